This is an optimization exercise on Yosys and OpenROAD, whose aim is small area, not a production implementation. At most, simulation tests tie the RTL to the original design; equivalence was not proved. Runs are listed by start time; runs that overlapped did not see each other's results, and the first one shown may already differ from the original design. Some runs may be left out. An edit can pass the tests and still lose a function that they never use. For runs 2, 14, 17 and 21, only the layout was checked, not whether the RTL still works. No activity file was given, so power comes from the tool's default toggle rates.

<file path="flow/run.sh">
#!/bin/bash
# synth_recipe.tcl (not shown) runs the flow's synth.tcl, then flattens the netlist and writes it again
# the make line also repeats each setting of config.mk as NAME=value (left out here)
make -C /OpenROAD-flow-scripts/flow DESIGN_CONFIG=/design/flow/config.mk WORK_HOME=/design/flow/orfs CLKGATE_MAP_FILE= SYNTH_SCRIPT=/design/flow/synth_recipe.tcl finish
</file>
<file path="flow/config.mk">
export PLATFORM = sky130hd
export DESIGN_NAME = mnt_fxu
export DESIGN_NICKNAME = mnt_fxu
export VERILOG_FILES = /design/flow/design.v
export SDC_FILE = /design/flow/constraint.sdc
export NUM_CORES = 4
export LEC_CHECK = 0
export CAP_MARGIN = 20
export CORE_MARGIN = 2
export CORE_UTILIZATION = 40
export SLEW_MARGIN = 20
</file>
<file path="flow/constraint.sdc">
create_clock -name core_clock -period 14.0 [get_ports {clk}]
set_input_delay 2.8000 -clock core_clock [delete_from_list [all_inputs] [get_ports {clk}]]
set_output_delay 2.8000 -clock core_clock [all_outputs]
set_load 0.01 [all_outputs]
</file>
<file path="flow/design.v">
module mnt_fxu (
    input  wire        clk,
    input  wire        rst,       
    input  wire        req,
    input  wire        we,
    input  wire [5:0]  addr,      
    input  wire [31:0] wdata,
    output wire        ready,
    output wire [31:0] rdata
);
    localparam [31:0] ID_VALUE = 32'h4D4E5431;
    reg [31:0] regs [0:15];
    reg [4:0]  ph;
    reg        run;
    reg [1:0]  pc;
    reg        ill, lipend;
    reg [3:0]  lird;
    reg [31:0] T, U, ACC;
    reg        cx, cy, c, sa, sb, nz, guard, sticky, hb;
    reg [4:0]  L;
    wire [5:0]  op = wdata[31:26];
    wire [3:0]  rd = wdata[25:22];
    wire [3:0]  ra = wdata[21:18];
    wire [3:0]  rb = wdata[17:14];
    wire [4:0]  k  = wdata[4:0];
    wire fmt_rrr = (op >= 6'h01 && op <= 6'h07) || op == 6'h0A;
    wire fmt_rrs = (op == 6'h08) || (op == 6'h09);
    wire fmt_rr  = (op == 6'h0B) || (op == 6'h0C) || (op >= 6'h10 && op <= 6'h17);
    wire fmt_ri  = (op == 6'h30);
    reg legal;
    always @(*) begin
        if (fmt_rrr)      legal = (wdata[13:0] == 14'd0);
        else if (fmt_rrs) legal = (wdata[17:5] == 13'd0);
        else if (fmt_rr)  legal = (wdata[17:0] == 18'd0);
        else if (fmt_ri)  legal = (wdata[21:0] == 22'd0);
        else              legal = 1'b0;
    end
    wire is_reg  = addr[5:4] == 2'b10;
    wire is_cmd  = we && addr == 6'h03;
    wire k_rd    = !we;
    wire k_wrr   = we && is_reg;
    wire k_li    = is_cmd && lipend;
    wire k_cmd   = is_cmd && !lipend && legal && !fmt_ri;
    wire k_long  = k_rd || k_wrr || k_li || k_cmd;
    wire imm     = req && !k_long;
    wire o_mul   = op == 6'h05 || op == 6'h06;
    wire o_div   = op == 6'h07;
    wire o_tof   = op == 6'h17;
    wire o_fromf = op == 6'h13;
    wire o_simple = fmt_rrr && !o_mul && !o_div;
    wire [1:0] last = k_rd ? 2'd1 : (k_wrr || k_li) ? 2'd0 :
                      (o_mul || o_div) ? 2'd3 : o_tof ? 2'd2 : 2'd1;
    wire p_load  = run && pc == 2'd0 && k_cmd;
    wire p_out   = run && k_cmd && pc == last;
    wire p_mul   = run && k_cmd && o_mul && pc == 2'd1;
    wire p_shout = run && k_cmd && o_mul && pc == 2'd2;
    wire p_div   = run && k_cmd && o_div && pc == 2'd1;
    wire p_copy  = run && k_cmd && o_div && pc == 2'd2;
    wire p_gs    = run && k_cmd && o_tof && pc == 2'd1;
    wire p_wr    = run && pc == 2'd0 && (k_wrr || k_li);
    wire ph0  = ph == 5'd0;
    wire ph31 = ph == 5'd31;
    assign ready = imm || (run && (k_rd ? (pc == 2'd1) : (ph31 && pc == last)));
    wire [3:0] idx_x = k_rd ? addr[3:0] : (p_copy ? rd : ra);
    wire       x = regs[idx_x][0];
    wire       y = regs[rb][0];
    wire negx = (o_div || o_tof) && sa;
    wire negy = o_div && sb;
    wire xn = x ^ (negx && cx);
    wire yn = y ^ (negy && cy);
    wire u_in = fmt_rrr ? yn : xn;
    wire [7:0] fe = U[30:23];
    reg  [5:0] dd;
    always @(*) begin
        case (op)
            6'h03, 6'h04:             dd = 6'h36;            
            6'h08:                    dd = -{1'b0, k};
            6'h09:                    dd = {1'b0, k};
            6'h10, 6'h11, 6'h12:      dd = 6'h36;            
            6'h14, 6'h15, 6'h16:      dd = 6'd10;
            6'h13:                    dd = 6'd12 - fe[5:0];   
            6'h17:                    dd = p_gs ? (6'd24 - {1'b0, L}) : ({1'b0, L} - 6'd23);
            default:                  dd = 6'd0;
        endcase
    end
    wire       rev = p_mul || p_div || (p_out && (o_mul || o_div));
    wire [4:0] base = rev ? {~ph[3:0], 1'b1} : 5'd0;
    wire [4:0] off  = rev ? ((p_out && op == 6'h05) ? 5'd22 : 5'd0) : dd[4:0];
    wire [4:0] sel  = base + off;
    wire       tp   = T[sel];
    wire [6:0] j    = {2'b00, ph} + {dd[5], dd};
    wire       jneg = j[6];
    wire       jbig = !j[6] && j[5];
    wire seen = ph0 ? 1'b0 : c;
    reg  o, c_nx;
    wire sub   = op == 6'h02 || op == 6'h04;
    wire w_add = (jneg ? 1'b0 : tp) ^ sub;
    wire cin_a = ph0 ? sub : c;
    wire fill  = (op == 6'h09 || op == 6'h14 || op == 6'h15) ? sa : 1'b0;
    wire v_sh  = jneg ? 1'b0 : jbig ? fill : tp;
    reg  win;
    always @(*) begin
        case (op)
            6'h0B:   win = ph >= 5'd10;
            6'h0C:   win = ph <  5'd10;
            6'h12:   win = ph >= 5'd10 && ph <= 5'd17;
            6'h16:   win = ph <= 5'd7;
            default: win = 1'b1;
        endcase
    end
    wire f_fnz  = |U[22:0];
    wire f_zero = (fe == 8'hFF && f_fnz) || fe <= 8'd116;
    wire f_sat  = fe >= 8'd148;
    wire v_ff   = jneg ? 1'b0 : (j <= 7'd22) ? tp : (j == 7'd23);
    wire       m_t   = jneg ? 1'b0 : tp;
    wire       up    = guard && (sticky || m_t);
    wire [7:0] e8    = {3'd0, L} + 8'd117;
    wire       ebit  = e8[ph[2:0] + 3'd1];
    wire       t_add = (ph <= 5'd22) ? m_t : ebit;
    wire       t_cc  = ph0 ? up : c;
    always @(*) begin
        o = 1'b0;
        c_nx = c;
        if (o_simple) begin
            if (op == 6'h0A) o = x & tp;
            else begin
                o    = x ^ w_add ^ cin_a;
                c_nx = (x & w_add) | (x & cin_a) | (w_add & cin_a);
            end
        end else if (o_mul) begin
            o = (op == 6'h05 && ph > 5'd21) ? hb : tp;
        end else if (o_div) begin
            o    = nz ? (tp ^ ((sa ^ sb) & seen)) : 1'b0;
            c_nx = seen | tp;
        end else if (o_fromf) begin
            o    = f_zero ? 1'b0 : f_sat ? (ph31 ? sa : !sa) : (v_ff ^ (sa & seen));
            c_nx = seen | v_ff;
        end else if (o_tof) begin
            o    = !nz ? 1'b0 : ph31 ? sa : (t_add ^ t_cc);
            c_nx = t_add & t_cc;
        end else begin
            o = v_sh & win;
        end
    end
    wire        bsub = p_div && !ACC[31];
    wire        ben  = p_div || (p_mul && tp);
    wire        ain  = p_div && tp;
    wire [31:0] sum  = {ACC[30:0], ain} + ((U & {32{ben}}) ^ {32{bsub}}) + {31'd0, bsub};
    wire        q    = !sum[31];
    wire       wr   = p_wr || p_out || p_div;
    wire [3:0] widx = k_wrr ? addr[3:0] : k_li ? lird : rd;
    wire       wbit = p_wr ? wdata[ph] : p_div ? q : o;
    integer r;
    always @(posedge clk) begin
        for (r = 0; r < 16; r = r + 1)
            regs[r] <= {(wr && widx == r) ? wbit : regs[r][0], regs[r][31:1]};
    end
    wire [31:0] id_v = ID_VALUE;
    wire cst = (addr == 6'h00) ? id_v[ph] :
               (addr == 6'h02) ? ((ph == 5'd1 && ill) || (ph == 5'd4 && lipend)) : 1'b0;
    reg t_in;
    always @(*) begin
        if (run && k_rd)  t_in = is_reg ? x : cst;
        else if (p_load)  t_in = o_simple ? y : xn;
        else if (p_shout) t_in = ACC[31];
        else if (p_copy)  t_in = x;
        else              t_in = T[0];
    end
    always @(posedge clk) begin
        T   <= {t_in, T[31:1]};
        ACC <= sum;
        if (p_load) U <= {u_in, U[31:1]};
        cx <= ph31 ? 1'b0 : (cx | x);
        cy <= ph31 ? 1'b0 : (cy | y);
        c  <= c_nx;
        if (p_out && ph == 5'd21) hb <= tp;
    end
    always @(posedge clk) begin
        if (rst) begin
            ph     <= 5'd0;
            run    <= 1'b0;
            pc     <= 2'd0;
            ill    <= 1'b0;
            lipend <= 1'b0;
            lird   <= 4'd0;
        end else begin
            ph <= ph + 5'd1;
            if (!run) begin
                if (req && k_long && ph31) begin
                    run <= 1'b1;
                    pc  <= 2'd0;
                end
                if (imm && we) begin
                    if (addr == 6'h02) begin
                        if (wdata[1]) ill <= 1'b0;
                    end else if (addr == 6'h03) begin
                        if (!legal) ill <= 1'b1;
                        else if (fmt_ri) begin
                            lipend <= 1'b1;
                            lird   <= rd;
                        end
                    end
                end
            end else if (ready) begin
                run <= 1'b0;
                if (k_li) lipend <= 1'b0;
            end else if (ph31) begin
                pc <= pc + 2'd1;
            end
        end
    end
    always @(posedge clk) begin
        if (!run && ph31) begin
            sa     <= x;
            sb     <= y;
            nz     <= 1'b0;
            guard  <= 1'b0;
            sticky <= 1'b0;
        end else begin
            if (p_load && u_in) begin
                nz <= 1'b1;
                L  <= ph;
            end
            if (p_gs) begin
                if (j == 7'd0) guard <= T[0];
                if (jneg) sticky <= sticky | T[0];
            end
        end
    end
    assign rdata = T;
endmodule
</file>
==> impl_metrics.prom, run 1 <==
# TYPE chip_impl_metric gauge
chip_impl_info{name="status",value="no timing/DRC/antenna violations"} 1
chip_impl_metric{name="grt_overflow",unit=""} 0
chip_impl_metric{name="post_route_cells_drive_above_1_share",unit="%"} 10.5
chip_impl_metric{name="drtPass1Iterations",unit=""} 5
chip_impl_metric{name="synth_warn",unit=""} 2
chip_impl_metric{name="start_util",unit="%"} 40.5
chip_impl_metric{name="route.detailed.vias_per_inst",unit=""} 4.89
chip_impl_metric{name="grt.total_usage",unit="%"} 16.0
chip_impl_metric{name="routed-wl-met3",unit="um"} 2390
chip_impl_metric{name="clk_path_buf_depth",unit=""} 3
chip_impl_metric{name="syn-cell-area",unit="um2"} 19400
chip_impl_metric{name="fill_cells",unit=""} 4254
chip_impl_metric{name="final.min_clock_period",unit="ns"} 12.55
chip_impl_metric{name="ir_worst_vdd",unit="mV"} 0.130
chip_impl_metric{name="worst-slew-pin-transition",unit="ns"} 1.11
chip_impl_metric{name="ffs_latches_synth",unit=""} 636
chip_impl_metric{name="syn_inst",unit=""} 1547
chip_impl_metric{name="pwr_density_cell",unit="nW/um2"} 154
chip_impl_metric{name="design.final.nets",unit=""} 1748
chip_impl_metric{name="coreArea",unit="um2"} 47800
chip_impl_metric{name="layout_overhead_on_the_synthesized_area",unit="%"} 17.8
chip_impl_metric{name="worst-endpoint-arrival",unit="ns"} 13.05
chip_impl_metric{name="die_width",unit="um"} 224
chip_impl_info{name="worst_min_delay_path_category",value="register to register"} 1
chip_impl_metric{name="achievable-frequency",unit="MHz"} 79.7
chip_impl_metric{name="netlist-cell-type-count",unit=""} 83
chip_impl_metric{name="timing.clock.skew",unit="ns"} 0.0630
chip_impl_metric{name="final_layout_setup_total_negative_slack",unit="ns"} 0
chip_impl_metric{name="placementRows",unit=""} 80
chip_impl_metric{name="clock_insertion_delay_worst_skew",unit="ns"} 0.63
chip_impl_metric{name="numPortBuffers",unit=""} 74
chip_impl_metric{name="fin_util",unit="%"} 47.7
chip_impl_metric{name="cp.required",unit="ns"} 14.50
chip_impl_metric{name="power.static_leakage",unit="nW"} 8.93
chip_impl_metric{name="totalWireLength",unit="um"} 39600
chip_impl_metric{name="detail_route.iter0.violations",unit=""} 630
chip_impl_metric{name="sequential_fraction_of_the_synthesis_area",unit="%"} 67.8
chip_impl_metric{name="met2_length",unit="um"} 17100
chip_impl_metric{name="place.gp.congestion",unit=""} 0.925
chip_impl_info{name="maxUsedRoutingLayer",value="met5"} 1
chip_impl_metric{name="hold_viol_final",unit=""} 0
chip_impl_metric{name="routed-via-count",unit=""} 11300
chip_impl_info{name="clock_tree.root_cell",value="sky130_fd_sc_hd__clkbuf_16"} 1
chip_impl_metric{name="cap_violations",unit=""} 0
chip_impl_info{name="setup_repair_after_global_routing_missed_its_margin",value="false"} 1
chip_impl_info{name="cp-start-kind",value="input pin"} 1
chip_impl_info{name="cp_slowest_cell",value="sky130_fd_sc_hd__clkdlybuf4s50_1"} 1
chip_impl_metric{name="timing.final.crit_share",unit="%"} 89.6
chip_impl_metric{name="cts_resized",unit=""} 0
chip_impl_metric{name="async_reset_ff_share",unit="%"} 0
chip_impl_metric{name="antenna_found_initial",unit=""} 3
chip_impl_metric{name="antenna_left",unit=""} 0
chip_impl_metric{name="timing.max_slew.rel_slack",unit="%"} 26.1
chip_impl_metric{name="grt_max_degree",unit=""} 32
chip_impl_metric{name="syn_nets",unit=""} 1645
chip_impl_metric{name="global_route_wire_length_before_repair",unit="um"} 62100
chip_impl_metric{name="setup-violations-final",unit=""} 0
chip_impl_metric{name="io_pins",unit=""} 75
chip_impl_metric{name="synth_edf_count",unit=""} 41
chip_impl_metric{name="detail_route.drc_violations",unit=""} 0
chip_impl_metric{name="holdBufCountCts",unit=""} 0
chip_impl_metric{name="number_of_setup_buffers_added_after_cts",unit=""} 0
chip_impl_metric{name="h-tree-depth",unit=""} 2
chip_impl_metric{name="synth.avg_cell_area",unit="um2"} 12.5
chip_impl_metric{name="critical_path.max_stage_delay",unit="ns"} 0.84
chip_impl_metric{name="fp.dieArea",unit="um2"} 50300
chip_impl_metric{name="hpwlAfterDp",unit="um"} 27800
chip_impl_metric{name="clkTransAtPathRegs",unit="ns"} 0.06
chip_impl_info{name="setup.worst_path.end_class",value="register"} 1
chip_impl_metric{name="drt-wirelength-per-cell",unit="um"} 17.1
chip_impl_metric{name="met1_length",unit="um"} 19100
chip_impl_metric{name="insertedDiodeCount",unit=""} 0
chip_impl_info{name="setup.worst_path.class",value="input pin to register"} 1
chip_impl_metric{name="grt_pass1_vias",unit=""} 11200
chip_impl_info{name="most_instantiated_flip_flop_cell_in_the_synthesis_netlist",value="sky130_fd_sc_hd__dfxtp_1"} 1
chip_impl_metric{name="chipHeight",unit="um"} 224
chip_impl_metric{name="worst_hold_slack",unit="ns"} 0.320
chip_impl_metric{name="cp_max_fo",unit=""} 19
chip_impl_info{name="cts_tree",value="built"} 1
chip_impl_metric{name="tritoncts.num_buffers",unit=""} 57
chip_impl_metric{name="power",unit="mW"} 3.51
chip_impl_metric{name="final-max-slew-violation-count",unit=""} 0
chip_impl_metric{name="clock-sinks",unit=""} 636
-- synth_stat cells (4+ instances only) --
cell / number / area share (%)
sky130_fd_sc_hd__and3_1: 10 / 0.32
sky130_fd_sc_hd__nand2_1: 96 / 1.9
sky130_fd_sc_hd__nand3_1: 20 / 0.52
sky130_fd_sc_hd__ha_1: 52 / 3.4
sky130_fd_sc_hd__or2_2: 6 / 0.19
sky130_fd_sc_hd__o22ai_1: 5 / 0.16
sky130_fd_sc_hd__o21a_1: 8 / 0.31
sky130_fd_sc_hd__dfxtp_1: 595 / 61
sky130_fd_sc_hd__a21oi_1: 80 / 2.1
sky130_fd_sc_hd__a211oi_1: 6 / 0.23
sky130_fd_sc_hd__o21ai_2: 11 / 0.50
sky130_fd_sc_hd__nand4_1: 10 / 0.32
sky130_fd_sc_hd__or3_1: 4 / 0.13
sky130_fd_sc_hd__fa_1: 4 / 0.41
sky130_fd_sc_hd__a221oi_1: 4 / 0.18
sky130_fd_sc_hd__edfxtp_1: 41 / 6.3
sky130_fd_sc_hd__nor4_1: 15 / 0.48
sky130_fd_sc_hd__and2_1: 10 / 0.32
sky130_fd_sc_hd__inv_1: 44 / 0.85
sky130_fd_sc_hd__a21o_1: 15 / 0.58
sky130_fd_sc_hd__o211ai_1: 4 / 0.15
sky130_fd_sc_hd__buf_2: 6 / 0.15
sky130_fd_sc_hd__nor2_1: 119 / 2.3
sky130_fd_sc_hd__a31oi_1: 9 / 0.29
sky130_fd_sc_hd__nor3_1: 20 / 0.52
sky130_fd_sc_hd__o31ai_1: 5 / 0.19
sky130_fd_sc_hd__xnor2_1: 67 / 3.0
sky130_fd_sc_hd__nand2b_1: 11 / 0.35
sky130_fd_sc_hd__nor2b_1: 19 / 0.61
sky130_fd_sc_hd__buf_1: 7 / 0.14
sky130_fd_sc_hd__clkbuf_1: 34 / 0.66
sky130_fd_sc_hd__mux2i_1: 28 / 1.4
sky130_fd_sc_hd__mux2_2: 4 / 0.23
sky130_fd_sc_hd__o21ai_0: 54 / 1.4
sky130_fd_sc_hd__xor2_1: 24 / 1.1
sky130_fd_sc_hd__nor4b_1: 4 / 0.18
sky130_fd_sc_hd__mux4_2: 24 / 2.8
-- layout by cell type, fill, tap and decap left out, drive strengths merged, types with 5 or more instances in the layout --
cell type,n
nor3,21
mux4,24
inv,45
a21oi,81
clkbuf,81
clkinv,15
o31ai,6
dfxtp,595
o21ai,68
ha,52
nand2b,11
nor2b,19
mux2,5
o21a,8
xnor2,67
nand2,96
buf,18
mux2i,28
and2,10
clkdlybuf4s50,74
nor4,17
a211oi,8
nor2,120
a21o,15
o22ai,5
and3,10
a221oi,5
xor2,25
or2,7
edfxtp,41
a31oi,10
nand4,10
nand3,20
-- cell type report --
class | instances | area, um2 | area share [%]
Multi-Input combinational cell | 819 | 5900 | 25.8
Clock inverter | 23 | 332 | 1.45
Timing Repair Buffer | 92 | 876 | 3.84
Clock buffer | 81 | 1660 | 7.25
Inverter | 44 | 165 | 0.723
Sequential cell | 636 | 13100 | 57.5
Tap cell | 615 | 769 | 3.37
-- routing by layer --
metal  vias to the layer above  GRT usage (%)
met5                         -              0
met4                         6           5.23
met3                        71           3.80
met2                       278           24.0
met1                      5410           22.6
li1                       5520              -
-- report_power, final --
part	internal (mW)	total, mW	switching, mW
Clock	0.909	1.58	0.669
Combinational	0.0414	0.103	0.0616
Sequential	1.83	1.83	0.000653
Total	2.78	3.51	0.731
-- worst max-delay path: cells and delay by family --
| kind | cells | cell delay, ns |
|---|---|---|
| xor gates and xnor gates | 3 | 0.96 |
| muxes | 3 | 0.96 |
| buffers and inverters | 3 | 1.12 |
| AOI/OAI and AO/OA | 21 | 4.17 |
| and+or+nand+nor | 9 | 2.37 |
| adders and majority gates | 2 | 0.65 |
-- final timing paths --
path | startpoint | endpoint | slack, ns | cells past startpoint
worst min register to register | regs[15][13] | regs[15][12] | 0.32 | 0
worst min-delay path | regs[15][13] | regs[15][12] | 0.32 | 0
worst max-delay path | wdata[26] | ACC[30] | 1.45 | 41
worst max register to register | run | ACC[30] | 4.45 | 40
-- flip-flops by register name, summed over array words and instances (netlist names), 2 cells and up --
name  flops
ACC      32
L         5
T        32
U        32
lird      4
pc        2
ph        5
regs    512
-- logic make-up (layout without fill, tap and decap cells) --
logic type / Yosys count / after routing / share of synthesized area, %
mux: 57 / 57 / 4.54
compound gates: 248 / 248 / 8.56
simple gates: 365 / 365 / 9.28
buf+inv: 92 / 240 / 1.86
fa+ha+maj: 56 / 56 / 3.77
other cells: 1 / 1 / 0.0193
xor+xnor: 92 / 92 / 4.19
flops: 636 / 636 / 67.8
-- metrics by stage --
step	setup WS [ns]	instances	cell area [um2]
detailed placement	0.944	2206	20800
floorplan	3.04	1547	19400
finish	1.45	2310	22800
CTS	1.53	2310	22800
global route	0.655	2310	22800
global placement	1.21	2206	20800
==> run 2, diff against run 1 <==
--- a/flow/design.v
+++ b/flow/design.v
@@ -12,11 +12,11 @@
     reg [31:0] regs [0:15];
     reg [4:0]  ph;
     reg        run;
-    reg [1:0]  pc;
+    reg [2:0]  pc;
     reg        ill, lipend;
     reg [3:0]  lird;
     reg [31:0] T, U, ACC;
-    reg        cx, cy, c, sa, sb, nz, guard, sticky, hb;
+    reg        cx, c, sa, sb, nz, guard, sticky, hb;
     reg [4:0]  L;
     wire [5:0]  op = wdata[31:26];
     wire [3:0]  rd = wdata[25:22];
@@ -48,27 +48,30 @@
     wire o_tof   = op == 6'h17;
     wire o_fromf = op == 6'h13;
     wire o_simple = fmt_rrr && !o_mul && !o_div;
-    wire [1:0] last = k_rd ? 2'd1 : (k_wrr || k_li) ? 2'd0 :
-                      (o_mul || o_div) ? 2'd3 : o_tof ? 2'd2 : 2'd1;
-    wire p_load  = run && pc == 2'd0 && k_cmd;
+    wire [2:0] last = k_rd ? 3'd1 : (k_wrr || k_li) ? 3'd0 :
+                      (o_mul || o_div) ? 3'd4 : o_tof ? 3'd2 : 3'd1;
+    wire md      = o_mul || o_div;
+    wire p_load  = run && k_cmd && pc == 3'd0;
+    wire p_loadu = run && k_cmd && (md ? pc == 3'd1 : pc == 3'd0);
     wire p_out   = run && k_cmd && pc == last;
-    wire p_mul   = run && k_cmd && o_mul && pc == 2'd1;
-    wire p_shout = run && k_cmd && o_mul && pc == 2'd2;
-    wire p_div   = run && k_cmd && o_div && pc == 2'd1;
-    wire p_copy  = run && k_cmd && o_div && pc == 2'd2;
-    wire p_gs    = run && k_cmd && o_tof && pc == 2'd1;
-    wire p_wr    = run && pc == 2'd0 && (k_wrr || k_li);
+    wire p_mul   = run && k_cmd && o_mul && pc == 3'd2;
+    wire p_shout = run && k_cmd && o_mul && pc == 3'd3;
+    wire p_div   = run && k_cmd && o_div && pc == 3'd2;
+    wire p_copy  = run && k_cmd && o_div && pc == 3'd3;
+    wire p_gs    = run && k_cmd && o_tof && pc == 3'd1;
+    wire p_wr    = run && pc == 3'd0 && (k_wrr || k_li);
     wire ph0  = ph == 5'd0;
     wire ph31 = ph == 5'd31;
-    assign ready = imm || (run && (k_rd ? (pc == 2'd1) : (ph31 && pc == last)));
-    wire [3:0] idx_x = k_rd ? addr[3:0] : (p_copy ? rd : ra);
+    assign ready = imm || (run && (k_rd ? (pc == 3'd1) : (ph31 && pc == last)));
+    wire [3:0] idx_x = k_rd ? addr[3:0] :
+                       !run ? ra :
+                       (pc == 3'd0) ? (o_simple ? rb : ra) :
+                       (pc == 3'd1 && md) ? rb :
+                       p_copy ? rd : ra;
     wire       x = regs[idx_x][0];
-    wire       y = regs[rb][0];
-    wire negx = (o_div || o_tof) && sa;
-    wire negy = o_div && sb;
+    wire negx = (o_div || o_tof) && sa && pc == 3'd0;
     wire xn = x ^ (negx && cx);
-    wire yn = y ^ (negy && cy);
-    wire u_in = fmt_rrr ? yn : xn;
+    wire u_in = xn;
     wire [7:0] fe = U[30:23];
     reg  [5:0] dd;
     always @(*) begin
@@ -142,10 +145,19 @@
             o = v_sh & win;
         end
     end
-    wire        bsub = p_div && !ACC[31];
+    wire        bsub = p_div && (!ACC[31] ^ sb);
     wire        ben  = p_div || (p_mul && tp);
     wire        ain  = p_div && tp;
-    wire [31:0] sum  = {ACC[30:0], ain} + ((U & {32{ben}}) ^ {32{bsub}}) + {31'd0, bsub};
+    wire [31:0] sum;
+    wire [31:0] aa   = {ACC[30:0], ain};
+    wire [31:0] bb   = (U & {32{ben}}) ^ {32{bsub}};
+    wire [32:0] cy;
+    assign cy[0] = bsub;
+    genvar gi;
+    generate for (gi = 0; gi < 32; gi = gi + 1) begin : rca
+        assign sum[gi]  = aa[gi] ^ bb[gi] ^ cy[gi];
+        assign cy[gi+1] = (aa[gi] & bb[gi]) | (aa[gi] & cy[gi]) | (bb[gi] & cy[gi]);
+    end endgenerate
     wire        q    = !sum[31];
     wire       wr   = p_wr || p_out || p_div;
     wire [3:0] widx = k_wrr ? addr[3:0] : k_li ? lird : rd;
@@ -161,7 +173,7 @@
     reg t_in;
     always @(*) begin
         if (run && k_rd)  t_in = is_reg ? x : cst;
-        else if (p_load)  t_in = o_simple ? y : xn;
+        else if (p_load)  t_in = xn;
         else if (p_shout) t_in = ACC[31];
         else if (p_copy)  t_in = x;
         else              t_in = T[0];
@@ -169,9 +181,8 @@
     always @(posedge clk) begin
         T   <= {t_in, T[31:1]};
         ACC <= sum;
-        if (p_load) U <= {u_in, U[31:1]};
+        if (p_loadu) U <= {u_in, U[31:1]};
         cx <= ph31 ? 1'b0 : (cx | x);
-        cy <= ph31 ? 1'b0 : (cy | y);
         c  <= c_nx;
         if (p_out && ph == 5'd21) hb <= tp;
     end
@@ -179,7 +190,7 @@
         if (rst) begin
             ph     <= 5'd0;
             run    <= 1'b0;
-            pc     <= 2'd0;
+            pc     <= 3'd0;
             ill    <= 1'b0;
             lipend <= 1'b0;
             lird   <= 4'd0;
@@ -188,7 +199,7 @@
             if (!run) begin
                 if (req && k_long && ph31) begin
                     run <= 1'b1;
-                    pc  <= 2'd0;
+                    pc  <= 3'd0;
                 end
                 if (imm && we) begin
                     if (addr == 6'h02) begin
@@ -205,19 +216,19 @@
                 run <= 1'b0;
                 if (k_li) lipend <= 1'b0;
             end else if (ph31) begin
-                pc <= pc + 2'd1;
+                pc <= pc + 3'd1;
             end
         end
     end
     always @(posedge clk) begin
         if (!run && ph31) begin
             sa     <= x;
-            sb     <= y;
             nz     <= 1'b0;
             guard  <= 1'b0;
             sticky <= 1'b0;
         end else begin
-            if (p_load && u_in) begin
+            if (p_loadu && ph31) sb <= x;
+            if (p_loadu && u_in) begin
                 nz <= 1'b1;
                 L  <= ph;
             end
==> impl_metrics.prom, run 2 <==
# TYPE chip_impl_metric gauge
chip_impl_info{name="status",value="failed layout checks"} 1
chip_impl_info{name="so_faults",value="setup timing"} 1
chip_impl_metric{name="global_route_wire_length_before_repair",unit="um"} 64200
chip_impl_metric{name="critical_path.max_stage_delay",unit="ns"} 0.63
chip_impl_metric{name="worst_slack",unit="ns"} -4.43
chip_impl_metric{name="routed-via-count",unit=""} 11400
chip_impl_metric{name="final.min_clock_period",unit="ns"} 18.43
chip_impl_metric{name="hpwlAfterDp",unit="um"} 28400
chip_impl_metric{name="clkTransAtPathRegs",unit="ns"} 0.06
chip_impl_metric{name="design.final.nets",unit=""} 1853
chip_impl_metric{name="placementRows",unit=""} 80
chip_impl_info{name="critical-path-top-delay-family",value="adder cells"} 1
chip_impl_metric{name="fp.dieArea",unit="um2"} 49400
chip_impl_metric{name="postLayoutCellArea",unit="um2"} 24400
chip_impl_metric{name="layout_overhead_on_the_synthesized_area",unit="%"} 28.0
chip_impl_metric{name="achievable-frequency",unit="MHz"} 54.3
chip_impl_metric{name="die_width",unit="um"} 222
chip_impl_metric{name="timing.max_slew.rel_slack",unit="%"} 40.6
chip_impl_metric{name="coreArea",unit="um2"} 47400
chip_impl_info{name="cp_common_cell",value="sky130_fd_sc_hd__fa_2"} 1
chip_impl_metric{name="met1_length",unit="um"} 19600
chip_impl_metric{name="drtPass1Iterations",unit=""} 5
chip_impl_metric{name="setup-violations-final",unit=""} 26
chip_impl_info{name="setup.worst_path.end_class",value="register"} 1
chip_impl_metric{name="routed-wl-met3",unit="um"} 1810
chip_impl_metric{name="reg2regPathDepth",unit=""} 61
chip_impl_metric{name="antenna_found_initial",unit=""} 1
chip_impl_metric{name="critical_path_buf_inv_count",unit=""} 8
chip_impl_metric{name="p_comb_share",unit="%"} 4.5
chip_impl_metric{name="async_reset_ff_share",unit="%"} 0
chip_impl_info{name="most-common-layout-cells",value="595 x sky130_fd_sc_hd__dfxtp_1, 187 x sky130_fd_sc_hd__buf_4, 93 x sky130_fd_sc_hd__nand2_1"} 1
chip_impl_metric{name="syn_inst",unit=""} 1462
chip_impl_metric{name="detail_route.iter0.violations",unit=""} 697
chip_impl_info{name="yosys-top-cells-count",value="595 x sky130_fd_sc_hd__dfxtp_1, 97 x sky130_fd_sc_hd__nand2_1, 87 x sky130_fd_sc_hd__inv_1"} 1
chip_impl_metric{name="fin_util",unit="%"} 51.4
chip_impl_info{name="r2r_start",value="pc[1]"} 1
chip_impl_metric{name="final_layout_setup_total_negative_slack",unit="ns"} -89.31
chip_impl_metric{name="grt_max_degree",unit=""} 35
chip_impl_metric{name="clock-sinks",unit=""} 636
chip_impl_metric{name="chipHeight",unit="um"} 222
chip_impl_metric{name="ffs_latches_synth",unit=""} 636
chip_impl_metric{name="syn-cell-area",unit="um2"} 19100
chip_impl_metric{name="ir_worst_vdd",unit="mV"} 0.123
chip_impl_info{name="post-synth-top-count-cell",value="sky130_fd_sc_hd__dfxtp_1"} 1
chip_impl_metric{name="clock_insertion_delay_worst_skew",unit="ns"} 0.62
chip_impl_info{name="most_area_consuming_cells_after_synthesis",value="sky130_fd_sc_hd__dfxtp_1 62%, sky130_fd_sc_hd__edfxtp_1 6.5%, sky130_fd_sc_hd__fa_1 3.5%"} 1
chip_impl_metric{name="netlist-cell-type-count",unit=""} 89
chip_impl_metric{name="route.detailed.vias_per_inst",unit=""} 4.71
chip_impl_metric{name="share_of_the_synthesized_area_in_the_top_cell_type",unit="%"} 62.5
chip_impl_metric{name="timing.clock.skew",unit="ns"} 0.0408
chip_impl_info{name="cp-start-kind",value="input pin"} 1
chip_impl_metric{name="r2r_slack",unit="ns"} -2.16
chip_impl_metric{name="drt-wirelength-per-cell",unit="um"} 16.8
chip_impl_metric{name="h-tree-depth",unit=""} 2
chip_impl_metric{name="pwr_density_cell",unit="nW/um2"} 146
chip_impl_metric{name="swShare",unit="%"} 20.9
chip_impl_metric{name="dpl-instance-area",unit="um2"} 21900
chip_impl_metric{name="detail_route.drc_violations",unit=""} 0
chip_impl_metric{name="critical_path_cell_count",unit=""} 62
chip_impl_info{name="layout_commonest_cell",value="sky130_fd_sc_hd__dfxtp_1"} 1
chip_impl_metric{name="cp.required",unit="ns"} 14.50
chip_impl_metric{name="numPortBuffers",unit=""} 74
chip_impl_metric{name="grt_overflow",unit=""} 0
chip_impl_info{name="cts_tree",value="built"} 1
chip_impl_info{name="registers.top_by_ff_count",value="regs"} 1
chip_impl_metric{name="final-max-slew-violation-count",unit=""} 0
chip_impl_metric{name="grt_pass1_vias",unit=""} 11700
chip_impl_info{name="most_instantiated_flip_flop_cell_in_the_synthesis_netlist",value="sky130_fd_sc_hd__dfxtp_1"} 1
chip_impl_metric{name="switching_power",unit="mW"} 0.746
chip_impl_info{name="clock_tree.root_cell",value="sky130_fd_sc_hd__clkbuf_16"} 1
chip_impl_metric{name="power.share.sequential",unit="%"} 51.3
chip_impl_metric{name="antenna_left",unit=""} 0
chip_impl_metric{name="hold_viol_final",unit=""} 0
chip_impl_metric{name="start_util",unit="%"} 40.2
chip_impl_info{name="setup_repair_after_global_routing_missed_its_margin",value="true"} 1
chip_impl_metric{name="timing.final.crit_share",unit="%"} 132
chip_impl_metric{name="met2_length",unit="um"} 18400
chip_impl_metric{name="largest_reg_flops",unit=""} 512
chip_impl_info{name="worst_min_delay_path_category",value="register to register"} 1
chip_impl_metric{name="clk_path_buf_depth",unit=""} 3
chip_impl_metric{name="cap_violations",unit=""} 0
chip_impl_metric{name="clkPwrFrac",unit="%"} 44.2
chip_impl_info{name="critical_r2r_capture",value="regs[12][31]"} 1
chip_impl_info{name="hold_start",value="regs[3][25]"} 1
chip_impl_metric{name="holdBufCountCts",unit=""} 0
chip_impl_info{name="cp_slowest_cell",value="sky130_fd_sc_hd__fa_2"} 1
chip_impl_metric{name="sequential_fraction_of_the_synthesis_area",unit="%"} 68.9
chip_impl_metric{name="place.gp.congestion",unit=""} 0.900
chip_impl_metric{name="io_pins",unit=""} 75
chip_impl_metric{name="hold_path_depth",unit=""} 0
chip_impl_metric{name="placement.setup.worst_slack",unit="ns"} -5.50
chip_impl_metric{name="synth.avg_cell_area",unit="um2"} 13.0
chip_impl_metric{name="grt.total_usage",unit="%"} 16.6
chip_impl_metric{name="syn_nets",unit=""} 1561
chip_impl_metric{name="worst-slew-pin-transition",unit="ns"} 0.889
chip_impl_metric{name="totalWireLength",unit="um"} 40600
chip_impl_metric{name="power.static_leakage",unit="nW"} 9.87
chip_impl_metric{name="synth_warn",unit=""} 2
chip_impl_info{name="setup.worst_path.class",value="input pin to register"} 1
chip_impl_info{name="maxUsedRoutingLayer",value="met4"} 1
chip_impl_metric{name="synth_edf_count",unit=""} 41
chip_impl_metric{name="intPower",unit="mW"} 2.82
chip_impl_metric{name="post_route_cells_drive_above_1_share",unit="%"} 24.9
chip_impl_metric{name="tritoncts.num_buffers",unit=""} 57
chip_impl_metric{name="cp_max_fo",unit=""} 8
chip_impl_metric{name="worst-endpoint-arrival",unit="ns"} 18.93
chip_impl_info{name="hold_path_end",value="regs[3][24]"} 1
chip_impl_info{name="synthDominantAreaCellType",value="sky130_fd_sc_hd__dfxtp_1"} 1
-- run 2: worst reg2reg max path: cells and delay by family, from the launching register on --
family	cells	cell delay, ns
xor gates and xnor gates	5	1.06
muxes	1	0.26
AOI/OAI and AO/OA	12	1.78
buffers and inverters	6	0.70
DFF	1	0.31
and+or+nand+nor	5	1.25
adders and majority gates	32	10.70
-- run 2: cell families (layout without fill, tap and decap cells) --
family                     Yosys count  count (layout)  share of synthesized area [%]
buffers and inverters              130             465                           2.74
muxes                               65              65                           4.89
xor gates and xnor gates            58              58                           2.66
AOI/OAI and AO/OA                  179             179                           6.63
adders and majority gates           58              58                           5.09
other                                1               4                         0.0197
and+or+nand+nor                    335             335                           9.07
DFF                                636             636                           68.9
-- run 2: area by class of cell --
type | instances | area [um2]
well taps | 615 | 769
clock buffers | 83 | 1710
flip-flops and latches | 636 | 13100
inverters | 90 | 339
diodes | 3 | 7.51
multi-input cells | 696 | 5820
fillers | 4179 | 23000
clock inverters | 19 | 272
repair buffers | 273 | 2350
-- run 2: how the worst max path moves through the flow --
stage | slack, ns | start | to
finish | -4.43 | addr[4] | regs[12][31]
global route | -4.80 | wdata[14] | regs[12][31]
CTS | -4.35 | wdata[14] | regs[12][31]
detailed placement | -5.50 | wdata[27] | regs[13][31]
global placement | -5.31 | wdata[27] | regs[10][31]
floorplan | -4.40 | wdata[14] | regs[1][31]
-- run 2: timing repair --
action / 4_1_cts / 5_1_grt
resized for setup: 42 / 66
pin swaps: 11 / 12
cloned: 1 / 1
setup buffers: 12 / 17
endpoints found under the setup margin: 28 / 28
-- run 2: routing by layer --
metal	GRT usage, %	up-vias
li1	-	5533
met3	3.52	63
met4	5.13	0
met1	22.8	5542
met5	0	-
met2	26.2	235
-- run 2: through the flow --
stage	instances	total power [mW]	hold slack, ns
finish	2415	3.57	0.309
global placement	2282	2.01	0.310
CTS	2397	3.60	0.304
detailed placement	2282	2.01	0.312
global route	2412	3.69	0.309
floorplan	1462	1.94	0.310
-- run 2: power groups by stage --
stage	registers (mW)	logic, mW	clock network (mW)
after detailed placement	1.87	0.144	0
after global routing	1.83	0.172	1.69
after global placement	1.87	0.143	0
after CTS	1.83	0.152	1.62
final	1.83	0.162	1.58
after floorplan	1.87	0.0742	0
==> run 3, diff against run 2 <==
--- a/flow/design.v
+++ b/flow/design.v
@@ -17,6 +17,9 @@
     reg [3:0]  lird;
     reg [31:0] T, U, ACC;
     reg        cx, c, sa, sb, nz, guard, sticky, hb;
+    reg        tq;            
+    reg        bq;            
+    reg        m_mul, m_div;  
     reg [4:0]  L;
     wire [5:0]  op = wdata[31:26];
     wire [3:0]  rd = wdata[25:22];
@@ -47,19 +50,20 @@
     wire o_div   = op == 6'h07;
     wire o_tof   = op == 6'h17;
     wire o_fromf = op == 6'h13;
-    wire o_simple = fmt_rrr && !o_mul && !o_div;
+    wire md      = o_mul || o_div;
+    wire o_simple = fmt_rrr && !md;
     wire [2:0] last = k_rd ? 3'd1 : (k_wrr || k_li) ? 3'd0 :
-                      (o_mul || o_div) ? 3'd4 : o_tof ? 3'd2 : 3'd1;
-    wire md      = o_mul || o_div;
+                      md ? 3'd4 : o_tof ? 3'd2 : 3'd1;
     wire p_load  = run && k_cmd && pc == 3'd0;
     wire p_loadu = run && k_cmd && (md ? pc == 3'd1 : pc == 3'd0);
     wire p_out   = run && k_cmd && pc == last;
-    wire p_mul   = run && k_cmd && o_mul && pc == 3'd2;
     wire p_shout = run && k_cmd && o_mul && pc == 3'd3;
-    wire p_div   = run && k_cmd && o_div && pc == 3'd2;
     wire p_copy  = run && k_cmd && o_div && pc == 3'd3;
     wire p_gs    = run && k_cmd && o_tof && pc == 3'd1;
     wire p_wr    = run && pc == 3'd0 && (k_wrr || k_li);
+    wire s_md    = run && pc == 3'd2;
+    wire s_mul   = s_md && m_mul;
+    wire s_div   = s_md && m_div;
     wire ph0  = ph == 5'd0;
     wire ph31 = ph == 5'd31;
     assign ready = imm || (run && (k_rd ? (pc == 3'd1) : (ph31 && pc == last)));
@@ -70,8 +74,7 @@
                        p_copy ? rd : ra;
     wire       x = regs[idx_x][0];
     wire negx = (o_div || o_tof) && sa && pc == 3'd0;
-    wire xn = x ^ (negx && cx);
-    wire u_in = xn;
+    wire xn   = x ^ (negx && cx);
     wire [7:0] fe = U[30:23];
     reg  [5:0] dd;
     always @(*) begin
@@ -86,9 +89,11 @@
             default:                  dd = 6'd0;
         endcase
     end
-    wire       rev = p_mul || p_div || (p_out && (o_mul || o_div));
-    wire [4:0] base = rev ? {~ph[3:0], 1'b1} : 5'd0;
-    wire [4:0] off  = rev ? ((p_out && op == 6'h05) ? 5'd22 : 5'd0) : dd[4:0];
+    wire       rev  = md && pc != 3'd0;
+    wire [4:0] base = rev ? {~ph[3:0], 1'b0} : 5'd0;
+    wire [4:0] off  = !rev ? dd[4:0] :
+                      (pc == 3'd4 || (pc == 3'd3 && ph31)) ?
+                          ((op == 6'h05) ? 5'd22 : o_div ? 5'd1 : 5'd0) : 5'd0;
     wire [4:0] sel  = base + off;
     wire       tp   = T[sel];
     wire [6:0] j    = {2'b00, ph} + {dd[5], dd};
@@ -131,10 +136,10 @@
                 c_nx = (x & w_add) | (x & cin_a) | (w_add & cin_a);
             end
         end else if (o_mul) begin
-            o = (op == 6'h05 && ph > 5'd21) ? hb : tp;
+            o = (op == 6'h05 && ph > 5'd21) ? hb : tq;
         end else if (o_div) begin
-            o    = nz ? (tp ^ ((sa ^ sb) & seen)) : 1'b0;
-            c_nx = seen | tp;
+            o    = nz ? (tq ^ ((sa ^ sb) & seen)) : 1'b0;
+            c_nx = seen | tq;
         end else if (o_fromf) begin
             o    = f_zero ? 1'b0 : f_sat ? (ph31 ? sa : !sa) : (v_ff ^ (sa & seen));
             c_nx = seen | v_ff;
@@ -145,12 +150,12 @@
             o = v_sh & win;
         end
     end
-    wire        bsub = p_div && (!ACC[31] ^ sb);
-    wire        ben  = p_div || (p_mul && tp);
-    wire        ain  = p_div && tp;
-    wire [31:0] sum;
+    wire        bsub = s_div && (bq ^ sb);
+    wire        ben  = s_div || (s_mul && tq);
+    wire        ain  = s_div && tq;
     wire [31:0] aa   = {ACC[30:0], ain};
     wire [31:0] bb   = (U & {32{ben}}) ^ {32{bsub}};
+    wire [31:0] sum;
     wire [32:0] cy;
     assign cy[0] = bsub;
     genvar gi;
@@ -158,33 +163,33 @@
         assign sum[gi]  = aa[gi] ^ bb[gi] ^ cy[gi];
         assign cy[gi+1] = (aa[gi] & bb[gi]) | (aa[gi] & cy[gi]) | (bb[gi] & cy[gi]);
     end endgenerate
-    wire        q    = !sum[31];
-    wire       wr   = p_wr || p_out || p_div;
+    wire       wr   = p_wr || p_out || s_div;
     wire [3:0] widx = k_wrr ? addr[3:0] : k_li ? lird : rd;
-    wire       wbit = p_wr ? wdata[ph] : p_div ? q : o;
+    wire       wbit = p_wr ? wdata[ph] : s_div ? bq : o;
     integer r;
     always @(posedge clk) begin
         for (r = 0; r < 16; r = r + 1)
             regs[r] <= {(wr && widx == r) ? wbit : regs[r][0], regs[r][31:1]};
     end
-    wire [31:0] id_v = ID_VALUE;
-    wire cst = (addr == 6'h00) ? id_v[ph] :
-               (addr == 6'h02) ? ((ph == 5'd1 && ill) || (ph == 5'd4 && lipend)) : 1'b0;
     reg t_in;
     always @(*) begin
-        if (run && k_rd)  t_in = is_reg ? x : cst;
+        if (run && k_rd)  t_in = is_reg && x;
         else if (p_load)  t_in = xn;
         else if (p_shout) t_in = ACC[31];
-        else if (p_copy)  t_in = x;
+        else if (p_copy)  t_in = ph0 ? bq : x;
         else              t_in = T[0];
     end
     always @(posedge clk) begin
         T   <= {t_in, T[31:1]};
         ACC <= sum;
-        if (p_loadu) U <= {u_in, U[31:1]};
+        if (p_loadu) U <= {xn, U[31:1]};
         cx <= ph31 ? 1'b0 : (cx | x);
         c  <= c_nx;
-        if (p_out && ph == 5'd21) hb <= tp;
+        tq <= (p_shout && ph31 && op == 6'h06) ? ACC[31] : tp;    
+        bq <= !sum[31];
+        m_mul <= o_mul;
+        m_div <= o_div;
+        if (p_out && ph == 5'd21) hb <= tq;
     end
     always @(posedge clk) begin
         if (rst) begin
@@ -228,7 +233,7 @@
             sticky <= 1'b0;
         end else begin
             if (p_loadu && ph31) sb <= x;
-            if (p_loadu && u_in) begin
+            if (p_loadu && xn) begin
                 nz <= 1'b1;
                 L  <= ph;
             end
@@ -238,5 +243,8 @@
             end
         end
     end
-    assign rdata = T;
+    wire rd_id  = addr == 6'h00;
+    wire rd_st  = addr == 6'h02;
+    assign rdata = T | ({32{rd_id}} & ID_VALUE) |
+                   {27'd0, rd_st & lipend, 2'b00, rd_st & ill, 1'b0};
 endmodule
==> impl_metrics.prom, run 3 <==
# TYPE chip_impl_metric gauge
chip_impl_info{name="status",value="no timing/DRC/antenna violations"} 1
chip_impl_metric{name="cp_max_fo",unit=""} 6
chip_impl_metric{name="placementRows",unit=""} 80
chip_impl_metric{name="grt_max_degree",unit=""} 35
chip_impl_metric{name="cts_resized",unit=""} 0
chip_impl_metric{name="hpwlAfterDp",unit="um"} 25900
chip_impl_info{name="registers.top_by_ff_count",value="regs"} 1
chip_impl_metric{name="cp.required",unit="ns"} 14.51
chip_impl_metric{name="io_pins",unit=""} 75
chip_impl_metric{name="die_width",unit="um"} 223
chip_impl_metric{name="route.detailed.vias_per_inst",unit=""} 4.81
chip_impl_metric{name="start_util",unit="%"} 40.4
chip_impl_metric{name="holdBufCountCts",unit=""} 0
chip_impl_metric{name="fin_util",unit="%"} 47.5
chip_impl_metric{name="setup-violations-final",unit=""} 0
chip_impl_metric{name="hold_path_depth",unit=""} 0
chip_impl_metric{name="hold_viol_final",unit=""} 0
chip_impl_metric{name="r2r_slack",unit="ns"} 0.55
chip_impl_info{name="hold_path_end",value="regs[4][5]"} 1
chip_impl_metric{name="ffs_latches_synth",unit=""} 640
chip_impl_info{name="setup.worst_path.end_class",value="register"} 1
chip_impl_metric{name="detail_route.iter0.violations",unit=""} 600
chip_impl_info{name="most_area_consuming_cells_after_synthesis",value="sky130_fd_sc_hd__dfxtp_1 62%, sky130_fd_sc_hd__edfxtp_1 6.4%, sky130_fd_sc_hd__fa_1 3.4%"} 1
chip_impl_info{name="critical_r2r_capture",value="ACC[31]"} 1
chip_impl_metric{name="synth_warn",unit=""} 2
chip_impl_metric{name="timing.final.crit_share",unit="%"} 96.0
chip_impl_metric{name="cap_violations",unit=""} 0
chip_impl_metric{name="power.static_leakage",unit="nW"} 8.91
chip_impl_metric{name="dpl.cell_count",unit=""} 2141
chip_impl_metric{name="insertedDiodeCount",unit=""} 0
chip_impl_info{name="setup.worst_path.class",value="register to register"} 1
chip_impl_metric{name="achievable-frequency",unit="MHz"} 74.4
chip_impl_metric{name="antenna_left",unit=""} 0
chip_impl_metric{name="tritoncts.num_buffers",unit=""} 59
chip_impl_metric{name="reg2regPathDepth",unit=""} 42
chip_impl_metric{name="largest_reg_flops",unit=""} 512
chip_impl_metric{name="detail_route.drc_violations",unit=""} 0
chip_impl_metric{name="ir_worst_vdd",unit="mV"} 0.109
chip_impl_metric{name="routed-via-count",unit=""} 10800
chip_impl_metric{name="coreArea",unit="um2"} 47500
chip_impl_metric{name="h-tree-depth",unit=""} 2
chip_impl_metric{name="timing.max_slew.rel_slack",unit="%"} 38.4
chip_impl_metric{name="share_of_the_synthesized_area_in_the_top_cell_type",unit="%"} 62.5
chip_impl_metric{name="antenna_found_initial",unit=""} 0
chip_impl_metric{name="netlist-cell-type-count",unit=""} 82
chip_impl_metric{name="drtPass1Iterations",unit=""} 7
chip_impl_metric{name="post_route_cells_drive_above_1_share",unit="%"} 12.1
chip_impl_info{name="cp-start-kind",value="register"} 1
chip_impl_metric{name="pwr_density_cell",unit="nW/um2"} 158
chip_impl_metric{name="fp.dieArea",unit="um2"} 49800
chip_impl_metric{name="clkTransAtPathRegs",unit="ns"} 0.06
chip_impl_info{name="layout_commonest_cell",value="sky130_fd_sc_hd__dfxtp_1"} 1
chip_impl_metric{name="place.gp.congestion",unit=""} 0.883
chip_impl_metric{name="final.min_clock_period",unit="ns"} 13.45
chip_impl_info{name="r2r_start",value="pc[0]"} 1
chip_impl_metric{name="grt_pass1_vias",unit=""} 10900
chip_impl_metric{name="sequential_fraction_of_the_synthesis_area",unit="%"} 68.9
chip_impl_metric{name="syn-cell-area",unit="um2"} 19200
chip_impl_metric{name="clock_insertion_delay_worst_skew",unit="ns"} 0.62
chip_impl_metric{name="clock-sinks",unit=""} 640
chip_impl_metric{name="timing.clock.skew",unit="ns"} 0.0463
chip_impl_info{name="worst_min_delay_path_category",value="register to register"} 1
chip_impl_metric{name="final_layout_setup_total_negative_slack",unit="ns"} 0
chip_impl_metric{name="synth_edf_count",unit=""} 41
chip_impl_metric{name="final-max-slew-violation-count",unit=""} 0
chip_impl_metric{name="power",unit="mW"} 3.57
chip_impl_metric{name="async_reset_ff_share",unit="%"} 0
chip_impl_metric{name="syn_inst",unit=""} 1497
chip_impl_metric{name="worst-slew-pin-transition",unit="ns"} 0.922
chip_impl_info{name="cts_tree",value="built"} 1
chip_impl_metric{name="fill_cells",unit=""} 4193
chip_impl_info{name="most-common-layout-cells",value="598 x sky130_fd_sc_hd__dfxtp_1, 115 x sky130_fd_sc_hd__nor2_1, 88 x sky130_fd_sc_hd__inv_1"} 1
chip_impl_metric{name="numPortBuffers",unit=""} 74
chip_impl_metric{name="critical_path.max_stage_delay",unit="ns"} 0.41
chip_impl_metric{name="synth.avg_cell_area",unit="um2"} 12.8
chip_impl_metric{name="worst_hold_slack",unit="ns"} 0.298
chip_impl_metric{name="chipHeight",unit="um"} 223
chip_impl_metric{name="design.final.nets",unit=""} 1686
chip_impl_metric{name="syn_nets",unit=""} 1596
chip_impl_metric{name="clk_path_buf_depth",unit=""} 3
chip_impl_info{name="most_instantiated_flip_flop_cell_in_the_synthesis_netlist",value="sky130_fd_sc_hd__dfxtp_1"} 1
chip_impl_info{name="setup_repair_after_global_routing_missed_its_margin",value="false"} 1
chip_impl_info{name="yosys-top-cells-count",value="599 x sky130_fd_sc_hd__dfxtp_1, 116 x sky130_fd_sc_hd__nor2_1, 88 x sky130_fd_sc_hd__inv_1"} 1
chip_impl_metric{name="worst-endpoint-arrival",unit="ns"} 13.96
chip_impl_info{name="post-synth-top-count-cell",value="sky130_fd_sc_hd__dfxtp_1"} 1
chip_impl_info{name="cp_slowest_cell",value="sky130_fd_sc_hd__fa_1"} 1
chip_impl_info{name="synthDominantAreaCellType",value="sky130_fd_sc_hd__dfxtp_1"} 1
chip_impl_metric{name="post_layout_nonfiller_instances",unit=""} 2251
chip_impl_info{name="hold_start",value="regs[4][6]"} 1
chip_impl_metric{name="totalWireLength",unit="um"} 38100
chip_impl_metric{name="global_route_wire_length_before_repair",unit="um"} 60200
chip_impl_metric{name="grt_overflow",unit=""} 0
chip_impl_metric{name="number_of_setup_buffers_added_after_cts",unit=""} 0
chip_impl_metric{name="critical_path_buf_inv_count",unit=""} 3
chip_impl_info{name="clock_tree.root_cell",value="sky130_fd_sc_hd__clkbuf_16"} 1
chip_impl_metric{name="layout_overhead_on_the_synthesized_area",unit="%"} 17.6
chip_impl_info{name="cp_common_cell",value="sky130_fd_sc_hd__fa_1"} 1
chip_impl_metric{name="drt-wirelength-per-cell",unit="um"} 16.9
chip_impl_metric{name="grt.total_usage",unit="%"} 15.5
chip_impl_info{name="critical-path-top-delay-family",value="adder cells"} 1
-- run 3: cell types whose count changed in the layout (fill, tap and decap cells not counted), moves of 9 or more --
cell | previous run | this run
sky130_fd_sc_hd__a21oi_1 | 36 | 70
sky130_fd_sc_hd__buf_4 | 187 | 14
sky130_fd_sc_hd__clkdlybuf4s50_1 | 47 | 74
sky130_fd_sc_hd__dlymetal6s2s_1 | 12 | 0
sky130_fd_sc_hd__fa_1 | 2 | 27
sky130_fd_sc_hd__fa_2 | 31 | 6
sky130_fd_sc_hd__inv_1 | 79 | 88
sky130_fd_sc_hd__inv_2 | 10 | 0
sky130_fd_sc_hd__mux2i_1 | 25 | 39
sky130_fd_sc_hd__nand2_1 | 93 | 58
sky130_fd_sc_hd__nor2_1 | 73 | 115
sky130_fd_sc_hd__or2_2 | 4 | 17
sky130_fd_sc_hd__xnor2_1 | 41 | 15
-- run 3: layout make-up --
type	count	area [um2]	share of cell area (%)
flip-flops and latches	640	13200	58.6
repair buffers	88	846	3.75
clock buffers	82	1740	7.69
inverters	90	338	1.50
well taps	615	769	3.41
multi-input cells	708	5370	23.8
clock inverters	28	294	1.30
-- run 3: worst max path at each step --
stage                     start  endpoint  cells after the start
after CTS                 pc[0]   ACC[31]                     42
after global placement    pc[0]   ACC[31]                     42
after floorplan             run   ACC[31]                     43
after global routing      pc[0]   ACC[31]                     42
after detailed placement  pc[0]   ACC[31]                     42
final                     pc[0]   ACC[31]                     42
-- run 3: report_power, final --
part,internal [mW],switching (mW),leakage (nW)
sequential,1.84,0.00157,5.20
combinational,0.0450,0.0647,2.70
clock,0.933,0.682,1.01
total,2.82,0.748,8.91
-- run 3: stage by stage --
stage / setup WS [ns] / instance area [um2]
finish: 0.554 / 22600
detailed placement: 0.273 / 20500
global placement: 0.533 / 20500
CTS: 0.235 / 22600
global route: 0.0444 / 22600
floorplan: 0.543 / 19200
-- run 3: logic make-up (layout without fill, tap and decap cells) --
family                   after synthesis  after routing  share of synthesized area [%]
flip-flops                           640            640                           68.9
AO/OA/AOI/OAI                        200            200                           6.97
adder cells (fa/ha/maj)               57             57                           5.01
AND/OR/NAND/NOR                      349            349                           9.59
XOR/XNOR                              28             28                           1.28
buffers and inverters                149            288                           3.30
multiplexers                          74             74                           4.97
-- run 3: routing by layer --
| layer | routed length, um | global-route usage [%] | vias to the layer above |
|---|---|---|---|
| li1 | - | - | 5237 |
| met1 | 17200 | 20.3 | 5242 |
| met2 | 17600 | 24.9 | 256 |
| met3 | 1930 | 3.33 | 82 |
| met4 | 1320 | 6.52 | 0 |
| met5 | 0 | 0 | - |
==> run 4, diff against run 3 <==
--- a/flow/config.mk
+++ b/flow/config.mk
@@ -8,4 +8,7 @@
 export CAP_MARGIN = 20
 export CORE_MARGIN = 2
 export CORE_UTILIZATION = 40
+export CTS_BUF_LIST = sky130_fd_sc_hd__clkbuf_8
+export CTS_CLUSTER_DIAMETER = 50
+export CTS_CLUSTER_SIZE = 20
 export SLEW_MARGIN = 20
==> impl_metrics.prom, run 4 <==
# TYPE chip_impl_metric gauge
chip_impl_metric{name="clock_insertion_delay_worst_skew",unit="ns"} 0.64
chip_impl_metric{name="numPortBuffers",unit=""} 74
chip_impl_metric{name="worst-slew-pin-transition",unit="ns"} 0.912
chip_impl_metric{name="holdBufCountCts",unit=""} 0
chip_impl_metric{name="antenna_found_initial",unit=""} 0
chip_impl_info{name="cp_slowest_cell",value="sky130_fd_sc_hd__fa_1"} 1
chip_impl_metric{name="clkTransAtPathRegs",unit="ns"} 0.11
chip_impl_metric{name="die_width",unit="um"} 223
chip_impl_info{name="most-common-layout-cells",value="598 x sky130_fd_sc_hd__dfxtp_1, 115 x sky130_fd_sc_hd__nor2_1, 90 x sky130_fd_sc_hd__inv_1"} 1
chip_impl_info{name="most_instantiated_flip_flop_cell_in_the_synthesis_netlist",value="sky130_fd_sc_hd__dfxtp_1"} 1
chip_impl_metric{name="postLayoutCellArea",unit="um2"} 21600
chip_impl_metric{name="detail_route.drc_violations",unit=""} 0
chip_impl_info{name="cts_tree",value="built"} 1
chip_impl_info{name="cp_common_cell",value="sky130_fd_sc_hd__fa_1"} 1
chip_impl_metric{name="setup-violations-final",unit=""} 0
chip_impl_metric{name="timing.final.crit_share",unit="%"} 96.3
chip_impl_metric{name="grt.total_usage",unit="%"} 15.2
chip_impl_metric{name="placementRows",unit=""} 80
chip_impl_metric{name="syn-cell-area",unit="um2"} 19200
chip_impl_metric{name="fp.dieArea",unit="um2"} 49800
chip_impl_metric{name="totalWireLength",unit="um"} 37600
chip_impl_metric{name="coreArea",unit="um2"} 47500
chip_impl_metric{name="chipHeight",unit="um"} 223
chip_impl_metric{name="reg2regPathDepth",unit=""} 42
chip_impl_metric{name="hold_path_depth",unit=""} 0
chip_impl_metric{name="cp.required",unit="ns"} 14.54
chip_impl_info{name="cp-start-kind",value="register"} 1
chip_impl_info{name="setup_repair_after_global_routing_missed_its_margin",value="false"} 1
chip_impl_metric{name="post_route_cells_drive_above_1_share",unit="%"} 10.6
chip_impl_metric{name="r2r_slack",unit="ns"} 0.52
chip_impl_metric{name="cap_violations",unit=""} 0
chip_impl_metric{name="synth_edf_count",unit=""} 41
chip_impl_metric{name="fin_util",unit="%"} 45.4
chip_impl_metric{name="cp_max_fo",unit=""} 6
chip_impl_metric{name="design.final.nets",unit=""} 1676
chip_impl_metric{name="routed-via-count",unit=""} 10700
chip_impl_metric{name="timing.max_slew.rel_slack",unit="%"} 39.0
chip_impl_metric{name="final_layout_setup_total_negative_slack",unit="ns"} 0
chip_impl_metric{name="io_pins",unit=""} 75
chip_impl_info{name="post-synth-top-count-cell",value="sky130_fd_sc_hd__dfxtp_1"} 1
chip_impl_info{name="synthDominantAreaCellType",value="sky130_fd_sc_hd__dfxtp_1"} 1
chip_impl_info{name="most_area_consuming_cells_after_synthesis",value="sky130_fd_sc_hd__dfxtp_1 62%, sky130_fd_sc_hd__edfxtp_1 6.4%, sky130_fd_sc_hd__fa_1 3.4%"} 1
chip_impl_metric{name="clock-sinks",unit=""} 640
chip_impl_info{name="r2r_start",value="pc[0]"} 1
chip_impl_metric{name="global_route_wire_length_before_repair",unit="um"} 59100
chip_impl_metric{name="power.static_leakage",unit="nW"} 8.43
chip_impl_info{name="registers.top_by_ff_count",value="regs"} 1
chip_impl_metric{name="grt_overflow",unit=""} 0
chip_impl_metric{name="route.detailed.vias_per_inst",unit=""} 4.82
chip_impl_metric{name="final-max-slew-violation-count",unit=""} 0
chip_impl_info{name="clock_tree.root_cell",value="sky130_fd_sc_hd__clkbuf_8"} 1
chip_impl_metric{name="final.min_clock_period",unit="ns"} 13.48
chip_impl_metric{name="synth.avg_cell_area",unit="um2"} 12.8
chip_impl_metric{name="ir_worst_vdd",unit="mV"} 0.110
chip_impl_metric{name="layout_overhead_on_the_synthesized_area",unit="%"} 12.5
chip_impl_info{name="status",value="no timing/DRC/antenna violations"} 1
chip_impl_info{name="critical_r2r_capture",value="ACC[31]"} 1
chip_impl_metric{name="number_of_setup_buffers_added_after_cts",unit=""} 0
chip_impl_info{name="layout_commonest_cell",value="sky130_fd_sc_hd__dfxtp_1"} 1
chip_impl_metric{name="ffs_latches_synth",unit=""} 640
chip_impl_metric{name="grt_pass1_vias",unit=""} 10700
chip_impl_metric{name="share_of_the_synthesized_area_in_the_top_cell_type",unit="%"} 62.5
chip_impl_metric{name="grt_max_degree",unit=""} 35
chip_impl_metric{name="antenna_left",unit=""} 0
chip_impl_info{name="setup.worst_path.class",value="register to register"} 1
chip_impl_metric{name="power",unit="mW"} 2.98
chip_impl_metric{name="largest_reg_flops",unit=""} 512
chip_impl_metric{name="synth_warn",unit=""} 2
chip_impl_info{name="worst_min_delay_path_category",value="register to register"} 1
chip_impl_info{name="yosys-top-cells-count",value="599 x sky130_fd_sc_hd__dfxtp_1, 116 x sky130_fd_sc_hd__nor2_1, 88 x sky130_fd_sc_hd__inv_1"} 1
chip_impl_metric{name="worst-endpoint-arrival",unit="ns"} 14.02
chip_impl_metric{name="hold_viol_final",unit=""} 0
chip_impl_metric{name="drtPass1Iterations",unit=""} 5
chip_impl_metric{name="netlist-cell-type-count",unit=""} 82
chip_impl_metric{name="clk_path_buf_depth",unit=""} 3
chip_impl_info{name="hold_start",value="regs[13][16]"} 1
chip_impl_info{name="setup.worst_path.end_class",value="register"} 1
chip_impl_metric{name="sequential_fraction_of_the_synthesis_area",unit="%"} 68.9
chip_impl_metric{name="pwr_density_cell",unit="nW/um2"} 138
chip_impl_metric{name="timing.clock.skew",unit="ns"} 0.0310
chip_impl_metric{name="place.gp.congestion",unit=""} 0.883
chip_impl_info{name="hold_path_end",value="regs[13][15]"} 1
chip_impl_metric{name="hpwlAfterDp",unit="um"} 25900
chip_impl_metric{name="drt-wirelength-per-cell",unit="um"} 17.0
chip_impl_metric{name="detail_route.iter0.violations",unit=""} 610
chip_impl_metric{name="syn_inst",unit=""} 1497
chip_impl_metric{name="dpl-instance-area",unit="um2"} 20500
chip_impl_metric{name="critical_path.max_stage_delay",unit="ns"} 0.42
chip_impl_metric{name="insertedDiodeCount",unit=""} 0
chip_impl_metric{name="async_reset_ff_share",unit="%"} 0
chip_impl_metric{name="h-tree-depth",unit=""} 2
chip_impl_metric{name="achievable-frequency",unit="MHz"} 74.2
chip_impl_metric{name="tritoncts.num_buffers",unit=""} 49
chip_impl_metric{name="syn_nets",unit=""} 1596
chip_impl_metric{name="start_util",unit="%"} 40.4
==> run 4: cell count changes in the layout (fill, tap and decap cells not counted), moves of 2 or more <==
cell and delta:
sky130_fd_sc_hd__inv_4 -3, sky130_fd_sc_hd__clkbuf_1 -9, sky130_fd_sc_hd__inv_1 +2, sky130_fd_sc_hd__clkinv_2 -10, sky130_fd_sc_hd__clkbuf_16 -62, sky130_fd_sc_hd__clkbuf_8 +41
sky130_fd_sc_hd__clkinv_8 +6, sky130_fd_sc_hd__inv_12 +3
==> run 4: worst max-delay path by stage <==
stage | start | end | slack, ns
after floorplan | run | ACC[31] | 0.54
after global placement | pc[0] | ACC[31] | 0.53
after detailed placement | pc[0] | ACC[31] | 0.27
after CTS | pc[0] | ACC[31] | 0.25
after global routing | pc[0] | ACC[31] | 0.02
final | pc[0] | ACC[31] | 0.52
==> run 4: routing by layer <==
layer | up-vias | routed length (um) | track usage [%]
li1 | 5185 | - | -
met1 | 5175 | 17300 | 20.1
met2 | 254 | 17200 | 24.4
met3 | 78 | 1770 | 3.08
met4 | 0 | 1370 | 6.54
met5 | - | 0 | 0
==> run 4: through the flow <==
stage | hold slack [ns] | setup WS [ns] | cells
final | 0.319 | 0.520 | 2217
after global placement | 0.310 | 0.533 | 2141
after global routing | 0.293 | 0.0247 | 2217
after CTS | 0.304 | 0.251 | 2217
after floorplan | 0.310 | 0.543 | 1497
after detailed placement | 0.312 | 0.273 | 2141
==> run 4: report_power, final <==
part | switching [mW] | total, mW | internal, mW
sequential | 0.00156 | 1.84 | 1.84
clock | 0.617 | 1.03 | 0.416
combinational | 0.0647 | 0.110 | 0.0451
total | 0.683 | 2.98 | 2.30
==> run 4: cell families after synthesis <==
logic type | after synthesis | synth area share [%]
simple gates | 349 | 9.59
buf+inv | 149 | 3.30
mux | 74 | 4.97
xor+xnor | 28 | 1.28
compound gates | 200 | 6.97
fa+ha+maj | 57 | 5.01
flops | 640 | 68.9
==> run 4: critical path, delay by kind of cell, from the launching register on <==
kind,cells,cell delay [ns]
flops,1,0.38
fa+ha+maj,31,11.55
compound gates,1,0.12
simple gates,4,0.59
buf+inv,3,0.22
xor+xnor,3,0.51
==> run 4: repair_timing <==
action                                 CTS  global route
setup endpoints to repair                0             2
endpoints found under the hold margin    0             0
resized for setup                        0            10
==> run 4: layout make-up <==
| cell class | instances | area (um2) |
|---|---|---|
| fill | 4277 | 25900 |
| sequential | 640 | 13200 |
| inverter | 90 | 338 |
| clock buffer | 52 | 716 |
| clock inverter | 24 | 334 |
| multi-input combinational | 708 | 5370 |
| timing repair buffer | 88 | 846 |
| tap | 615 | 769 |
==> run 5, diff against run 4 <==
==> flow/flow/run.sh (new file) <==
#!/bin/bash
# Standard ORFS layout, with small port buffers and a clock tree without dummy loads.
set -euo pipefail
export BUFFER_PORTS_ARGS="-buffer_cell sky130_fd_sc_hd__buf_1"
export CTS_ARGS="-sink_clustering_enable -repair_clock_nets -dont_use_dummy_load -sink_clustering_size 16 -sink_clustering_max_diameter 50 -buf_list sky130_fd_sc_hd__clkbuf_8"
bash standard.sh > standard_flow.log 2>&1
==> flow/standard.sh (new file) <==
#!/bin/bash
# synth_recipe.tcl (not shown) runs the flow's synth.tcl, then flattens the netlist and writes it again
# the make line also repeats each setting of config.mk as NAME=value (left out here)
make -C /OpenROAD-flow-scripts/flow DESIGN_CONFIG=/design/flow/config.mk WORK_HOME=/design/flow/orfs CLKGATE_MAP_FILE= SYNTH_SCRIPT=/design/flow/synth_recipe.tcl "${@:-finish}"
--- a/flow/config.mk
+++ b/flow/config.mk
@@ -8,7 +8,4 @@
 export CAP_MARGIN = 20
 export CORE_MARGIN = 2
 export CORE_UTILIZATION = 40
-export CTS_BUF_LIST = sky130_fd_sc_hd__clkbuf_8
-export CTS_CLUSTER_DIAMETER = 50
-export CTS_CLUSTER_SIZE = 20
 export SLEW_MARGIN = 20
removed: flow/run.sh
==> impl_metrics.prom, run 5 <==
# TYPE chip_impl_metric gauge
chip_impl_info{name="cp_slowest_cell",value="sky130_fd_sc_hd__fa_1"} 1
chip_impl_metric{name="pwr_density_cell",unit="nW/um2"} 134
chip_impl_metric{name="worst-endpoint-arrival",unit="ns"} 13.93
chip_impl_metric{name="antenna_left",unit=""} 0
chip_impl_metric{name="detail_route.drc_violations",unit=""} 0
chip_impl_metric{name="syn-cell-area",unit="um2"} 19200
chip_impl_metric{name="ffs_latches_synth",unit=""} 640
chip_impl_metric{name="timing.clock.skew",unit="ns"} 0.101
chip_impl_info{name="critical_r2r_capture",value="ACC[31]"} 1
chip_impl_metric{name="netlist-cell-type-count",unit=""} 82
chip_impl_info{name="worst_min_delay_path_category",value="register to register"} 1
chip_impl_metric{name="r2r_slack",unit="ns"} 0.57
chip_impl_metric{name="placementRows",unit=""} 80
chip_impl_metric{name="totalWireLength",unit="um"} 35800
chip_impl_metric{name="share_of_the_synthesized_area_in_the_top_cell_type",unit="%"} 62.5
chip_impl_metric{name="drtPass1Iterations",unit=""} 6
chip_impl_metric{name="detail_route.iter0.violations",unit=""} 710
chip_impl_metric{name="routed-via-count",unit=""} 10500
chip_impl_metric{name="grt.total_usage",unit="%"} 14.7
chip_impl_metric{name="final.min_clock_period",unit="ns"} 13.43
chip_impl_metric{name="synth.avg_cell_area",unit="um2"} 12.8
chip_impl_metric{name="cap_violations",unit=""} 0
chip_impl_info{name="post-synth-top-count-cell",value="sky130_fd_sc_hd__dfxtp_1"} 1
chip_impl_metric{name="numPortBuffers",unit=""} 74
chip_impl_metric{name="synth_warn",unit=""} 2
chip_impl_metric{name="global_route_wire_length_before_repair",unit="um"} 58000
chip_impl_info{name="status",value="no timing/DRC/antenna violations"} 1
chip_impl_metric{name="reg2regPathDepth",unit=""} 42
chip_impl_metric{name="cts_resized",unit=""} 0
chip_impl_metric{name="ir_worst_vdd",unit="mV"} 0.112
chip_impl_metric{name="insertedDiodeCount",unit=""} 0
chip_impl_info{name="setup.worst_path.class",value="register to register"} 1
chip_impl_metric{name="layout_overhead_on_the_synthesized_area",unit="%"} 8.38
chip_impl_metric{name="holdBufCountCts",unit=""} 0
chip_impl_metric{name="h-tree-depth",unit=""} 2
chip_impl_metric{name="antenna_found_initial",unit=""} 1
chip_impl_info{name="most-common-layout-cells",value="598 x sky130_fd_sc_hd__dfxtp_1, 115 x sky130_fd_sc_hd__nor2_1, 88 x sky130_fd_sc_hd__inv_1"} 1
chip_impl_metric{name="fp.dieArea",unit="um2"} 49800
chip_impl_metric{name="drt-wirelength-per-cell",unit="um"} 16.3
chip_impl_metric{name="power",unit="mW"} 2.78
chip_impl_metric{name="route.detailed.vias_per_inst",unit=""} 4.78
chip_impl_metric{name="power.static_leakage",unit="nW"} 8.09
chip_impl_info{name="registers.top_by_ff_count",value="regs"} 1
chip_impl_metric{name="sequential_fraction_of_the_synthesis_area",unit="%"} 68.9
chip_impl_metric{name="final_layout_setup_total_negative_slack",unit="ns"} 0
chip_impl_info{name="clock_tree.root_cell",value="sky130_fd_sc_hd__clkbuf_8"} 1
chip_impl_metric{name="grt_max_degree",unit=""} 35
chip_impl_info{name="most_instantiated_flip_flop_cell_in_the_synthesis_netlist",value="sky130_fd_sc_hd__dfxtp_1"} 1
chip_impl_metric{name="final-max-slew-violation-count",unit=""} 0
chip_impl_metric{name="syn_inst",unit=""} 1497
chip_impl_metric{name="timing.max_slew.rel_slack",unit="%"} 40.7
chip_impl_metric{name="grt_pass1_vias",unit=""} 10500
chip_impl_metric{name="synth_edf_count",unit=""} 41
chip_impl_metric{name="timing.final.crit_share",unit="%"} 95.9
chip_impl_metric{name="number_of_setup_buffers_added_after_cts",unit=""} 0
chip_impl_info{name="r2r_start",value="pc[0]"} 1
chip_impl_metric{name="coreArea",unit="um2"} 47500
chip_impl_metric{name="syn_nets",unit=""} 1596
chip_impl_info{name="setup_repair_after_global_routing_missed_its_margin",value="false"} 1
chip_impl_metric{name="post_route_cells_drive_above_1_share",unit="%"} 9.37
chip_impl_metric{name="cp_max_fo",unit=""} 6
chip_impl_info{name="cp-start-kind",value="register"} 1
chip_impl_metric{name="clk_path_buf_depth",unit=""} 3
chip_impl_info{name="hold_path_end",value="regs[6][0]"} 1
chip_impl_metric{name="hpwlAfterDp",unit="um"} 24900
chip_impl_metric{name="setup-violations-final",unit=""} 0
chip_impl_metric{name="io_pins",unit=""} 75
chip_impl_info{name="yosys-top-cells-count",value="599 x sky130_fd_sc_hd__dfxtp_1, 116 x sky130_fd_sc_hd__nor2_1, 88 x sky130_fd_sc_hd__inv_1"} 1
chip_impl_metric{name="hold_viol_final",unit=""} 0
chip_impl_metric{name="critical_path.max_stage_delay",unit="ns"} 0.42
chip_impl_info{name="setup.worst_path.end_class",value="register"} 1
chip_impl_metric{name="hold_path_depth",unit=""} 0
chip_impl_metric{name="largest_reg_flops",unit=""} 512
chip_impl_info{name="hold_start",value="regs[6][1]"} 1
chip_impl_metric{name="start_util",unit="%"} 40.4
chip_impl_metric{name="clkTransAtPathRegs",unit="ns"} 0.09
chip_impl_info{name="cp_common_cell",value="sky130_fd_sc_hd__fa_1"} 1
chip_impl_metric{name="die_width",unit="um"} 223
chip_impl_metric{name="place.gp.congestion",unit=""} 0.887
chip_impl_metric{name="chipHeight",unit="um"} 223
chip_impl_metric{name="clock_insertion_delay_worst_skew",unit="ns"} 0.66
chip_impl_info{name="synthDominantAreaCellType",value="sky130_fd_sc_hd__dfxtp_1"} 1
chip_impl_metric{name="achievable-frequency",unit="MHz"} 74.5
chip_impl_metric{name="grt_overflow",unit=""} 0
chip_impl_info{name="most_area_consuming_cells_after_synthesis",value="sky130_fd_sc_hd__dfxtp_1 62%, sky130_fd_sc_hd__edfxtp_1 6.4%, sky130_fd_sc_hd__fa_1 3.4%"} 1
chip_impl_info{name="cts_tree",value="built"} 1
chip_impl_metric{name="worst-slew-pin-transition",unit="ns"} 0.886
chip_impl_info{name="layout_commonest_cell",value="sky130_fd_sc_hd__dfxtp_1"} 1
chip_impl_metric{name="design.final.nets",unit=""} 1680
chip_impl_metric{name="clock-sinks",unit=""} 640
chip_impl_metric{name="async_reset_ff_share",unit="%"} 0
chip_impl_metric{name="tritoncts.num_buffers",unit=""} 52
chip_impl_metric{name="cp.required",unit="ns"} 14.49
==> run 5: cell count changes in the layout (fill, tap and decap cells not counted), moves of 2 or more <==
cell	previous run	this run
sky130_fd_sc_hd__buf_1	0	74
sky130_fd_sc_hd__clkdlybuf4s50_1	74	0
sky130_fd_sc_hd__inv_16	2	0
sky130_fd_sc_hd__bufinv_16	2	0
sky130_fd_sc_hd__inv_6	4	0
sky130_fd_sc_hd__inv_12	3	0
sky130_fd_sc_hd__clkinv_8	6	0
sky130_fd_sc_hd__inv_1	90	88
sky130_fd_sc_hd__inv_8	2	0
==> run 5: per-layer routing <==
metal	GRT usage (%)	wire [um]	vias to the layer above	part of all wire, %
met1	19.8	16600	5055	46
met3	2.74	1540	66	4.3
met4	5.61	1070	2	3.0
met5	0	8	-	0.022
met2	23.6	16600	217	46
li1	-	-	5156	-
==> run 5: how the worst max path moves through the flow <==
stage / from / endpoint / slack [ns] / cells past startpoint
after floorplan: run / ACC[31] / 0.54 / 43
after global placement: pc[0] / ACC[31] / 0.51 / 42
after detailed placement: pc[0] / ACC[31] / 0.31 / 42
after CTS: pc[0] / ACC[31] / 0.29 / 42
after global routing: pc[0] / ACC[31] / 0.01 / 42
final: pc[0] / ACC[31] / 0.57 / 42
==> run 5: per-stage QoR <==
| step | hold slack (ns) | util (%) | cells | area (um2) | setup WS, ns |
|---|---|---|---|---|---|
| final | 0.254 | 43.8 | 2194 | 20800 | 0.569 |
| after global routing | 0.243 | 43.8 | 2194 | 20800 | 0.0112 |
| after CTS | 0.237 | 43.7 | 2194 | 20800 | 0.288 |
| after detailed placement | 0.312 | 42.2 | 2142 | 20100 | 0.313 |
| after global placement | 0.310 | 42.2 | 2142 | 20100 | 0.515 |
| after floorplan | 0.310 | - | 1497 | 19200 | 0.543 |
==> run 5: kinds of logic after synthesis <==
logic type,synth area share [%]
buffers and inverters,3.30
flip-flops,68.9
AND/OR/NAND/NOR,9.59
AO/OA/AOI/OAI,6.97
multiplexers,4.97
XOR/XNOR,1.28
adder cells (fa/ha/maj),5.01
==> run 5: report_power, final <==
part,internal [mW],total [mW],switching (mW)
Sequential,1.84,1.84,0.00137
Clock,0.331,0.844,0.514
Combinational,0.0368,0.100,0.0635
Total,2.20,2.78,0.579
==> run 5: area by class of cell <==
| class | count | area [um2] |
|---|---|---|
| inverter | 90 | 338 |
| tap | 615 | 769 |
| multi-input combinational | 708 | 5370 |
| fill | 4362 | 26700 |
| timing repair buffer | 89 | 390 |
| sequential | 640 | 13200 |
| clock buffer | 52 | 716 |
==> run 5: worst max-delay path, delay by kind of cell, from the launching register on <==
kind	cells	cell delay, ns
buffers and inverters	3	0.20
adders and majority gates	31	11.55
DFF	1	0.37
xor gates and xnor gates	3	0.50
and+or+nand+nor	4	0.61
AOI/OAI and AO/OA	1	0.12
==> run 6, diff against run 5 <==
==> flow/flow/run.sh (replaced) <==
#!/bin/bash
# Standard ORFS layout, with small port buffers and a clock tree without dummy loads.
set -euo pipefail
export BUFFER_PORTS_ARGS="-buffer_cell sky130_fd_sc_hd__buf_1"
export CTS_ARGS='-sink_clustering_enable -repair_clock_nets -dont_use_dummy_load -sink_clustering_size 12 -sink_clustering_max_diameter 40 -buf_list {sky130_fd_sc_hd__clkbuf_4 sky130_fd_sc_hd__clkbuf_8}'
bash standard.sh > standard_flow.log 2>&1
==> impl_metrics.prom, run 6 <==
# TYPE chip_impl_metric gauge
chip_impl_metric{name="routed-wl-met3",unit="um"} 1680
chip_impl_metric{name="cap_violations",unit=""} 0
chip_impl_metric{name="met2_length",unit="um"} 16300
chip_impl_metric{name="grt_max_degree",unit=""} 35
chip_impl_metric{name="drtPass1Iterations",unit=""} 5
chip_impl_info{name="clock_tree.root_cell",value="sky130_fd_sc_hd__clkbuf_8"} 1
chip_impl_metric{name="synth_warn",unit=""} 2
chip_impl_metric{name="critical_path_cell_count",unit=""} 42
chip_impl_metric{name="synth.avg_cell_area",unit="um2"} 12.8
chip_impl_metric{name="syn-cell-area",unit="um2"} 19200
chip_impl_info{name="layout_commonest_cell",value="sky130_fd_sc_hd__dfxtp_1"} 1
chip_impl_metric{name="synth_edf_count",unit=""} 41
chip_impl_metric{name="final_layout_setup_total_negative_slack",unit="ns"} 0
chip_impl_metric{name="insertedDiodeCount",unit=""} 0
chip_impl_metric{name="timing.final.crit_share",unit="%"} 96.1
chip_impl_info{name="most_area_consuming_cells_after_synthesis",value="sky130_fd_sc_hd__dfxtp_1 62%, sky130_fd_sc_hd__edfxtp_1 6.4%, sky130_fd_sc_hd__fa_1 3.4%"} 1
chip_impl_metric{name="achievable-frequency",unit="MHz"} 74.3
chip_impl_metric{name="cp_max_fo",unit=""} 6
chip_impl_metric{name="fin_util",unit="%"} 44.4
chip_impl_metric{name="totalWireLength",unit="um"} 36200
chip_impl_metric{name="numPortBuffers",unit=""} 74
chip_impl_info{name="r2r_start",value="pc[0]"} 1
chip_impl_metric{name="tritoncts.num_buffers",unit=""} 75
chip_impl_metric{name="layout_overhead_on_the_synthesized_area",unit="%"} 10.0
chip_impl_metric{name="number_of_setup_buffers_added_after_cts",unit=""} 0
chip_impl_metric{name="h-tree-depth",unit=""} 3
chip_impl_info{name="maxUsedRoutingLayer",value="met5"} 1
chip_impl_metric{name="pwr_density_cell",unit="nW/um2"} 140
chip_impl_metric{name="hold_viol_final",unit=""} 0
chip_impl_metric{name="async_reset_ff_share",unit="%"} 0
chip_impl_metric{name="setup-violations-final",unit=""} 0
chip_impl_metric{name="antenna_found_initial",unit=""} 1
chip_impl_metric{name="power.static_leakage",unit="nW"} 8.26
chip_impl_metric{name="holdBufCountCts",unit=""} 0
chip_impl_metric{name="post_route_cells_drive_above_1_share",unit="%"} 10.7
chip_impl_metric{name="placement.setup.worst_slack",unit="ns"} 0.313
chip_impl_metric{name="timing.max_slew.rel_slack",unit="%"} 40.8
chip_impl_metric{name="ffs_latches_synth",unit=""} 640
chip_impl_metric{name="post_layout_nonfiller_instances",unit=""} 2217
chip_impl_metric{name="critical_path.max_stage_delay",unit="ns"} 0.42
chip_impl_metric{name="io_pins",unit=""} 75
chip_impl_metric{name="sequential_fraction_of_the_synthesis_area",unit="%"} 68.9
chip_impl_metric{name="placementRows",unit=""} 80
chip_impl_metric{name="ir_worst_vdd",unit="mV"} 0.120
chip_impl_info{name="cts_tree",value="built"} 1
chip_impl_metric{name="die_width",unit="um"} 223
chip_impl_info{name="status",value="no timing/DRC/antenna violations"} 1
chip_impl_info{name="most_instantiated_flip_flop_cell_in_the_synthesis_netlist",value="sky130_fd_sc_hd__dfxtp_1"} 1
chip_impl_info{name="setup.worst_path.class",value="register to register"} 1
chip_impl_info{name="cp_common_cell",value="sky130_fd_sc_hd__fa_1"} 1
chip_impl_info{name="most-common-layout-cells",value="598 x sky130_fd_sc_hd__dfxtp_1, 115 x sky130_fd_sc_hd__nor2_1, 88 x sky130_fd_sc_hd__inv_1"} 1
chip_impl_metric{name="hold_path_depth",unit=""} 0
chip_impl_metric{name="dpl-instance-area",unit="um2"} 20100
chip_impl_metric{name="largest_reg_flops",unit=""} 512
chip_impl_metric{name="grt_overflow",unit=""} 0
chip_impl_metric{name="design.final.nets",unit=""} 1703
chip_impl_metric{name="coreArea",unit="um2"} 47500
chip_impl_info{name="cp_slowest_cell",value="sky130_fd_sc_hd__fa_1"} 1
chip_impl_metric{name="final-max-slew-violation-count",unit=""} 0
chip_impl_info{name="worst_min_delay_path_category",value="register to register"} 1
chip_impl_info{name="post-synth-top-count-cell",value="sky130_fd_sc_hd__dfxtp_1"} 1
chip_impl_metric{name="share_of_the_synthesized_area_in_the_top_cell_type",unit="%"} 62.5
chip_impl_metric{name="grt.total_usage",unit="%"} 14.9
chip_impl_metric{name="clk_path_buf_depth",unit=""} 3
chip_impl_info{name="setup.worst_path.end_class",value="register"} 1
chip_impl_metric{name="antenna_left",unit=""} 0
chip_impl_metric{name="postLayoutCellArea",unit="um2"} 21100
chip_impl_metric{name="clock_insertion_delay_worst_skew",unit="ns"} 0.64
chip_impl_metric{name="cp.required",unit="ns"} 14.50
chip_impl_metric{name="worst_hold_slack",unit="ns"} 0.269
chip_impl_metric{name="route.detailed.vias_per_inst",unit=""} 4.81
chip_impl_metric{name="clock-sinks",unit=""} 640
chip_impl_metric{name="met1_length",unit="um"} 16600
chip_impl_metric{name="worst_slack",unit="ns"} 0.547
chip_impl_metric{name="worst-slew-pin-transition",unit="ns"} 0.885
chip_impl_metric{name="grt_pass1_vias",unit=""} 10800
chip_impl_metric{name="fp.dieArea",unit="um2"} 49800
chip_impl_info{name="hold_path_end",value="regs[5][14]"} 1
chip_impl_metric{name="drt-wirelength-per-cell",unit="um"} 16.3
chip_impl_metric{name="timing.clock.skew",unit="ns"} 0.112
chip_impl_metric{name="r2r_slack",unit="ns"} 0.55
chip_impl_metric{name="fill_cells",unit=""} 4348
chip_impl_info{name="cp-start-kind",value="register"} 1
chip_impl_metric{name="global_route_wire_length_before_repair",unit="um"} 58400
chip_impl_metric{name="worst-endpoint-arrival",unit="ns"} 13.95
chip_impl_metric{name="chipHeight",unit="um"} 223
chip_impl_info{name="hold_start",value="regs[5][15]"} 1
chip_impl_metric{name="dpl.cell_count",unit=""} 2142
chip_impl_metric{name="critical_path_buf_inv_count",unit=""} 3
chip_impl_metric{name="detail_route.drc_violations",unit=""} 0
chip_impl_info{name="synthDominantAreaCellType",value="sky130_fd_sc_hd__dfxtp_1"} 1
chip_impl_metric{name="syn_nets",unit=""} 1596
chip_impl_metric{name="detail_route.iter0.violations",unit=""} 726
chip_impl_metric{name="place.gp.congestion",unit=""} 0.887
chip_impl_info{name="registers.top_by_ff_count",value="regs"} 1
chip_impl_metric{name="syn_inst",unit=""} 1497
chip_impl_info{name="critical-path-top-delay-family",value="adder cells"} 1
chip_impl_metric{name="start_util",unit="%"} 40.4
chip_impl_info{name="yosys-top-cells-count",value="599 x sky130_fd_sc_hd__dfxtp_1, 116 x sky130_fd_sc_hd__nor2_1, 88 x sky130_fd_sc_hd__inv_1"} 1
chip_impl_info{name="setup_repair_after_global_routing_missed_its_margin",value="false"} 1
chip_impl_metric{name="power",unit="mW"} 2.96
chip_impl_metric{name="clkTransAtPathRegs",unit="ns"} 0.07
chip_impl_info{name="critical_r2r_capture",value="ACC[31]"} 1
chip_impl_metric{name="routed-via-count",unit=""} 10700
chip_impl_metric{name="netlist-cell-type-count",unit=""} 82
chip_impl_metric{name="reg2regPathDepth",unit=""} 42
chip_impl_metric{name="final.min_clock_period",unit="ns"} 13.45
chip_impl_metric{name="hpwlAfterDp",unit="um"} 24900
-- run 6: worst max-delay path by stage --
stage	from	endpoint
global route	pc[0]	ACC[31]
finish	pc[0]	ACC[31]
global placement	pc[0]	ACC[31]
floorplan	run	ACC[31]
detailed placement	pc[0]	ACC[31]
CTS	pc[0]	ACC[31]
-- run 6: kinds of logic after synthesis --
logic type      after synthesis  synth area share, %
flops                       640                 68.9
simple gates                349                 9.59
compound gates              200                 6.97
buf+inv                     149                 3.30
mux                          74                 4.97
fa+ha+maj                    57                 5.01
xor+xnor                     28                 1.28
-- run 6: area by class of cell --
cell class,count,area (um2),share of cell area [%]
Clock buffer,75,1030,4.89
Inverter,90,338,1.60
Multi-Input combinational cell,708,5370,25.4
Sequential cell,640,13200,62.6
Tap cell,615,769,3.64
Timing Repair Buffer,89,390,1.85
-- run 6: power by group --
group          switching, mW  internal (mW)
clock                  0.544          0.474
combinational         0.0640         0.0368
sequential           0.00138           1.84
total                  0.609           2.35
-- run 6: what timing repair did --
item / in CTS / in global routing
hold endpoints to repair: 0 / 0
resized for setup: 0 / 8
setup endpoints to repair: 0 / 2
-- run 6: worst register-to-register path: cells and delay by family, from the launching register on --
kind                       cells  cell delay, ns
xor gates and xnor gates       3            0.51
buffers and inverters          3            0.20
AOI/OAI and AO/OA              1            0.12
adders and majority gates     31           11.57
DFF                            1            0.36
and+or+nand+nor                4            0.61
-- run 6: metal layers --
metal	vias to the layer above	track usage, %
met2	245	23.1
met3	101	3.60
met4	2	7.45
met1	5101	19.7
li1	5217	-
met5	-	0
==> run 7, diff against run 6 <==
==> flow/flow/run.sh (replaced) <==
#!/bin/bash
# Standard ORFS layout, with small port buffers and a clock tree without dummy loads.
set -euo pipefail
export BUFFER_PORTS_ARGS="-buffer_cell sky130_fd_sc_hd__buf_1"
export CTS_ARGS='-sink_clustering_enable -repair_clock_nets -dont_use_dummy_load -sink_clustering_size 10 -sink_clustering_max_diameter 30 -buf_list sky130_fd_sc_hd__clkbuf_4'
bash standard.sh > standard_flow.log 2>&1
==> impl_metrics.prom, run 7 <==
# TYPE chip_impl_metric gauge
chip_impl_info{name="status",value="no timing/DRC/antenna violations"} 1
chip_impl_metric{name="cap_violations",unit=""} 0
chip_impl_metric{name="routed-via-count",unit=""} 10800
chip_impl_metric{name="number_of_setup_buffers_added_after_cts",unit=""} 0
chip_impl_metric{name="synth_edf_count",unit=""} 41
chip_impl_metric{name="grt_pass1_vias",unit=""} 11000
chip_impl_metric{name="cts_resized",unit=""} 0
chip_impl_metric{name="setup-violations-final",unit=""} 0
chip_impl_metric{name="final_layout_setup_total_negative_slack",unit="ns"} 0
chip_impl_metric{name="post_route_cells_drive_above_1_share",unit="%"} 12.0
chip_impl_metric{name="cp.required",unit="ns"} 14.64
chip_impl_metric{name="clkTransAtPathRegs",unit="ns"} 0.10
chip_impl_info{name="cp_slowest_cell",value="sky130_fd_sc_hd__fa_1"} 1
chip_impl_metric{name="synth.avg_cell_area",unit="um2"} 12.8
chip_impl_metric{name="timing.final.crit_share",unit="%"} 95.9
chip_impl_metric{name="achievable-frequency",unit="MHz"} 74.5
chip_impl_metric{name="worst_hold_slack",unit="ns"} 0.272
chip_impl_info{name="most_area_consuming_cells_after_synthesis",value="sky130_fd_sc_hd__dfxtp_1 62%, sky130_fd_sc_hd__edfxtp_1 6.4%, sky130_fd_sc_hd__fa_1 3.4%"} 1
chip_impl_info{name="registers.top_by_ff_count",value="regs"} 1
chip_impl_metric{name="cp_max_fo",unit=""} 6
chip_impl_metric{name="grt.total_usage",unit="%"} 15.0
chip_impl_metric{name="design.final.nets",unit=""} 1725
chip_impl_metric{name="global_route_wire_length_before_repair",unit="um"} 58800
chip_impl_metric{name="totalWireLength",unit="um"} 36300
chip_impl_metric{name="timing.clock.skew",unit="ns"} 0.129
chip_impl_metric{name="place.gp.congestion",unit=""} 0.887
chip_impl_metric{name="share_of_the_synthesized_area_in_the_top_cell_type",unit="%"} 62.5
chip_impl_metric{name="fp.dieArea",unit="um2"} 49800
chip_impl_info{name="setup.worst_path.end_class",value="register"} 1
chip_impl_metric{name="worst-endpoint-arrival",unit="ns"} 14.07
chip_impl_metric{name="clock_insertion_delay_worst_skew",unit="ns"} 0.83
chip_impl_info{name="post-synth-top-count-cell",value="sky130_fd_sc_hd__dfxtp_1"} 1
chip_impl_metric{name="largest_reg_flops",unit=""} 512
chip_impl_info{name="cp_common_cell",value="sky130_fd_sc_hd__fa_1"} 1
chip_impl_info{name="most_instantiated_flip_flop_cell_in_the_synthesis_netlist",value="sky130_fd_sc_hd__dfxtp_1"} 1
chip_impl_metric{name="die_width",unit="um"} 223
chip_impl_info{name="yosys-top-cells-count",value="599 x sky130_fd_sc_hd__dfxtp_1, 116 x sky130_fd_sc_hd__nor2_1, 88 x sky130_fd_sc_hd__inv_1"} 1
chip_impl_info{name="layout_commonest_cell",value="sky130_fd_sc_hd__dfxtp_1"} 1
chip_impl_metric{name="syn-cell-area",unit="um2"} 19200
chip_impl_metric{name="postLayoutCellArea",unit="um2"} 20800
chip_impl_metric{name="clk_path_buf_depth",unit=""} 3
chip_impl_metric{name="antenna_found_initial",unit=""} 2
chip_impl_metric{name="synth_warn",unit=""} 2
chip_impl_metric{name="coreArea",unit="um2"} 47500
chip_impl_info{name="setup_repair_after_global_routing_missed_its_margin",value="false"} 1
chip_impl_metric{name="netlist-cell-type-count",unit=""} 82
chip_impl_metric{name="power.static_leakage",unit="nW"} 8.17
chip_impl_metric{name="io_pins",unit=""} 75
chip_impl_metric{name="syn_nets",unit=""} 1596
chip_impl_metric{name="grt_max_degree",unit=""} 35
chip_impl_info{name="setup.worst_path.class",value="register to register"} 1
chip_impl_info{name="most-common-layout-cells",value="598 x sky130_fd_sc_hd__dfxtp_1, 115 x sky130_fd_sc_hd__nor2_1, 97 x sky130_fd_sc_hd__clkbuf_4"} 1
chip_impl_metric{name="sequential_fraction_of_the_synthesis_area",unit="%"} 68.9
chip_impl_metric{name="layout_overhead_on_the_synthesized_area",unit="%"} 8.48
chip_impl_metric{name="antenna_left",unit=""} 0
chip_impl_metric{name="drt-wirelength-per-cell",unit="um"} 16.2
chip_impl_metric{name="detail_route.drc_violations",unit=""} 0
chip_impl_metric{name="start_util",unit="%"} 40.4
chip_impl_metric{name="clock-sinks",unit=""} 640
chip_impl_metric{name="route.detailed.vias_per_inst",unit=""} 4.80
chip_impl_metric{name="async_reset_ff_share",unit="%"} 0
chip_impl_metric{name="chipHeight",unit="um"} 223
chip_impl_info{name="clock_tree.root_cell",value="sky130_fd_sc_hd__clkbuf_4"} 1
chip_impl_info{name="cts_tree",value="built"} 1
chip_impl_metric{name="worst-slew-pin-transition",unit="ns"} 0.909
chip_impl_metric{name="hold_viol_final",unit=""} 0
chip_impl_metric{name="critical_path.max_stage_delay",unit="ns"} 0.42
chip_impl_metric{name="tritoncts.num_buffers",unit=""} 97
chip_impl_metric{name="ir_worst_vdd",unit="mV"} 0.100
chip_impl_metric{name="pwr_density_cell",unit="nW/um2"} 134
chip_impl_metric{name="fill_cells",unit=""} 4425
chip_impl_metric{name="detail_route.iter0.violations",unit=""} 650
chip_impl_metric{name="hpwlAfterDp",unit="um"} 24900
chip_impl_metric{name="placementRows",unit=""} 80
chip_impl_metric{name="drtPass1Iterations",unit=""} 5
chip_impl_info{name="synthDominantAreaCellType",value="sky130_fd_sc_hd__dfxtp_1"} 1
chip_impl_metric{name="h-tree-depth",unit=""} 3
chip_impl_metric{name="dpl-instance-area",unit="um2"} 20100
chip_impl_metric{name="numPortBuffers",unit=""} 74
chip_impl_metric{name="grt_overflow",unit=""} 0
chip_impl_metric{name="holdBufCountCts",unit=""} 0
chip_impl_metric{name="syn_inst",unit=""} 1497
chip_impl_metric{name="final-max-slew-violation-count",unit=""} 0
chip_impl_info{name="worst_min_delay_path_category",value="register to register"} 1
chip_impl_metric{name="timing.max_slew.rel_slack",unit="%"} 38.8
chip_impl_metric{name="final.min_clock_period",unit="ns"} 13.42
chip_impl_info{name="cp-start-kind",value="register"} 1
chip_impl_metric{name="ffs_latches_synth",unit=""} 640
-- run 7: cell counts after synthesis --
No cell type changed its count.
-- run 7: final timing paths --
path               start          end  slack, ns  cells past startpoint
min reg2reg  regs[14][1]  regs[14][0]       0.27                      0
max                pc[0]      ACC[31]       0.58                     42
min          regs[14][1]  regs[14][0]       0.27                      0
max reg2reg        pc[0]      ACC[31]       0.58                     42
-- run 7: critical path, delay by kind of cell (launching register included) --
kind                     cells  cell delay [ns]
AO/OA/AOI/OAI                1             0.12
XOR/XNOR                     3             0.51
adder cells (fa/ha/maj)     31            11.52
buffers and inverters        3             0.20
flip-flops                   1             0.37
AND/OR/NAND/NOR              4             0.58
-- run 7: logic make-up after synthesis --
kind of cell	Yosys count	share of synthesized area (%)
and+or+nand+nor	349	9.59
xor gates and xnor gates	28	1.28
muxes	74	4.97
AOI/OAI and AO/OA	200	6.97
adders and majority gates	57	5.01
buffers and inverters	149	3.30
DFF	640	68.9
-- run 7: power breakdown --
part / internal (mW) / leakage, nW / switching (mW)
clock: 0.316 / 0.446 / 0.525
sequential: 1.84 / 5.20 / 0.00134
combinational: 0.0368 / 2.52 / 0.0640
total: 2.19 / 8.17 / 0.590
-- run 7: per-stage QoR --
step / cells / utilization (%) / power (mW) / worst slack, ns
2_1_floorplan: 1497 / - / 1.95 / 0.543
3_3_place_gp: 2142 / 42.2 / 1.98 / 0.515
3_5_place_dp: 2142 / 42.2 / 1.98 / 0.313
4_1_cts: 2239 / 43.7 / 2.83 / 0.243
5_1_grt: 2240 / 43.8 / 2.92 / 0.0448
6_report: 2240 / 43.8 / 2.78 / 0.576
-- run 7: area by class of cell --
cell class | instances | area [um2] | share of cell area, %
well taps | 615 | 769 | 3.70
flip-flops and latches | 640 | 13200 | 63.5
multi-input cells | 708 | 5370 | 25.8
repair buffers | 89 | 390 | 1.87
clock buffers | 97 | 728 | 3.50
diodes | 1 | 2.50 | 0.0120
inverters | 90 | 338 | 1.62
-- run 7: routing by layer --
metal	vias to the layer above	part of all wire, %	global-route usage [%]
met5	-	0.022	0
li1	5281	-	-
met4	2	3.5	7.40
met1	5112	46	19.4
met3	84	5.1	3.78
met2	283	46	23.5
==> run 8, diff against run 7 <==
==> flow/flow/run.sh (replaced) <==
#!/bin/bash
# Standard ORFS layout, with small port buffers and a clock tree without dummy loads.
set -euo pipefail
export BUFFER_PORTS_ARGS="-buffer_cell sky130_fd_sc_hd__buf_1"
export CTS_ARGS='-sink_clustering_enable -repair_clock_nets -dont_use_dummy_load -sink_clustering_size 20 -sink_clustering_max_diameter 45 -buf_list sky130_fd_sc_hd__clkbuf_8'
bash standard.sh > standard_flow.log 2>&1
==> impl_metrics.prom, run 8 <==
# TYPE chip_impl_metric gauge
chip_impl_metric{name="critical_path_buf_inv_count",unit=""} 3
chip_impl_info{name="registers.top_by_ff_count",value="regs"} 1
chip_impl_info{name="setup_repair_after_global_routing_missed_its_margin",value="false"} 1
chip_impl_metric{name="worst_hold_slack",unit="ns"} 0.254
chip_impl_metric{name="ir_worst_vdd",unit="mV"} 0.0937
chip_impl_metric{name="insertedDiodeCount",unit=""} 0
chip_impl_metric{name="timing.clock.skew",unit="ns"} 0.100
chip_impl_metric{name="numPortBuffers",unit=""} 74
chip_impl_metric{name="worst-endpoint-arrival",unit="ns"} 13.91
chip_impl_metric{name="die_width",unit="um"} 223
chip_impl_info{name="critical-path-top-delay-family",value="adder cells"} 1
chip_impl_metric{name="drtPass1Iterations",unit=""} 6
chip_impl_metric{name="io_pins",unit=""} 75
chip_impl_metric{name="grt_pass1_vias",unit=""} 10500
chip_impl_info{name="worst_min_delay_path_category",value="register to register"} 1
chip_impl_info{name="cp_slowest_cell",value="sky130_fd_sc_hd__fa_1"} 1
chip_impl_metric{name="totalWireLength",unit="um"} 36000
chip_impl_metric{name="pwr_density_cell",unit="nW/um2"} 134
chip_impl_metric{name="post_route_cells_drive_above_1_share",unit="%"} 9.55
chip_impl_metric{name="grt_overflow",unit=""} 0
chip_impl_info{name="most_instantiated_flip_flop_cell_in_the_synthesis_netlist",value="sky130_fd_sc_hd__dfxtp_1"} 1
chip_impl_metric{name="hold_viol_final",unit=""} 0
chip_impl_metric{name="synth_edf_count",unit=""} 41
chip_impl_metric{name="antenna_left",unit=""} 0
chip_impl_metric{name="final_layout_setup_total_negative_slack",unit="ns"} 0
chip_impl_info{name="cp-start-kind",value="register"} 1
chip_impl_metric{name="largest_reg_flops",unit=""} 512
chip_impl_metric{name="ffs_latches_synth",unit=""} 640
chip_impl_info{name="clock_tree.root_cell",value="sky130_fd_sc_hd__clkbuf_8"} 1
chip_impl_metric{name="syn_inst",unit=""} 1497
chip_impl_metric{name="setup-violations-final",unit=""} 0
chip_impl_info{name="cts_tree",value="built"} 1
chip_impl_metric{name="hpwlAfterDp",unit="um"} 24900
chip_impl_metric{name="clock-sinks",unit=""} 640
chip_impl_metric{name="place.gp.congestion",unit=""} 0.887
chip_impl_metric{name="number_of_setup_buffers_added_after_cts",unit=""} 0
chip_impl_info{name="most_area_consuming_cells_after_synthesis",value="sky130_fd_sc_hd__dfxtp_1 62%, sky130_fd_sc_hd__edfxtp_1 6.4%, sky130_fd_sc_hd__fa_1 3.4%"} 1
chip_impl_info{name="layout_commonest_cell",value="sky130_fd_sc_hd__dfxtp_1"} 1
chip_impl_metric{name="synth_warn",unit=""} 2
chip_impl_metric{name="syn-cell-area",unit="um2"} 19200
chip_impl_info{name="setup.worst_path.class",value="register to register"} 1
chip_impl_metric{name="placementRows",unit=""} 80
chip_impl_metric{name="coreArea",unit="um2"} 47500
chip_impl_metric{name="route.detailed.vias_per_inst",unit=""} 4.81
chip_impl_metric{name="share_of_the_synthesized_area_in_the_top_cell_type",unit="%"} 62.5
chip_impl_metric{name="power",unit="mW"} 2.80
chip_impl_metric{name="power.static_leakage",unit="nW"} 8.11
chip_impl_metric{name="chipHeight",unit="um"} 223
chip_impl_metric{name="worst-slew-pin-transition",unit="ns"} 0.835
chip_impl_metric{name="routed-via-count",unit=""} 10600
chip_impl_metric{name="drt-wirelength-per-cell",unit="um"} 16.4
chip_impl_metric{name="netlist-cell-type-count",unit=""} 82
chip_impl_metric{name="critical_path.max_stage_delay",unit="ns"} 0.42
chip_impl_metric{name="layout_overhead_on_the_synthesized_area",unit="%"} 8.53
chip_impl_metric{name="design.final.nets",unit=""} 1682
chip_impl_metric{name="sequential_fraction_of_the_synthesis_area",unit="%"} 68.9
chip_impl_info{name="most-common-layout-cells",value="598 x sky130_fd_sc_hd__dfxtp_1, 115 x sky130_fd_sc_hd__nor2_1, 88 x sky130_fd_sc_hd__inv_1"} 1
chip_impl_info{name="cp_common_cell",value="sky130_fd_sc_hd__fa_1"} 1
chip_impl_metric{name="cap_violations",unit=""} 0
chip_impl_metric{name="final-max-slew-violation-count",unit=""} 0
chip_impl_metric{name="h-tree-depth",unit=""} 2
chip_impl_metric{name="syn_nets",unit=""} 1596
chip_impl_metric{name="cp_max_fo",unit=""} 6
chip_impl_metric{name="async_reset_ff_share",unit="%"} 0
chip_impl_metric{name="detail_route.iter0.violations",unit=""} 812
chip_impl_metric{name="antenna_found_initial",unit=""} 1
chip_impl_metric{name="detail_route.drc_violations",unit=""} 0
chip_impl_info{name="yosys-top-cells-count",value="599 x sky130_fd_sc_hd__dfxtp_1, 116 x sky130_fd_sc_hd__nor2_1, 88 x sky130_fd_sc_hd__inv_1"} 1
chip_impl_metric{name="final.min_clock_period",unit="ns"} 13.44
chip_impl_metric{name="clock_insertion_delay_worst_skew",unit="ns"} 0.65
chip_impl_metric{name="tritoncts.num_buffers",unit=""} 54
chip_impl_metric{name="achievable-frequency",unit="MHz"} 74.4
chip_impl_metric{name="timing.max_slew.rel_slack",unit="%"} 43.7
chip_impl_info{name="setup.worst_path.end_class",value="register"} 1
chip_impl_metric{name="clkTransAtPathRegs",unit="ns"} 0.10
chip_impl_metric{name="global_route_wire_length_before_repair",unit="um"} 57700
chip_impl_metric{name="cp.required",unit="ns"} 14.47
chip_impl_info{name="status",value="no timing/DRC/antenna violations"} 1
chip_impl_info{name="synthDominantAreaCellType",value="sky130_fd_sc_hd__dfxtp_1"} 1
chip_impl_metric{name="timing.final.crit_share",unit="%"} 96.0
chip_impl_metric{name="grt_max_degree",unit=""} 35
chip_impl_metric{name="clk_path_buf_depth",unit=""} 3
chip_impl_metric{name="fp.dieArea",unit="um2"} 49800
chip_impl_metric{name="synth.avg_cell_area",unit="um2"} 12.8
chip_impl_metric{name="grt.total_usage",unit="%"} 14.7
chip_impl_metric{name="start_util",unit="%"} 40.4
chip_impl_info{name="post-synth-top-count-cell",value="sky130_fd_sc_hd__dfxtp_1"} 1
-- run 8: changes by cell type in the layout (fill, tap and decap cells not counted), sizes merged --
cell / previous run / this run
clkbuf: 97 / 54
diode: 1 / 0
-- run 8: per-layer routing --
layer  track usage, %  wire, um  vias to the layer above
met5                0         8                        -
met4             6.30      1210                        2
met3             2.63      1620                       73
met2             23.3     16400                      236
met1             19.7     16700                     5075
li1                 -         -                     5168
-- run 8: repair_timing --
action                     in CTS  in global routing
resized for setup               0                  9
setup endpoints to repair       0                  2
hold buffers                    0                  0
-- run 8: logic make-up after synthesis --
family | Yosys count | synth area share (%)
adders and majority gates | 57 | 5.01
AOI/OAI and AO/OA | 200 | 6.97
xor gates and xnor gates | 28 | 1.28
DFF | 640 | 68.9
buffers and inverters | 149 | 3.30
muxes | 74 | 4.97
and+or+nand+nor | 349 | 9.59
-- run 8: path summary, 6_finish.rpt --
kind / from / depth (start not counted) / slack, ns / endpoint
worst max-delay path: pc[0] / 42 / 0.56 / ACC[31]
worst min-delay path: regs[5][15] / 0 / 0.25 / regs[5][14]
worst max register to register: pc[0] / 42 / 0.56 / ACC[31]
worst min register to register: regs[5][15] / 0 / 0.25 / regs[5][14]
-- run 8: final cells by class --
| type | count | area, um2 |
|---|---|---|
| Sequential cell | 640 | 13200 |
| Timing Repair Buffer | 89 | 390 |
| Fill cell | 4369 | 26700 |
| Tap cell | 615 | 769 |
| Clock buffer | 54 | 743 |
| Inverter | 90 | 338 |
| Multi-Input combinational cell | 708 | 5370 |
-- run 8: per-stage QoR --
| step | utilization (%) | instances | instance area [um2] | setup slack (ns) |
|---|---|---|---|---|
| after floorplan | - | 1497 | 19200 | 0.543 |
| after global placement | 42.2 | 2142 | 20100 | 0.515 |
| after detailed placement | 42.2 | 2142 | 20100 | 0.313 |
| after CTS | 43.8 | 2196 | 20800 | 0.260 |
| after global routing | 43.8 | 2196 | 20800 | 0.00967 |
| final | 43.8 | 2196 | 20800 | 0.561 |
-- run 8: report_power, final --
part	internal [mW]	switching, mW	leakage [nW]
combinational	0.0368	0.0640	2.52
clock	0.342	0.514	0.388
sequential	1.84	0.00137	5.20
==> run 9, diff against run 8 <==
==> flow/flow/run.sh (replaced) <==
#!/bin/bash
# Standard ORFS layout, with small port buffers and a clock tree without dummy loads.
set -euo pipefail
export BUFFER_PORTS_ARGS="-buffer_cell sky130_fd_sc_hd__buf_1"
export CTS_ARGS="-sink_clustering_enable -repair_clock_nets -dont_use_dummy_load -sink_clustering_size 16 -sink_clustering_max_diameter 50 -buf_list sky130_fd_sc_hd__clkbuf_8"
bash standard.sh > standard_flow.log 2>&1
--- a/flow/config.mk
+++ b/flow/config.mk
@@ -5,6 +5,7 @@
 export SDC_FILE = /design/flow/constraint.sdc
 export NUM_CORES = 4
 export LEC_CHECK = 0
+export ABC_AREA = 1
 export CAP_MARGIN = 20
 export CORE_MARGIN = 2
 export CORE_UTILIZATION = 40
==> impl_metrics.prom, run 9 <==
# TYPE chip_impl_metric gauge
chip_impl_metric{name="drt-wirelength-per-cell",unit="um"} 14.9
chip_impl_metric{name="power.static_leakage",unit="nW"} 8.92
chip_impl_info{name="worst_setup_path_startpoint",value="pc[0]"} 1
chip_impl_info{name="critical_r2r_capture",value="bq"} 1
chip_impl_metric{name="start_util",unit="%"} 40.5
chip_impl_metric{name="grt.total_usage",unit="%"} 14.8
chip_impl_metric{name="muxShareOfSynthArea",unit="%"} 0.0519
chip_impl_metric{name="cp_max_fo",unit=""} 12
chip_impl_metric{name="post_route_cells_drive_above_1_share",unit="%"} 7.27
chip_impl_info{name="crit_path_end",value="bq"} 1
chip_impl_metric{name="critical_path.max_stage_delay",unit="ns"} 0.41
chip_impl_info{name="most-common-layout-cells",value="599 x sky130_fd_sc_hd__dfxtp_1, 226 x sky130_fd_sc_hd__inv_1, 219 x sky130_fd_sc_hd__nand2_1"} 1
chip_impl_info{name="r2r_start",value="pc[0]"} 1
chip_impl_metric{name="syn_nets",unit=""} 1851
chip_impl_info{name="clock_tree.root_cell",value="sky130_fd_sc_hd__clkbuf_8"} 1
chip_impl_info{name="critical-path-top-delay-family",value="adder cells"} 1
chip_impl_metric{name="synth.avg_cell_area",unit="um2"} 11.0
chip_impl_metric{name="ffs_latches_synth",unit=""} 640
chip_impl_info{name="setup.worst_path.end_class",value="register"} 1
chip_impl_info{name="cts_tree",value="built"} 1
chip_impl_metric{name="place.gp.congestion",unit=""} 0.892
chip_impl_metric{name="insertedDiodeCount",unit=""} 0
chip_impl_metric{name="worst_slack",unit="ns"} 0.625
chip_impl_info{name="post-synth-top-count-cell",value="sky130_fd_sc_hd__dfxtp_1"} 1
chip_impl_metric{name="clk_path_buf_depth",unit=""} 3
chip_impl_metric{name="clkTransAtPathRegs",unit="ns"} 0.09
chip_impl_metric{name="hold_viol_final",unit=""} 0
chip_impl_metric{name="placementRows",unit=""} 80
chip_impl_metric{name="post_layout_nonfiller_instances",unit=""} 2459
chip_impl_metric{name="dpl.cell_count",unit=""} 2405
chip_impl_metric{name="clkPwrFrac",unit="%"} 30.4
chip_impl_info{name="most_instantiated_flip_flop_cell_in_the_synthesis_netlist",value="sky130_fd_sc_hd__dfxtp_1"} 1
chip_impl_metric{name="synth_compound_gate_area_share",unit="%"} 6.53
chip_impl_metric{name="totalWireLength",unit="um"} 36600
chip_impl_metric{name="final-max-slew-violation-count",unit=""} 0
chip_impl_metric{name="power",unit="mW"} 2.80
chip_impl_metric{name="clock_insertion_delay_worst_skew",unit="ns"} 0.66
chip_impl_metric{name="pwr_density_cell",unit="nW/um2"} 134
chip_impl_metric{name="synth_warn",unit=""} 2
chip_impl_metric{name="timing.max_slew.rel_slack",unit="%"} 32.9
chip_impl_metric{name="tritoncts.num_buffers",unit=""} 52
chip_impl_metric{name="fp.dieArea",unit="um2"} 50000
chip_impl_info{name="synth_comb_area_leader",value="simple AND/OR/NAND/NOR gates"} 1
chip_impl_info{name="synthDominantAreaCellType",value="sky130_fd_sc_hd__dfxtp_1"} 1
chip_impl_info{name="layout_commonest_cell",value="sky130_fd_sc_hd__dfxtp_1"} 1
chip_impl_metric{name="grt_max_degree",unit=""} 34
chip_impl_info{name="yosys-top-cells-count",value="599 x sky130_fd_sc_hd__dfxtp_1, 227 x sky130_fd_sc_hd__inv_1, 219 x sky130_fd_sc_hd__nand2_1"} 1
chip_impl_metric{name="worst-endpoint-arrival",unit="ns"} 13.87
chip_impl_metric{name="antenna_found_initial",unit=""} 2
chip_impl_metric{name="intPower",unit="mW"} 2.20
chip_impl_info{name="setup.worst_path.class",value="register to register"} 1
chip_impl_metric{name="final_layout_setup_total_negative_slack",unit="ns"} 0
chip_impl_metric{name="io_pins",unit=""} 75
chip_impl_metric{name="ir_worst_vdd",unit="mV"} 0.113
chip_impl_metric{name="syn-cell-area",unit="um2"} 19300
chip_impl_metric{name="timing.final.crit_share",unit="%"} 95.5
chip_impl_metric{name="power.share.sequential",unit="%"} 65.9
chip_impl_metric{name="route.detailed.vias_per_inst",unit=""} 4.64
chip_impl_metric{name="swShare",unit="%"} 21.4
chip_impl_metric{name="layout_overhead_on_the_synthesized_area",unit="%"} 8.37
chip_impl_metric{name="critical_path_buf_inv_count",unit=""} 4
chip_impl_metric{name="cp.required",unit="ns"} 14.49
chip_impl_metric{name="setup-violations-final",unit=""} 0
chip_impl_metric{name="yosys.area_share.adder",unit="%"} 4.98
chip_impl_info{name="worst_min_delay_path_category",value="register to register"} 1
chip_impl_metric{name="grt_pass1_vias",unit=""} 11100
chip_impl_metric{name="detail_route.drc_violations",unit=""} 0
chip_impl_metric{name="die_width",unit="um"} 224
chip_impl_metric{name="synth_simple_gate_area_share",unit="%"} 12.9
chip_impl_metric{name="placement.setup.worst_slack",unit="ns"} 0.402
chip_impl_metric{name="worst-slew-pin-transition",unit="ns"} 0.994
chip_impl_metric{name="hpwlAfterDp",unit="um"} 26000
chip_impl_metric{name="design.final.nets",unit=""} 1945
chip_impl_metric{name="critical_path_cell_count",unit=""} 42
chip_impl_metric{name="largest_reg_flops",unit=""} 512
chip_impl_metric{name="async_reset_ff_share",unit="%"} 0
chip_impl_metric{name="chipHeight",unit="um"} 224
chip_impl_metric{name="synthXorXnorAreaFrac",unit="%"} 0.953
chip_impl_metric{name="r2r_slack",unit="ns"} 0.63
chip_impl_metric{name="clock-sinks",unit=""} 640
chip_impl_metric{name="reg2regPathDepth",unit=""} 42
chip_impl_info{name="status",value="no timing/DRC/antenna violations"} 1
chip_impl_metric{name="h-tree-depth",unit=""} 2
chip_impl_info{name="cp_common_cell",value="sky130_fd_sc_hd__fa_1"} 1
chip_impl_metric{name="syn_inst",unit=""} 1752
chip_impl_metric{name="global_route_wire_length_before_repair",unit="um"} 58500
chip_impl_metric{name="drtPass1Iterations",unit=""} 7
chip_impl_info{name="setup_repair_after_global_routing_missed_its_margin",value="false"} 1
chip_impl_metric{name="final.min_clock_period",unit="ns"} 13.37
chip_impl_info{name="most_area_consuming_cells_after_synthesis",value="sky130_fd_sc_hd__dfxtp_1 62%, sky130_fd_sc_hd__edfxtp_1 6.4%, sky130_fd_sc_hd__inv_1 4.4%"} 1
chip_impl_metric{name="synth_edf_count",unit=""} 41
chip_impl_metric{name="grt_overflow",unit=""} 0
chip_impl_metric{name="share_of_the_synthesized_area_in_the_top_cell_type",unit="%"} 62.2
chip_impl_metric{name="netlist-cell-type-count",unit=""} 58
chip_impl_metric{name="achievable-frequency",unit="MHz"} 74.8
chip_impl_info{name="cp-start-kind",value="register"} 1
chip_impl_metric{name="antenna_left",unit=""} 0
chip_impl_info{name="cp_slowest_cell",value="sky130_fd_sc_hd__fa_1"} 1
chip_impl_metric{name="switching_power",unit="mW"} 0.598
chip_impl_metric{name="coreArea",unit="um2"} 47600
chip_impl_metric{name="p_comb_share",unit="%"} 3.8
chip_impl_metric{name="timing.clock.skew",unit="ns"} 0.0945
chip_impl_info{name="registers.top_by_ff_count",value="regs"} 1
chip_impl_metric{name="detail_route.iter0.violations",unit=""} 741
chip_impl_metric{name="cap_violations",unit=""} 0
chip_impl_metric{name="sequential_fraction_of_the_synthesis_area",unit="%"} 68.5
chip_impl_metric{name="numPortBuffers",unit=""} 74
chip_impl_metric{name="routed-via-count",unit=""} 11400
[run 9: final cells by class]
type / instances / area [um2]
Multi-Input combinational cell: 828 / 4940
Timing Repair Buffer: 83 / 349
Clock buffer: 52 / 716
Tap cell: 615 / 769
Fill cell: 4514 / 26700
Sequential cell: 640 / 13200
Inverter: 241 / 910
[run 9: layer usage]
layer | vias to the layer above | global-route usage [%] | part of all wire (%)
met4 | 4 | 6.15 | 3.4
met5 | - | 0 | 0.074
met1 | 5308 | 20.8 | 48
li1 | 5724 | - | -
met3 | 86 | 3.44 | 5.7
met2 | 280 | 22.1 | 42
[run 9: repair_timing]
action	in CTS	in global routing
gates resized for setup	0	10
hold buffers	0	0
endpoints found under the setup margin	0	3
setup buffers	0	2
[run 9: power by group through the flow]
stage | combinational, mW | sequential (mW) | clock [mW]
after floorplan | 0.0723 | 1.88 | 0
after global placement | 0.103 | 1.88 | 0
after detailed placement | 0.103 | 1.88 | 0
after CTS | 0.104 | 1.84 | 0.889
after global routing | 0.117 | 1.84 | 0.959
final | 0.105 | 1.84 | 0.850
[run 9: kinds of logic after synthesis]
logic type	Yosys count
flip-flops	640
AND/OR/NAND/NOR	528
buffers and inverters	284
AO/OA/AOI/OAI	221
adder cells (fa/ha/maj)	57
XOR/XNOR	21
multiplexers	1
[run 9: worst min-delay path by stage]
stage	from	endpoint	depth (start not counted)
after detailed placement	regs[10][17]	regs[10][16]	0
after floorplan	regs[0][1]	regs[0][0]	0
final	regs[9][2]	regs[9][1]	0
after CTS	regs[9][2]	regs[9][1]	0
after global routing	regs[5][22]	regs[5][21]	0
after global placement	regs[14][11]	regs[14][10]	0
[run 9: stage by stage]
step,cell area [um2],util [%],hold slack [ns]
after global placement,20100,42.3,0.311
after CTS,20900,43.8,0.269
after global routing,20900,43.9,0.294
after detailed placement,20100,42.3,0.312
final,20900,43.9,0.280
after floorplan,19300,-,0.310
==> run 10, diff against run 9 <==
--- a/flow/config.mk
+++ b/flow/config.mk
@@ -8,5 +8,5 @@
 export ABC_AREA = 1
 export CAP_MARGIN = 20
 export CORE_MARGIN = 2
-export CORE_UTILIZATION = 40
+export CORE_UTILIZATION = 70
 export SLEW_MARGIN = 20
==> impl_metrics.prom, run 10 <==
# TYPE chip_impl_metric gauge
chip_impl_metric{name="power",unit="mW"} 2.77
chip_impl_metric{name="placement.setup.worst_slack",unit="ns"} 0.0894
chip_impl_metric{name="dpl.cell_count",unit=""} 2131
chip_impl_metric{name="power.static_leakage",unit="nW"} 8.92
chip_impl_info{name="most_area_consuming_cells_after_synthesis",value="sky130_fd_sc_hd__dfxtp_1 62%, sky130_fd_sc_hd__edfxtp_1 6.4%, sky130_fd_sc_hd__inv_1 4.4%"} 1
chip_impl_info{name="layout_commonest_cell",value="sky130_fd_sc_hd__dfxtp_1"} 1
chip_impl_metric{name="achievable-frequency",unit="MHz"} 73.8
chip_impl_metric{name="syn-cell-area",unit="um2"} 19300
chip_impl_metric{name="io_pins",unit=""} 75
chip_impl_metric{name="multi_input_comb_area",unit="um2"} 4950
chip_impl_info{name="setup.worst_path.end_class",value="register"} 1
chip_impl_metric{name="routed-via-count",unit=""} 11800
chip_impl_info{name="r2r_start",value="pc[1]"} 1
chip_impl_metric{name="clock_insertion_delay_worst_skew",unit="ns"} 0.59
chip_impl_info{name="worst_setup_path_startpoint",value="pc[1]"} 1
chip_impl_metric{name="final_layout_setup_total_negative_slack",unit="ns"} 0
chip_impl_metric{name="ffs_latches_synth",unit=""} 640
chip_impl_metric{name="placementRows",unit=""} 60
chip_impl_metric{name="clkTransAtPathRegs",unit="ns"} 0.10
chip_impl_info{name="worst_min_delay_path_category",value="register to register"} 1
chip_impl_metric{name="final.min_clock_period",unit="ns"} 13.55
chip_impl_metric{name="antenna_left",unit=""} 0
chip_impl_metric{name="timing.final.crit_share",unit="%"} 96.8
chip_impl_info{name="most-common-layout-cells",value="598 x sky130_fd_sc_hd__dfxtp_1, 225 x sky130_fd_sc_hd__inv_1, 219 x sky130_fd_sc_hd__nand2_1"} 1
chip_impl_metric{name="p_comb_share",unit="%"} 3.8
chip_impl_metric{name="timing.max_slew.rel_slack",unit="%"} 39.1
chip_impl_metric{name="grt.total_usage",unit="%"} 26.6
chip_impl_metric{name="seqCellArea",unit="um2"} 13200
chip_impl_info{name="cts_tree",value="built"} 1
chip_impl_metric{name="sequential_fraction_of_the_synthesis_area",unit="%"} 68.5
chip_impl_metric{name="numPortBuffers",unit=""} 74
chip_impl_metric{name="grt_pass1_vias",unit=""} 11400
chip_impl_metric{name="grt_overflow",unit=""} 0
chip_impl_metric{name="antenna_found_initial",unit=""} 2
chip_impl_metric{name="global_route_wire_length_before_repair",unit="um"} 59200
chip_impl_metric{name="coreArea",unit="um2"} 27000
chip_impl_metric{name="detail_route.drc_violations",unit=""} 0
chip_impl_metric{name="switching_power",unit="mW"} 0.586
chip_impl_info{name="cp_common_cell",value="sky130_fd_sc_hd__fa_1"} 1
chip_impl_metric{name="die_width",unit="um"} 170
chip_impl_info{name="cp_slowest_cell",value="sky130_fd_sc_hd__dfxtp_1"} 1
chip_impl_metric{name="largest_reg_flops",unit=""} 512
chip_impl_metric{name="cp_max_fo",unit=""} 23
chip_impl_info{name="synthDominantAreaCellType",value="sky130_fd_sc_hd__dfxtp_1"} 1
chip_impl_metric{name="cp.required",unit="ns"} 14.44
chip_impl_metric{name="critical_path.max_stage_delay",unit="ns"} 0.42
chip_impl_info{name="registers.top_by_ff_count",value="regs"} 1
chip_impl_metric{name="intPower",unit="mW"} 2.18
chip_impl_info{name="hold_start",value="regs[10][2]"} 1
chip_impl_metric{name="clk_path_buf_depth",unit=""} 3
chip_impl_metric{name="async_reset_ff_share",unit="%"} 0
chip_impl_metric{name="worst-endpoint-arrival",unit="ns"} 13.99
chip_impl_metric{name="chipHeight",unit="um"} 170
chip_impl_metric{name="synth_edf_count",unit=""} 41
chip_impl_info{name="most_instantiated_flip_flop_cell_in_the_synthesis_netlist",value="sky130_fd_sc_hd__dfxtp_1"} 1
chip_impl_metric{name="synth.avg_cell_area",unit="um2"} 11.0
chip_impl_metric{name="fp.dieArea",unit="um2"} 28900
chip_impl_metric{name="drtPass1Iterations",unit=""} 5
chip_impl_metric{name="clkPwrFrac",unit="%"} 29.7
chip_impl_metric{name="post_route_cells_drive_above_1_share",unit="%"} 7.33
chip_impl_info{name="status",value="no timing/DRC/antenna violations"} 1
chip_impl_metric{name="tritoncts.num_buffers",unit=""} 49
chip_impl_metric{name="hold_viol_final",unit=""} 0
chip_impl_metric{name="worst-slew-pin-transition",unit="ns"} 0.913
chip_impl_metric{name="setup-violations-final",unit=""} 0
chip_impl_metric{name="drt-wirelength-per-cell",unit="um"} 17.4
chip_impl_metric{name="pwr_density_cell",unit="nW/um2"} 135
chip_impl_metric{name="syn_inst",unit=""} 1752
chip_impl_metric{name="fill_cells",unit=""} 1682
chip_impl_metric{name="clock-sinks",unit=""} 640
chip_impl_metric{name="share_of_the_synthesized_area_in_the_top_cell_type",unit="%"} 62.2
chip_impl_metric{name="grt_max_degree",unit=""} 34
chip_impl_info{name="clock_tree.root_cell",value="sky130_fd_sc_hd__clkbuf_8"} 1
chip_impl_metric{name="detail_route.iter0.violations",unit=""} 952
chip_impl_info{name="yosys-top-cells-count",value="599 x sky130_fd_sc_hd__dfxtp_1, 227 x sky130_fd_sc_hd__inv_1, 219 x sky130_fd_sc_hd__nand2_1"} 1
chip_impl_metric{name="hpwlAfterDp",unit="um"} 27100
chip_impl_metric{name="route.detailed.vias_per_inst",unit=""} 5.41
chip_impl_metric{name="power.share.sequential",unit="%"} 66.5
chip_impl_metric{name="totalWireLength",unit="um"} 37900
chip_impl_metric{name="layout_overhead_on_the_synthesized_area",unit="%"} 6.59
chip_impl_metric{name="timing.clock.skew",unit="ns"} 0.0815
chip_impl_info{name="cp-start-kind",value="register"} 1
chip_impl_metric{name="final-max-slew-violation-count",unit=""} 0
chip_impl_metric{name="place.gp.congestion",unit=""} 0.915
chip_impl_metric{name="syn_nets",unit=""} 1851
chip_impl_metric{name="post_layout_nonfiller_instances",unit=""} 2186
chip_impl_metric{name="ir_worst_vdd",unit="mV"} 0.123
chip_impl_metric{name="swShare",unit="%"} 21.2
chip_impl_metric{name="design.final.nets",unit=""} 1944
chip_impl_info{name="setup.worst_path.class",value="register to register"} 1
chip_impl_metric{name="worst_slack",unit="ns"} 0.452
chip_impl_metric{name="synth_warn",unit=""} 2
chip_impl_metric{name="cap_violations",unit=""} 0
chip_impl_info{name="post-synth-top-count-cell",value="sky130_fd_sc_hd__dfxtp_1"} 1
chip_impl_metric{name="h-tree-depth",unit=""} 2
chip_impl_metric{name="start_util",unit="%"} 71.4
chip_impl_metric{name="netlist-cell-type-count",unit=""} 58
-- run 10: worst max-delay path: cells and delay by family (launching register included) --
kind                     cells  cell delay, ns
AND/OR/NAND/NOR              3            0.47
adder cells (fa/ha/maj)     31           11.73
buffers and inverters        4            0.42
XOR/XNOR                     1            0.21
AO/OA/AOI/OAI                1            0.16
flip-flops                   1            0.42
-- run 10: path summary, 6_finish.rpt --
check / endpoint / slack [ns] / cells after the start
setup reg to reg: bq / 0.45 / 40
hold / removal: regs[10][1] / 0.31 / 0
hold reg to reg: regs[10][1] / 0.31 / 0
setup / recovery: bq / 0.45 / 40
-- run 10: cell families after synthesis --
group	count (synthesis)	share of synthesized area [%]
flip-flops	640	68.5
AO/OA/AOI/OAI	221	6.53
buffers and inverters	284	6.00
adder cells (fa/ha/maj)	57	4.98
XOR/XNOR	21	0.953
AND/OR/NAND/NOR	528	12.9
multiplexers	1	0.0519
-- run 10: layout make-up --
type | count | share of cell area (%)
inverter | 241 | 4.42
timing repair buffer | 85 | 1.81
sequential | 640 | 64.3
clock buffer | 49 | 3.28
tap | 341 | 2.08
antenna | 2 | 0.0243
multi-input combinational | 828 | 24.1
-- run 10: timing repair --
item / CTS / global route
hold buffers: 0 / 0
setup endpoints to repair: 1 / 3
setup buffers: 0 / 4
pin swaps: 0 / 3
cloned: 0 / 0
resized for setup: 1 / 16
-- run 10: through the flow --
step	hold slack (ns)	utilization [%]	area, um2
final	0.307	76.1	20600
after global routing	0.292	76.1	20600
after CTS	0.283	75.8	20500
after detailed placement	0.312	73.3	19800
after global placement	0.310	73.3	19800
after floorplan	0.310	-	19300
-- run 10: routing by layer --
layer	GRT usage, %	wire (um)	part of all wire [%]
met2	42.1	17200	45
met1	37.4	16900	45
met3	4.79	2610	6.9
met4	9.14	1170	3.1
met5	0	0	0
-- run 10: power by group through the flow --
stage,registers (mW),clock network (mW),logic (mW)
after floorplan,1.88,0,0.0723
after global placement,1.88,0,0.101
after detailed placement,1.88,0,0.102
after CTS,1.84,0.835,0.103
after global routing,1.84,0.897,0.116
final,1.84,0.822,0.106
==> run 11, diff against run 10 <==
--- a/flow/design.v
+++ b/flow/design.v
@@ -16,7 +16,7 @@
     reg        ill, lipend;
     reg [3:0]  lird;
     reg [31:0] T, U, ACC;
-    reg        cx, c, sa, sb, nz, guard, sticky, hb;
+    reg        cx, c, sa, sb, nz, guard, sticky, hb, rs;
     reg        tq;            
     reg        bq;            
     reg        m_mul, m_div;  
@@ -53,13 +53,12 @@
     wire md      = o_mul || o_div;
     wire o_simple = fmt_rrr && !md;
     wire [2:0] last = k_rd ? 3'd1 : (k_wrr || k_li) ? 3'd0 :
-                      md ? 3'd4 : o_tof ? 3'd2 : 3'd1;
-    wire p_load  = run && k_cmd && pc == 3'd0;
-    wire p_loadu = run && k_cmd && (md ? pc == 3'd1 : pc == 3'd0);
+                      md ? 3'd4 : 3'd1;
+    wire p_load  = run && k_cmd && (md ? pc == 3'd1 : pc == 3'd0);
+    wire p_loadu = run && k_cmd && pc == 3'd0;
     wire p_out   = run && k_cmd && pc == last;
     wire p_shout = run && k_cmd && o_mul && pc == 3'd3;
     wire p_copy  = run && k_cmd && o_div && pc == 3'd3;
-    wire p_gs    = run && k_cmd && o_tof && pc == 3'd1;
     wire p_wr    = run && pc == 3'd0 && (k_wrr || k_li);
     wire s_md    = run && pc == 3'd2;
     wire s_mul   = s_md && m_mul;
@@ -68,12 +67,10 @@
     wire ph31 = ph == 5'd31;
     assign ready = imm || (run && (k_rd ? (pc == 3'd1) : (ph31 && pc == last)));
     wire [3:0] idx_x = k_rd ? addr[3:0] :
-                       !run ? ra :
-                       (pc == 3'd0) ? (o_simple ? rb : ra) :
-                       (pc == 3'd1 && md) ? rb :
-                       p_copy ? rd : ra;
+                       (run && pc == 3'd0 && fmt_rrr) ? rb :
+                       (run && pc == 3'd3) ? rd : ra;
     wire       x = regs[idx_x][0];
-    wire negx = (o_div || o_tof) && sa && pc == 3'd0;
+    wire negx = ((o_div && pc == 3'd1) || (o_tof && pc == 3'd0)) && sa;
     wire xn   = x ^ (negx && cx);
     wire [7:0] fe = U[30:23];
     reg  [5:0] dd;
@@ -85,7 +82,7 @@
             6'h10, 6'h11, 6'h12:      dd = 6'h36;            
             6'h14, 6'h15, 6'h16:      dd = 6'd10;
             6'h13:                    dd = 6'd12 - fe[5:0];   
-            6'h17:                    dd = p_gs ? (6'd24 - {1'b0, L}) : ({1'b0, L} - 6'd23);
+            6'h17:                    dd = {1'b0, L} - 6'd23;
             default:                  dd = 6'd0;
         endcase
     end
@@ -99,11 +96,7 @@
     wire [6:0] j    = {2'b00, ph} + {dd[5], dd};
     wire       jneg = j[6];
     wire       jbig = !j[6] && j[5];
-    wire seen = ph0 ? 1'b0 : c;
-    reg  o, c_nx;
     wire sub   = op == 6'h02 || op == 6'h04;
-    wire w_add = (jneg ? 1'b0 : tp) ^ sub;
-    wire cin_a = ph0 ? sub : c;
     wire fill  = (op == 6'h09 || op == 6'h14 || op == 6'h15) ? sa : 1'b0;
     wire v_sh  = jneg ? 1'b0 : jbig ? fill : tp;
     reg  win;
@@ -120,36 +113,45 @@
     wire f_zero = (fe == 8'hFF && f_fnz) || fe <= 8'd116;
     wire f_sat  = fe >= 8'd148;
     wire v_ff   = jneg ? 1'b0 : (j <= 7'd22) ? tp : (j == 7'd23);
-    wire       m_t   = jneg ? 1'b0 : tp;
-    wire       up    = guard && (sticky || m_t);
+    wire       up    = guard && (sticky || v_sh);
     wire [7:0] e8    = {3'd0, L} + 8'd117;
     wire       ebit  = e8[ph[2:0] + 3'd1];
-    wire       t_add = (ph <= 5'd22) ? m_t : ebit;
-    wire       t_cc  = ph0 ? up : c;
-    always @(*) begin
-        o = 1'b0;
-        c_nx = c;
+    reg  a_bit, inv, c0, use_x;
+    always @(*) begin
+        a_bit = v_sh & win;
+        inv   = 1'b0;
+        c0    = 1'b0;
+        use_x = 1'b0;
         if (o_simple) begin
-            if (op == 6'h0A) o = x & tp;
+            if (op == 6'h0A) a_bit = x & tp;
             else begin
-                o    = x ^ w_add ^ cin_a;
-                c_nx = (x & w_add) | (x & cin_a) | (w_add & cin_a);
+                a_bit = v_sh;
+                inv   = sub;
+                c0    = sub;
+                use_x = 1'b1;
             end
         end else if (o_mul) begin
-            o = (op == 6'h05 && ph > 5'd21) ? hb : tq;
+            a_bit = (op == 6'h05 && ph > 5'd21) ? hb : tq;
         end else if (o_div) begin
-            o    = nz ? (tq ^ ((sa ^ sb) & seen)) : 1'b0;
-            c_nx = seen | tq;
+            a_bit = tq;
+            inv   = sa ^ sb;
+            c0    = sa ^ sb;
         end else if (o_fromf) begin
-            o    = f_zero ? 1'b0 : f_sat ? (ph31 ? sa : !sa) : (v_ff ^ (sa & seen));
-            c_nx = seen | v_ff;
+            a_bit = v_ff;
+            inv   = sa;
+            c0    = sa;
         end else if (o_tof) begin
-            o    = !nz ? 1'b0 : ph31 ? sa : (t_add ^ t_cc);
-            c_nx = t_add & t_cc;
-        end else begin
-            o = v_sh & win;
+            a_bit = (ph <= 5'd22) ? v_sh : ebit;
+            c0    = up;
         end
     end
+    wire sa_in = a_bit ^ inv;
+    wire sb_in = use_x & x;
+    wire s_cin = ph0 ? c0 : c;
+    wire c_nx  = (sa_in & sb_in) | (sa_in & s_cin) | (sb_in & s_cin);
+    wire o     = (((o_div || o_tof) && !nz) || (o_fromf && f_zero)) ? 1'b0 :
+                 (o_fromf && f_sat) ? (ph31 ? sa : !sa) :
+                 (o_tof && ph31) ? sa : (sa_in ^ sb_in ^ s_cin);
     wire        bsub = s_div && (bq ^ sb);
     wire        ben  = s_div || (s_mul && tq);
     wire        ain  = s_div && tq;
@@ -171,9 +173,11 @@
         for (r = 0; r < 16; r = r + 1)
             regs[r] <= {(wr && widx == r) ? wbit : regs[r][0], regs[r][31:1]};
     end
+    wire [31:0] id_v = ID_VALUE;
     reg t_in;
     always @(*) begin
-        if (run && k_rd)  t_in = is_reg && x;
+        if (run && k_rd)  t_in = is_reg ? x : (addr == 6'h00) ? id_v[ph] :
+                                 (addr == 6'h02) && ((ph == 5'd1 && ill) || (ph == 5'd4 && lipend));
         else if (p_load)  t_in = xn;
         else if (p_shout) t_in = ACC[31];
         else if (p_copy)  t_in = ph0 ? bq : x;
@@ -182,10 +186,10 @@
     always @(posedge clk) begin
         T   <= {t_in, T[31:1]};
         ACC <= sum;
-        if (p_loadu) U <= {xn, U[31:1]};
+        if (p_loadu) U <= {o_tof ? xn : x, U[31:1]};
         cx <= ph31 ? 1'b0 : (cx | x);
         c  <= c_nx;
-        tq <= (p_shout && ph31 && op == 6'h06) ? ACC[31] : tp;    
+        tq <= !ph31 ? tp : (p_shout && op == 6'h06) ? ACC[31] : (p_load && md) ? xn : tp;
         bq <= !sum[31];
         m_mul <= o_mul;
         m_div <= o_div;
@@ -231,20 +235,17 @@
             nz     <= 1'b0;
             guard  <= 1'b0;
             sticky <= 1'b0;
+            rs     <= 1'b0;
         end else begin
             if (p_loadu && ph31) sb <= x;
-            if (p_loadu && xn) begin
-                nz <= 1'b1;
-                L  <= ph;
-            end
-            if (p_gs) begin
-                if (j == 7'd0) guard <= T[0];
-                if (jneg) sticky <= sticky | T[0];
+            if (p_loadu && o_tof && ph >= 5'd25) rs <= rs | T[7];
+            if (p_loadu && (o_tof ? xn : x)) begin
+                nz     <= 1'b1;
+                L      <= ph;
+                guard  <= ph >= 5'd24 && T[8];
+                sticky <= ph >= 5'd25 && (rs || T[7]);
             end
         end
     end
-    wire rd_id  = addr == 6'h00;
-    wire rd_st  = addr == 6'h02;
-    assign rdata = T | ({32{rd_id}} & ID_VALUE) |
-                   {27'd0, rd_st & lipend, 2'b00, rd_st & ill, 1'b0};
+    assign rdata = T;
 endmodule
--- a/flow/config.mk
+++ b/flow/config.mk
@@ -5,8 +5,7 @@
 export SDC_FILE = /design/flow/constraint.sdc
 export NUM_CORES = 4
 export LEC_CHECK = 0
-export ABC_AREA = 1
 export CAP_MARGIN = 20
 export CORE_MARGIN = 2
-export CORE_UTILIZATION = 70
+export CORE_UTILIZATION = 40
 export SLEW_MARGIN = 20
==> impl_metrics.prom, run 11 <==
# TYPE chip_impl_metric gauge
chip_impl_metric{name="die_width",unit="um"} 220
chip_impl_info{name="synth_comb_area_leader",value="simple AND/OR/NAND/NOR gates"} 1
chip_impl_metric{name="clk_path_buf_depth",unit=""} 3
chip_impl_info{name="critical_r2r_capture",value="ACC[31]"} 1
chip_impl_metric{name="totalWireLength",unit="um"} 33000
chip_impl_metric{name="io_pins",unit=""} 75
chip_impl_metric{name="global_route_wire_length_before_repair",unit="um"} 53700
chip_impl_metric{name="netlist-cell-type-count",unit=""} 83
chip_impl_info{name="setup.worst_path.class",value="register to register"} 1
chip_impl_metric{name="clock_insertion_delay_worst_skew",unit="ns"} 0.61
chip_impl_metric{name="intPower",unit="mW"} 2.20
chip_impl_metric{name="final_layout_setup_total_negative_slack",unit="ns"} 0
chip_impl_metric{name="hold_path_depth",unit=""} 0
chip_impl_info{name="yosys-top-cells-count",value="601 x sky130_fd_sc_hd__dfxtp_1, 95 x sky130_fd_sc_hd__nor2_1, 93 x sky130_fd_sc_hd__inv_1"} 1
chip_impl_metric{name="power.static_leakage",unit="nW"} 7.78
chip_impl_metric{name="hold_viol_final",unit=""} 0
chip_impl_metric{name="largest_reg_flops",unit=""} 512
chip_impl_metric{name="swShare",unit="%"} 21.0
chip_impl_metric{name="syn_nets",unit=""} 1521
chip_impl_metric{name="clock-sinks",unit=""} 641
chip_impl_metric{name="design.final.nets",unit=""} 1617
chip_impl_metric{name="power.share.sequential",unit="%"} 66.0
chip_impl_info{name="worst_min_delay_path_category",value="register to register"} 1
chip_impl_info{name="status",value="no timing/DRC/antenna violations"} 1
chip_impl_metric{name="chipHeight",unit="um"} 220
chip_impl_info{name="r2r_start",value="pc[0]"} 1
chip_impl_metric{name="synth_simple_gate_area_share",unit="%"} 8.19
chip_impl_metric{name="muxShareOfSynthArea",unit="%"} 4.11
chip_impl_metric{name="route.detailed.vias_per_inst",unit=""} 4.78
chip_impl_metric{name="drt-wirelength-per-cell",unit="um"} 15.5
chip_impl_metric{name="ffs_latches_synth",unit=""} 641
chip_impl_metric{name="async_reset_ff_share",unit="%"} 0
chip_impl_metric{name="h-tree-depth",unit=""} 2
chip_impl_metric{name="synth_warn",unit=""} 2
chip_impl_metric{name="power",unit="mW"} 2.79
chip_impl_metric{name="synth.avg_cell_area",unit="um2"} 13.1
chip_impl_metric{name="grt_overflow",unit=""} 0
chip_impl_metric{name="synthXorXnorAreaFrac",unit="%"} 1.13
chip_impl_info{name="most_area_consuming_cells_after_synthesis",value="sky130_fd_sc_hd__dfxtp_1 65%, sky130_fd_sc_hd__edfxtp_1 6.4%, sky130_fd_sc_hd__fa_1 3.5%"} 1
chip_impl_info{name="most_instantiated_flip_flop_cell_in_the_synthesis_netlist",value="sky130_fd_sc_hd__dfxtp_1"} 1
chip_impl_metric{name="p_comb_share",unit="%"} 3.7
chip_impl_metric{name="timing.max_slew.rel_slack",unit="%"} 33.8
chip_impl_metric{name="r2r_slack",unit="ns"} 0.53
chip_impl_info{name="setup.worst_path.end_class",value="register"} 1
chip_impl_metric{name="drtPass1Iterations",unit=""} 5
chip_impl_metric{name="grt_max_degree",unit=""} 36
chip_impl_metric{name="routed-via-count",unit=""} 10200
chip_impl_metric{name="holdBufCountCts",unit=""} 0
chip_impl_info{name="registers.top_by_ff_count",value="regs"} 1
chip_impl_metric{name="met2_length",unit="um"} 14600
chip_impl_info{name="cts_tree",value="built"} 1
chip_impl_metric{name="final.min_clock_period",unit="ns"} 13.47
chip_impl_metric{name="setup-violations-final",unit=""} 0
chip_impl_metric{name="post_route_cells_drive_above_1_share",unit="%"} 8.10
chip_impl_metric{name="reg2regPathDepth",unit=""} 41
chip_impl_metric{name="numPortBuffers",unit=""} 74
chip_impl_info{name="hold_path_end",value="regs[1][12]"} 1
chip_impl_metric{name="achievable-frequency",unit="MHz"} 74.2
chip_impl_info{name="setup_repair_after_global_routing_missed_its_margin",value="false"} 1
chip_impl_info{name="hold_start",value="regs[1][13]"} 1
chip_impl_metric{name="switching_power",unit="mW"} 0.586
chip_impl_metric{name="hpwlAfterDp",unit="um"} 22300
chip_impl_metric{name="ir_worst_vdd",unit="mV"} 0.112
chip_impl_metric{name="routed-wl-met3",unit="um"} 1520
chip_impl_metric{name="share_of_the_synthesized_area_in_the_top_cell_type",unit="%"} 64.5
chip_impl_metric{name="syn-cell-area",unit="um2"} 18600
chip_impl_metric{name="detail_route.iter0.violations",unit=""} 551
chip_impl_metric{name="grt_pass1_vias",unit=""} 10200
chip_impl_metric{name="clkPwrFrac",unit="%"} 30.2
chip_impl_info{name="layout_commonest_cell",value="sky130_fd_sc_hd__dfxtp_1"} 1
chip_impl_metric{name="tritoncts.num_buffers",unit=""} 51
chip_impl_metric{name="fill_cells",unit=""} 4284
chip_impl_metric{name="synth_compound_gate_area_share",unit="%"} 7.64
chip_impl_metric{name="cap_violations",unit=""} 0
chip_impl_metric{name="worst-slew-pin-transition",unit="ns"} 0.993
chip_impl_metric{name="coreArea",unit="um2"} 46300
chip_impl_metric{name="placementRows",unit=""} 79
chip_impl_info{name="cp-start-kind",value="register"} 1
chip_impl_metric{name="cp.required",unit="ns"} 14.46
chip_impl_metric{name="timing.final.crit_share",unit="%"} 96.2
chip_impl_metric{name="detail_route.drc_violations",unit=""} 0
chip_impl_metric{name="clkTransAtPathRegs",unit="ns"} 0.10
chip_impl_info{name="post-synth-top-count-cell",value="sky130_fd_sc_hd__dfxtp_1"} 1
chip_impl_metric{name="timing.clock.skew",unit="ns"} 0.0661
chip_impl_metric{name="critical_path.max_stage_delay",unit="ns"} 0.42
chip_impl_metric{name="layout_overhead_on_the_synthesized_area",unit="%"} 8.99
chip_impl_metric{name="antenna_left",unit=""} 0
chip_impl_info{name="cp_slowest_cell",value="sky130_fd_sc_hd__fa_1"} 1
chip_impl_metric{name="yosys.area_share.adder",unit="%"} 5.02
chip_impl_metric{name="place.gp.congestion",unit=""} 0.866
chip_impl_metric{name="antenna_found_initial",unit=""} 0
chip_impl_info{name="maxUsedRoutingLayer",value="met4"} 1
chip_impl_metric{name="grt.total_usage",unit="%"} 13.9
chip_impl_metric{name="cp_max_fo",unit=""} 15
chip_impl_info{name="cp_common_cell",value="sky130_fd_sc_hd__fa_1"} 1
chip_impl_metric{name="pwr_density_cell",unit="nW/um2"} 137
chip_impl_metric{name="sequential_fraction_of_the_synthesis_area",unit="%"} 71.0
chip_impl_info{name="synthDominantAreaCellType",value="sky130_fd_sc_hd__dfxtp_1"} 1
chip_impl_metric{name="synth_edf_count",unit=""} 40
chip_impl_metric{name="insertedDiodeCount",unit=""} 0
chip_impl_metric{name="met1_length",unit="um"} 16100
chip_impl_info{name="most-common-layout-cells",value="600 x sky130_fd_sc_hd__dfxtp_1, 94 x sky130_fd_sc_hd__nor2_1, 93 x sky130_fd_sc_hd__inv_1"} 1
chip_impl_metric{name="worst-endpoint-arrival",unit="ns"} 13.94
chip_impl_metric{name="start_util",unit="%"} 40.3
chip_impl_metric{name="final-max-slew-violation-count",unit=""} 0
chip_impl_metric{name="syn_inst",unit=""} 1424
chip_impl_info{name="clock_tree.root_cell",value="sky130_fd_sc_hd__clkbuf_8"} 1
chip_impl_metric{name="fp.dieArea",unit="um2"} 48400
-- run 11: worst max path at each step --
stage / from / to / cells past startpoint
after floorplan: run / ACC[31] / 43
after global placement: pc[2] / ACC[31] / 40
after detailed placement: pc[2] / ACC[31] / 40
after CTS: pc[2] / ACC[31] / 40
after global routing: pc[0] / ACC[31] / 41
final: pc[0] / ACC[31] / 41
-- run 11: power by group through the flow --
stage                     Sequential, mW  Combinational, mW  Clock [mW]
after floorplan                     1.89             0.0697           0
after global placement              1.89              0.102           0
after detailed placement            1.89              0.103           0
after CTS                           1.84              0.103       0.879
after global routing                1.84              0.114       0.946
final                               1.84              0.104       0.844
-- run 11: final cells by class --
class / count / area (um2) / share of cell area (%)
sequential: 641 / 13200 / 65.1
multi-input combinational: 644 / 4890 / 24.1
tap: 607 / 759 / 3.74
clock buffer: 51 / 702 / 3.45
timing repair buffer: 88 / 383 / 1.88
inverter: 94 / 353 / 1.74
-- run 11: timing repair --
action / CTS / global route
gates resized for setup: 0 / 12
setup buffers: 0 / 0
setup endpoints to repair: 0 / 2
-- run 11: worst max-delay path: cells and delay by family (launching register included) --
kind | cells | cell delay (ns)
DFF | 1 | 0.38
buffers and inverters | 4 | 0.39
adders and majority gates | 31 | 11.60
AOI/OAI and AO/OA | 1 | 0.17
xor gates and xnor gates | 3 | 0.52
and+or+nand+nor | 2 | 0.27
-- run 11: kinds of logic after synthesis --
family                     Yosys count
DFF                                641
and+or+nand+nor                    294
AOI/OAI and AO/OA                  210
buffers and inverters              139
muxes                               61
adders and majority gates           55
xor gates and xnor gates            24
-- run 11: metal layers --
layer,global-route usage (%),vias to the layer above
met2,21.7,190
met3,2.73,66
met4,4.94,0
met1,19.1,4915
met5,0,-
li1,-,4985
-- run 11: through the flow --
step	utilization (%)	worst slack, ns	instance area [um2]	hold slack (ns)	cells
after global placement	42.4	0.490	19600	0.310	2074
after CTS	43.9	0.211	20300	0.283	2125
after floorplan	-	0.498	18600	0.310	1424
after detailed placement	42.4	0.214	19600	0.312	2074
after global routing	43.9	0.0579	20300	0.279	2125
final	43.9	0.525	20300	0.284	2125
==> run 12, diff against run 11 <==
--- a/flow/config.mk
+++ b/flow/config.mk
@@ -6,6 +6,6 @@
 export NUM_CORES = 4
 export LEC_CHECK = 0
 export CAP_MARGIN = 20
-export CORE_MARGIN = 2
-export CORE_UTILIZATION = 40
+export CORE_AREA = 2 2 221.07 221.07
+export DIE_AREA = 0 0 223.07 223.07
 export SLEW_MARGIN = 20
==> impl_metrics.prom, run 12 <==
# TYPE chip_impl_metric gauge
chip_impl_metric{name="setup-violations-final",unit=""} 0
chip_impl_metric{name="grt.total_usage",unit="%"} 13.3
chip_impl_metric{name="clock_insertion_delay_worst_skew",unit="ns"} 0.61
chip_impl_info{name="most_instantiated_flip_flop_cell_in_the_synthesis_netlist",value="sky130_fd_sc_hd__dfxtp_1"} 1
chip_impl_info{name="clock_tree.root_cell",value="sky130_fd_sc_hd__clkbuf_8"} 1
chip_impl_info{name="r2r_start",value="pc[0]"} 1
chip_impl_metric{name="worst-endpoint-arrival",unit="ns"} 13.96
chip_impl_metric{name="grt_pass1_vias",unit=""} 10300
chip_impl_metric{name="met3_usage",unit="%"} 2.53
chip_impl_metric{name="detail_route.drc_violations",unit=""} 0
chip_impl_info{name="registers.top_by_ff_count",value="regs"} 1
chip_impl_info{name="synthDominantAreaCellType",value="sky130_fd_sc_hd__dfxtp_1"} 1
chip_impl_metric{name="drtPass1Iterations",unit=""} 5
chip_impl_metric{name="insertedDiodeCount",unit=""} 0
chip_impl_metric{name="cp_max_fo",unit=""} 31
chip_impl_metric{name="grt_overflow",unit=""} 0
chip_impl_metric{name="ir_worst_vdd",unit="mV"} 0.0994
chip_impl_info{name="cp_slowest_cell",value="sky130_fd_sc_hd__fa_1"} 1
chip_impl_metric{name="fill_cells",unit=""} 4359
chip_impl_metric{name="drt-wirelength-per-cell",unit="um"} 15.2
chip_impl_metric{name="design.final.nets",unit=""} 1617
chip_impl_metric{name="synth_edf_count",unit=""} 40
chip_impl_metric{name="h-tree-depth",unit=""} 2
chip_impl_metric{name="async_reset_ff_share",unit="%"} 0
chip_impl_metric{name="final-max-slew-violation-count",unit=""} 0
chip_impl_metric{name="seqCellArea",unit="um2"} 13200
chip_impl_metric{name="multi_input_comb_area",unit="um2"} 4890
chip_impl_metric{name="postLayoutCellArea",unit="um2"} 20300
chip_impl_metric{name="routed-via-count",unit=""} 10200
chip_impl_metric{name="placement.setup.worst_slack",unit="ns"} 0.244
chip_impl_metric{name="worst-slew-pin-transition",unit="ns"} 1.05
chip_impl_metric{name="place.gp.congestion",unit=""} 0.895
chip_impl_metric{name="route.detailed.vias_per_inst",unit=""} 4.79
chip_impl_metric{name="r2r_slack",unit="ns"} 0.55
chip_impl_info{name="setup.worst_path.class",value="register to register"} 1
chip_impl_info{name="yosys-top-cells-count",value="601 x sky130_fd_sc_hd__dfxtp_1, 95 x sky130_fd_sc_hd__nor2_1, 93 x sky130_fd_sc_hd__inv_1"} 1
chip_impl_metric{name="clock-sinks",unit=""} 641
chip_impl_metric{name="globalRouteMet1Util",unit="%"} 18.7
chip_impl_metric{name="coreArea",unit="um2"} 47500
chip_impl_metric{name="global_route_wire_length_before_repair",unit="um"} 53500
chip_impl_metric{name="placementRows",unit=""} 80
chip_impl_metric{name="reg2regPathDepth",unit=""} 41
chip_impl_info{name="cts_tree",value="built"} 1
chip_impl_metric{name="critical_path.max_stage_delay",unit="ns"} 0.41
chip_impl_metric{name="globalRouteMet2Util",unit="%"} 20.2
chip_impl_info{name="status",value="no timing/DRC/antenna violations"} 1
chip_impl_info{name="layout_commonest_cell",value="sky130_fd_sc_hd__dfxtp_1"} 1
chip_impl_info{name="most_area_consuming_cells_after_synthesis",value="sky130_fd_sc_hd__dfxtp_1 65%, sky130_fd_sc_hd__edfxtp_1 6.4%, sky130_fd_sc_hd__fa_1 3.5%"} 1
chip_impl_metric{name="detail_route.iter0.violations",unit=""} 593
chip_impl_metric{name="post_layout_nonfiller_instances",unit=""} 2133
chip_impl_metric{name="largest_reg_flops",unit=""} 512
chip_impl_info{name="cp-start-kind",value="register"} 1
chip_impl_metric{name="hold_path_depth",unit=""} 0
chip_impl_metric{name="die_width",unit="um"} 223
chip_impl_metric{name="hold_viol_final",unit=""} 0
chip_impl_metric{name="final.min_clock_period",unit="ns"} 13.45
chip_impl_metric{name="syn_nets",unit=""} 1521
chip_impl_info{name="hold_start",value="regs[8][21]"} 1
chip_impl_metric{name="antenna_found_initial",unit=""} 0
chip_impl_info{name="hold_path_end",value="regs[8][20]"} 1
chip_impl_metric{name="dpl-instance-area",unit="um2"} 19600
chip_impl_metric{name="power.static_leakage",unit="nW"} 7.79
chip_impl_metric{name="io_pins",unit=""} 75
chip_impl_metric{name="hpwlAfterDp",unit="um"} 21800
chip_impl_metric{name="clkTransAtPathRegs",unit="ns"} 0.10
chip_impl_metric{name="share_of_the_synthesized_area_in_the_top_cell_type",unit="%"} 64.5
chip_impl_metric{name="achievable-frequency",unit="MHz"} 74.3
chip_impl_metric{name="sequential_fraction_of_the_synthesis_area",unit="%"} 71.0
chip_impl_metric{name="synth.avg_cell_area",unit="um2"} 13.1
chip_impl_metric{name="ffs_latches_synth",unit=""} 641
chip_impl_info{name="worst_min_delay_path_category",value="register to register"} 1
chip_impl_metric{name="cap_violations",unit=""} 0
chip_impl_metric{name="clk_path_buf_depth",unit=""} 3
chip_impl_metric{name="timing.final.crit_share",unit="%"} 96.1
chip_impl_metric{name="layout_overhead_on_the_synthesized_area",unit="%"} 9.09
chip_impl_metric{name="worst_slack",unit="ns"} 0.546
chip_impl_info{name="most-common-layout-cells",value="600 x sky130_fd_sc_hd__dfxtp_1, 94 x sky130_fd_sc_hd__nor2_1, 93 x sky130_fd_sc_hd__inv_1"} 1
chip_impl_metric{name="pwr_density_cell",unit="nW/um2"} 137
chip_impl_info{name="setup.worst_path.end_class",value="register"} 1
chip_impl_metric{name="grt_max_degree",unit=""} 36
chip_impl_info{name="post-synth-top-count-cell",value="sky130_fd_sc_hd__dfxtp_1"} 1
chip_impl_metric{name="timing.clock.skew",unit="ns"} 0.0611
chip_impl_metric{name="numPortBuffers",unit=""} 74
chip_impl_metric{name="fin_util",unit="%"} 42.8
chip_impl_info{name="setup_repair_after_global_routing_missed_its_margin",value="false"} 1
chip_impl_metric{name="chipHeight",unit="um"} 223
chip_impl_metric{name="syn_inst",unit=""} 1424
chip_impl_metric{name="syn-cell-area",unit="um2"} 18600
chip_impl_metric{name="tritoncts.num_buffers",unit=""} 51
chip_impl_metric{name="synth_warn",unit=""} 2
chip_impl_metric{name="post_route_cells_drive_above_1_share",unit="%"} 8.10
chip_impl_info{name="grt-busiest-layer",value="met2"} 1
chip_impl_info{name="cp_common_cell",value="sky130_fd_sc_hd__fa_1"} 1
chip_impl_metric{name="final_layout_setup_total_negative_slack",unit="ns"} 0
chip_impl_metric{name="start_util",unit="%"} 39.2
chip_impl_metric{name="antenna_left",unit=""} 0
chip_impl_info{name="critical_r2r_capture",value="ACC[31]"} 1
chip_impl_metric{name="totalWireLength",unit="um"} 32400
chip_impl_metric{name="timing.max_slew.rel_slack",unit="%"} 29.8
chip_impl_metric{name="dpl.cell_count",unit=""} 2082
chip_impl_metric{name="netlist-cell-type-count",unit=""} 83
chip_impl_metric{name="fp.dieArea",unit="um2"} 49800
chip_impl_metric{name="cp.required",unit="ns"} 14.50
run 12: layout make-up:
type	instances	share of cell area [%]
flip-flops and latches	641	65.1
well taps	615	3.78
inverters	94	1.73
clock buffers	51	3.45
multi-input cells	644	24.0
repair buffers	88	1.94
run 12: power by group:
group	internal, mW	switching, mW	total, mW
combinational	0.0370	0.0655	0.103
sequential	1.84	0.00107	1.84
clock	0.325	0.517	0.841
total	2.20	0.583	2.79
run 12: logic make-up after synthesis:
logic type      count (synthesis)  synth area share, %
mux                            61                 4.11
xor+xnor                       24                 1.13
simple gates                  294                 8.19
flops                         641                 71.0
fa+ha+maj                      55                 5.02
compound gates                210                 7.64
buf+inv                       139                 2.95
run 12: what timing repair did:
item / 4_1_cts / 5_1_grt
endpoints found under the setup margin: 0 / 2
hold buffers: 0 / 0
setup buffers: 0 / 0
gates resized for setup: 0 / 14
run 12: critical path: cells and delay by family (launching register included):
family	cells	cell delay, ns
AND/OR/NAND/NOR	2	0.34
buffers and inverters	4	0.39
AO/OA/AOI/OAI	1	0.15
XOR/XNOR	3	0.52
flip-flops	1	0.34
adder cells (fa/ha/maj)	31	11.67
run 12: worst max-delay path by stage:
stage | end | from | slack [ns] | cells past startpoint
floorplan | ACC[31] | run | 0.50 | 43
global placement | ACC[31] | pc[2] | 0.35 | 40
detailed placement | ACC[31] | pc[2] | 0.24 | 40
CTS | ACC[31] | pc[2] | 0.25 | 40
global route | ACC[31] | pc[0] | 0.008 | 41
finish | ACC[31] | pc[0] | 0.55 | 41
run 12: through the flow:
stage                     power (mW)  hold WS (ns)
final                           2.79         0.270
after global routing            2.91         0.276
after CTS                       2.83         0.270
after detailed placement        1.99         0.312
after global placement          1.99         0.310
after floorplan                 1.96         0.310
run 12: metal layers:
| metal | up-vias | routed length, um |
|---|---|---|
| met5 | - | 0 |
| met4 | 0 | 1140 |
| met3 | 81 | 1610 |
| met2 | 256 | 14000 |
| met1 | 4901 | 15700 |
| li1 | 4987 | - |
==> run 13, diff against run 12 <==
--- a/flow/config.mk
+++ b/flow/config.mk
@@ -6,6 +6,6 @@
 export NUM_CORES = 4
 export LEC_CHECK = 0
 export CAP_MARGIN = 20
-export CORE_AREA = 2 2 221.07 221.07
-export DIE_AREA = 0 0 223.07 223.07
+export CORE_MARGIN = 2
+export CORE_UTILIZATION = 45
 export SLEW_MARGIN = 20
==> impl_metrics.prom, run 13 <==
# TYPE chip_impl_metric gauge
chip_impl_metric{name="numPortBuffers",unit=""} 74
chip_impl_metric{name="antenna_found_initial",unit=""} 0
chip_impl_metric{name="timing.final.crit_share",unit="%"} 95.7
chip_impl_info{name="cp_slowest_cell",value="sky130_fd_sc_hd__fa_1"} 1
chip_impl_info{name="clock_tree.root_cell",value="sky130_fd_sc_hd__clkbuf_8"} 1
chip_impl_metric{name="pwr_density_cell",unit="nW/um2"} 138
chip_impl_metric{name="ir_worst_vdd",unit="mV"} 0.0990
chip_impl_metric{name="final_layout_setup_total_negative_slack",unit="ns"} 0
chip_impl_metric{name="place.gp.congestion",unit=""} 0.887
chip_impl_metric{name="clkTransAtPathRegs",unit="ns"} 0.10
chip_impl_metric{name="final-max-slew-violation-count",unit=""} 0
chip_impl_metric{name="detail_route.iter0.violations",unit=""} 659
chip_impl_metric{name="detail_route.drc_violations",unit=""} 0
chip_impl_metric{name="syn-cell-area",unit="um2"} 18600
chip_impl_info{name="setup.worst_path.end_class",value="register"} 1
chip_impl_metric{name="timing.clock.skew",unit="ns"} 0.0767
chip_impl_metric{name="synth_edf_count",unit=""} 40
chip_impl_metric{name="start_util",unit="%"} 45.7
chip_impl_metric{name="chipHeight",unit="um"} 208
chip_impl_metric{name="layout_overhead_on_the_synthesized_area",unit="%"} 8.40
chip_impl_metric{name="worst_slack",unit="ns"} 0.601
chip_impl_metric{name="clock-sinks",unit=""} 641
chip_impl_metric{name="syn_nets",unit=""} 1521
chip_impl_metric{name="holdBufCountCts",unit=""} 0
chip_impl_metric{name="antenna_left",unit=""} 0
chip_impl_metric{name="post_route_cells_drive_above_1_share",unit="%"} 7.98
chip_impl_metric{name="insertedDiodeCount",unit=""} 0
chip_impl_metric{name="power.static_leakage",unit="nW"} 7.78
chip_impl_metric{name="routed-via-count",unit=""} 10200
chip_impl_info{name="worst_min_delay_path_category",value="register to register"} 1
chip_impl_metric{name="achievable-frequency",unit="MHz"} 74.6
chip_impl_metric{name="sequential_fraction_of_the_synthesis_area",unit="%"} 71.0
chip_impl_metric{name="h-tree-depth",unit=""} 2
chip_impl_metric{name="worst_hold_slack",unit="ns"} 0.272
chip_impl_metric{name="hold_viol_final",unit=""} 0
chip_impl_metric{name="final.min_clock_period",unit="ns"} 13.40
chip_impl_metric{name="placementRows",unit=""} 74
chip_impl_metric{name="die_width",unit="um"} 208
chip_impl_info{name="cp_common_cell",value="sky130_fd_sc_hd__fa_1"} 1
chip_impl_metric{name="synth.avg_cell_area",unit="um2"} 13.1
chip_impl_metric{name="cp.required",unit="ns"} 14.49
chip_impl_metric{name="clk_path_buf_depth",unit=""} 3
chip_impl_metric{name="critical_path.max_stage_delay",unit="ns"} 0.42
chip_impl_metric{name="cap_violations",unit=""} 0
chip_impl_metric{name="timing.max_slew.rel_slack",unit="%"} 22.6
chip_impl_metric{name="coreArea",unit="um2"} 40800
chip_impl_metric{name="setup-violations-final",unit=""} 0
chip_impl_metric{name="totalWireLength",unit="um"} 32400
chip_impl_metric{name="grt_overflow",unit=""} 0
chip_impl_metric{name="cp_max_fo",unit=""} 31
chip_impl_metric{name="worst-slew-pin-transition",unit="ns"} 1.14
chip_impl_metric{name="synth_warn",unit=""} 2
chip_impl_info{name="synthDominantAreaCellType",value="sky130_fd_sc_hd__dfxtp_1"} 1
chip_impl_info{name="registers.top_by_ff_count",value="regs"} 1
chip_impl_info{name="most_area_consuming_cells_after_synthesis",value="sky130_fd_sc_hd__dfxtp_1 65%, sky130_fd_sc_hd__edfxtp_1 6.4%, sky130_fd_sc_hd__fa_1 3.5%"} 1
chip_impl_info{name="most_instantiated_flip_flop_cell_in_the_synthesis_netlist",value="sky130_fd_sc_hd__dfxtp_1"} 1
chip_impl_metric{name="grt_max_degree",unit=""} 36
chip_impl_info{name="status",value="no timing/DRC/antenna violations"} 1
chip_impl_metric{name="grt_pass1_vias",unit=""} 10100
chip_impl_metric{name="global_route_wire_length_before_repair",unit="um"} 52900
chip_impl_metric{name="netlist-cell-type-count",unit=""} 83
chip_impl_info{name="post-synth-top-count-cell",value="sky130_fd_sc_hd__dfxtp_1"} 1
chip_impl_metric{name="grt.total_usage",unit="%"} 15.0
chip_impl_metric{name="drt-wirelength-per-cell",unit="um"} 15.8
chip_impl_info{name="yosys-top-cells-count",value="601 x sky130_fd_sc_hd__dfxtp_1, 95 x sky130_fd_sc_hd__nor2_1, 93 x sky130_fd_sc_hd__inv_1"} 1
chip_impl_metric{name="largest_reg_flops",unit=""} 512
chip_impl_metric{name="route.detailed.vias_per_inst",unit=""} 5.00
chip_impl_metric{name="tritoncts.num_buffers",unit=""} 50
chip_impl_metric{name="fp.dieArea",unit="um2"} 43100
chip_impl_metric{name="hpwlAfterDp",unit="um"} 21900
chip_impl_info{name="layout_commonest_cell",value="sky130_fd_sc_hd__dfxtp_1"} 1
chip_impl_metric{name="io_pins",unit=""} 75
chip_impl_info{name="cts_tree",value="built"} 1
chip_impl_metric{name="syn_inst",unit=""} 1424
chip_impl_metric{name="worst-endpoint-arrival",unit="ns"} 13.89
chip_impl_metric{name="share_of_the_synthesized_area_in_the_top_cell_type",unit="%"} 64.5
chip_impl_metric{name="placement.setup.worst_slack",unit="ns"} 0.216
chip_impl_info{name="most-common-layout-cells",value="600 x sky130_fd_sc_hd__dfxtp_1, 94 x sky130_fd_sc_hd__nor2_1, 93 x sky130_fd_sc_hd__inv_1"} 1
chip_impl_metric{name="drtPass1Iterations",unit=""} 5
chip_impl_metric{name="ffs_latches_synth",unit=""} 641
chip_impl_info{name="setup_repair_after_global_routing_missed_its_margin",value="false"} 1
chip_impl_metric{name="async_reset_ff_share",unit="%"} 0
chip_impl_metric{name="design.final.nets",unit=""} 1616
chip_impl_metric{name="fin_util",unit="%"} 49.5
chip_impl_info{name="setup.worst_path.class",value="register to register"} 1
chip_impl_metric{name="clock_insertion_delay_worst_skew",unit="ns"} 0.62
chip_impl_info{name="cp-start-kind",value="register"} 1
-- run 13: cell counts after synthesis --
Identical to the previous run, type by type.
-- run 13: per-layer routing --
layer	routed length, um	track usage (%)	vias to the layer above
met2	14400	23.2	217
met1	15500	21.0	4966
met5	0	0	-
li1	-	-	4982
met4	1020	5.94	0
met3	1440	2.89	72
-- run 13: what timing repair did --
item                                    4_1_cts  5_1_grt
endpoints found under the hold margin         0        0
endpoints found under the setup margin        0        2
setup buffers                                 0        0
gates resized for setup                       0       12
-- run 13: area by class of cell --
cell class / instances / area [um2]
repair buffers: 88 / 390
fillers: 3608 / 20600
clock buffers: 50 / 688
well taps: 532 / 666
multi-input cells: 644 / 4880
flip-flops and latches: 641 / 13200
inverters: 94 / 353
-- run 13: worst max-delay path, delay by kind of cell (launching register included) --
kind,cells,cell delay [ns]
xor gates and xnor gates,3,0.52
AOI/OAI and AO/OA,1,0.17
and+or+nand+nor,2,0.34
DFF,1,0.37
adders and majority gates,31,11.51
buffers and inverters,4,0.38
-- run 13: final timing paths --
kind	startpoint	slack, ns	depth (start not counted)	endpoint
worst max-delay path	pc[0]	0.60	41	ACC[31]
worst min-delay path	regs[7][21]	0.27	0	regs[7][20]
worst max register to register	pc[0]	0.60	41	ACC[31]
worst min register to register	regs[7][21]	0.27	0	regs[7][20]
-- run 13: power by group --
group / switching (mW) / internal, mW
clock network: 0.515 / 0.319
logic: 0.0661 / 0.0373
registers: 0.00114 / 1.84
total: 0.582 / 2.20
-- run 13: cell families after synthesis --
kind of cell	after synthesis	share of synthesized area (%)
fa+ha+maj	55	5.02
buf+inv	139	2.95
simple gates	294	8.19
xor+xnor	24	1.13
mux	61	4.11
flops	641	71.0
compound gates	210	7.64
-- run 13: metrics by stage --
stage,cells,total power [mW],cell area [um2]
after global placement,1999,1.99,19500
after CTS,2049,2.82,20200
after floorplan,1424,1.96,18600
after global routing,2049,2.90,20200
final,2049,2.78,20200
after detailed placement,1999,1.99,19500
==> run 14, diff against run 13 <==
--- a/flow/design.v
+++ b/flow/design.v
@@ -112,7 +112,6 @@
     wire f_fnz  = |U[22:0];
     wire f_zero = (fe == 8'hFF && f_fnz) || fe <= 8'd116;
     wire f_sat  = fe >= 8'd148;
-    wire v_ff   = jneg ? 1'b0 : (j <= 7'd22) ? tp : (j == 7'd23);
     wire       up    = guard && (sticky || v_sh);
     wire [7:0] e8    = {3'd0, L} + 8'd117;
     wire       ebit  = e8[ph[2:0] + 3'd1];
@@ -137,7 +136,7 @@
             inv   = sa ^ sb;
             c0    = sa ^ sb;
         end else if (o_fromf) begin
-            a_bit = v_ff;
+            a_bit = v_sh;
             inv   = sa;
             c0    = sa;
         end else if (o_tof) begin
@@ -178,7 +177,7 @@
     always @(*) begin
         if (run && k_rd)  t_in = is_reg ? x : (addr == 6'h00) ? id_v[ph] :
                                  (addr == 6'h02) && ((ph == 5'd1 && ill) || (ph == 5'd4 && lipend));
-        else if (p_load)  t_in = xn;
+        else if (p_load)  t_in = (o_fromf && ph > 5'd22) ? ph == 5'd23 : xn;   
         else if (p_shout) t_in = ACC[31];
         else if (p_copy)  t_in = ph0 ? bq : x;
         else              t_in = T[0];
==> impl_metrics.prom, run 14 <==
# TYPE chip_impl_metric gauge
chip_impl_metric{name="p_comb_share",unit="%"} 3.2
chip_impl_metric{name="grt.total_usage",unit="%"} 15.4
chip_impl_metric{name="start_util",unit="%"} 45.4
chip_impl_metric{name="fill_cells",unit=""} 3582
chip_impl_metric{name="pwr_density_cell",unit="nW/um2"} 138
chip_impl_metric{name="tritoncts.num_buffers",unit=""} 50
chip_impl_metric{name="placement.setup.worst_slack",unit="ns"} 0.261
chip_impl_info{name="setup.worst_path.class",value="register to register"} 1
chip_impl_metric{name="critical_path.max_stage_delay",unit="ns"} 0.42
chip_impl_info{name="most_instantiated_flip_flop_cell_in_the_synthesis_netlist",value="sky130_fd_sc_hd__dfxtp_1"} 1
chip_impl_metric{name="fp.dieArea",unit="um2"} 42600
chip_impl_info{name="yosys-top-cells-count",value="601 x sky130_fd_sc_hd__dfxtp_1, 88 x sky130_fd_sc_hd__inv_1, 83 x sky130_fd_sc_hd__nor2_1"} 1
chip_impl_metric{name="cp.required",unit="ns"} 14.49
chip_impl_metric{name="cp_max_fo",unit=""} 17
chip_impl_metric{name="syn_inst",unit=""} 1384
chip_impl_metric{name="synth_edf_count",unit=""} 40
chip_impl_metric{name="grt_overflow",unit=""} 0
chip_impl_metric{name="global_route_wire_length_before_repair",unit="um"} 51600
chip_impl_metric{name="layout_overhead_on_the_synthesized_area",unit="%"} 8.45
chip_impl_info{name="cp_slowest_cell",value="sky130_fd_sc_hd__fa_1"} 1
chip_impl_metric{name="sequential_fraction_of_the_synthesis_area",unit="%"} 71.7
chip_impl_info{name="post-synth-top-count-cell",value="sky130_fd_sc_hd__dfxtp_1"} 1
chip_impl_info{name="r2r_start",value="pc[0]"} 1
chip_impl_info{name="most_area_consuming_cells_after_synthesis",value="sky130_fd_sc_hd__dfxtp_1 65%, sky130_fd_sc_hd__edfxtp_1 6.5%, sky130_fd_sc_hd__fa_1 3.5%"} 1
chip_impl_metric{name="cap_violations",unit=""} 0
chip_impl_metric{name="hold_path_depth",unit=""} 0
chip_impl_metric{name="clkTransAtPathRegs",unit="ns"} 0.09
chip_impl_metric{name="intPower",unit="mW"} 2.19
chip_impl_metric{name="detail_route.iter0.violations",unit=""} 804
chip_impl_metric{name="clock-sinks",unit=""} 641
chip_impl_metric{name="timing.max_slew.rel_slack",unit="%"} 33.2
chip_impl_info{name="setup_repair_after_global_routing_missed_its_margin",value="false"} 1
chip_impl_info{name="layout_commonest_cell",value="sky130_fd_sc_hd__dfxtp_1"} 1
chip_impl_info{name="synthDominantAreaCellType",value="sky130_fd_sc_hd__dfxtp_1"} 1
chip_impl_info{name="registers.top_by_ff_count",value="regs"} 1
chip_impl_metric{name="final-max-slew-violation-count",unit=""} 0
chip_impl_info{name="cp-start-kind",value="register"} 1
chip_impl_info{name="hold_path_end",value="regs[1][4]"} 1
chip_impl_metric{name="netlist-cell-type-count",unit=""} 83
chip_impl_info{name="critical_r2r_capture",value="ACC[31]"} 1
chip_impl_metric{name="ir_worst_vdd",unit="mV"} 0.113
chip_impl_metric{name="ffs_latches_synth",unit=""} 641
chip_impl_metric{name="totalWireLength",unit="um"} 31800
chip_impl_metric{name="worst_hold_slack",unit="ns"} 0.293
chip_impl_metric{name="clk_path_buf_depth",unit=""} 3
chip_impl_metric{name="h-tree-depth",unit=""} 2
chip_impl_metric{name="io_pins",unit=""} 75
chip_impl_metric{name="coreArea",unit="um2"} 40600
chip_impl_metric{name="number_of_setup_buffers_added_after_cts",unit=""} 0
chip_impl_metric{name="share_of_the_synthesized_area_in_the_top_cell_type",unit="%"} 65.2
chip_impl_metric{name="synth.avg_cell_area",unit="um2"} 13.3
chip_impl_metric{name="achievable-frequency",unit="MHz"} 74.2
chip_impl_info{name="hold_start",value="regs[1][5]"} 1
chip_impl_metric{name="final.min_clock_period",unit="ns"} 13.48
chip_impl_metric{name="switching_power",unit="mW"} 0.565
chip_impl_metric{name="syn_nets",unit=""} 1478
chip_impl_metric{name="antenna_found_initial",unit=""} 3
chip_impl_metric{name="place.gp.congestion",unit=""} 0.850
chip_impl_metric{name="worst_slack",unit="ns"} 0.522
chip_impl_metric{name="route.detailed.vias_per_inst",unit=""} 4.86
chip_impl_metric{name="grt_pass1_vias",unit=""} 9909
chip_impl_metric{name="critical_path_buf_inv_count",unit=""} 4
chip_impl_info{name="status",value="no timing/DRC/antenna violations"} 1
chip_impl_metric{name="hold_viol_final",unit=""} 0
chip_impl_metric{name="drtPass1Iterations",unit=""} 5
chip_impl_info{name="most-common-layout-cells",value="600 x sky130_fd_sc_hd__dfxtp_1, 88 x sky130_fd_sc_hd__inv_1, 83 x sky130_fd_sc_hd__nor2_1"} 1
chip_impl_info{name="setup.worst_path.end_class",value="register"} 1
chip_impl_metric{name="power.share.sequential",unit="%"} 66.8
chip_impl_metric{name="async_reset_ff_share",unit="%"} 0
chip_impl_metric{name="reg2regPathDepth",unit=""} 41
chip_impl_metric{name="post_route_cells_drive_above_1_share",unit="%"} 8.86
chip_impl_metric{name="swShare",unit="%"} 20.5
chip_impl_metric{name="placementRows",unit=""} 74
chip_impl_metric{name="routed-via-count",unit=""} 9775
chip_impl_metric{name="power.static_leakage",unit="nW"} 7.73
chip_impl_metric{name="clock_insertion_delay_worst_skew",unit="ns"} 0.62
chip_impl_metric{name="numPortBuffers",unit=""} 74
chip_impl_metric{name="worst-endpoint-arrival",unit="ns"} 13.97
chip_impl_info{name="clock_tree.root_cell",value="sky130_fd_sc_hd__clkbuf_8"} 1
chip_impl_metric{name="hpwlAfterDp",unit="um"} 21500
chip_impl_metric{name="syn-cell-area",unit="um2"} 18400
chip_impl_metric{name="design.final.nets",unit=""} 1574
chip_impl_metric{name="worst-slew-pin-transition",unit="ns"} 1.00
chip_impl_info{name="critical-path-top-delay-family",value="adder cells"} 1
chip_impl_metric{name="dpl.cell_count",unit=""} 1960
chip_impl_metric{name="die_width",unit="um"} 206
chip_impl_metric{name="timing.clock.skew",unit="ns"} 0.112
chip_impl_metric{name="final_layout_setup_total_negative_slack",unit="ns"} 0
chip_impl_metric{name="holdBufCountCts",unit=""} 0
chip_impl_metric{name="timing.final.crit_share",unit="%"} 96.3
chip_impl_metric{name="post_layout_nonfiller_instances",unit=""} 2012
chip_impl_info{name="cp_common_cell",value="sky130_fd_sc_hd__fa_1"} 1
chip_impl_metric{name="detail_route.drc_violations",unit=""} 0
chip_impl_metric{name="grt_max_degree",unit=""} 34
chip_impl_metric{name="clkPwrFrac",unit="%"} 30.0
chip_impl_info{name="cts_tree",value="built"} 1
chip_impl_metric{name="chipHeight",unit="um"} 206
chip_impl_metric{name="largest_reg_flops",unit=""} 512
chip_impl_info{name="worst_min_delay_path_category",value="register to register"} 1
chip_impl_metric{name="synth_warn",unit=""} 2
chip_impl_metric{name="antenna_left",unit=""} 0
chip_impl_metric{name="drt-wirelength-per-cell",unit="um"} 15.8
chip_impl_metric{name="setup-violations-final",unit=""} 0
chip_impl_metric{name="r2r_slack",unit="ns"} 0.52
-- run 14: worst max path at each step --
stage | start | to | cells after the start
after floorplan | pc[0] | ACC[31] | 44
after global placement | pc[0] | ACC[31] | 41
after detailed placement | pc[0] | ACC[31] | 41
after CTS | pc[0] | ACC[31] | 41
after global routing | pc[0] | ACC[31] | 41
final | pc[0] | ACC[31] | 41
-- run 14: layer usage --
metal	vias to the layer above	share of wire, %	track usage [%]
met1	4665	48	21.6
met3	78	5.5	3.37
met5	-	0	0
met2	219	43	23.2
met4	0	3.0	6.10
li1	4813	-	-
-- run 14: power by group through the flow --
stage | combinational [mW] | sequential (mW) | clock (mW)
2_1_floorplan | 0.0598 | 1.88 | 0
3_3_place_gp | 0.0872 | 1.88 | 0
3_5_place_dp | 0.0885 | 1.88 | 0
4_1_cts | 0.0889 | 1.84 | 0.862
5_1_grt | 0.0970 | 1.84 | 0.933
6_report | 0.0892 | 1.84 | 0.826
-- run 14: through the flow --
step	area, um2	util, %	power (mW)
after floorplan	18400	-	1.94
after global placement	19300	47.5	1.97
after detailed placement	19300	47.5	1.97
after CTS	20000	49.1	2.79
after global routing	20000	49.2	2.87
final	20000	49.2	2.76
-- run 14: area by class of cell --
cell class,count,area [um2],share of cell area [%]
Sequential cell,641,13200,66.2
Inverter,88,330,1.65
Multi-Input combinational cell,614,4720,23.6
Clock buffer,50,688,3.44
Tap cell,532,666,3.33
Timing Repair Buffer,85,360,1.80
Antenna cell,2,5.00,0.0250
-- run 14: logic make-up (layout without fill, tap and decap cells) --
group / Yosys count / count (layout) / share of synthesized area (%)
compound gates: 180 / 180 / 6.31
xor+xnor: 26 / 26 / 1.28
fa+ha+maj: 52 / 52 / 4.83
buf+inv: 129 / 223 / 2.78
flops: 641 / 641 / 71.7
mux: 71 / 71 / 5.26
other cells: 0 / 2 / 0
simple gates: 285 / 285 / 7.80
-- run 14: what timing repair did --
| item | CTS | global route |
|---|---|---|
| resized for setup | 0 | 10 |
| setup endpoints to repair | 0 | 2 |
| hold endpoints to repair | 0 | 0 |
==> run 15, diff against run 14 <==
--- a/flow/design.v
+++ b/flow/design.v
@@ -15,8 +15,8 @@
     reg [2:0]  pc;
     reg        ill, lipend;
     reg [3:0]  lird;
-    reg [31:0] T, U, ACC;
-    reg        cx, c, sa, sb, nz, guard, sticky, hb, rs;
+    reg [31:0] T, U;
+    reg        cx, c, sa, sb, nz, guard, sticky, rs;
     reg        tq;            
     reg        bq;            
     reg        m_mul, m_div;  
@@ -53,22 +53,22 @@
     wire md      = o_mul || o_div;
     wire o_simple = fmt_rrr && !md;
     wire [2:0] last = k_rd ? 3'd1 : (k_wrr || k_li) ? 3'd0 :
-                      md ? 3'd4 : 3'd1;
+                      o_div ? 3'd5 : o_mul ? 3'd4 : 3'd1;
     wire p_load  = run && k_cmd && (md ? pc == 3'd1 : pc == 3'd0);
     wire p_loadu = run && k_cmd && pc == 3'd0;
     wire p_out   = run && k_cmd && pc == last;
-    wire p_shout = run && k_cmd && o_mul && pc == 3'd3;
-    wire p_copy  = run && k_cmd && o_div && pc == 3'd3;
+    wire p_copy  = run && k_cmd && o_div && pc == 3'd4;
     wire p_wr    = run && pc == 3'd0 && (k_wrr || k_li);
-    wire s_md    = run && pc == 3'd2;
-    wire s_mul   = s_md && m_mul;
-    wire s_div   = s_md && m_div;
+    wire s_rev   = run && (m_mul || m_div) && pc == 3'd2;
+    wire s_mul   = run && m_mul && pc == 3'd3;
+    wire s_div   = run && m_div && pc == 3'd3;
+    wire s_acc   = s_rev || s_mul || s_div;
     wire ph0  = ph == 5'd0;
     wire ph31 = ph == 5'd31;
     assign ready = imm || (run && (k_rd ? (pc == 3'd1) : (ph31 && pc == last)));
     wire [3:0] idx_x = k_rd ? addr[3:0] :
                        (run && pc == 3'd0 && fmt_rrr) ? rb :
-                       (run && pc == 3'd3) ? rd : ra;
+                       (run && md && pc >= 3'd2) ? rd : ra;
     wire       x = regs[idx_x][0];
     wire negx = ((o_div && pc == 3'd1) || (o_tof && pc == 3'd0)) && sa;
     wire xn   = x ^ (negx && cx);
@@ -80,24 +80,21 @@
             6'h08:                    dd = -{1'b0, k};
             6'h09:                    dd = {1'b0, k};
             6'h10, 6'h11, 6'h12:      dd = 6'h36;            
-            6'h14, 6'h15, 6'h16:      dd = 6'd10;
+            6'h14, 6'h15, 6'h16, 6'h05: dd = 6'd10;
             6'h13:                    dd = 6'd12 - fe[5:0];   
             6'h17:                    dd = {1'b0, L} - 6'd23;
             default:                  dd = 6'd0;
         endcase
     end
-    wire       rev  = md && pc != 3'd0;
-    wire [4:0] base = rev ? {~ph[3:0], 1'b0} : 5'd0;
-    wire [4:0] off  = !rev ? dd[4:0] :
-                      (pc == 3'd4 || (pc == 3'd3 && ph31)) ?
-                          ((op == 6'h05) ? 5'd22 : o_div ? 5'd1 : 5'd0) : 5'd0;
-    wire [4:0] sel  = base + off;
+    wire       rev  = o_div && pc >= 3'd4;
+    wire [4:0] sel  = rev ? {~ph[3:0], 1'b1} : dd[4:0];
     wire       tp   = T[sel];
     wire [6:0] j    = {2'b00, ph} + {dd[5], dd};
     wire       jneg = j[6];
     wire       jbig = !j[6] && j[5];
     wire sub   = op == 6'h02 || op == 6'h04;
-    wire fill  = (op == 6'h09 || op == 6'h14 || op == 6'h15) ? sa : 1'b0;
+    wire fill  = (op == 6'h09 || op == 6'h14 || op == 6'h15) ? sa :
+                 (op == 6'h05) ? guard : 1'b0;
     wire v_sh  = jneg ? 1'b0 : jbig ? fill : tp;
     reg  win;
     always @(*) begin
@@ -129,8 +126,6 @@
                 c0    = sub;
                 use_x = 1'b1;
             end
-        end else if (o_mul) begin
-            a_bit = (op == 6'h05 && ph > 5'd21) ? hb : tq;
         end else if (o_div) begin
             a_bit = tq;
             inv   = sa ^ sb;
@@ -154,7 +149,7 @@
     wire        bsub = s_div && (bq ^ sb);
     wire        ben  = s_div || (s_mul && tq);
     wire        ain  = s_div && tq;
-    wire [31:0] aa   = {ACC[30:0], ain};
+    wire [31:0] aa   = {T[30:0], ain};
     wire [31:0] bb   = (U & {32{ben}}) ^ {32{bsub}};
     wire [31:0] sum;
     wire [32:0] cy;
@@ -164,9 +159,9 @@
         assign sum[gi]  = aa[gi] ^ bb[gi] ^ cy[gi];
         assign cy[gi+1] = (aa[gi] & bb[gi]) | (aa[gi] & cy[gi]) | (bb[gi] & cy[gi]);
     end endgenerate
-    wire       wr   = p_wr || p_out || s_div;
+    wire       wr   = p_wr || p_out || s_rev || s_div;
     wire [3:0] widx = k_wrr ? addr[3:0] : k_li ? lird : rd;
-    wire       wbit = p_wr ? wdata[ph] : s_div ? bq : o;
+    wire       wbit = p_wr ? wdata[ph] : s_rev ? T[30] : s_div ? bq : o;
     integer r;
     always @(posedge clk) begin
         for (r = 0; r < 16; r = r + 1)
@@ -178,21 +173,18 @@
         if (run && k_rd)  t_in = is_reg ? x : (addr == 6'h00) ? id_v[ph] :
                                  (addr == 6'h02) && ((ph == 5'd1 && ill) || (ph == 5'd4 && lipend));
         else if (p_load)  t_in = (o_fromf && ph > 5'd22) ? ph == 5'd23 : xn;   
-        else if (p_shout) t_in = ACC[31];
         else if (p_copy)  t_in = ph0 ? bq : x;
         else              t_in = T[0];
     end
     always @(posedge clk) begin
-        T   <= {t_in, T[31:1]};
-        ACC <= sum;
+        T   <= s_acc ? sum : {t_in, T[31:1]};
         if (p_loadu) U <= {o_tof ? xn : x, U[31:1]};
         cx <= ph31 ? 1'b0 : (cx | x);
         c  <= c_nx;
-        tq <= !ph31 ? tp : (p_shout && op == 6'h06) ? ACC[31] : (p_load && md) ? xn : tp;
+        tq <= (s_rev && ph31) ? guard : (s_rev || s_mul || s_div) ? x : tp;
         bq <= !sum[31];
         m_mul <= o_mul;
         m_div <= o_div;
-        if (p_out && ph == 5'd21) hb <= tq;
     end
     always @(posedge clk) begin
         if (rst) begin
@@ -238,6 +230,7 @@
         end else begin
             if (p_loadu && ph31) sb <= x;
             if (p_loadu && o_tof && ph >= 5'd25) rs <= rs | T[7];
+            if ((s_rev || (p_out && o_mul)) && ph0) guard <= T[31];
             if (p_loadu && (o_tof ? xn : x)) begin
                 nz     <= 1'b1;
                 L      <= ph;
==> impl_metrics.prom, run 15 <==
# TYPE chip_impl_metric gauge
chip_impl_info{name="layout_commonest_cell",value="sky130_fd_sc_hd__dfxtp_1"} 1
chip_impl_info{name="clock_tree.root_cell",value="sky130_fd_sc_hd__clkbuf_8"} 1
chip_impl_metric{name="cp_max_fo",unit=""} 4
chip_impl_metric{name="syn_nets",unit=""} 1511
chip_impl_metric{name="cap_violations",unit=""} 0
chip_impl_info{name="most_area_consuming_cells_after_synthesis",value="sky130_fd_sc_hd__dfxtp_1 63%, sky130_fd_sc_hd__edfxtp_1 6.5%, sky130_fd_sc_hd__fa_1 3.4%"} 1
chip_impl_metric{name="timing.max_slew.rel_slack",unit="%"} 30.0
chip_impl_metric{name="post_layout_nonfiller_instances",unit=""} 2039
chip_impl_metric{name="swShare",unit="%"} 20.9
chip_impl_metric{name="fill_cells",unit=""} 3552
chip_impl_info{name="synthDominantAreaCellType",value="sky130_fd_sc_hd__dfxtp_1"} 1
chip_impl_metric{name="final-max-slew-violation-count",unit=""} 0
chip_impl_metric{name="power.share.sequential",unit="%"} 65.7
chip_impl_info{name="largestRegisters",value="regs (512), T (32), U (32)"} 1
chip_impl_metric{name="placementRows",unit=""} 73
chip_impl_metric{name="timing.final.crit_share",unit="%"} 96.6
chip_impl_info{name="setup.worst_path.class",value="register to register"} 1
chip_impl_metric{name="hold_path_depth",unit=""} 0
chip_impl_metric{name="global_route_wire_length_before_repair",unit="um"} 54500
chip_impl_metric{name="ffs_latches_synth",unit=""} 608
chip_impl_metric{name="achievable-frequency",unit="MHz"} 73.9
chip_impl_metric{name="io_pins",unit=""} 75
chip_impl_metric{name="numPortBuffers",unit=""} 74
chip_impl_info{name="post-synth-top-count-cell",value="sky130_fd_sc_hd__dfxtp_1"} 1
chip_impl_metric{name="worst-endpoint-arrival",unit="ns"} 13.98
chip_impl_metric{name="fp.dieArea",unit="um2"} 41600
chip_impl_info{name="setup.worst_path.end_class",value="register"} 1
chip_impl_metric{name="h-tree-depth",unit=""} 2
chip_impl_info{name="most_instantiated_flip_flop_cell_in_the_synthesis_netlist",value="sky130_fd_sc_hd__dfxtp_1"} 1
chip_impl_metric{name="number_of_setup_buffers_added_after_cts",unit=""} 0
chip_impl_info{name="cts_tree",value="built"} 1
chip_impl_metric{name="critical_path.max_stage_delay",unit="ns"} 0.42
chip_impl_metric{name="antenna_found_initial",unit=""} 15
chip_impl_metric{name="hold_viol_final",unit=""} 0
chip_impl_metric{name="reg2regPathDepth",unit=""} 39
chip_impl_metric{name="detail_route.drc_violations",unit=""} 0
chip_impl_metric{name="clk_path_buf_depth",unit=""} 3
chip_impl_info{name="worst_min_delay_path_category",value="register to register"} 1
chip_impl_metric{name="hpwlAfterDp",unit="um"} 23900
chip_impl_metric{name="p_comb_share",unit="%"} 3.6
chip_impl_metric{name="cp.required",unit="ns"} 14.46
chip_impl_metric{name="drtPass1Iterations",unit=""} 6
chip_impl_metric{name="power.static_leakage",unit="nW"} 7.21
chip_impl_info{name="registers.top_by_ff_count",value="regs"} 1
chip_impl_metric{name="clock-sinks",unit=""} 608
chip_impl_metric{name="holdBufCountCts",unit=""} 0
chip_impl_metric{name="clock_insertion_delay_worst_skew",unit="ns"} 0.62
chip_impl_metric{name="synth_edf_count",unit=""} 39
chip_impl_metric{name="place.gp.congestion",unit=""} 0.870
chip_impl_metric{name="syn_inst",unit=""} 1420
chip_impl_metric{name="worst_hold_slack",unit="ns"} 0.273
chip_impl_metric{name="dpl.cell_count",unit=""} 1981
chip_impl_metric{name="die_width",unit="um"} 204
chip_impl_metric{name="chipHeight",unit="um"} 204
chip_impl_info{name="cp-start-kind",value="register"} 1
chip_impl_metric{name="grt_pass1_vias",unit=""} 9816
chip_impl_metric{name="sequential_fraction_of_the_synthesis_area",unit="%"} 69.8
chip_impl_metric{name="worst-slew-pin-transition",unit="ns"} 1.05
chip_impl_metric{name="share_of_the_synthesized_area_in_the_top_cell_type",unit="%"} 63.3
chip_impl_info{name="cp_common_cell",value="sky130_fd_sc_hd__fa_1"} 1
chip_impl_metric{name="design.final.nets",unit=""} 1600
chip_impl_metric{name="synth.avg_cell_area",unit="um2"} 12.7
chip_impl_metric{name="antenna_left",unit=""} 0
chip_impl_info{name="yosys-top-cells-count",value="569 x sky130_fd_sc_hd__dfxtp_1, 108 x sky130_fd_sc_hd__nor2_1, 95 x sky130_fd_sc_hd__nand2_1"} 1
chip_impl_metric{name="post_route_cells_drive_above_1_share",unit="%"} 8.76
chip_impl_metric{name="detail_route.iter0.violations",unit=""} 785
chip_impl_metric{name="layout_overhead_on_the_synthesized_area",unit="%"} 8.87
chip_impl_metric{name="syn-cell-area",unit="um2"} 18000
chip_impl_metric{name="pwr_density_cell",unit="nW/um2"} 136
chip_impl_info{name="setup_repair_after_global_routing_missed_its_margin",value="false"} 1
chip_impl_metric{name="synth_warn",unit=""} 2
chip_impl_metric{name="coreArea",unit="um2"} 39600
chip_impl_metric{name="drt-wirelength-per-cell",unit="um"} 16.9
chip_impl_metric{name="async_reset_ff_share",unit="%"} 0
chip_impl_metric{name="routed-via-count",unit=""} 10100
chip_impl_metric{name="setup-violations-final",unit=""} 0
chip_impl_metric{name="totalWireLength",unit="um"} 34400
chip_impl_metric{name="ir_worst_vdd",unit="mV"} 0.115
chip_impl_metric{name="clkPwrFrac",unit="%"} 30.7
chip_impl_metric{name="grt_overflow",unit=""} 0
chip_impl_metric{name="timing.clock.skew",unit="ns"} 0.0744
chip_impl_metric{name="netlist-cell-type-count",unit=""} 82
chip_impl_metric{name="r2r_slack",unit="ns"} 0.48
chip_impl_metric{name="fin_util",unit="%"} 49.4
chip_impl_metric{name="dpl-instance-area",unit="um2"} 18800
chip_impl_info{name="cp_slowest_cell",value="sky130_fd_sc_hd__fa_1"} 1
chip_impl_metric{name="intPower",unit="mW"} 2.11
chip_impl_metric{name="switching_power",unit="mW"} 0.558
chip_impl_metric{name="final.min_clock_period",unit="ns"} 13.52
chip_impl_info{name="status",value="no timing/DRC/antenna violations"} 1
chip_impl_metric{name="postLayoutCellArea",unit="um2"} 19600
chip_impl_metric{name="start_util",unit="%"} 45.4
chip_impl_metric{name="largest_reg_flops",unit=""} 512
chip_impl_metric{name="grt.total_usage",unit="%"} 17.0
chip_impl_metric{name="tritoncts.num_buffers",unit=""} 51
chip_impl_metric{name="route.detailed.vias_per_inst",unit=""} 4.94
chip_impl_metric{name="clkTransAtPathRegs",unit="ns"} 0.09
chip_impl_info{name="most-common-layout-cells",value="569 x sky130_fd_sc_hd__dfxtp_1, 107 x sky130_fd_sc_hd__nor2_1, 95 x sky130_fd_sc_hd__nand2_1"} 1
chip_impl_metric{name="grt_max_degree",unit=""} 64
-- run 15: changes by cell type in the layout (fill, tap and decap cells not counted), sizes merged, moves of 8 or more --
cell	change
dfxtp	-32
nor2b	+9
nor2	+23
xor2	+30
mux4	-9
nand2	+22
o211ai	+10
and3	-8
inv	-30
-- run 15: stage by stage --
stage                     setup TNS [ns]  setup slack (ns)  power, mW
after floorplan                        0            0.0351       1.85
after global placement                 0             0.172       1.88
after detailed placement         -0.0791           -0.0791       1.88
after CTS                              0            0.0157       2.71
after global routing                   0            0.0406       2.78
final                                  0             0.477       2.67
-- run 15: power by group through the flow --
| stage | sequential [mW] | combinational [mW] | clock [mW] |
|---|---|---|---|
| 2_1_floorplan | 1.79 | 0.0674 | 0 |
| 3_3_place_gp | 1.79 | 0.0947 | 0 |
| 3_5_place_dp | 1.79 | 0.0947 | 0 |
| 4_1_cts | 1.75 | 0.0952 | 0.861 |
| 5_1_grt | 1.75 | 0.106 | 0.922 |
| 6_report | 1.75 | 0.0960 | 0.819 |
-- run 15: kinds of logic (layout without fill, tap and decap cells) --
group           Yosys count  count (layout)  share of synthesized area [%]
compound gates          211             211                           7.81
simple gates            337             337                           9.09
mux                      49              49                           3.50
flops                   608             608                           69.8
other cells               0               7                              0
buf+inv                 112             199                           2.43
xor+xnor                 54              54                           2.67
fa+ha+maj                49              49                           4.70
-- run 15: cell type report --
| cell class | instances | area [um2] | area share (%) |
|---|---|---|---|
| Sequential cell | 608 | 12600 | 64.1 |
| Multi-Input combinational cell | 700 | 5040 | 25.7 |
| Clock buffer | 51 | 702 | 3.58 |
| Tap cell | 525 | 657 | 3.35 |
| Timing Repair Buffer | 89 | 390 | 1.99 |
| Inverter | 59 | 221 | 1.13 |
| Antenna cell | 7 | 17.5 | 0.0894 |
-- run 15: worst max-delay path, delay by kind of cell (launching register included) --
kind            cells  cell delay, ns
simple gates        2            0.37
fa+ha+maj          32           11.80
xor+xnor            4            0.73
compound gates      1            0.10
flops               1            0.32
-- run 15: path summary, 6_finish.rpt --
path                      to       start
hold reg to reg   regs[6][1]  regs[6][2]
setup reg to reg       T[31]       pc[0]
setup / recovery       T[31]       pc[0]
hold / removal    regs[6][1]  regs[6][2]
-- run 15: timing repair --
action                                  in CTS  in global routing
resized for setup                            2                 11
endpoints found under the setup margin       1                  2
pin swaps                                    1                  1
-- run 15: metal layers --
| metal | track usage, % | wire length, um | vias up |
|---|---|---|---|
| met1 | 24.2 | 16400 | 4769 |
| met5 | 0 | 94 | - |
| met2 | 24.4 | 14500 | 267 |
| met4 | 5.36 | 926 | 14 |
| met3 | 5.50 | 2470 | 78 |
| li1 | - | - | 4948 |
==> run 16, diff against run 15 <==
==> flow/flow/run.sh (replaced) <==
#!/bin/bash
# Standard ORFS layout, with small port buffers and a clock tree without dummy loads.
set -euo pipefail
export BUFFER_PORTS_ARGS="-buffer_cell sky130_fd_sc_hd__buf_1"
export CTS_ARGS="-sink_clustering_enable -repair_clock_nets -dont_use_dummy_load -sink_clustering_size 18 -sink_clustering_max_diameter 45 -buf_list sky130_fd_sc_hd__clkbuf_8"
bash standard.sh > standard_flow.log 2>&1
--- a/flow/config.mk
+++ b/flow/config.mk
@@ -7,5 +7,5 @@
 export LEC_CHECK = 0
 export CAP_MARGIN = 20
 export CORE_MARGIN = 2
-export CORE_UTILIZATION = 45
+export CORE_UTILIZATION = 50
 export SLEW_MARGIN = 20
==> impl_metrics.prom, run 16 <==
# TYPE chip_impl_metric gauge
chip_impl_info{name="status",value="no timing/DRC/antenna violations"} 1
chip_impl_info{name="clock_tree.root_cell",value="sky130_fd_sc_hd__clkbuf_8"} 1
chip_impl_metric{name="final-max-slew-violation-count",unit=""} 0
chip_impl_metric{name="sequential_fraction_of_the_synthesis_area",unit="%"} 69.8
chip_impl_metric{name="placementRows",unit=""} 69
chip_impl_metric{name="antenna_found_initial",unit=""} 4
chip_impl_info{name="cp_slowest_cell",value="sky130_fd_sc_hd__fa_1"} 1
chip_impl_info{name="cts_tree",value="built"} 1
chip_impl_info{name="registers.top_by_ff_count",value="regs"} 1
chip_impl_info{name="most-common-layout-cells",value="569 x sky130_fd_sc_hd__dfxtp_1, 107 x sky130_fd_sc_hd__nor2_1, 95 x sky130_fd_sc_hd__nand2_1"} 1
chip_impl_metric{name="synth_simple_gate_area_share",unit="%"} 9.09
chip_impl_metric{name="netlist-cell-type-count",unit=""} 82
chip_impl_metric{name="drtPass1Iterations",unit=""} 5
chip_impl_info{name="cp-start-kind",value="register"} 1
chip_impl_metric{name="start_util",unit="%"} 50.7
chip_impl_info{name="worst_min_delay_path_category",value="register to register"} 1
chip_impl_metric{name="io_pins",unit=""} 75
chip_impl_metric{name="hold_viol_final",unit=""} 0
chip_impl_metric{name="grt_pass1_vias",unit=""} 9604
chip_impl_info{name="r2r_start",value="pc[0]"} 1
chip_impl_info{name="largestRegisters",value="regs (512), T (32), U (32)"} 1
chip_impl_metric{name="r2r_slack",unit="ns"} 0.39
chip_impl_metric{name="critical_path.max_stage_delay",unit="ns"} 0.42
chip_impl_metric{name="setup-violations-final",unit=""} 0
chip_impl_metric{name="async_reset_ff_share",unit="%"} 0
chip_impl_metric{name="routed-via-count",unit=""} 9960
chip_impl_metric{name="ffs_latches_synth",unit=""} 608
chip_impl_metric{name="grt_overflow",unit=""} 0
chip_impl_metric{name="drt-wirelength-per-cell",unit="um"} 16.2
chip_impl_metric{name="syn_nets",unit=""} 1511
chip_impl_metric{name="clock-sinks",unit=""} 608
chip_impl_metric{name="coreArea",unit="um2"} 35500
chip_impl_metric{name="yosys.area_share.adder",unit="%"} 4.70
chip_impl_info{name="critical_r2r_capture",value="T[31]"} 1
chip_impl_metric{name="hold_path_depth",unit=""} 0
chip_impl_metric{name="detail_route.iter0.violations",unit=""} 486
chip_impl_metric{name="chipHeight",unit="um"} 194
chip_impl_metric{name="ir_worst_vdd",unit="mV"} 0.107
chip_impl_metric{name="reg2regPathDepth",unit=""} 39
chip_impl_metric{name="grt.total_usage",unit="%"} 17.1
chip_impl_metric{name="clock_insertion_delay_worst_skew",unit="ns"} 0.65
chip_impl_metric{name="design.final.nets",unit=""} 1599
chip_impl_info{name="setup.worst_path.class",value="register to register"} 1
chip_impl_metric{name="h-tree-depth",unit=""} 2
chip_impl_metric{name="antenna_left",unit=""} 0
chip_impl_metric{name="synth_warn",unit=""} 2
chip_impl_metric{name="grt_max_degree",unit=""} 64
chip_impl_info{name="yosys-top-cells-count",value="569 x sky130_fd_sc_hd__dfxtp_1, 108 x sky130_fd_sc_hd__nor2_1, 95 x sky130_fd_sc_hd__nand2_1"} 1
chip_impl_metric{name="global_route_wire_length_before_repair",unit="um"} 51100
chip_impl_metric{name="post_route_cells_drive_above_1_share",unit="%"} 8.37
chip_impl_metric{name="cp_max_fo",unit=""} 3
chip_impl_metric{name="tritoncts.num_buffers",unit=""} 50
chip_impl_metric{name="totalWireLength",unit="um"} 31800
chip_impl_metric{name="worst-endpoint-arrival",unit="ns"} 14.03
chip_impl_metric{name="pwr_density_cell",unit="nW/um2"} 136
chip_impl_metric{name="timing.final.crit_share",unit="%"} 97.2
chip_impl_metric{name="die_width",unit="um"} 194
chip_impl_metric{name="final.min_clock_period",unit="ns"} 13.61
chip_impl_metric{name="detail_route.drc_violations",unit=""} 0
chip_impl_metric{name="share_of_the_synthesized_area_in_the_top_cell_type",unit="%"} 63.3
chip_impl_info{name="synth_comb_area_leader",value="simple AND/OR/NAND/NOR gates"} 1
chip_impl_metric{name="achievable-frequency",unit="MHz"} 73.5
chip_impl_metric{name="cp.required",unit="ns"} 14.42
chip_impl_metric{name="timing.clock.skew",unit="ns"} 0.118
chip_impl_info{name="crit_path_end",value="T[31]"} 1
chip_impl_info{name="worst_setup_path_startpoint",value="pc[0]"} 1
chip_impl_metric{name="synth.avg_cell_area",unit="um2"} 12.7
chip_impl_metric{name="worst_hold_slack",unit="ns"} 0.295
chip_impl_metric{name="syn_inst",unit=""} 1420
chip_impl_metric{name="route.detailed.vias_per_inst",unit=""} 5.06
chip_impl_info{name="most_instantiated_flip_flop_cell_in_the_synthesis_netlist",value="sky130_fd_sc_hd__dfxtp_1"} 1
chip_impl_metric{name="hpwlAfterDp",unit="um"} 21800
chip_impl_info{name="setup.worst_path.end_class",value="register"} 1
chip_impl_metric{name="final_layout_setup_total_negative_slack",unit="ns"} 0
chip_impl_metric{name="dpl.cell_count",unit=""} 1916
chip_impl_info{name="post-synth-top-count-cell",value="sky130_fd_sc_hd__dfxtp_1"} 1
chip_impl_info{name="synthDominantAreaCellType",value="sky130_fd_sc_hd__dfxtp_1"} 1
chip_impl_metric{name="largest_reg_flops",unit=""} 512
chip_impl_metric{name="layout_overhead_on_the_synthesized_area",unit="%"} 8.23
chip_impl_metric{name="clk_path_buf_depth",unit=""} 3
chip_impl_metric{name="synth_edf_count",unit=""} 39
chip_impl_metric{name="muxShareOfSynthArea",unit="%"} 3.50
chip_impl_metric{name="synth_compound_gate_area_share",unit="%"} 7.81
chip_impl_metric{name="timing.max_slew.rel_slack",unit="%"} 31.2
chip_impl_metric{name="worst-slew-pin-transition",unit="ns"} 1.03
chip_impl_metric{name="synthXorXnorAreaFrac",unit="%"} 2.67
chip_impl_metric{name="syn-cell-area",unit="um2"} 18000
chip_impl_metric{name="place.gp.congestion",unit=""} 0.864
chip_impl_metric{name="fp.dieArea",unit="um2"} 37500
chip_impl_info{name="layout_commonest_cell",value="sky130_fd_sc_hd__dfxtp_1"} 1
chip_impl_metric{name="numPortBuffers",unit=""} 74
chip_impl_metric{name="cap_violations",unit=""} 0
chip_impl_metric{name="post_layout_nonfiller_instances",unit=""} 1969
chip_impl_info{name="setup_repair_after_global_routing_missed_its_margin",value="false"} 1
chip_impl_info{name="cp_common_cell",value="sky130_fd_sc_hd__fa_1"} 1
chip_impl_info{name="most_area_consuming_cells_after_synthesis",value="sky130_fd_sc_hd__dfxtp_1 63%, sky130_fd_sc_hd__edfxtp_1 6.5%, sky130_fd_sc_hd__fa_1 3.4%"} 1
chip_impl_metric{name="power.static_leakage",unit="nW"} 7.21
chip_impl_metric{name="clkTransAtPathRegs",unit="ns"} 0.10
-- run 16: worst min path at each step --
stage	startpoint	endpoint
floorplan	regs[0][1]	regs[0][0]
global placement	regs[7][18]	regs[7][17]
detailed placement	regs[12][27]	regs[12][26]
CTS	regs[7][23]	regs[7][22]
global route	regs[1][19]	regs[1][18]
finish	regs[9][16]	regs[9][15]
-- run 16: area by class of cell --
type                       instances  area (um2)
multi-input combinational        700        5030
tap                              461         577
antenna                            2        5.00
timing repair buffer              89         394
inverter                          59         221
clock buffer                      50         688
fill                            3043       16000
sequential                       608       12600
-- run 16: stage by stage --
step	instance area, um2	utilization [%]	power, mW	worst slack, ns
after floorplan	18000	-	1.85	0.0351
after global placement	18700	52.8	1.88	0.287
after detailed placement	18700	52.8	1.88	0.212
after CTS	19400	54.8	2.69	0.135
after global routing	19500	54.9	2.76	0.00699
final	19500	54.9	2.65	0.394
-- run 16: repair_timing --
action                                  CTS  global route
setup buffers                             0             1
gates resized for setup                   0             9
hold endpoints to repair                  0             0
endpoints found under the setup margin    0             2
hold buffers                              0             0
-- run 16: routing by layer --
layer  share of wire (%)  track usage [%]  vias to the layer above
met4                 2.2             6.19                        4
met2                  46             26.6                      186
met1                  47             23.6                     4779
li1                    -                -                     4942
met5               0.072                0                        -
met3                 4.9             3.70                       49
-- run 16: cell families (layout without fill, tap and decap cells) --
| kind of cell | count (synthesis) | count (layout) |
|---|---|---|
| compound gates | 211 | 211 |
| xor+xnor | 54 | 54 |
| fa+ha+maj | 49 | 49 |
| buf+inv | 112 | 198 |
| flops | 608 | 608 |
| mux | 49 | 49 |
| other cells | 0 | 2 |
| simple gates | 337 | 337 |
-- run 16: where the power goes --
part | switching [mW] | internal [mW] | leakage (nW) | total (mW)
Sequential | 0.00402 | 1.75 | 4.93 | 1.75
Clock | 0.488 | 0.318 | 0.360 | 0.806
Combinational | 0.0592 | 0.0364 | 1.91 | 0.0956
Total | 0.551 | 2.10 | 7.21 | 2.65
-- run 16: worst max-delay path, delay by kind of cell (launching register included) --
family | cells | cell delay, ns
adder cells (fa/ha/maj) | 32 | 11.90
XOR/XNOR | 4 | 0.69
AND/OR/NAND/NOR | 2 | 0.34
flip-flops | 1 | 0.33
AO/OA/AOI/OAI | 1 | 0.11
==> run 17, diff against run 16 <==
--- a/flow/design.v
+++ b/flow/design.v
@@ -19,7 +19,7 @@
     reg        cx, c, sa, sb, nz, guard, sticky, rs;
     reg        tq;            
     reg        bq;            
-    reg        m_mul, m_div;  
+    reg        m_mul, m_div, m_md;  
     reg [4:0]  L;
     wire [5:0]  op = wdata[31:26];
     wire [3:0]  rd = wdata[25:22];
@@ -53,19 +53,19 @@
     wire md      = o_mul || o_div;
     wire o_simple = fmt_rrr && !md;
     wire [2:0] last = k_rd ? 3'd1 : (k_wrr || k_li) ? 3'd0 :
-                      o_div ? 3'd5 : o_mul ? 3'd4 : 3'd1;
+                      o_div ? 3'd6 : o_mul ? 3'd4 : 3'd1;
     wire p_load  = run && k_cmd && (md ? pc == 3'd1 : pc == 3'd0);
     wire p_loadu = run && k_cmd && pc == 3'd0;
     wire p_out   = run && k_cmd && pc == last;
-    wire p_copy  = run && k_cmd && o_div && pc == 3'd4;
+    wire p_copy  = run && k_cmd && o_div && pc == 3'd5;
     wire p_wr    = run && pc == 3'd0 && (k_wrr || k_li);
     wire s_rev   = run && (m_mul || m_div) && pc == 3'd2;
+    wire s_zero  = run && m_div && pc == 3'd3;
     wire s_mul   = run && m_mul && pc == 3'd3;
-    wire s_div   = run && m_div && pc == 3'd3;
-    wire s_acc   = s_rev || s_mul || s_div;
+    wire s_div   = run && m_div && pc == 3'd4;
     wire ph0  = ph == 5'd0;
     wire ph31 = ph == 5'd31;
-    assign ready = imm || (run && (k_rd ? (pc == 3'd1) : (ph31 && pc == last)));
+    assign ready = imm || (run && (k_rd ? (pc == 3'd1 && ph == 5'd1) : (ph31 && pc == last)));
     wire [3:0] idx_x = k_rd ? addr[3:0] :
                        (run && pc == 3'd0 && fmt_rrr) ? rb :
                        (run && md && pc >= 3'd2) ? rd : ra;
@@ -86,9 +86,24 @@
             default:                  dd = 6'd0;
         endcase
     end
-    wire       rev  = o_div && pc >= 3'd4;
-    wire [4:0] sel  = rev ? {~ph[3:0], 1'b1} : dd[4:0];
-    wire       tp   = T[sel];
+    reg  [4:0] sel_s;
+    always @(*) begin
+        case (op)
+            6'h03, 6'h04:             sel_s = 5'd8;
+            6'h08:                    sel_s = k + 5'd30;
+            6'h09:                    sel_s = 5'd30 - k;
+            6'h10, 6'h11, 6'h12:      sel_s = 5'd8;
+            6'h14, 6'h15, 6'h16:      sel_s = 5'd20;
+            6'h13:                    sel_s = fe[4:0] + 5'd18;
+            6'h17:                    sel_s = 5'd21 - L;
+            default:                  sel_s = 5'd30;
+        endcase
+    end
+    wire [3:0] ph4  = ph[3:0];
+    wire [4:0] sel  = s_rev ? {ph4, 1'b0} :
+                      (md && pc == 3'd4) ? {ph4, 1'b0} + ((op == 6'h05) ? 5'd10 : 5'd0) :
+                      (md && pc == 3'd6) ? {ph4 - 4'd1, 1'b0} : sel_s;
+    wire       tp   = (ph0 && sel == 5'd31 && !md) ? tq : T[sel];
     wire [6:0] j    = {2'b00, ph} + {dd[5], dd};
     wire       jneg = j[6];
     wire       jbig = !j[6] && j[5];
@@ -127,7 +142,7 @@
                 use_x = 1'b1;
             end
         end else if (o_div) begin
-            a_bit = tq;
+            a_bit = tp;
             inv   = sa ^ sb;
             c0    = sa ^ sb;
         end else if (o_fromf) begin
@@ -146,9 +161,14 @@
     wire o     = (((o_div || o_tof) && !nz) || (o_fromf && f_zero)) ? 1'b0 :
                  (o_fromf && f_sat) ? (ph31 ? sa : !sa) :
                  (o_tof && ph31) ? sa : (sa_in ^ sb_in ^ s_cin);
+    wire        lw   = run && ((pc == 3'd0 && !ph0) ||
+                               (pc == 3'd1 && (ph0 ? !m_md : m_md)) ||
+                               (pc == 3'd2 && ph0 && m_md) ||
+                               (pc == 3'd5 && !ph0 && m_div) ||
+                               (pc == 3'd6 && ph0 && m_div));
     wire        bsub = s_div && (bq ^ sb);
     wire        ben  = s_div || (s_mul && tq);
-    wire        ain  = s_div && tq;
+    wire        ain  = (s_div || lw) ? tq : (s_mul || s_zero) ? 1'b0 : T[31];
     wire [31:0] aa   = {T[30:0], ain};
     wire [31:0] bb   = (U & {32{ben}}) ^ {32{bsub}};
     wire [31:0] sum;
@@ -161,7 +181,7 @@
     end endgenerate
     wire       wr   = p_wr || p_out || s_rev || s_div;
     wire [3:0] widx = k_wrr ? addr[3:0] : k_li ? lird : rd;
-    wire       wbit = p_wr ? wdata[ph] : s_rev ? T[30] : s_div ? bq : o;
+    wire       wbit = p_wr ? wdata[ph] : s_rev ? tp : s_div ? bq : o;
     integer r;
     always @(posedge clk) begin
         for (r = 0; r < 16; r = r + 1)
@@ -170,21 +190,23 @@
     wire [31:0] id_v = ID_VALUE;
     reg t_in;
     always @(*) begin
-        if (run && k_rd)  t_in = is_reg ? x : (addr == 6'h00) ? id_v[ph] :
+        if (k_rd)         t_in = is_reg ? x : (addr == 6'h00) ? id_v[ph] :
                                  (addr == 6'h02) && ((ph == 5'd1 && ill) || (ph == 5'd4 && lipend));
         else if (p_load)  t_in = (o_fromf && ph > 5'd22) ? ph == 5'd23 : xn;   
         else if (p_copy)  t_in = ph0 ? bq : x;
-        else              t_in = T[0];
-    end
-    always @(posedge clk) begin
-        T   <= s_acc ? sum : {t_in, T[31:1]};
+        else if (s_rev)   t_in = ph31 ? tp : x;
+        else              t_in = x;
+    end
+    always @(posedge clk) begin
+        T   <= sum;
         if (p_loadu) U <= {o_tof ? xn : x, U[31:1]};
         cx <= ph31 ? 1'b0 : (cx | x);
         c  <= c_nx;
-        tq <= (s_rev && ph31) ? guard : (s_rev || s_mul || s_div) ? x : tp;
+        tq <= t_in;
         bq <= !sum[31];
         m_mul <= o_mul;
         m_div <= o_div;
+        m_md  <= k_cmd && md;
     end
     always @(posedge clk) begin
         if (rst) begin
@@ -229,15 +251,18 @@
             rs     <= 1'b0;
         end else begin
             if (p_loadu && ph31) sb <= x;
-            if (p_loadu && o_tof && ph >= 5'd25) rs <= rs | T[7];
-            if ((s_rev || (p_out && o_mul)) && ph0) guard <= T[31];
+            if (p_loadu && o_tof && ph >= 5'd25) rs <= rs | T[23];
+            if (p_out && o_mul && ph0) guard <= T[31];
             if (p_loadu && (o_tof ? xn : x)) begin
                 nz     <= 1'b1;
                 L      <= ph;
-                guard  <= ph >= 5'd24 && T[8];
-                sticky <= ph >= 5'd25 && (rs || T[7]);
+                guard  <= ph >= 5'd24 && T[22];
+                sticky <= ph >= 5'd25 && (rs || T[23]);
             end
         end
     end
-    assign rdata = T;
+    genvar gr;
+    generate for (gr = 0; gr < 32; gr = gr + 1) begin : rdv
+        assign rdata[gr] = T[31 - gr];
+    end endgenerate
 endmodule
==> flow/flow/run.sh (replaced) <==
#!/bin/bash
# Standard ORFS layout, with small port buffers and a clock tree without dummy loads.
set -euo pipefail
export BUFFER_PORTS_ARGS="-buffer_cell sky130_fd_sc_hd__buf_1"
export CTS_ARGS="-sink_clustering_enable -repair_clock_nets -dont_use_dummy_load -sink_clustering_size 16 -sink_clustering_max_diameter 50 -buf_list sky130_fd_sc_hd__clkbuf_8"
bash standard.sh > standard_flow.log 2>&1
--- a/flow/config.mk
+++ b/flow/config.mk
@@ -7,5 +7,5 @@
 export LEC_CHECK = 0
 export CAP_MARGIN = 20
 export CORE_MARGIN = 2
-export CORE_UTILIZATION = 50
+export CORE_UTILIZATION = 45
 export SLEW_MARGIN = 20
==> impl_metrics.prom, run 17 <==
# TYPE chip_impl_metric gauge
chip_impl_metric{name="largest_reg_flops",unit=""} 512
chip_impl_metric{name="grt_pass1_vias",unit=""} 10300
chip_impl_info{name="most_instantiated_flip_flop_cell_in_the_synthesis_netlist",value="sky130_fd_sc_hd__dfxtp_1"} 1
chip_impl_metric{name="syn_inst",unit=""} 1447
chip_impl_metric{name="holdBufCountCts",unit=""} 0
chip_impl_metric{name="die_width",unit="um"} 206
chip_impl_metric{name="placementRows",unit=""} 73
chip_impl_info{name="worst_min_delay_path_category",value="register to register"} 1
chip_impl_info{name="clock_tree.root_cell",value="sky130_fd_sc_hd__clkbuf_8"} 1
chip_impl_metric{name="intPower",unit="mW"} 2.12
chip_impl_metric{name="critical_path.max_stage_delay",unit="ns"} 0.41
chip_impl_metric{name="chipHeight",unit="um"} 206
chip_impl_info{name="cp_slowest_cell",value="sky130_fd_sc_hd__fa_1"} 1
chip_impl_metric{name="clock_insertion_delay_worst_skew",unit="ns"} 0.63
chip_impl_metric{name="timing.final.crit_share",unit="%"} 97.1
chip_impl_info{name="post-synth-top-count-cell",value="sky130_fd_sc_hd__dfxtp_1"} 1
chip_impl_metric{name="cap_violations",unit=""} 0
chip_impl_metric{name="grt_max_degree",unit=""} 34
chip_impl_metric{name="sequential_fraction_of_the_synthesis_area",unit="%"} 68.6
chip_impl_metric{name="worst-slew-pin-transition",unit="ns"} 0.933
chip_impl_metric{name="hpwlAfterDp",unit="um"} 25000
chip_impl_metric{name="power.share.sequential",unit="%"} 65.2
chip_impl_metric{name="clk_path_buf_depth",unit=""} 3
chip_impl_metric{name="coreArea",unit="um2"} 40000
chip_impl_info{name="layout_commonest_cell",value="sky130_fd_sc_hd__dfxtp_1"} 1
chip_impl_metric{name="syn-cell-area",unit="um2"} 18300
chip_impl_metric{name="h-tree-depth",unit=""} 2
chip_impl_metric{name="routed-via-count",unit=""} 10400
chip_impl_metric{name="ffs_latches_synth",unit=""} 609
chip_impl_metric{name="totalWireLength",unit="um"} 36000
chip_impl_metric{name="dpl.cell_count",unit=""} 2015
chip_impl_metric{name="layout_overhead_on_the_synthesized_area",unit="%"} 9.06
chip_impl_metric{name="route.detailed.vias_per_inst",unit=""} 5.04
chip_impl_info{name="cp_common_cell",value="sky130_fd_sc_hd__fa_1"} 1
chip_impl_info{name="setup.worst_path.class",value="register to register"} 1
chip_impl_metric{name="place.gp.congestion",unit=""} 0.911
chip_impl_metric{name="async_reset_ff_share",unit="%"} 0
chip_impl_metric{name="final-max-slew-violation-count",unit=""} 0
chip_impl_metric{name="syn_nets",unit=""} 1552
chip_impl_metric{name="final.min_clock_period",unit="ns"} 13.59
chip_impl_metric{name="worst-endpoint-arrival",unit="ns"} 14.09
chip_impl_metric{name="clkTransAtPathRegs",unit="ns"} 0.09
chip_impl_metric{name="grt.total_usage",unit="%"} 17.5
chip_impl_metric{name="netlist-cell-type-count",unit=""} 79
chip_impl_metric{name="synth.avg_cell_area",unit="um2"} 12.7
chip_impl_metric{name="post_route_cells_drive_above_1_share",unit="%"} 9.07
chip_impl_metric{name="synth_edf_count",unit=""} 39
chip_impl_metric{name="synth_warn",unit=""} 2
chip_impl_metric{name="antenna_left",unit=""} 0
chip_impl_metric{name="global_route_wire_length_before_repair",unit="um"} 57300
chip_impl_info{name="cts_tree",value="built"} 1
chip_impl_metric{name="design.final.nets",unit=""} 1650
chip_impl_info{name="setup_repair_after_global_routing_missed_its_margin",value="false"} 1
chip_impl_metric{name="swShare",unit="%"} 21.2
chip_impl_metric{name="clock-sinks",unit=""} 609
chip_impl_metric{name="final_layout_setup_total_negative_slack",unit="ns"} 0
chip_impl_metric{name="detail_route.drc_violations",unit=""} 0
chip_impl_metric{name="insertedDiodeCount",unit=""} 0
chip_impl_metric{name="io_pins",unit=""} 75
chip_impl_metric{name="grt_overflow",unit=""} 0
chip_impl_metric{name="drtPass1Iterations",unit=""} 5
chip_impl_metric{name="p_comb_share",unit="%"} 4.4
chip_impl_metric{name="cp_max_fo",unit=""} 8
chip_impl_metric{name="critical_path_buf_inv_count",unit=""} 3
chip_impl_metric{name="antenna_found_initial",unit=""} 0
chip_impl_info{name="largestRegisters",value="regs (512), T (32), U (32)"} 1
chip_impl_metric{name="share_of_the_synthesized_area_in_the_top_cell_type",unit="%"} 62.3
chip_impl_metric{name="clkPwrFrac",unit="%"} 30.4
chip_impl_metric{name="achievable-frequency",unit="MHz"} 73.6
chip_impl_info{name="setup.worst_path.end_class",value="register"} 1
chip_impl_info{name="registers.top_by_ff_count",value="regs"} 1
chip_impl_info{name="status",value="no timing/DRC/antenna violations"} 1
chip_impl_info{name="most-common-layout-cells",value="569 x sky130_fd_sc_hd__dfxtp_1, 107 x sky130_fd_sc_hd__nor2_1, 86 x sky130_fd_sc_hd__inv_1"} 1
chip_impl_info{name="synthDominantAreaCellType",value="sky130_fd_sc_hd__dfxtp_1"} 1
chip_impl_metric{name="post_layout_nonfiller_instances",unit=""} 2068
chip_impl_metric{name="hold_viol_final",unit=""} 0
chip_impl_metric{name="tritoncts.num_buffers",unit=""} 51
chip_impl_metric{name="start_util",unit="%"} 45.8
chip_impl_info{name="most_area_consuming_cells_after_synthesis",value="sky130_fd_sc_hd__dfxtp_1 62%, sky130_fd_sc_hd__edfxtp_1 6.4%, sky130_fd_sc_hd__fa_1 3.4%"} 1
chip_impl_metric{name="switching_power",unit="mW"} 0.570
chip_impl_metric{name="pwr_density_cell",unit="nW/um2"} 134
chip_impl_metric{name="timing.clock.skew",unit="ns"} 0.0667
chip_impl_metric{name="timing.max_slew.rel_slack",unit="%"} 37.6
chip_impl_info{name="critical-path-top-delay-family",value="adder cells"} 1
chip_impl_metric{name="fp.dieArea",unit="um2"} 42400
chip_impl_metric{name="ir_worst_vdd",unit="mV"} 0.114
chip_impl_metric{name="drt-wirelength-per-cell",unit="um"} 17.4
chip_impl_metric{name="cp.required",unit="ns"} 14.50
chip_impl_info{name="yosys-top-cells-count",value="570 x sky130_fd_sc_hd__dfxtp_1, 108 x sky130_fd_sc_hd__nor2_1, 86 x sky130_fd_sc_hd__inv_1"} 1
chip_impl_metric{name="detail_route.iter0.violations",unit=""} 649
chip_impl_metric{name="setup-violations-final",unit=""} 0
chip_impl_metric{name="numPortBuffers",unit=""} 74
chip_impl_metric{name="power.static_leakage",unit="nW"} 7.92
chip_impl_info{name="cp-start-kind",value="register"} 1
run 17: cell types whose count changed in the layout (fill, tap and decap cells not counted), moves of 6 or more:
cell,delta
sky130_fd_sc_hd__and4_1,+6
sky130_fd_sc_hd__xnor2_1,+6
sky130_fd_sc_hd__o211ai_1,-10
sky130_fd_sc_hd__xor2_1,-23
sky130_fd_sc_hd__mux2i_1,+10
sky130_fd_sc_hd__a31oi_1,+6
sky130_fd_sc_hd__nand3_1,+17
sky130_fd_sc_hd__buf_4,+15
sky130_fd_sc_hd__nand2_1,-47
sky130_fd_sc_hd__nor4_1,+6
sky130_fd_sc_hd__nor2b_1,-7
sky130_fd_sc_hd__ha_1,+13
sky130_fd_sc_hd__nor3_1,+8
sky130_fd_sc_hd__inv_1,+28
run 17: worst paths after layout:
check / startpoint / endpoint / slack (ns) / depth (start not counted)
setup / recovery: pc[0] / T[31] / 0.41 / 41
hold / removal: regs[8][15] / regs[8][14] / 0.27 / 0
setup reg to reg: pc[0] / T[31] / 0.41 / 41
hold reg to reg: regs[8][15] / regs[8][14] / 0.27 / 0
run 17: layout make-up:
type | count | area [um2]
flip-flops and latches | 609 | 12600
clock buffers | 51 | 702
inverters | 86 | 323
well taps | 525 | 657
fillers | 3557 | 20000
multi-input cells | 694 | 5230
repair buffers | 103 | 495
run 17: power groups by stage:
stage               clock network [mW]  registers [mW]  logic (mW)
floorplan                            0            1.79      0.0778
global placement                     0            1.79       0.116
detailed placement                   0            1.79       0.117
CTS                              0.859            1.75       0.118
global route                     0.926            1.75       0.128
finish                           0.818            1.75       0.118
run 17: routing by layer:
metal  share of wire [%]  track usage [%]
met5                   0                0
met2                  46             28.5
met4                 3.7             7.58
met3                 4.1             2.96
met1                  46             23.1
run 17: cells by family after synthesis:
kind of cell	synth area share (%)
AOI/OAI and AO/OA	7.70
muxes	4.47
xor gates and xnor gates	1.67
DFF	68.6
adders and majority gates	5.57
buffers and inverters	3.11
and+or+nand+nor	8.84
run 17: metrics by stage:
stage	util, %	setup WS [ns]	power (mW)	cell area (um2)	hold WS (ns)
2_1_floorplan	-	0.0614	1.87	18300	0.310
3_3_place_gp	48.1	0.173	1.91	19200	0.310
3_5_place_dp	48.1	0.0467	1.91	19200	0.312
4_1_cts	49.8	0.0104	2.73	19900	0.269
5_1_grt	50.0	0.0140	2.80	20000	0.268
6_report	50.0	0.412	2.69	20000	0.269
run 17: worst register-to-register path: cells and delay by family (launching register included):
kind | cells | cell delay [ns]
flops | 1 | 0.36
fa+ha+maj | 31 | 11.76
mux | 1 | 0.20
xor+xnor | 2 | 0.34
compound gates | 4 | 0.54
buf+inv | 3 | 0.28
run 17: repair_timing:
item                                    CTS  global route
endpoints found under the setup margin    1             3
setup buffers                             0             2
pin swaps                                 1             2
resized for setup                         0            13
==> run 18, diff against run 17 <==
==> flow/design.v: back to that of run 15 <==
==> flow/flow/run.sh (replaced) <==
#!/bin/bash
# Standard ORFS layout, with small port buffers and a clock tree without dummy loads.
set -euo pipefail
export BUFFER_PORTS_ARGS="-buffer_cell sky130_fd_sc_hd__buf_1"
export CTS_ARGS='-sink_clustering_enable -repair_clock_nets -dont_use_dummy_load -sink_clustering_size 10 -sink_clustering_max_diameter 35 -buf_list sky130_fd_sc_hd__clkbuf_4'
bash standard.sh > standard_flow.log 2>&1
==> impl_metrics.prom, run 18 <==
# TYPE chip_impl_metric gauge
chip_impl_metric{name="fp.dieArea",unit="um2"} 41600
chip_impl_info{name="cts_tree",value="built"} 1
chip_impl_metric{name="final-max-slew-violation-count",unit=""} 0
chip_impl_info{name="cp_slowest_cell",value="sky130_fd_sc_hd__fa_1"} 1
chip_impl_metric{name="clk_path_buf_depth",unit=""} 3
chip_impl_metric{name="grt_max_degree",unit=""} 64
chip_impl_metric{name="synth_warn",unit=""} 2
chip_impl_metric{name="grt.total_usage",unit="%"} 17.3
chip_impl_metric{name="detail_route.drc_violations",unit=""} 0
chip_impl_metric{name="start_util",unit="%"} 45.4
chip_impl_metric{name="chipHeight",unit="um"} 204
chip_impl_metric{name="power.static_leakage",unit="nW"} 7.25
chip_impl_metric{name="die_width",unit="um"} 204
chip_impl_metric{name="p_comb_share",unit="%"} 3.6
chip_impl_metric{name="setup-violations-final",unit=""} 0
chip_impl_metric{name="synth_edf_count",unit=""} 39
chip_impl_info{name="synthDominantAreaCellType",value="sky130_fd_sc_hd__dfxtp_1"} 1
chip_impl_metric{name="largest_reg_flops",unit=""} 512
chip_impl_info{name="post-synth-top-count-cell",value="sky130_fd_sc_hd__dfxtp_1"} 1
chip_impl_info{name="cp_common_cell",value="sky130_fd_sc_hd__fa_1"} 1
chip_impl_metric{name="clkPwrFrac",unit="%"} 30.1
chip_impl_metric{name="tritoncts.num_buffers",unit=""} 89
chip_impl_metric{name="cap_violations",unit=""} 0
chip_impl_metric{name="clock-sinks",unit=""} 608
chip_impl_metric{name="seqCellArea",unit="um2"} 12600
chip_impl_metric{name="drt-wirelength-per-cell",unit="um"} 16.7
chip_impl_metric{name="async_reset_ff_share",unit="%"} 0
chip_impl_metric{name="drtPass1Iterations",unit=""} 5
chip_impl_info{name="layout_commonest_cell",value="sky130_fd_sc_hd__dfxtp_1"} 1
chip_impl_metric{name="coreArea",unit="um2"} 39600
chip_impl_metric{name="h-tree-depth",unit=""} 3
chip_impl_info{name="most-common-layout-cells",value="569 x sky130_fd_sc_hd__dfxtp_1, 107 x sky130_fd_sc_hd__nor2_1, 95 x sky130_fd_sc_hd__nand2_1"} 1
chip_impl_metric{name="place.gp.congestion",unit=""} 0.870
chip_impl_metric{name="netlist-cell-type-count",unit=""} 82
chip_impl_metric{name="sequential_fraction_of_the_synthesis_area",unit="%"} 69.8
chip_impl_metric{name="timing.max_slew.rel_slack",unit="%"} 31.0
chip_impl_metric{name="ffs_latches_synth",unit=""} 608
chip_impl_info{name="most_area_consuming_cells_after_synthesis",value="sky130_fd_sc_hd__dfxtp_1 63%, sky130_fd_sc_hd__edfxtp_1 6.5%, sky130_fd_sc_hd__fa_1 3.4%"} 1
chip_impl_metric{name="cp_max_fo",unit=""} 4
chip_impl_metric{name="syn_nets",unit=""} 1511
chip_impl_info{name="cp-start-kind",value="register"} 1
chip_impl_metric{name="global_route_wire_length_before_repair",unit="um"} 55300
chip_impl_metric{name="route.detailed.vias_per_inst",unit=""} 4.95
chip_impl_metric{name="intPower",unit="mW"} 2.07
chip_impl_metric{name="grt_overflow",unit=""} 0
chip_impl_metric{name="routed-via-count",unit=""} 10300
chip_impl_info{name="most_instantiated_flip_flop_cell_in_the_synthesis_netlist",value="sky130_fd_sc_hd__dfxtp_1"} 1
chip_impl_info{name="setup.worst_path.end_class",value="register"} 1
chip_impl_metric{name="layout_overhead_on_the_synthesized_area",unit="%"} 8.74
chip_impl_metric{name="final.min_clock_period",unit="ns"} 13.53
chip_impl_metric{name="worst_slack",unit="ns"} 0.470
chip_impl_metric{name="hold_viol_final",unit=""} 0
chip_impl_metric{name="swShare",unit="%"} 21.5
chip_impl_info{name="worst_min_delay_path_category",value="register to register"} 1
chip_impl_info{name="clock_tree.root_cell",value="sky130_fd_sc_hd__clkbuf_4"} 1
chip_impl_metric{name="pwr_density_cell",unit="nW/um2"} 135
chip_impl_info{name="status",value="no timing/DRC/antenna violations"} 1
chip_impl_metric{name="clock_insertion_delay_worst_skew",unit="ns"} 0.79
chip_impl_metric{name="worst-endpoint-arrival",unit="ns"} 14.13
chip_impl_metric{name="switching_power",unit="mW"} 0.568
chip_impl_metric{name="placement.setup.worst_slack",unit="ns"} -0.0791
chip_impl_metric{name="antenna_found_initial",unit=""} 15
chip_impl_metric{name="grt_pass1_vias",unit=""} 10100
chip_impl_metric{name="hpwlAfterDp",unit="um"} 23900
chip_impl_metric{name="design.final.nets",unit=""} 1638
chip_impl_metric{name="post_route_cells_drive_above_1_share",unit="%"} 11.0
chip_impl_metric{name="syn-cell-area",unit="um2"} 18000
chip_impl_metric{name="synth.avg_cell_area",unit="um2"} 12.7
chip_impl_metric{name="detail_route.iter0.violations",unit=""} 781
chip_impl_metric{name="fill_cells",unit=""} 3600
chip_impl_metric{name="worst_hold_slack",unit="ns"} 0.238
chip_impl_metric{name="timing.clock.skew",unit="ns"} 0.0820
chip_impl_info{name="yosys-top-cells-count",value="569 x sky130_fd_sc_hd__dfxtp_1, 108 x sky130_fd_sc_hd__nor2_1, 95 x sky130_fd_sc_hd__nand2_1"} 1
chip_impl_info{name="largestRegisters",value="regs (512), T (32), U (32)"} 1
chip_impl_info{name="setup.worst_path.class",value="register to register"} 1
chip_impl_metric{name="clkTransAtPathRegs",unit="ns"} 0.10
chip_impl_metric{name="fin_util",unit="%"} 49.4
chip_impl_metric{name="power.share.sequential",unit="%"} 66.3
chip_impl_metric{name="syn_inst",unit=""} 1420
chip_impl_metric{name="critical_path.max_stage_delay",unit="ns"} 0.42
chip_impl_metric{name="antenna_left",unit=""} 0
chip_impl_metric{name="totalWireLength",unit="um"} 34700
chip_impl_metric{name="achievable-frequency",unit="MHz"} 73.9
chip_impl_info{name="registers.top_by_ff_count",value="regs"} 1
chip_impl_metric{name="timing.final.crit_share",unit="%"} 96.6
chip_impl_metric{name="worst-slew-pin-transition",unit="ns"} 1.04
chip_impl_info{name="setup_repair_after_global_routing_missed_its_margin",value="false"} 1
chip_impl_metric{name="io_pins",unit=""} 75
chip_impl_metric{name="numPortBuffers",unit=""} 74
chip_impl_metric{name="cp.required",unit="ns"} 14.60
chip_impl_metric{name="ir_worst_vdd",unit="mV"} 0.0902
chip_impl_metric{name="share_of_the_synthesized_area_in_the_top_cell_type",unit="%"} 63.3
chip_impl_metric{name="multi_input_comb_area",unit="um2"} 5040
chip_impl_metric{name="placementRows",unit=""} 73
[run 18: cell count changes after synthesis, sizes merged, moves of 7 or more]
cell / change
ha: -14
nor2b: +7
nor4: -7
clkbuf: -7
mux2i: -10
nor3: -8
nand2: +47
nand3: -17
xor2: +23
inv: -28
o211ai: +10
[run 18: what timing repair did]
item	4_1_cts	5_1_grt
endpoints found under the hold margin	0	0
endpoints found under the setup margin	1	2
hold buffers	0	0
setup buffers	0	0
resized for setup	4	9
pin swaps	3	2
[run 18: routing by layer]
metal | up-vias | share of wire (%) | track usage (%) | wire length, um
met3 | 83 | 7.4 | 5.82 | 2570
met2 | 277 | 43 | 25.0 | 14900
met1 | 4872 | 47 | 24.0 | 16300
li1 | 5048 | - | - | -
met4 | 12 | 2.6 | 6.44 | 906
met5 | - | 0.20 | 0 | 70
[run 18: path summary, 6_finish.rpt]
kind | cells after the start | slack, ns | end | start
worst max register to register | 39 | 0.47 | T[31] | pc[0]
worst max-delay path | 39 | 0.47 | T[31] | pc[0]
worst min register to register | 0 | 0.24 | regs[3][13] | regs[3][14]
worst min-delay path | 0 | 0.24 | regs[3][13] | regs[3][14]
[run 18: power groups by stage]
stage / Sequential (mW) / Combinational (mW) / Clock, mW
detailed placement: 1.79 / 0.0947 / 0
CTS: 1.75 / 0.0952 / 0.840
global placement: 1.79 / 0.0947 / 0
global route: 1.75 / 0.106 / 0.911
finish: 1.75 / 0.0959 / 0.795
floorplan: 1.79 / 0.0674 / 0
[run 18: kinds of logic (layout without fill, tap and decap cells)]
logic type / Yosys count / count (layout) / synth area share (%)
flops: 608 / 608 / 69.8
simple gates: 337 / 337 / 9.09
compound gates: 211 / 211 / 7.81
buf+inv: 112 / 237 / 2.43
xor+xnor: 54 / 54 / 2.67
fa+ha+maj: 49 / 49 / 4.70
mux: 49 / 49 / 3.50
other cells: 0 / 11 / 0
[run 18: layout make-up]
class / instances / share of cell area [%]
diodes: 11 / 0.141
clock buffers: 89 / 3.41
inverters: 59 / 1.13
multi-input cells: 700 / 25.8
flip-flops and latches: 608 / 64.2
well taps: 525 / 3.36
repair buffers: 89 / 1.99
[run 18: critical path: cells and delay by family, from the launching register on]
family	cells	cell delay (ns)
compound gates	1	0.10
xor+xnor	4	0.72
fa+ha+maj	32	11.81
flops	1	0.32
simple gates	2	0.37
[run 18: per-stage QoR]
stage | cells | cell area [um2] | total power [mW] | TNS, ns
finish | 2081 | 19600 | 2.64 | 0
global route | 2081 | 19600 | 2.77 | 0
CTS | 2070 | 19500 | 2.69 | 0
detailed placement | 1981 | 18800 | 1.88 | -0.0791
global placement | 1981 | 18800 | 1.88 | 0
floorplan | 1420 | 18000 | 1.85 | 0
==> run 19, diff against run 18 <==
==> flow/flow/run.sh (replaced) <==
#!/bin/bash
# Standard ORFS layout, with small port buffers and a clock tree without dummy loads.
set -euo pipefail
export BUFFER_PORTS_ARGS="-buffer_cell sky130_fd_sc_hd__buf_1"
export CTS_ARGS='-sink_clustering_enable -repair_clock_nets -dont_use_dummy_load -sink_clustering_size 20 -sink_clustering_max_diameter 60 -buf_list sky130_fd_sc_hd__clkbuf_8'
bash standard.sh > standard_flow.log 2>&1
==> impl_metrics.prom, run 19 <==
# TYPE chip_impl_metric gauge
chip_impl_info{name="setup.worst_path.end_class",value="register"} 1
chip_impl_metric{name="cap_violations",unit=""} 0
chip_impl_info{name="most_instantiated_flip_flop_cell_in_the_synthesis_netlist",value="sky130_fd_sc_hd__dfxtp_1"} 1
chip_impl_info{name="registers.top_by_ff_count",value="regs"} 1
chip_impl_metric{name="netlist-cell-type-count",unit=""} 82
chip_impl_metric{name="grt_max_degree",unit=""} 64
chip_impl_info{name="setup_repair_after_global_routing_missed_its_margin",value="false"} 1
chip_impl_metric{name="postLayoutCellArea",unit="um2"} 19500
chip_impl_info{name="most_area_consuming_cells_after_synthesis",value="sky130_fd_sc_hd__dfxtp_1 63%, sky130_fd_sc_hd__edfxtp_1 6.5%, sky130_fd_sc_hd__fa_1 3.4%"} 1
chip_impl_metric{name="totalWireLength",unit="um"} 34300
chip_impl_metric{name="post_route_cells_drive_above_1_share",unit="%"} 8.21
chip_impl_metric{name="switching_power",unit="mW"} 0.545
chip_impl_metric{name="global_route_wire_length_before_repair",unit="um"} 54100
chip_impl_metric{name="final-max-slew-violation-count",unit=""} 0
chip_impl_metric{name="synth_simple_gate_area_share",unit="%"} 9.09
chip_impl_metric{name="routed-wl-met3",unit="um"} 2470
chip_impl_metric{name="clock-sinks",unit=""} 608
chip_impl_info{name="synthDominantAreaCellType",value="sky130_fd_sc_hd__dfxtp_1"} 1
chip_impl_metric{name="power.static_leakage",unit="nW"} 7.15
chip_impl_metric{name="synth_warn",unit=""} 2
chip_impl_metric{name="p_comb_share",unit="%"} 3.7
chip_impl_metric{name="coreArea",unit="um2"} 39600
chip_impl_info{name="cts_tree",value="built"} 1
chip_impl_metric{name="dpl.cell_count",unit=""} 1981
chip_impl_metric{name="achievable-frequency",unit="MHz"} 73.8
chip_impl_metric{name="hpwlAfterDp",unit="um"} 23900
chip_impl_metric{name="critical_path_buf_inv_count",unit=""} 0
chip_impl_metric{name="intPower",unit="mW"} 2.06
chip_impl_metric{name="clkPwrFrac",unit="%"} 29.1
chip_impl_metric{name="cp_max_fo",unit=""} 4
chip_impl_metric{name="number_of_setup_buffers_added_after_cts",unit=""} 0
chip_impl_metric{name="grt_overflow",unit=""} 0
chip_impl_metric{name="multi_input_comb_area",unit="um2"} 5040
chip_impl_metric{name="seqCellArea",unit="um2"} 12600
chip_impl_metric{name="clk_path_buf_depth",unit=""} 3
chip_impl_metric{name="antenna_left",unit=""} 0
chip_impl_metric{name="synth_edf_count",unit=""} 39
chip_impl_metric{name="timing.clock.skew",unit="ns"} 0.0530
chip_impl_metric{name="largest_reg_flops",unit=""} 512
chip_impl_metric{name="drtPass1Iterations",unit=""} 5
chip_impl_info{name="synth_comb_area_leader",value="simple AND/OR/NAND/NOR gates"} 1
chip_impl_metric{name="tritoncts.num_buffers",unit=""} 43
chip_impl_metric{name="met2_length",unit="um"} 14400
chip_impl_metric{name="timing.max_slew.rel_slack",unit="%"} 28.3
chip_impl_info{name="status",value="no timing/DRC/antenna violations"} 1
chip_impl_metric{name="hold_viol_final",unit=""} 0
chip_impl_info{name="maxUsedRoutingLayer",value="met5"} 1
chip_impl_metric{name="sequential_fraction_of_the_synthesis_area",unit="%"} 69.8
chip_impl_metric{name="h-tree-depth",unit=""} 2
chip_impl_metric{name="syn_nets",unit=""} 1511
chip_impl_metric{name="place.gp.congestion",unit=""} 0.870
chip_impl_metric{name="layout_overhead_on_the_synthesized_area",unit="%"} 8.22
chip_impl_metric{name="worst-slew-pin-transition",unit="ns"} 1.08
chip_impl_metric{name="critical_path.max_stage_delay",unit="ns"} 0.42
chip_impl_metric{name="swShare",unit="%"} 20.9
chip_impl_metric{name="ffs_latches_synth",unit=""} 608
chip_impl_metric{name="grt_pass1_vias",unit=""} 9714
chip_impl_info{name="cp_common_cell",value="sky130_fd_sc_hd__fa_1"} 1
chip_impl_metric{name="numPortBuffers",unit=""} 74
chip_impl_metric{name="fill_cells",unit=""} 3558
chip_impl_info{name="most-common-layout-cells",value="569 x sky130_fd_sc_hd__dfxtp_1, 107 x sky130_fd_sc_hd__nor2_1, 95 x sky130_fd_sc_hd__nand2_1"} 1
chip_impl_info{name="yosys-top-cells-count",value="569 x sky130_fd_sc_hd__dfxtp_1, 108 x sky130_fd_sc_hd__nor2_1, 95 x sky130_fd_sc_hd__nand2_1"} 1
chip_impl_metric{name="detail_route.drc_violations",unit=""} 0
chip_impl_metric{name="muxShareOfSynthArea",unit="%"} 3.50
chip_impl_metric{name="antenna_found_initial",unit=""} 13
chip_impl_metric{name="syn-cell-area",unit="um2"} 18000
chip_impl_metric{name="route.detailed.vias_per_inst",unit=""} 4.93
chip_impl_metric{name="share_of_the_synthesized_area_in_the_top_cell_type",unit="%"} 63.3
chip_impl_metric{name="final.min_clock_period",unit="ns"} 13.55
chip_impl_metric{name="cp.required",unit="ns"} 14.44
chip_impl_info{name="clock_tree.root_cell",value="sky130_fd_sc_hd__clkbuf_8"} 1
chip_impl_metric{name="start_util",unit="%"} 45.4
chip_impl_metric{name="async_reset_ff_share",unit="%"} 0
chip_impl_metric{name="fp.dieArea",unit="um2"} 41600
chip_impl_info{name="worst_min_delay_path_category",value="register to register"} 1
chip_impl_info{name="setup.worst_path.class",value="register to register"} 1
chip_impl_metric{name="clock_insertion_delay_worst_skew",unit="ns"} 0.62
chip_impl_metric{name="placement.setup.worst_slack",unit="ns"} -0.0791
chip_impl_metric{name="syn_inst",unit=""} 1420
chip_impl_metric{name="final_layout_setup_total_negative_slack",unit="ns"} 0
chip_impl_metric{name="detail_route.iter0.violations",unit=""} 712
chip_impl_metric{name="worst_slack",unit="ns"} 0.446
chip_impl_info{name="layout_commonest_cell",value="sky130_fd_sc_hd__dfxtp_1"} 1
chip_impl_metric{name="placementRows",unit=""} 73
chip_impl_metric{name="pwr_density_cell",unit="nW/um2"} 134
chip_impl_metric{name="worst-endpoint-arrival",unit="ns"} 13.99
chip_impl_metric{name="clkTransAtPathRegs",unit="ns"} 0.11
chip_impl_metric{name="die_width",unit="um"} 204
chip_impl_info{name="post-synth-top-count-cell",value="sky130_fd_sc_hd__dfxtp_1"} 1
chip_impl_metric{name="grt.total_usage",unit="%"} 16.9
chip_impl_metric{name="routed-via-count",unit=""} 10000
chip_impl_metric{name="drt-wirelength-per-cell",unit="um"} 16.9
chip_impl_info{name="largestRegisters",value="regs (512), T (32), U (32)"} 1
chip_impl_metric{name="setup-violations-final",unit=""} 0
chip_impl_info{name="cp_slowest_cell",value="sky130_fd_sc_hd__fa_1"} 1
chip_impl_info{name="critical-path-top-delay-family",value="adder cells"} 1
chip_impl_metric{name="synth.avg_cell_area",unit="um2"} 12.7
chip_impl_metric{name="ir_worst_vdd",unit="mV"} 0.112
chip_impl_metric{name="synthXorXnorAreaFrac",unit="%"} 2.67
chip_impl_metric{name="power.share.sequential",unit="%"} 67.2
chip_impl_metric{name="yosys.area_share.adder",unit="%"} 4.70
chip_impl_info{name="cp-start-kind",value="register"} 1
chip_impl_metric{name="dpl-instance-area",unit="um2"} 18800
chip_impl_metric{name="post_layout_nonfiller_instances",unit=""} 2029
chip_impl_metric{name="chipHeight",unit="um"} 204
chip_impl_metric{name="design.final.nets",unit=""} 1592
chip_impl_metric{name="io_pins",unit=""} 75
chip_impl_metric{name="synth_compound_gate_area_share",unit="%"} 7.81
chip_impl_metric{name="holdBufCountCts",unit=""} 0
chip_impl_metric{name="timing.final.crit_share",unit="%"} 96.8
chip_impl_metric{name="met1_length",unit="um"} 16500
[run 19: cell counts after synthesis]
Identical to the previous run, type by type.
[run 19: final cells by class]
| cell class | instances | share of cell area (%) |
|---|---|---|
| sequential | 608 | 64.5 |
| multi-input combinational | 700 | 25.9 |
| tap | 525 | 3.37 |
| clock buffer | 43 | 3.04 |
| timing repair buffer | 89 | 2.00 |
| inverter | 59 | 1.14 |
| antenna | 5 | 0.0642 |
[run 19: logic make-up after synthesis]
| group | count (synthesis) |
|---|---|
| DFF | 608 |
| and+or+nand+nor | 337 |
| AOI/OAI and AO/OA | 211 |
| buffers and inverters | 112 |
| xor gates and xnor gates | 54 |
| muxes | 49 |
| adders and majority gates | 49 |
[run 19: worst register-to-register path, delay by kind of cell, from the launching register on]
kind	cells	cell delay, ns
compound gates	1	0.11
xor+xnor	4	0.73
fa+ha+maj	32	11.88
flops	1	0.32
simple gates	2	0.38
[run 19: metrics by stage]
stage               util (%)  hold slack, ns  power (mW)
global placement        47.5           0.310        1.88
finish                  49.1           0.264        2.60
CTS                     49.0           0.265        2.64
floorplan                  -           0.310        1.85
detailed placement      47.5           0.312        1.88
global route            49.1           0.268        2.71
[run 19: final timing paths]
check / startpoint / to / slack, ns / cells past startpoint
setup / recovery: pc[0] / T[31] / 0.45 / 39
hold / removal: regs[1][9] / regs[1][8] / 0.26 / 0
setup reg to reg: pc[0] / T[31] / 0.45 / 39
hold reg to reg: regs[1][9] / regs[1][8] / 0.26 / 0
[run 19: metal layers]
metal | up-vias | GRT usage, %
met1 | 4751 | 24.2
met2 | 248 | 24.4
li1 | 4925 | -
met3 | 75 | 5.33
met5 | - | 0
met4 | 14 | 5.20
[run 19: power groups by stage]
stage	Clock (mW)	Sequential (mW)	Combinational [mW]
after floorplan	0	1.79	0.0674
after global placement	0	1.79	0.0947
after detailed placement	0	1.79	0.0947
after CTS	0.799	1.75	0.0952
after global routing	0.857	1.75	0.106
final	0.758	1.75	0.0962
[run 19: timing repair]
| action | 4_1_cts | 5_1_grt |
|---|---|---|
| pin swaps | 1 | 1 |
| gates cloned | 0 | 0 |
| resized for setup | 2 | 10 |
| endpoints found under the setup margin | 1 | 2 |
| hold endpoints to repair | 0 | 0 |
==> run 20, diff against run 19 <==
==> flow/flow/run.sh (replaced) <==
#!/bin/bash
# Standard ORFS layout, with small port buffers and a clock tree without dummy loads.
set -euo pipefail
export BUFFER_PORTS_ARGS="-buffer_cell sky130_fd_sc_hd__buf_1"
export CTS_ARGS='-sink_clustering_enable -repair_clock_nets -dont_use_dummy_load -sink_clustering_size 22 -sink_clustering_max_diameter 70 -buf_list sky130_fd_sc_hd__clkbuf_8'
bash standard.sh > standard_flow.log 2>&1
==> impl_metrics.prom, run 20 <==
# TYPE chip_impl_metric gauge
chip_impl_info{name="status",value="no timing/DRC/antenna violations"} 1
chip_impl_metric{name="grt_max_degree",unit=""} 64
chip_impl_metric{name="critical_path_buf_inv_count",unit=""} 0
chip_impl_metric{name="worst-endpoint-arrival",unit="ns"} 13.97
chip_impl_metric{name="ir_worst_vdd",unit="mV"} 0.113
chip_impl_metric{name="synthXorXnorAreaFrac",unit="%"} 2.67
chip_impl_metric{name="numPortBuffers",unit=""} 74
chip_impl_metric{name="antenna_found_initial",unit=""} 14
chip_impl_metric{name="muxShareOfSynthArea",unit="%"} 3.50
chip_impl_metric{name="clock_insertion_delay_worst_skew",unit="ns"} 0.63
chip_impl_metric{name="cap_violations",unit=""} 0
chip_impl_metric{name="hpwlAfterDp",unit="um"} 23900
chip_impl_metric{name="clock-sinks",unit=""} 608
chip_impl_metric{name="hold_viol_final",unit=""} 0
chip_impl_metric{name="detail_route.drc_violations",unit=""} 0
chip_impl_metric{name="intPower",unit="mW"} 2.03
chip_impl_metric{name="drt-wirelength-per-cell",unit="um"} 16.9
chip_impl_info{name="synthDominantAreaCellType",value="sky130_fd_sc_hd__dfxtp_1"} 1
chip_impl_metric{name="ffs_latches_synth",unit=""} 608
chip_impl_metric{name="worst_hold_slack",unit="ns"} 0.271
chip_impl_metric{name="routed-via-count",unit=""} 9970
chip_impl_metric{name="syn_inst",unit=""} 1420
chip_impl_metric{name="chipHeight",unit="um"} 204
chip_impl_metric{name="timing.clock.skew",unit="ns"} 0.0655
chip_impl_metric{name="h-tree-depth",unit=""} 2
chip_impl_metric{name="cp.required",unit="ns"} 14.44
chip_impl_info{name="most-common-layout-cells",value="569 x sky130_fd_sc_hd__dfxtp_1, 107 x sky130_fd_sc_hd__nor2_1, 95 x sky130_fd_sc_hd__nand2_1"} 1
chip_impl_info{name="yosys-top-cells-count",value="569 x sky130_fd_sc_hd__dfxtp_1, 108 x sky130_fd_sc_hd__nor2_1, 95 x sky130_fd_sc_hd__nand2_1"} 1
chip_impl_info{name="synth_comb_area_leader",value="simple AND/OR/NAND/NOR gates"} 1
chip_impl_metric{name="synth.avg_cell_area",unit="um2"} 12.7
chip_impl_metric{name="clkPwrFrac",unit="%"} 28.2
chip_impl_metric{name="dpl-instance-area",unit="um2"} 18800
chip_impl_info{name="layout_commonest_cell",value="sky130_fd_sc_hd__dfxtp_1"} 1
chip_impl_info{name="most_instantiated_flip_flop_cell_in_the_synthesis_netlist",value="sky130_fd_sc_hd__dfxtp_1"} 1
chip_impl_metric{name="critical_path.max_stage_delay",unit="ns"} 0.42
chip_impl_info{name="cp_slowest_cell",value="sky130_fd_sc_hd__fa_1"} 1
chip_impl_metric{name="detail_route.iter0.violations",unit=""} 765
chip_impl_metric{name="design.final.nets",unit=""} 1587
chip_impl_info{name="clock_tree.root_cell",value="sky130_fd_sc_hd__clkbuf_8"} 1
chip_impl_metric{name="coreArea",unit="um2"} 39600
chip_impl_metric{name="final.min_clock_period",unit="ns"} 13.53
chip_impl_metric{name="syn_nets",unit=""} 1511
chip_impl_metric{name="holdBufCountCts",unit=""} 0
chip_impl_metric{name="sequential_fraction_of_the_synthesis_area",unit="%"} 69.8
chip_impl_metric{name="tritoncts.num_buffers",unit=""} 38
chip_impl_metric{name="post_route_cells_drive_above_1_share",unit="%"} 7.97
chip_impl_metric{name="route.detailed.vias_per_inst",unit=""} 4.92
chip_impl_metric{name="syn-cell-area",unit="um2"} 18000
chip_impl_metric{name="setup-violations-final",unit=""} 0
chip_impl_metric{name="die_width",unit="um"} 204
chip_impl_metric{name="timing.max_slew.rel_slack",unit="%"} 28.0
chip_impl_metric{name="switching_power",unit="mW"} 0.543
chip_impl_metric{name="grt_overflow",unit=""} 0
chip_impl_metric{name="async_reset_ff_share",unit="%"} 0
chip_impl_metric{name="synth_simple_gate_area_share",unit="%"} 9.09
chip_impl_metric{name="postLayoutCellArea",unit="um2"} 19400
chip_impl_metric{name="fin_util",unit="%"} 49.0
chip_impl_metric{name="io_pins",unit=""} 75
chip_impl_metric{name="timing.final.crit_share",unit="%"} 96.7
chip_impl_metric{name="power.share.sequential",unit="%"} 68.1
chip_impl_info{name="worst_min_delay_path_category",value="register to register"} 1
chip_impl_metric{name="global_route_wire_length_before_repair",unit="um"} 54100
chip_impl_metric{name="antenna_left",unit=""} 0
chip_impl_info{name="largestRegisters",value="regs (512), T (32), U (32)"} 1
chip_impl_metric{name="synth_compound_gate_area_share",unit="%"} 7.81
chip_impl_info{name="registers.top_by_ff_count",value="regs"} 1
chip_impl_info{name="most_area_consuming_cells_after_synthesis",value="sky130_fd_sc_hd__dfxtp_1 63%, sky130_fd_sc_hd__edfxtp_1 6.5%, sky130_fd_sc_hd__fa_1 3.4%"} 1
chip_impl_metric{name="synth_warn",unit=""} 2
chip_impl_metric{name="yosys.area_share.adder",unit="%"} 4.70
chip_impl_metric{name="placementRows",unit=""} 73
chip_impl_metric{name="largest_reg_flops",unit=""} 512
chip_impl_metric{name="grt.total_usage",unit="%"} 16.9
chip_impl_metric{name="pwr_density_cell",unit="nW/um2"} 132
chip_impl_info{name="critical-path-top-delay-family",value="adder cells"} 1
chip_impl_info{name="cts_tree",value="built"} 1
chip_impl_info{name="setup.worst_path.end_class",value="register"} 1
chip_impl_metric{name="share_of_the_synthesized_area_in_the_top_cell_type",unit="%"} 63.3
chip_impl_metric{name="final-max-slew-violation-count",unit=""} 0
chip_impl_info{name="cp-start-kind",value="register"} 1
chip_impl_metric{name="fp.dieArea",unit="um2"} 41600
chip_impl_metric{name="power.static_leakage",unit="nW"} 7.12
chip_impl_metric{name="clk_path_buf_depth",unit=""} 3
chip_impl_metric{name="totalWireLength",unit="um"} 34200
chip_impl_metric{name="start_util",unit="%"} 45.4
chip_impl_metric{name="netlist-cell-type-count",unit=""} 82
chip_impl_info{name="post-synth-top-count-cell",value="sky130_fd_sc_hd__dfxtp_1"} 1
chip_impl_info{name="setup_repair_after_global_routing_missed_its_margin",value="false"} 1
chip_impl_metric{name="fill_cells",unit=""} 3562
chip_impl_metric{name="achievable-frequency",unit="MHz"} 73.9
chip_impl_info{name="cp_common_cell",value="sky130_fd_sc_hd__fa_1"} 1
chip_impl_metric{name="swShare",unit="%"} 21.1
chip_impl_metric{name="layout_overhead_on_the_synthesized_area",unit="%"} 7.88
chip_impl_metric{name="cp_max_fo",unit=""} 4
chip_impl_metric{name="number_of_setup_buffers_added_after_cts",unit=""} 0
chip_impl_metric{name="worst-slew-pin-transition",unit="ns"} 1.05
chip_impl_metric{name="p_comb_share",unit="%"} 3.7
chip_impl_metric{name="drtPass1Iterations",unit=""} 7
chip_impl_metric{name="clkTransAtPathRegs",unit="ns"} 0.12
chip_impl_info{name="setup.worst_path.class",value="register to register"} 1
chip_impl_metric{name="place.gp.congestion",unit=""} 0.870
chip_impl_metric{name="synth_edf_count",unit=""} 39
chip_impl_metric{name="grt_pass1_vias",unit=""} 9672
chip_impl_metric{name="r2r_slack",unit="ns"} 0.47
-- run 20: cell counts after synthesis --
Identical to the previous run, type by type.
-- run 20: kinds of logic after synthesis --
family,after synthesis
buffers and inverters,112
xor gates and xnor gates,54
muxes,49
DFF,608
and+or+nand+nor,337
adders and majority gates,49
AOI/OAI and AO/OA,211
-- run 20: area by class of cell --
type | count | area, um2 | area share [%]
antenna | 7 | 17.5 | 0.0902
clock buffer | 38 | 523 | 2.69
inverter | 59 | 221 | 1.14
multi-input combinational | 700 | 5040 | 26.0
sequential | 608 | 12600 | 64.7
tap | 525 | 657 | 3.38
timing repair buffer | 89 | 390 | 2.01
-- run 20: through the flow --
step	setup slack, ns	TNS (ns)	power (mW)	std cells
floorplan	0.0351	0	1.85	1420
global placement	0.172	0	1.88	1981
detailed placement	-0.0791	-0.0791	1.88	1981
CTS	0.0306	0	2.60	2019
global route	0.0151	0	2.67	2025
finish	0.465	0	2.57	2026
-- run 20: power groups by stage --
stage	Combinational [mW]	Clock, mW	Sequential, mW
2_1_floorplan	0.0674	0	1.79
3_3_place_gp	0.0947	0	1.79
3_5_place_dp	0.0947	0	1.79
4_1_cts	0.0952	0.759	1.75
5_1_grt	0.106	0.817	1.75
6_report	0.0959	0.726	1.75
-- run 20: metal layers --
metal	track usage (%)	share of wire, %
met1	24.1	48
met2	24.5	42
met3	5.36	7.3
met5	0	0.21
met4	4.97	2.6
-- run 20: repair_timing --
action | CTS | global route
resized for setup | 3 | 10
endpoints found under the setup margin | 1 | 2
hold endpoints to repair | 0 | 0
pin swaps | 1 | 1
-- run 20: final timing paths --
check	start	endpoint	cells after the start
max	pc[0]	T[31]	39
min	regs[1][9]	regs[1][8]	0
max reg2reg	pc[0]	T[31]	39
min reg2reg	regs[1][9]	regs[1][8]	0
==> run 21, diff against run 20 <==
--- a/flow/design.v
+++ b/flow/design.v
@@ -16,7 +16,7 @@
     reg        ill, lipend;
     reg [3:0]  lird;
     reg [31:0] T, U;
-    reg        cx, c, sa, sb, nz, guard, sticky, rs;
+    reg        c, sa, sb, nz, guard, sticky, rs;
     reg        tq;            
     reg        bq;            
     reg        m_mul, m_div;  
@@ -71,7 +71,7 @@
                        (run && md && pc >= 3'd2) ? rd : ra;
     wire       x = regs[idx_x][0];
     wire negx = ((o_div && pc == 3'd1) || (o_tof && pc == 3'd0)) && sa;
-    wire xn   = x ^ (negx && cx);
+    wire xn   = x ^ (negx && c);    
     wire [7:0] fe = U[30:23];
     reg  [5:0] dd;
     always @(*) begin
@@ -106,8 +106,7 @@
             default: win = 1'b1;
         endcase
     end
-    wire f_fnz  = |U[22:0];
-    wire f_zero = (fe == 8'hFF && f_fnz) || fe <= 8'd116;
+    wire f_zero = (fe == 8'hFF && nz) || fe <= 8'd116;
     wire f_sat  = fe >= 8'd148;
     wire       up    = guard && (sticky || v_sh);
     wire [7:0] e8    = {3'd0, L} + 8'd117;
@@ -179,8 +178,7 @@
     always @(posedge clk) begin
         T   <= s_acc ? sum : {t_in, T[31:1]};
         if (p_loadu) U <= {o_tof ? xn : x, U[31:1]};
-        cx <= ph31 ? 1'b0 : (cx | x);
-        c  <= c_nx;
+        c  <= ph31 ? 1'b0 : p_load ? (c | x) : c_nx;
         tq <= (s_rev && ph31) ? guard : (s_rev || s_mul || s_div) ? x : tp;
         bq <= !sum[31];
         m_mul <= o_mul;
@@ -231,7 +229,7 @@
             if (p_loadu && ph31) sb <= x;
             if (p_loadu && o_tof && ph >= 5'd25) rs <= rs | T[7];
             if ((s_rev || (p_out && o_mul)) && ph0) guard <= T[31];
-            if (p_loadu && (o_tof ? xn : x)) begin
+            if (p_loadu && (o_tof ? xn : x) && !(o_fromf && ph > 5'd22)) begin
                 nz     <= 1'b1;
                 L      <= ph;
                 guard  <= ph >= 5'd24 && T[8];
==> impl_metrics.prom, run 21 <==
# TYPE chip_impl_metric gauge
chip_impl_info{name="status",value="no timing/DRC/antenna violations"} 1
chip_impl_info{name="critical_r2r_capture",value="T[31]"} 1
chip_impl_metric{name="drtPass1Iterations",unit=""} 5
chip_impl_metric{name="netlist-cell-type-count",unit=""} 80
chip_impl_metric{name="share_of_the_synthesized_area_in_the_top_cell_type",unit="%"} 62.5
chip_impl_metric{name="fill_cells",unit=""} 3630
chip_impl_metric{name="cp.required",unit="ns"} 14.45
chip_impl_metric{name="antenna_left",unit=""} 0
chip_impl_metric{name="die_width",unit="um"} 205
chip_impl_metric{name="placementRows",unit=""} 73
chip_impl_metric{name="r2r_slack",unit="ns"} 0.50
chip_impl_info{name="clock_tree.root_cell",value="sky130_fd_sc_hd__clkbuf_8"} 1
chip_impl_metric{name="design.final.nets",unit=""} 1600
chip_impl_metric{name="critical_path.max_stage_delay",unit="ns"} 0.40
chip_impl_info{name="most_instantiated_flip_flop_cell_in_the_synthesis_netlist",value="sky130_fd_sc_hd__dfxtp_1"} 1
chip_impl_metric{name="sequential_fraction_of_the_synthesis_area",unit="%"} 69.0
chip_impl_metric{name="hpwlAfterDp",unit="um"} 24200
chip_impl_metric{name="detail_route.drc_violations",unit=""} 0
chip_impl_info{name="post-synth-top-count-cell",value="sky130_fd_sc_hd__dfxtp_1"} 1
chip_impl_info{name="most-common-layout-cells",value="568 x sky130_fd_sc_hd__dfxtp_1, 92 x sky130_fd_sc_hd__nor2_1, 81 x sky130_fd_sc_hd__nand2_1"} 1
chip_impl_metric{name="achievable-frequency",unit="MHz"} 74.1
chip_impl_metric{name="global_route_wire_length_before_repair",unit="um"} 55100
chip_impl_metric{name="placement.setup.worst_slack",unit="ns"} -0.0689
chip_impl_metric{name="start_util",unit="%"} 45.7
chip_impl_metric{name="place.gp.congestion",unit=""} 0.901
chip_impl_metric{name="synth_warn",unit=""} 2
chip_impl_metric{name="post_layout_nonfiller_instances",unit=""} 2032
chip_impl_metric{name="fin_util",unit="%"} 49.3
chip_impl_metric{name="power.static_leakage",unit="nW"} 7.24
chip_impl_metric{name="pwr_density_cell",unit="nW/um2"} 130
chip_impl_info{name="crit_path_end",value="T[31]"} 1
chip_impl_metric{name="layout_overhead_on_the_synthesized_area",unit="%"} 8.01
chip_impl_metric{name="antenna_found_initial",unit=""} 0
chip_impl_metric{name="worst-slew-pin-transition",unit="ns"} 0.924
chip_impl_info{name="yosys-top-cells-count",value="568 x sky130_fd_sc_hd__dfxtp_1, 93 x sky130_fd_sc_hd__nor2_1, 81 x sky130_fd_sc_hd__nand2_1"} 1
chip_impl_metric{name="final_layout_setup_total_negative_slack",unit="ns"} 0
chip_impl_info{name="cp-start-kind",value="register"} 1
chip_impl_info{name="worst_setup_path_startpoint",value="pc[0]"} 1
chip_impl_metric{name="detail_route.iter0.violations",unit=""} 675
chip_impl_metric{name="totalWireLength",unit="um"} 34700
chip_impl_metric{name="timing.max_slew.rel_slack",unit="%"} 37.6
chip_impl_metric{name="reg2regPathDepth",unit=""} 40
chip_impl_info{name="setup.worst_path.end_class",value="register"} 1
chip_impl_metric{name="cap_violations",unit=""} 0
chip_impl_metric{name="largest_reg_flops",unit=""} 512
chip_impl_metric{name="route.detailed.vias_per_inst",unit=""} 5.06
chip_impl_metric{name="worst-endpoint-arrival",unit="ns"} 13.95
chip_impl_metric{name="synth.avg_cell_area",unit="um2"} 12.8
chip_impl_metric{name="timing.final.crit_share",unit="%"} 96.4
chip_impl_metric{name="holdBufCountCts",unit=""} 0
chip_impl_metric{name="drt-wirelength-per-cell",unit="um"} 17.1
chip_impl_metric{name="tritoncts.num_buffers",unit=""} 37
chip_impl_info{name="largestRegisters",value="regs (512), T (32), U (32)"} 1
chip_impl_metric{name="syn_nets",unit=""} 1516
chip_impl_metric{name="coreArea",unit="um2"} 39800
chip_impl_metric{name="grt_max_degree",unit=""} 66
chip_impl_metric{name="routed-via-count",unit=""} 10300
chip_impl_metric{name="clkTransAtPathRegs",unit="ns"} 0.12
chip_impl_info{name="cts_tree",value="built"} 1
chip_impl_info{name="setup_repair_after_global_routing_missed_its_margin",value="false"} 1
chip_impl_info{name="setup.worst_path.class",value="register to register"} 1
chip_impl_info{name="cp_common_cell",value="sky130_fd_sc_hd__fa_1"} 1
chip_impl_metric{name="worst_slack",unit="ns"} 0.498
chip_impl_info{name="registers.top_by_ff_count",value="regs"} 1
chip_impl_info{name="r2r_start",value="pc[0]"} 1
chip_impl_metric{name="h-tree-depth",unit=""} 2
chip_impl_metric{name="io_pins",unit=""} 75
chip_impl_metric{name="grt_pass1_vias",unit=""} 10100
chip_impl_info{name="worst_min_delay_path_category",value="register to register"} 1
chip_impl_metric{name="syn_inst",unit=""} 1425
chip_impl_info{name="layout_commonest_cell",value="sky130_fd_sc_hd__dfxtp_1"} 1
chip_impl_metric{name="ffs_latches_synth",unit=""} 607
chip_impl_info{name="most_area_consuming_cells_after_synthesis",value="sky130_fd_sc_hd__dfxtp_1 63%, sky130_fd_sc_hd__edfxtp_1 6.4%, sky130_fd_sc_hd__fa_1 3.4%"} 1
chip_impl_metric{name="timing.clock.skew",unit="ns"} 0.0934
chip_impl_metric{name="grt.total_usage",unit="%"} 16.9
chip_impl_metric{name="fp.dieArea",unit="um2"} 42000
chip_impl_metric{name="hold_viol_final",unit=""} 0
chip_impl_metric{name="synth_edf_count",unit=""} 39
chip_impl_metric{name="ir_worst_vdd",unit="mV"} 0.0945
chip_impl_metric{name="final.min_clock_period",unit="ns"} 13.50
chip_impl_metric{name="grt_overflow",unit=""} 0
chip_impl_metric{name="final-max-slew-violation-count",unit=""} 0
chip_impl_metric{name="setup-violations-final",unit=""} 0
chip_impl_metric{name="numPortBuffers",unit=""} 74
chip_impl_metric{name="insertedDiodeCount",unit=""} 0
chip_impl_metric{name="dpl.cell_count",unit=""} 1993
chip_impl_metric{name="post_route_cells_drive_above_1_share",unit="%"} 8.83
chip_impl_info{name="cp_slowest_cell",value="sky130_fd_sc_hd__fa_1"} 1
chip_impl_metric{name="syn-cell-area",unit="um2"} 18200
chip_impl_info{name="synthDominantAreaCellType",value="sky130_fd_sc_hd__dfxtp_1"} 1
chip_impl_metric{name="clk_path_buf_depth",unit=""} 3
chip_impl_metric{name="chipHeight",unit="um"} 205
chip_impl_metric{name="clock-sinks",unit=""} 607
chip_impl_metric{name="async_reset_ff_share",unit="%"} 0
chip_impl_metric{name="clock_insertion_delay_worst_skew",unit="ns"} 0.61
chip_impl_metric{name="cp_max_fo",unit=""} 4
==> run 21: changes by cell type in the layout (fill, tap and decap cells not counted), moves of 9 or more <==
cell,before,now
sky130_fd_sc_hd__a22oi_1,1,10
sky130_fd_sc_hd__buf_4,15,24
sky130_fd_sc_hd__mux2i_1,19,32
sky130_fd_sc_hd__nand2_1,95,81
sky130_fd_sc_hd__nor2_1,107,92
sky130_fd_sc_hd__nor2b_1,18,9
sky130_fd_sc_hd__o211ai_1,19,8
==> run 21: how the worst min path moves through the flow <==
| stage | startpoint | end | slack [ns] | depth (start not counted) |
|---|---|---|---|---|
| after global routing | regs[0][13] | regs[0][12] | 0.30 | 0 |
| after detailed placement | regs[10][24] | regs[10][23] | 0.31 | 0 |
| final | regs[0][13] | regs[0][12] | 0.30 | 0 |
| after global placement | regs[15][25] | regs[15][24] | 0.31 | 0 |
| after CTS | regs[0][13] | regs[0][12] | 0.30 | 0 |
| after floorplan | regs[0][1] | regs[0][0] | 0.31 | 0 |
==> run 21: worst max-delay path: cells and delay by family (launching register included) <==
kind / cells / cell delay [ns]
flip-flops: 1 / 0.33
adder cells (fa/ha/maj): 32 / 11.68
XOR/XNOR: 4 / 0.67
AND/OR/NAND/NOR: 2 / 0.40
AO/OA/AOI/OAI: 2 / 0.26
==> run 21: timing repair <==
action,4_1_cts,5_1_grt
pin swaps,1,1
setup buffers,2,0
endpoints found under the setup margin,1,2
gates resized for setup,3,12
hold endpoints to repair,0,0
==> run 21: layout make-up <==
| class | instances | area, um2 | share of cell area, % |
|---|---|---|---|
| flip-flops and latches | 607 | 12500 | 63.9 |
| multi-input cells | 706 | 5250 | 26.7 |
| well taps | 525 | 657 | 3.35 |
| clock buffers | 37 | 509 | 2.59 |
| repair buffers | 98 | 458 | 2.33 |
| inverters | 59 | 221 | 1.13 |
==> run 21: metal layers <==
layer	share of wire (%)	wire length, um	GRT usage, %
met5	0	0	0
met4	3.7	1300	7.37
met3	4.9	1700	3.02
met2	45	15600	26.9
met1	46	16100	22.6
==> run 21: kinds of logic (layout without fill, tap and decap cells) <==
kind of cell | Yosys count | in the layout | share of synthesized area [%]
and+or+nand+nor | 331 | 331 | 9.08
DFF | 607 | 607 | 69.0
AOI/OAI and AO/OA | 204 | 204 | 7.58
muxes | 69 | 69 | 4.75
xor gates and xnor gates | 53 | 53 | 2.55
adders and majority gates | 49 | 49 | 4.65
buffers and inverters | 112 | 194 | 2.40
==> run 21: through the flow <==
stage | cell area (um2) | hold slack (ns) | total power [mW]
after global routing | 19600 | 0.296 | 2.66
after detailed placement | 19100 | 0.312 | 1.88
after global placement | 19100 | 0.310 | 1.88
after CTS | 19600 | 0.301 | 2.59
after floorplan | 18200 | 0.310 | 1.85
final | 19600 | 0.298 | 2.56
==> run 21: power breakdown <==
| part | leakage [nW] | switching (mW) | internal (mW) |
|---|---|---|---|
| Sequential | 4.93 | 0.000803 | 1.74 |
| Clock | 0.266 | 0.474 | 0.240 |
| Combinational | 2.05 | 0.0622 | 0.0364 |

==> port drivers added, routing unchanged <==
How much do the figures lean on ideal ports? The routed layouts below were timed once more, with nothing changed but the port constraints. Step 1: set_driving_cell puts a clkbuf_16 on clk and a buf_2 on each other input, an assumption about the parent block. Step 2, shift: input delay + t, output delay - t, t = (earliest + latest rising clock arrival at the registers) / 2. This alone moves slack from input paths to output paths. Slacks: ideal ports / drivers / drivers and shift; pairs: ideal ports / drivers.
| run | shift t [ns] | setup slack, ns | worst hold slack (ns) | slew at the worst register clock pin (ns) | worst slew at a driven data input, ns |
|---|---|---|---|---|---|
| run 1 | 0.653 | 1.452 / 1.434 / 0.781 | 0.320 / 0.320 / 0.320 | 0.07 / 0.07 | 0.11 |
| run 2 | 0.660 | -4.432 / -4.398 / -5.058 | 0.309 / 0.309 / 0.309 | 0.07 / 0.07 | 0.14 |
| run 3 | 0.654 | 0.554 / 0.554 / 0.554 | 0.298 / 0.298 / 0.298 | 0.07 / 0.07 | 0.08 |
| run 4 | 0.678 | 0.520 / 0.520 / 0.520 | 0.319 / 0.319 / 0.319 | 0.12 / 0.12 | 0.09 |
| run 5 | 0.647 | 0.569 / 0.569 / 0.569 | 0.254 / 0.254 / 0.254 | 0.09 / 0.09 | 0.10 |
| run 6 | 0.634 | 0.547 / 0.547 / 0.547 | 0.269 / 0.269 / 0.269 | 0.07 / 0.07 | 0.10 |
| run 7 | 0.814 | 0.576 / 0.576 / 0.576 | 0.272 / 0.272 / 0.272 | 0.10 / 0.10 | 0.10 |
| run 8 | 0.649 | 0.561 / 0.561 / 0.561 | 0.254 / 0.254 / 0.254 | 0.11 / 0.11 | 0.09 |
| run 9 | 0.659 | 0.625 / 0.625 / 0.625 | 0.280 / 0.280 / 0.280 | 0.10 / 0.10 | 0.09 |
| run 10 | 0.598 | 0.452 / 0.452 / 0.452 | 0.307 / 0.307 / 0.307 | 0.10 / 0.10 | 0.09 |
| run 11 | 0.621 | 0.525 / 0.525 / 0.525 | 0.284 / 0.284 / 0.284 | 0.10 / 0.10 | 0.10 |
| run 12 | 0.625 | 0.546 / 0.546 / 0.546 | 0.270 / 0.270 / 0.270 | 0.10 / 0.10 | 0.08 |
| run 13 | 0.628 | 0.601 / 0.601 / 0.601 | 0.272 / 0.272 / 0.272 | 0.10 / 0.10 | 0.09 |
| run 14 | 0.611 | 0.522 / 0.522 / 0.522 | 0.293 / 0.293 / 0.293 | 0.09 / 0.09 | 0.11 |
| run 15 | 0.633 | 0.477 / 0.477 / 0.477 | 0.273 / 0.273 / 0.273 | 0.09 / 0.09 | 0.10 |
| run 16 | 0.635 | 0.394 / 0.394 / 0.394 | 0.295 / 0.295 / 0.295 | 0.10 / 0.10 | 0.10 |
| run 17 | 0.641 | 0.412 / 0.412 / 0.412 | 0.269 / 0.269 / 0.269 | 0.09 / 0.09 | 0.08 |
| run 18 | 0.792 | 0.470 / 0.470 / 0.470 | 0.238 / 0.238 / 0.238 | 0.10 / 0.10 | 0.10 |
| run 19 | 0.643 | 0.446 / 0.446 / 0.446 | 0.264 / 0.264 / 0.264 | 0.11 / 0.11 | 0.09 |
| run 20 | 0.643 | 0.465 / 0.465 / 0.465 | 0.271 / 0.271 / 0.271 | 0.12 / 0.12 | 0.09 |
| run 21 | 0.613 | 0.498 / 0.498 / 0.498 | 0.298 / 0.298 / 0.298 | 0.12 / 0.12 | 0.09 |
The setup slack of run 1, which loses most, moves by -0.018 ns with the drivers and by -0.671 ns with both steps.
